Background: an optimization exercise with open tools, aiming at small area. Do not read the settings as production practice.
RTL that was checked went through simulation tests only; none was proved equivalent to the original.
The runs stand in the order in which they began. Some may have run side by side, so a run need not build on the results above it, and the first need not be the original design.
Not every run is shown, and edits may drop behaviour that the tests do not exercise.
No functional check of the RTL was part of runs 2 and 11 to 13.
In runs 10 to 16 the design's own scripts or RTL, not TritonCTS, make the clock network.
The flow treats the clock pin as an ideal source. Dropping or thinning the clock tree relies on that and would not hold on a real chip.
Power figures rest on the tool's default switching activity, not on a simulated workload.

**run.sh**
```bash
#!/bin/bash
# synth_recipe.tcl (not shown) runs the flow's synth.tcl, then flattens the netlist and writes it again
# the make line also repeats each setting of config.mk as NAME=value (left out here)
make -C /OpenROAD-flow-scripts/flow DESIGN_CONFIG=/design/flow/config.mk WORK_HOME=/design/flow/orfs CLKGATE_MAP_FILE= SYNTH_SCRIPT=/design/flow/synth_recipe.tcl finish
```
**config.mk**
```make
export PLATFORM = sky130hd
export DESIGN_NAME = pwm_softstart
export DESIGN_NICKNAME = pwm_softstart
export VERILOG_FILES = /design/flow/design.v
export SDC_FILE = /design/flow/constraint.sdc
export NUM_CORES = 4
export LEC_CHECK = 0
export CAP_MARGIN = 20
export CORE_MARGIN = 2
export CORE_UTILIZATION = 40
export SLEW_MARGIN = 20
```
**constraint.sdc**
```tcl
create_clock -name core_clock -period 10.0 [get_ports {clk}]
set_input_delay 2.0000 -clock core_clock [delete_from_list [all_inputs] [get_ports {clk}]]
set_output_delay 2.0000 -clock core_clock [all_outputs]
set_load 0.01 [all_outputs]
```
**design.v**
```verilog
module pwm_softstart #(
    parameter integer CLK_PER_MS = 100,
    parameter integer PERIOD     = 2000,
    parameter integer W_T        = 11,
    parameter integer W_I        = 8,
    parameter [127:0] PRESET0    = 128'h0000C8009600640032006400079A00FA,
    parameter [127:0] PRESET1    = 128'h000064004B003200190064000F33007D,
    parameter [127:0] PRESET2    = 128'h000028001E0014000A00640026000032,
    parameter [127:0] PRESET3    = 128'h000014000F000A00050064004C000019
) (
    input  wire       clk,
    input  wire       rst,
    input  wire       ramp_n,
    input  wire       tc_n,
    input  wire       step_n,
    output wire       motor,
    output wire [4:0] led,
    output wire [1:0] mstate,
    output wire [1:0] pidx_o
);
    localparam integer   SETTLE    = 10 * CLK_PER_MS;
    localparam [W_T-1:0] SETTLE_M1 = SETTLE - 1;
    localparam [1:0] MS_OFF   = 2'd0;
    localparam [1:0] MS_ON    = 2'd1;
    localparam [1:0] MS_RAMP  = 2'd2;
    localparam [1:0] MS_PENDQ = 2'd3;
    localparam [2:0] PH_DISPATCH    = 3'd0;
    localparam [2:0] PH_TC          = 3'd1;
    localparam [2:0] PH_TC_SETTLE   = 3'd2;
    localparam [2:0] PH_STEP        = 3'd3;
    localparam [2:0] PH_STEP_SETTLE = 3'd4;
    localparam [2:0] PH_POFF_SETTLE = 3'd5;
    localparam [2:0] PH_RAMP_ON     = 3'd6;
    localparam [2:0] PH_RAMP_OFF    = 3'd7;
    reg [1:0]     ms;
    reg [1:0]     pidx;
    reg           tc_latched;
    reg           step_latched;
    reg [4:0]     led_r;
    reg           motor_r;
    reg [2:0]     ph;
    reg [W_T-1:0] timer;
    reg [W_I-1:0] i;
    reg           ramp_prev;
    assign motor  = motor_r;
    assign led    = led_r;
    assign mstate = ms;
    assign pidx_o = pidx;
    wire ramp_edge = ramp_prev & ~ramp_n;
    reg [1:0] ms1;
    always @(*) begin
        ms1 = ms;
        if (ramp_edge) begin
            if (ms == MS_OFF)
                ms1 = MS_RAMP;
            else if (ms == MS_ON)
                ms1 = MS_PENDQ;
        end
    end
    reg [127:0] rec;
    always @(*) begin
        case (pidx)
            2'd0:    rec = PRESET0;
            2'd1:    rec = PRESET1;
            2'd2:    rec = PRESET2;
            default: rec = PRESET3;
        endcase
    end
    wire [15:0] p_n      = rec[15:0];
    wire [23:0] p_slope  = rec[39:16];
    wire [15:0] p_offset = rec[55:40];
    wire [15:0] p_th1    = rec[71:56];
    wire [15:0] p_th2    = rec[87:72];
    wire [15:0] p_th3    = rec[103:88];
    wire [15:0] p_th4    = rec[119:104];
    function [32:0] on_ticks;
        input [15:0] idx;
        input [23:0] slope;
        input [15:0] offset;
        reg   [39:0] prod;
        begin
            prod     = {24'd0, idx} * {16'd0, slope};
            on_ticks = {1'b0, prod[39:8]} + {17'd0, offset};
        end
    endfunction
    wire [15:0] bc_j    = (ph == PH_DISPATCH) ? 16'd1 : ({{(16-W_I){1'b0}}, i} + 16'd1);
    wire        bc_done = (bc_j >= p_n);
    wire [32:0] bc_on   = on_ticks(bc_j, p_slope, p_offset);
    wire [3:0]  bc_hit  = {bc_j >= p_th4, bc_j >= p_th3, bc_j >= p_th2, bc_j >= p_th1};
    wire [32:0] cur_on  = on_ticks({{(16-W_I){1'b0}}, i}, p_slope, p_offset);
    wire [32:0] cur_off = PERIOD - cur_on;
    wire timer_zero = (timer == {W_T{1'b0}});
    always @(posedge clk) begin
        if (rst) begin
            ms           <= MS_OFF;
            pidx         <= 2'd0;
            tc_latched   <= 1'b0;
            step_latched <= 1'b0;
            led_r        <= 5'b00000;
            motor_r      <= 1'b0;
            ph           <= PH_DISPATCH;
            timer        <= {W_T{1'b0}};
            i            <= {W_I{1'b0}};
            ramp_prev    <= 1'b0;
        end else begin
            ramp_prev <= ramp_n;
            ms        <= ms1;
            case (ph)
                PH_DISPATCH: begin
                    if (ms1 == MS_RAMP) begin
                        led_r[0] <= 1'b1;
                        i <= bc_j[W_I-1:0];
                        motor_r <= 1'b1;
                        if (bc_done) begin
                            ms <= MS_ON;
                            ph <= PH_TC;
                        end else begin
                            if (bc_hit[0]) led_r[1] <= 1'b1;
                            if (bc_hit[1]) led_r[2] <= 1'b1;
                            if (bc_hit[2]) led_r[3] <= 1'b1;
                            if (bc_hit[3]) led_r[4] <= 1'b1;
                            timer <= bc_on[W_T-1:0] - 1'b1;
                            ph    <= PH_RAMP_ON;
                        end
                    end else if (ms1 == MS_PENDQ && ramp_n) begin
                        timer <= SETTLE_M1;
                        ph    <= PH_POFF_SETTLE;
                    end else begin
                        ph <= PH_TC;
                    end
                end
                PH_TC: begin
                    if (!tc_n && !tc_latched) begin
                        tc_latched <= 1'b1;
                        timer      <= SETTLE_M1;
                        ph         <= PH_TC_SETTLE;
                    end else begin
                        if (tc_n)
                            tc_latched <= 1'b0;
                        ph <= PH_STEP;
                    end
                end
                PH_TC_SETTLE: begin
                    if (!timer_zero) begin
                        timer <= timer - 1'b1;
                    end else begin
                        pidx <= pidx + 2'd1;
                        ph   <= PH_STEP;
                    end
                end
                PH_STEP: begin
                    if (!step_n && !step_latched) begin
                        step_latched <= 1'b1;
                        timer        <= SETTLE_M1;
                        ph           <= PH_STEP_SETTLE;
                    end else begin
                        if (step_n)
                            step_latched <= 1'b0;
                        ph <= PH_DISPATCH;
                    end
                end
                PH_STEP_SETTLE: begin
                    if (!timer_zero) begin
                        timer <= timer - 1'b1;
                    end else begin
                        if (ms1 == MS_OFF) begin
                            ms      <= MS_ON;
                            motor_r <= 1'b1;
                            led_r   <= 5'b11111;
                        end else if (ms1 == MS_ON) begin
                            ms      <= MS_OFF;
                            motor_r <= 1'b0;
                            led_r   <= 5'b00000;
                        end
                        ph <= PH_DISPATCH;
                    end
                end
                PH_POFF_SETTLE: begin
                    if (!timer_zero) begin
                        timer <= timer - 1'b1;
                    end else begin
                        ms      <= MS_OFF;
                        motor_r <= 1'b0;
                        led_r   <= 5'b00000;
                        ph      <= PH_TC;
                    end
                end
                PH_RAMP_ON: begin
                    if (!timer_zero) begin
                        timer <= timer - 1'b1;
                    end else if (cur_off != 33'd0) begin
                        motor_r <= 1'b0;
                        timer   <= cur_off[W_T-1:0] - 1'b1;
                        ph      <= PH_RAMP_OFF;
                    end else begin
                        i <= bc_j[W_I-1:0];
                        motor_r <= 1'b1;
                        if (bc_done) begin
                            ms <= MS_ON;
                            ph <= PH_TC;
                        end else begin
                            if (bc_hit[0]) led_r[1] <= 1'b1;
                            if (bc_hit[1]) led_r[2] <= 1'b1;
                            if (bc_hit[2]) led_r[3] <= 1'b1;
                            if (bc_hit[3]) led_r[4] <= 1'b1;
                            timer <= bc_on[W_T-1:0] - 1'b1;
                            ph    <= PH_RAMP_ON;
                        end
                    end
                end
                default: begin  
                    if (!timer_zero) begin
                        timer <= timer - 1'b1;
                    end else begin
                        i <= bc_j[W_I-1:0];
                        motor_r <= 1'b1;
                        if (bc_done) begin
                            ms <= MS_ON;
                            ph <= PH_TC;
                        end else begin
                            if (bc_hit[0]) led_r[1] <= 1'b1;
                            if (bc_hit[1]) led_r[2] <= 1'b1;
                            if (bc_hit[2]) led_r[3] <= 1'b1;
                            if (bc_hit[3]) led_r[4] <= 1'b1;
                            timer <= bc_on[W_T-1:0] - 1'b1;
                            ph    <= PH_RAMP_ON;
                        end
                    end
                end
            endcase
        end
    end
endmodule
```
==> impl_metrics.csv, run 1 <==
group,metric,value,unit
pwr,powerDensity,108,nW/um^2
yosys,syn_nets,1635,
yosys,ys_seq_area_share,6.52,%
sta,worst_slack,0.898,ns
critical_path,cp_slowest_cell,"or4_1",
critical_path,rrSetupSlack,0.90,ns
critical_path,path_max_fanout,14,
placed_design,dp_hpwl,24.8,mm
yosys,ys.flop_type,"dfxtp_1",
pwr,p_leak,5.64,nW
pwr,seq_power_share,16.7,%
die,start_util,40.3,%
placed_design,placement.cell_area,11200,um^2
final_layout,area_delta_synth_final,5.56,%
sta,min_period,9.10,ns
yosys,ys_warn_count,1,
yosys,syn_avg_cell_area,7.95,um^2
critical_path,critPathArrivalTime,9.23,ns
clock_network,path_clk_slew,0.06,ns
worst_hold_path,hold_end,"led_r[0]",
critical_path,cp_top_family,"adder cells",
clock_network,worstSkewPairLatency,0.29,ns
worst_hold_path,hold_start,"led_r[0]",
sta,max-slew-margin-rel,36.2,%
critical_path,max_stage_delay,0.72,ns
placed_design,place_ws,1.10,ns
yosys,netlist_instances,1352,
yosys,yosysTopAreaCell,"fa_1",
sta,fin_crit_sh,91.0,%
clock_network,cts-root-buf,"clkbuf_16",
global_route,grt_pass1_vias,9422,
critical_path,required,10.13,ns
final_layout,drive_gt1_share,3.51,%
route,drc,0,
die,core,26700,um^2
worst_hold_path,hold_class,"reg2reg",
sta,timing.hold.ws,0.479,ns
yosys,async_flop_share,0,%
yosys,ys_ff_latch,35,
critical_path,start_kind,"flip-flop",
sta,rsz0062_at_grt,"false",
pwr,power.share.combinational,70.0,%
yosys,synth_top_area_share,20.9,%
critical_path,reg2reg_to,"ph[1]",
route,via_per_inst,5.62,
route,ant_nets,0,
critical_path,crit_buf_inv,5,
die,rows,60,
sta,worstMarginPinSlew,0.954,ns
global_route,gr-usage-all-layers,22.0,%
route,drt-total-wl,30.3,mm
final_layout,nFillCells,2735,
final_layout,final_nets,1622,
placed_design,io_buffers,14,
status,status,"timing/DRC/antenna clean",
route,wl_per_cell,18.0,um
global_route,grt_pass1_wl,50.2,mm
final_layout,final_cell_area,11300,um^2
pwr,p_switching,649,uW
global_route,grt_remaining_overflow,0,
sta,clock.fmax,110,MHz
clock_network,cts_hold_repair.buffers,0,
final_layout,layout.area.seq,701,um^2
critical_path,ff2ff_path_depth,26,
critical_path,crit_cells,26,
pwr,ir_worst_vdd,0.0993,mV
critical_path,end_kind,"flip-flop",
critical_path,reg2reg_from,"pidx[1]",
die,ios,15,
global_route,grt_start_max_net_pins,36,
yosys,synth_edf_count,0,
clock_network,cts_buffer_depth,2,
sta,fin_setup_tns,0,ns
run,cap_viol_max_count,0,
route,dr.first_iter.drc_count,954,
sta,drv_slew,0,
pwr,p_clk_share,13.3,%
die,die_x,168,um
final_layout,multi_input_area,8990,um^2
placed_design,routabilityCongestion,0.887,
clock_network,post-cts-setup-buffer-count,0,
die,dieArea,28200,um^2
worst_hold_path,whs_path_depth,1,
clock_network,cts_resized,0,
route,vias,9452,
route,first_pass_iters,5,
pwr,internal-power,572,uW
clock_network,clkSinkCount,35,
sta,setup_violations,0,
die,die_y,168,um
yosys,syn_area,10700,um^2
pwr,power,1.22,mW
yosys,synth.area.top_cells,"fa_1 21%, ha_1 19%, inv_1 7.6%",
sta,hold_violations,0,
yosys,ys_types,85,
clock_network,cts_max_level,2,
critical_path,worstSetupPathType,"reg2reg",
final_layout,diodes,0,
clock_network,cts_made_buffers,5,
global_route,antenna_found_initial,0,
clock_network,cts_tree,"built",
sta,fin_skew,0.00896,ns
critical_path,path_common_cell,"inv_1",
pwr,switching_share,53.1,%
-- power by group through the flow --
stage          sequential, mW  clock [mW]  combinational, mW
6_report                0.204       0.162              0.854
3_5_place_dp            0.206           0              0.837
5_1_grt                 0.209       0.171              0.953
2_1_floorplan           0.196           0              0.633
4_1_cts                 0.203       0.165              0.844
3_3_place_gp            0.206           0              0.834
-- metal layers --
| metal | track usage, % | wire (um) | up-vias |
|---|---|---|---|
| met3 | 1.65 | 1670 | 44 |
| met1 | 30.5 | 13800 | 4515 |
| met5 | 0 | 0 | - |
| met2 | 37.0 | 14200 | 337 |
| li1 | - | - | 4556 |
| met4 | 5.94 | 629 | 0 |
-- worst max path at each step --
stage	from	endpoint	slack, ns
floorplan	pidx[1]	timer[3]	2.21
global placement	pidx[1]	ph[1]	1.29
detailed placement	pidx[1]	ph[1]	1.10
CTS	pidx[1]	ph[1]	1.08
global route	pidx[1]	ph[2]	0.46
finish	pidx[1]	ph[1]	0.90
-- registers in the layout, indices dropped and copies added (netlist names) --
register,count
tc_latched,1
led_r,5
timer,11
ph,3
ms,2
motor_r,1
pidx,2
i,8
ramp_prev,1
step_latched,1
-- metrics by stage --
stage / std cells / util, %
2_1_floorplan: 1352 / -
3_5_place_dp: 1673 / 42.0
4_1_cts: 1681 / 42.6
6_report: 1681 / 42.6
3_3_place_gp: 1673 / 42.0
5_1_grt: 1681 / 42.6
-- cells by family (layout without fill, tap and decap cells) --
logic type / Yosys count / count (layout) / share of synthesized area [%]
buffers and inverters: 270 / 258 / 9.87
XOR/XNOR: 64 / 64 / 5.21
AO/OA/AOI/OAI: 282 / 282 / 18.0
AND/OR/NAND/NOR: 403 / 403 / 18.3
flip-flops: 35 / 35 / 6.52
multiplexers: 20 / 20 / 1.94
adder cells (fa/ha/maj): 278 / 278 / 40.2
-- worst register-to-register path: stages, from the launching register on --
cell and delay [ns]:
dfxtp_1 0.44, inv_1 0.25, ha_1 0.60, inv_1 0.45, nor2_1 0.32, ha_1 0.20
inv_1 0.05, fa_1 0.48, fa_1 0.55, inv_1 0.05, fa_1 0.45, ha_1 0.39
a21oi_1 0.30, o21ai_1 0.19, a21oi_1 0.22, xor2_1 0.41, inv_1 0.29, ha_1 0.44
o311ai_0 0.37, a21oi_1 0.13, or3_1 0.40, a2111oi_4 0.39, o2111ai_1 0.24, or4_1 0.72
o21ai_1 0.33, o211a_1 0.21, a221oi_1 0.07
-- area by class of cell --
class	instances	share of cell area, %
clock buffer	6	1.14
inverter	220	7.28
timing repair buffer	30	2.29
multi-input combinational	1047	79.2
tap	341	3.76
clock inverter	2	0.110
sequential	35	6.17
-- cell usage after synthesis, drive strengths merged (6+ instances only) --
cell type,number
nand4,10
a2111oi,7
a31oi,12
o21ai,54
nand3,19
a21oi,78
inv,218
a211oi,13
nand2b,11
or3,11
o21a,14
fa,112
nor3,36
and2,33
a21o,12
dfxtp,35
and3,10
nor2,137
clkbuf,32
o211ai,13
ha,166
nor3b,6
nor2b,8
xnor2,42
xor2,22
nand2,88
or2,6
buf,17
mux2i,16
nor4,8
a221oi,6
o22ai,10
-- layout by cell type (no fill, tap or decap), types with 6 or more instances in the layout --
cell | netlist | layout
nor4_1 | 7 | 7
fa_1 | 112 | 112
nor2b_1 | 8 | 8
and2_1 | 32 | 32
mux2i_1 | 16 | 16
a211oi_1 | 10 | 10
inv_1 | 217 | 217
nand2b_1 | 11 | 11
o21ai_0 | 43 | 43
a31oi_1 | 12 | 12
ha_1 | 166 | 166
nand3_1 | 19 | 19
xor2_1 | 22 | 22
and3_1 | 10 | 10
or2_2 | 6 | 6
a21oi_1 | 77 | 77
buf_4 | 3 | 16
nand4_1 | 10 | 10
nor3b_1 | 6 | 6
or3_1 | 10 | 10
o211ai_1 | 13 | 13
a221oi_1 | 6 | 6
nor3_1 | 36 | 35
a21o_1 | 12 | 12
clkdlybuf4s50_1 | 0 | 14
o21a_1 | 14 | 14
nand2_1 | 88 | 88
nor2_1 | 137 | 137
o21ai_1 | 9 | 9
dfxtp_1 | 35 | 35
o22ai_1 | 9 | 9
xnor2_1 | 42 | 42
==> inputs of run 2 (changes only) <==
==> design.v (replaced) <==
module pwm_softstart (
    input  wire       clk,
    input  wire       rst,
    input  wire       ramp_n,
    input  wire       tc_n,
    input  wire       step_n,
    output wire       motor,
    output wire [4:0] led,
    output wire [1:0] mstate,
    output wire [1:0] pidx_o
);
    localparam [1:0] MS_OFF = 2'd0, MS_ON = 2'd1, MS_RAMP = 2'd2, MS_PENDQ = 2'd3;
    localparam [2:0] PH_DISPATCH    = 3'd0;
    localparam [2:0] PH_TC          = 3'd1;
    localparam [2:0] PH_TC_SETTLE   = 3'd2;
    localparam [2:0] PH_STEP        = 3'd3;
    localparam [2:0] PH_STEP_SETTLE = 3'd4;
    localparam [2:0] PH_POFF_SETTLE = 3'd5;
    localparam [2:0] PH_RAMP_ON     = 3'd6;
    localparam [2:0] PH_RAMP_OFF    = 3'd7;
    localparam [18:0] ACC_INIT = 19'd486655;
    reg [1:0]  ms;
    reg [1:0]  pidx;
    reg        tc_latched, step_latched, ramp_prev;
    reg [2:0]  ph;
    reg [10:0] timer;
    reg [18:0] acc;
    wire ramping = (ph == PH_RAMP_ON) || (ph == PH_RAMP_OFF);
    wire [10:0] off_t = acc[18:8];
    assign mstate = ms;
    assign pidx_o = pidx;
    assign motor  = ms[0] | (ph == PH_RAMP_ON);
    assign led    = ms[0] ? 5'b11111 :
                    ramping ? {off_t < 11'd384, off_t < 11'd768, off_t < 11'd1144,
                               off_t < 11'd1528, 1'b1} : 5'b00000;
    wire ramp_edge = ramp_prev & ~ramp_n;
    reg [1:0] ms1;
    always @(*) begin
        ms1 = ms;
        if (ramp_edge) begin
            if (ms == MS_OFF)     ms1 = MS_RAMP;
            else if (ms == MS_ON) ms1 = MS_PENDQ;
        end
    end
    reg [18:0] slope;
    always @(*) begin
        case (pidx)
            2'd0:    slope = 19'd1946;
            2'd1:    slope = 19'd3891;
            2'd2:    slope = 19'd9728;
            default: slope = 19'd19456;
        endcase
    end
    wire        begin_ramp = (ph == PH_DISPATCH) && (ms1 == MS_RAMP);
    wire [18:0] acc_next   = (begin_ramp ? ACC_INIT : acc) - slope;
    wire        ramp_done  = (acc_next[18:11] == 8'd0);
    wire        timer_zero = (timer == 11'd0);
    always @(posedge clk) begin
        timer <= timer - 1'b1;
        if (rst) begin
            ms           <= MS_OFF;
            pidx         <= 2'd0;
            tc_latched   <= 1'b0;
            step_latched <= 1'b0;
            ph           <= PH_DISPATCH;
            ramp_prev    <= 1'b0;
        end else begin
            ramp_prev <= ramp_n;
            ms        <= ms1;
            case (ph)
                PH_DISPATCH: begin
                    if (ms1 == MS_RAMP) begin
                        acc   <= acc_next;
                        timer <= 11'd1999;
                        ph    <= PH_RAMP_ON;
                    end else if (ms1 == MS_PENDQ && ramp_n) begin
                        timer <= 11'd999;
                        ph    <= PH_POFF_SETTLE;
                    end else begin
                        ph <= PH_TC;
                    end
                end
                PH_TC: begin
                    tc_latched <= ~tc_n;
                    if (!tc_n && !tc_latched) begin
                        timer <= 11'd999;
                        ph    <= PH_TC_SETTLE;
                    end else begin
                        ph <= PH_STEP;
                    end
                end
                PH_TC_SETTLE: begin
                    if (timer_zero) begin
                        pidx <= pidx + 2'd1;
                        ph   <= PH_STEP;
                    end
                end
                PH_STEP: begin
                    step_latched <= ~step_n;
                    if (!step_n && !step_latched) begin
                        timer <= 11'd999;
                        ph    <= PH_STEP_SETTLE;
                    end else begin
                        ph <= PH_DISPATCH;
                    end
                end
                PH_STEP_SETTLE: begin
                    if (timer_zero) begin
                        if (ms1 == MS_OFF)     ms <= MS_ON;
                        else if (ms1 == MS_ON) ms <= MS_OFF;
                        ph <= PH_DISPATCH;
                    end
                end
                PH_POFF_SETTLE: begin
                    if (timer_zero) begin
                        ms <= MS_OFF;
                        ph <= PH_TC;
                    end
                end
                PH_RAMP_ON: begin
                    if (timer == off_t)
                        ph <= PH_RAMP_OFF;
                end
                default: begin  
                    if (timer_zero) begin
                        if (ramp_done) begin
                            ms <= MS_ON;
                            ph <= PH_TC;
                        end else begin
                            acc   <= acc_next;
                            timer <= 11'd1999;
                            ph    <= PH_RAMP_ON;
                        end
                    end
                end
            endcase
        end
    end
endmodule
==> run 2 against run 1 <==
Compared with the run above:
- still clean
- worst hold slack better by 0.027 ns
- sequential share of layout area is 21 points higher
- combinational power is 43% lower
- critical path type is now in2reg
- largest power group unchanged
- highest routed layer unchanged
==> impl_metrics.csv, run 2 <==
group,metric,value,unit
yosys,syn_nets,434,
yosys,netlist_instances,407,
global_route,grt_remaining_overflow,0,
placed_design,routabilityCongestion,0.917,
final_layout,diodes,0,
route,vias,2958,
pwr,p_leak,1.34,nW
yosys,synth_common_cells,"43 x nor2_1, 33 x nand2_1, 25 x a21oi_1, 24 x inv_1, 24 x xnor2_1",
clock_network,cts-root-buf,"clkbuf_8",
status,status,"timing/DRC/antenna clean",
sta,drv_slew,0,
final_layout,drive_gt1_share,6.57,%
yosys,synth_top_area_share,17.1,%
route,drc,0,
sta,rsz0062_at_grt,"false",
worst_hold_path,hold_class,"reg2reg",
yosys,syn_avg_cell_area,8.18,um^2
global_route,grt_pass1_wl,14.1,mm
critical_path,worstSetupPathType,"in2reg",
die,start_util,40.9,%
placed_design,place_ws,3.03,ns
clock_network,post-cts-setup-buffer-count,0,
sta,min_period,6.72,ns
final_layout,area_delta_synth_final,9.25,%
clock_network,path_clk_slew,0.09,ns
sta,fin_skew,0.0136,ns
route,ant_nets,0,
clock_network,cts_tree,"built",
die,core,8130,um^2
die,die_x,95.2,um
pwr,powerDensity,248,nW/um^2
final_layout,layout_common_cells,"43 x nor2_1, 33 x nand2_1, 25 x a21oi_1, 24 x inv_1, 24 x xnor2_1",
critical_path,end_kind,"flip-flop",
critical_path,critPathArrivalTime,6.75,ns
clock_network,clkSinkCount,40,
route,dr.first_iter.drc_count,195,
sta,clock.fmax,149,MHz
critical_path,rrSetupSlack,5.14,ns
yosys,synth_edf_count,19,
yosys,ys_warn_count,1,
sta,worstMarginPinSlew,0.694,ns
final_layout,regMostFlops,"acc",
clock_network,cts_made_buffers,5,
critical_path,path_max_fanout,33,
placed_design,dp_hpwl,6.24,mm
critical_path,required,10.03,ns
clock_network,cts_hold_repair.buffers,0,
global_route,grt_pass1_vias,2840,
critical_path,start_kind,"input pin",
route,wl_per_cell,16.3,um
route,first_pass_iters,4,
final_layout,final_nets,437,
yosys,async_flop_share,0,%
sta,hold_violations,0,
final_layout,mostFrequentLayoutCell,"nor2_1",
yosys,synth_most_common_cell,"nor2_1",
clock_network,cts_max_level,2,
die,dieArea,9070,um^2
die,rows,33,
yosys,ys_types,67,
yosys,yosysTopAreaCell,"edfxtp_1",
sta,worst_slack,3.28,ns
route,drt-total-wl,8.40,mm
final_layout,finalNonFillerCells,516,
sta,max-slew-margin-rel,53.3,%
clock_network,cts_resized,0,
run,cap_viol_max_count,0,
final_layout,reg.largest.list,"acc: 19 flops, timer: 11 flops, ph: 3 flops",
die,ios,15,
placed_design,io_buffers,14,
die,die_y,95.2,um
yosys,syn_area,3330,um^2
placed_design,dp_cells,508,
pwr,ir_worst_vdd,0.137,mV
route,via_per_inst,5.73,
yosys,ys_ff_latch,40,
sta,fin_setup_tns,0,ns
global_route,antenna_found_initial,0,
clock_network,worstSkewPairLatency,0.30,ns
global_route,gr-usage-all-layers,19.8,%
final_layout,largest_register_ffs,19,
global_route,grt_start_max_net_pins,34,
sta,fin_crit_sh,67.2,%
yosys,ys.flop_type,"dfxtp_1",
clock_network,cts_buffer_depth,2,
yosys,synth.area.top_cells,"edfxtp_1 17%, dfxtp_1 13%, ha_1 7.9%",
yosys,ys_seq_area_share,29.8,%
sta,setup_violations,0,
==> run 2: cell types whose count changed in the layout (fill, tap and decap cells not counted), moves of 19 or more <==
cell,previous run,this run
nor3_1,35,8
o21ai_0,43,18
edfxtp_1,0,19
nand2_1,88,33
ha_1,166,21
and2_1,32,2
nor2_1,137,43
a21oi_1,77,25
fa_1,112,1
inv_1,217,24
==> run 2: layout make-up <==
type                    count  area, um^2
flip-flops and latches     40         991
fillers                   823        4500
clock buffers               5        68.8
repair buffers             18         170
well taps                 105         131
multi-input cells         321        2160
clock inverters             3        21.3
inverters                  24        90.1
==> run 2: metrics by stage <==
step	cell area [um^2]	hold slack, ns	power, mW	util [%]
finish	3640	0.507	0.900	44.7
floorplan	3330	0.478	0.674	-
detailed placement	3550	0.493	0.784	43.6
global route	3640	0.555	0.982	44.7
global placement	3550	0.485	0.783	43.6
CTS	3640	0.507	0.900	44.7
==> run 2: logic make-up (layout without fill, tap and decap cells) <==
| logic type | Yosys count | count (layout) | share of synthesized area [%] |
|---|---|---|---|
| compound gates | 115 | 115 | 23.9 |
| xor+xnor | 30 | 30 | 7.89 |
| fa+ha+maj | 22 | 22 | 8.50 |
| buf+inv | 46 | 50 | 5.45 |
| flops | 40 | 40 | 29.8 |
| mux | 3 | 3 | 0.977 |
| simple gates | 151 | 151 | 23.5 |
==> run 2: path summary, 6_finish.rpt <==
path / startpoint / end / cells after the start
hold / removal: step_latched / step_latched / 2
setup reg to reg: ms[0] / acc[1] / 15
setup / recovery: ramp_n / acc[1] / 18
hold reg to reg: step_latched / step_latched / 2
==> run 2: power by group <==
group / leakage [nW] / total, mW / internal, mW / switching [mW]
combinational: 0.944 / 0.485 / 0.205 / 0.280
sequential: 0.347 / 0.305 / 0.233 / 0.0716
clock: 0.0490 / 0.111 / 0.0498 / 0.0607
==> run 2: metal layers <==
metal / global-route usage, % / part of all wire [%] / vias up / wire length (um)
li1: - / - / 1491 / -
met1: 29.7 / 51 / 1400 / 4310
met2: 29.9 / 43 / 61 / 3650
met3: 2.92 / 4.3 / 6 / 361
met4: 4.47 / 0.94 / 0 / 79
met5: 0 / 0 / - / 0
==> run 2: critical path, cell delays in order <==
cell and delay [ns]:
clkdlybuf4s50_1 0.44, inv_1 0.08, a21oi_1 0.12, inv_1 0.12, ha_1 0.25, or4b_1 0.46
buf_4 0.26, and2_1 0.21, ha_1 0.39, a21oi_1 0.23, nand2_1 0.12, or4_1 0.52
o311a_1 0.16, a211o_1 0.26, or4_4 0.46, nor3_1 0.31, o41ai_2 0.09, buf_4 0.25
==> inputs of run 3 (changes only) <==
--- a/design.v
+++ b/design.v
@@ -52,11 +52,13 @@
         endcase
     end
     wire        begin_ramp = (ph == PH_DISPATCH) && (ms1 == MS_RAMP);
-    wire [18:0] acc_next   = (begin_ramp ? ACC_INIT : acc) - slope;
+    wire        next_per   = (ph == PH_RAMP_OFF) && (timer == 11'd0);
+    wire [18:0] acc_next   = (begin_ramp ? ACC_INIT : acc) - ((begin_ramp | next_per) ? slope : 19'd0);
     wire        ramp_done  = (acc_next[18:11] == 8'd0);
     wire        timer_zero = (timer == 11'd0);
     always @(posedge clk) begin
         timer <= timer - 1'b1;
+        acc   <= acc_next;
         if (rst) begin
             ms           <= MS_OFF;
             pidx         <= 2'd0;
@@ -70,7 +72,6 @@
             case (ph)
                 PH_DISPATCH: begin
                     if (ms1 == MS_RAMP) begin
-                        acc   <= acc_next;
                         timer <= 11'd1999;
                         ph    <= PH_RAMP_ON;
                     end else if (ms1 == MS_PENDQ && ramp_n) begin
@@ -127,8 +128,7 @@
                             ms <= MS_ON;
                             ph <= PH_TC;
                         end else begin
-                            acc   <= acc_next;
-                            timer <= 11'd1999;
+                                timer <= 11'd1999;
                             ph    <= PH_RAMP_ON;
                         end
                     end
==> flow/run.sh (new file) <==
#!/bin/bash
# Layout flow: the standard ORFS flow, with an area-oriented ABC script in
# synthesis (no adder-cell mapping, no Kogge-Stone carry lookahead) and plain
# buf_1 cells as the port buffers. Registers come out as in the standard
# synthesis: only the combinational mapping differs.
set -euo pipefail
W=$(pwd)
F=$W/flow
# synth.tcl with abc run on flow/abc.script instead of the ORFS speed script
sed -e "s#log_cmd abc {\*}\$abc_args#log_cmd abc -script $F/abc.script {*}[lrange \$abc_args 2 end]#" \
    "$FLOW_HOME/scripts/synth.tcl" > "$W/own_synth.tcl"
grep -q "abc -script $F/abc.script" "$W/own_synth.tcl"
sed -e "s#source \$::env(SCRIPTS_DIR)/synth.tcl#source $W/own_synth.tcl#" \
    "$W/synth_recipe.tcl" > "$W/own_synth_recipe.tcl"
grep -q "source $W/own_synth.tcl" "$W/own_synth_recipe.tcl"
bash "$W/standard.sh" \
    "SYNTH_SCRIPT=$W/own_synth_recipe.tcl" \
    "ADDER_MAP_FILE=" \
    "SYNTH_OPERATIONS_ARGS=-noshare" \
    "BUFFER_PORTS_ARGS=-buffer_cell sky130_fd_sc_hd__buf_1" \
    finish > "$W/make_flow.log" 2>&1
test -f "$W/out/final.def"
==> flow/abc.script (new file) <==
strash
&get -n
&fraig -x
&put
scorr
dc2
strash
&get -n
&dch -f
&nf -R 1000
&put
==> standard.sh (new file) <==
#!/bin/bash
# synth_recipe.tcl (not shown) runs the flow's synth.tcl, then flattens the netlist and writes it again
# the make line also repeats each setting of config.mk as NAME=value (left out here)
make -C /OpenROAD-flow-scripts/flow DESIGN_CONFIG=/design/flow/config.mk WORK_HOME=/design/flow/orfs CLKGATE_MAP_FILE= SYNTH_SCRIPT=/design/flow/synth_recipe.tcl "${@:-finish}"
removed: run.sh
==> run 3 against run 2 <==
Compared with the run above:
- flip-flop and latch count unchanged
- register-to-register slack got worse by 3.0 ns
- combinational power decreased by about 30%
- final cell count decreased by 30%
- worst hold slack got worse by 0.037 ns
- non-clock buffer count decreased by 2
- sequential share of layout area increased by 6.6 points
- sequential power decreased by 3%
- setup slack got worse by 1.5 ns
- first-iteration DRC count decreased by 49%
- largest cell class unchanged
- routed wire length decreased by 40%
==> impl_metrics.csv, run 3 <==
group,metric,value,unit
global_route,grt_pass1_wl,8.18,mm
critical_path,reg2reg_from,"timer[0]",
yosys,synth_edf_count,0,
yosys,synth_most_common_cell,"nor2_1",
pwr,ir_worst_vdd,0.125,mV
critical_path,start_kind,"input pin",
yosys,ys_warn_count,1,
route,routed.top_layer,"met4",
clock_network,path_clk_slew,0.08,ns
route,wl_met1,2.45,mm
final_layout,area_delta_synth_final,11.4,%
final_layout,final_cell_area,2370,um^2
critical_path,end_kind,"flip-flop",
route,drc,0,
sta,fin_skew,0.0112,ns
clock_network,cts_max_level,2,
route,dr.first_iter.drc_count,99,
final_layout,mostFrequentLayoutCell,"nor2_1",
placed_design,io_buffers,14,
global_route,gr-usage-all-layers,17.1,%
critical_path,cp_slowest_cell,"nor4_1",
critical_path,cp-endpoint,"ph[2]",
global_route,grt_remaining_overflow,0,
critical_path,rrSetupSlack,2.12,ns
yosys,ys_types,37,
critical_path,worstSetupPathType,"in2reg",
sta,clock.fmax,122,MHz
route,via_per_inst,5.40,
sta,hold_violations,0,
status,status,"timing/DRC/antenna clean",
critical_path,path_max_fanout,21,
route,wl_met3,339,um
pwr,p_leak,0.865,nW
global_route,antenna_found_initial,0,
critical_path,required,10.14,ns
global_route,grt_pass1_vias,1684,
final_layout,final_nets,296,
final_layout,drive_gt1_share,3.44,%
clock_network,post-cts-setup-buffer-count,0,
clock_network,cts_made_buffers,5,
clock_network,worstSkewPairLatency,0.29,ns
sta,worstMarginPinSlew,0.986,ns
worst_hold_path,hold_class,"reg2reg",
route,ant_nets,0,
die,core,5110,um^2
yosys,syn_nets,273,
sta,rsz0062_at_grt,"false",
critical_path,critPathArrivalTime,8.33,ns
placed_design,dp_hpwl,3.59,mm
yosys,syn_area,2130,um^2
yosys,netlist_instances,268,
die,rows,26,
die,die_y,76.9,um
sta,drv_slew,0,
yosys,async_flop_share,0,%
pwr,powerDensity,312,nW/um^2
clock_network,clkSinkCount,40,
final_layout,diodes,0,
yosys,synth_common_cells,"50 x nor2_1, 40 x dfxtp_1, 30 x xnor2_1, 25 x nand2_1, 16 x a21oi_1",
global_route,grt_start_max_net_pins,22,
yosys,syn_avg_cell_area,7.94,um^2
die,die_x,76.9,um
sta,fin_setup_tns,0,ns
sta,setup_violations,0,
yosys,ys_ff_latch,40,
final_layout,regMostFlops,"acc",
die,start_util,41.6,%
critical_path,reg2reg_to,"ph[2]",
critical_path,path_common_cell,"a21oi_1",
sta,min_period,8.18,ns
yosys,synth.area.top_cells,"dfxtp_1 38%, xnor2_1 12%, nor2_1 8.8%",
route,wl_per_cell,13.8,um
route,drt-total-wl,5.00,mm
sta,max-slew-margin-rel,33.6,%
critical_path,max_stage_delay,0.76,ns
yosys,ys.flop_type,"dfxtp_1",
sta,fin_crit_sh,81.8,%
yosys,yosysTopAreaCell,"dfxtp_1",
clock_network,cts-root-buf,"clkbuf_8",
critical_path,ff2ff_path_depth,30,
die,dieArea,5920,um^2
placed_design,placement.cell_area,2290,um^2
route,vias,1950,
final_layout,layout_common_cells,"50 x nor2_1, 40 x dfxtp_1, 30 x xnor2_1, 25 x nand2_1, 16 x a21oi_1",
clock_network,cts_hold_repair.buffers,0,
clock_network,cts_resized,0,
critical_path,cp-startpoint,"ramp_n",
die,ios,15,
clock_network,cts_buffer_depth,2,
yosys,ys_seq_area_share,37.6,%
clock_network,cts_tree,"built",
placed_design,routabilityCongestion,0.829,
route,wl_met2,2.18,mm
final_layout,largest_register_ffs,19,
route,first_pass_iters,5,
yosys,synth_top_area_share,37.6,%
run,cap_viol_max_count,0,
final_layout,reg.largest.list,"acc: 19 flops, timer: 11 flops, ph: 3 flops",
-- run 3: changes by cell type after synthesis, moves of 7 or more --
cell,change
nor2_1,+7
o21ai_0,-11
edfxtp_1,-19
ha_1,-21
clkbuf_1,-19
inv_1,-24
nand2b_1,-8
dfxtp_1,+19
a21oi_1,-9
nand2_1,-8
-- run 3: area by class of cell --
type                            count  area (um^2)
Timing Repair Buffer               16         67.6
Tap cell                           70         87.6
Inverter                            5         18.8
Clock inverter                      2         12.5
Multi-Input combinational cell    223         1310
Fill cell                         540         2740
Clock buffer                        5         68.8
Sequential cell                    40          801
-- run 3: through the flow --
stage | instances | setup slack, ns | hold slack (ns) | power [mW] | util [%]
floorplan | 268 | 1.81 | 0.410 | 0.563 | -
global placement | 354 | 1.66 | 0.444 | 0.633 | 44.8
detailed placement | 354 | 1.54 | 0.441 | 0.634 | 44.8
CTS | 361 | 1.82 | 0.460 | 0.740 | 46.4
global route | 361 | 1.30 | 0.493 | 0.798 | 46.4
finish | 361 | 1.82 | 0.469 | 0.738 | 46.4
-- run 3: report_power, final --
| part | switching [mW] | total (mW) | internal, mW |
|---|---|---|---|
| combinational | 0.180 | 0.339 | 0.159 |
| clock | 0.0570 | 0.104 | 0.0473 |
| sequential | 0.0706 | 0.295 | 0.225 |
-- run 3: layer usage --
metal / vias up / track usage, %
met5: - / 0
met4: 0 / 4.73
met3: 4 / 4.59
met2: 58 / 25.6
met1: 893 / 24.0
li1: 995 / -
-- run 3: worst min-delay path by stage --
stage	end	cells past startpoint	from
floorplan	timer[0]	1	timer[0]
global placement	timer[0]	1	timer[0]
detailed placement	timer[0]	1	timer[0]
CTS	timer[0]	1	timer[0]
global route	timer[0]	1	timer[0]
finish	timer[0]	1	timer[0]
-- run 3: critical path: cells and delay by family --
kind | cells | cell delay (ns)
adders and majority gates | 2 | 0.78
and+or+nand+nor | 12 | 2.75
AOI/OAI and AO/OA | 11 | 2.20
xor gates and xnor gates | 1 | 0.16
buffers and inverters | 3 | 0.42
-- run 3: cell families after synthesis --
logic type	Yosys count	synth area share, %
compound gates	51	15.6
xor+xnor	39	16.1
fa+ha+maj	2	0.941
buf+inv	5	0.882
flops	40	37.6
simple gates	131	28.8
==> inputs of run 4 (changes only) <==
--- a/config.mk
+++ b/config.mk
@@ -7,5 +7,6 @@
 export LEC_CHECK = 0
 export CAP_MARGIN = 20
 export CORE_MARGIN = 2
-export CORE_UTILIZATION = 40
+export CORE_UTILIZATION = 75
+export CTS_BUF_LIST = sky130_fd_sc_hd__clkbuf_4
 export SLEW_MARGIN = 20
==> run 4 against run 3 <==
Compared with the run above:
- still clean
- critical path depth up 1
- power decreased by 2.3%
- via count is 3.2% higher
- synthesized cell count unchanged
- clock skew is 0.0021 ns lower
- clock-buffer cell count up 1
- routed wire length decreased by 6.4%
- fmax increased by 3.0%
- sequential power about the same
- core utilization rose by 37 points
- largest power group unchanged
- highest routed layer unchanged
==> impl_metrics.csv, run 4 <==
group,metric,value,unit
global_route,top_usage_layer,"met2",
route,dr.first_iter.drc_count,119,
yosys,async_flop_share,0,%
pwr,powerDensity,315,nW/um^2
yosys,synth_common_cells,"50 x nor2_1, 40 x dfxtp_1, 30 x xnor2_1, 25 x nand2_1, 16 x a21oi_1",
placed_design,placement.cell_area,2240,um^2
sta,max-slew-margin-rel,36.3,%
route,drc,0,
yosys,ys_warn_count,1,
critical_path,path_max_fanout,10,
yosys,ys_seq_area_share,37.6,%
global_route,gr-usage-all-layers,31.0,%
global_route,grt_use_met2,48.8,%
sta,drv_slew,0,
clock_network,cts_tree,"built",
critical_path,worstSetupPathType,"reg2reg",
sta,hold_violations,0,
yosys,synth_top_area_share,37.6,%
placed_design,io_buffers,14,
sta,worst_slack,2.06,ns
yosys,ys_ff_latch,40,
final_layout,nFillCells,163,
critical_path,max_stage_delay,0.73,ns
global_route,grt_use_met1,41.3,%
yosys,syn_area,2130,um^2
yosys,ys.flop_type,"dfxtp_1",
die,core,2730,um^2
global_route,use_met3,7.48,%
clock_network,worstSkewPairLatency,0.35,ns
die,rows,19,
die,dieArea,3280,um^2
pwr,power,721,uW
die,ios,15,
sta,clock.fmax,126,MHz
yosys,synth.area.top_cells,"dfxtp_1 38%, xnor2_1 12%, nor2_1 8.8%",
clock_network,cts_made_buffers,5,
final_layout,drive_gt1_share,3.44,%
sta,fin_skew,0.00910,ns
critical_path,rrSetupSlack,2.06,ns
die,die_x,57.3,um
final_layout,diodes,0,
placed_design,dp_hpwl,3.53,mm
final_layout,finalCoreUtilization,83.7,%
yosys,synth_most_common_cell,"nor2_1",
placed_design,place_ws,1.71,ns
sta,setup_violations,0,
pwr,ir_worst_vdd,0.240,mV
yosys,netlist_instances,268,
final_layout,final_nets,296,
yosys,syn_nets,273,
clock_network,path_clk_slew,0.11,ns
route,ant_nets,0,
critical_path,required,10.21,ns
worst_hold_path,hold_class,"reg2reg",
die,die_y,57.3,um
sta,fin_crit_sh,79.4,%
placed_design,routabilityCongestion,0.830,
clock_network,cts_max_level,2,
route,vias,2013,
clock_network,cts_resized,0,
global_route,grt_pass1_vias,1781,
final_layout,largest_register_ffs,19,
sta,min_period,7.94,ns
run,cap_viol_max_count,0,
die,start_util,77.8,%
route,wl_per_cell,14.5,um
global_route,grt_start_max_net_pins,21,
final_layout,layout_common_cells,"50 x nor2_1, 40 x dfxtp_1, 30 x xnor2_1, 25 x nand2_1, 16 x a21oi_1",
clock_network,clkSinkCount,40,
yosys,ys_types,37,
route,first_pass_iters,4,
final_layout,mostFrequentLayoutCell,"nor2_1",
yosys,synth_edf_count,0,
sta,fin_setup_tns,0,ns
sta,worstMarginPinSlew,0.947,ns
clock_network,post-cts-setup-buffer-count,0,
route,drt-total-wl,4.68,mm
final_layout,area_delta_synth_final,7.59,%
global_route,grt_remaining_overflow,0,
status,status,"timing/DRC/antenna clean",
final_layout,reg.largest.list,"acc: 19 flops, timer: 11 flops, ph: 3 flops",
pwr,p_leak,0.856,nW
route,via_per_inst,6.25,
yosys,yosysTopAreaCell,"dfxtp_1",
global_route,grt_pass1_wl,7.90,mm
final_layout,regMostFlops,"acc",
critical_path,critPathArrivalTime,8.16,ns
critical_path,end_kind,"flip-flop",
clock_network,cts_buffer_depth,2,
critical_path,cp_slowest_cell,"nor4_1",
final_layout,final_cell_area,2290,um^2
critical_path,crit_buf_inv,1,
clock_network,cts-root-buf,"clkbuf_4",
critical_path,start_kind,"flip-flop",
clock_network,cts_hold_repair.buffers,0,
sta,rsz0062_at_grt,"false",
yosys,syn_avg_cell_area,7.94,um^2
global_route,antenna_found_initial,0,
critical_path,cp_top_family,"simple AND/OR/NAND/NOR gates",
## run 4: cell counts after synthesis
No cell type changed its count.
## run 4: kinds of logic after synthesis
| kind of cell | share of synthesized area [%] |
|---|---|
| xor+xnor | 16.1 |
| compound gates | 15.6 |
| flops | 37.6 |
| simple gates | 28.8 |
| fa+ha+maj | 0.941 |
| buf+inv | 0.882 |
## run 4: final timing paths
check / from / cells after the start / end
max: timer[0] / 30 / ph[2]
min: timer[0] / 1 / timer[0]
max reg2reg: timer[0] / 30 / ph[2]
min reg2reg: timer[0] / 1 / timer[0]
## run 4: cell type report
cell class | count | area (um^2) | area share (%)
multi-input cells | 223 | 1310 | 57.4
repair buffers | 16 | 67.6 | 2.95
well taps | 31 | 38.8 | 1.69
clock buffers | 6 | 45.0 | 1.97
clock inverters | 1 | 5.00 | 0.219
inverters | 5 | 18.8 | 0.820
flip-flops and latches | 40 | 801 | 35.0
## run 4: metal layers
metal  routed length, um  vias up
met5                   0        -
met1                2050      912
met4                 108        0
met2                2180       85
li1                    -     1002
met3                 340       14
## run 4: report_power, final
group	internal [mW]	leakage, nW	switching (mW)
logic	0.159	0.492	0.189
clock network	0.0286	0.0315	0.0498
registers	0.225	0.333	0.0706
## run 4: stage by stage
| step | cells | hold slack, ns |
|---|---|---|
| 2_1_floorplan | 268 | 0.410 |
| 3_3_place_gp | 315 | 0.437 |
| 3_5_place_dp | 315 | 0.447 |
| 4_1_cts | 322 | 0.473 |
| 5_1_grt | 322 | 0.497 |
| 6_report | 322 | 0.482 |
## run 4: worst register-to-register path: cells and delay by family, from the launching register on
kind,cells,cell delay (ns)
buf+inv,1,0.22
fa+ha+maj,2,0.46
simple gates,16,4.80
flops,1,0.38
compound gates,11,1.96
==> inputs of run 5 (changes only) <==
--- a/design.v
+++ b/design.v
@@ -10,14 +10,14 @@
     output wire [1:0] pidx_o
 );
     localparam [1:0] MS_OFF = 2'd0, MS_ON = 2'd1, MS_RAMP = 2'd2, MS_PENDQ = 2'd3;
-    localparam [2:0] PH_DISPATCH    = 3'd0;
-    localparam [2:0] PH_TC          = 3'd1;
-    localparam [2:0] PH_TC_SETTLE   = 3'd2;
-    localparam [2:0] PH_STEP        = 3'd3;
-    localparam [2:0] PH_STEP_SETTLE = 3'd4;
-    localparam [2:0] PH_POFF_SETTLE = 3'd5;
+    localparam [2:0] PH_DISPATCH    = 3'd5;
+    localparam [2:0] PH_TC          = 3'd2;
+    localparam [2:0] PH_TC_SETTLE   = 3'd3;
+    localparam [2:0] PH_STEP        = 3'd1;
+    localparam [2:0] PH_STEP_SETTLE = 3'd7;
+    localparam [2:0] PH_POFF_SETTLE = 3'd4;
     localparam [2:0] PH_RAMP_ON     = 3'd6;
-    localparam [2:0] PH_RAMP_OFF    = 3'd7;
+    localparam [2:0] PH_RAMP_OFF    = 3'd0;
     localparam [18:0] ACC_INIT = 19'd486655;
     reg [1:0]  ms;
     reg [1:0]  pidx;
--- a/flow/run.sh
+++ b/flow/run.sh
@@ -1,8 +1,9 @@
 #!/bin/bash
 # Layout flow: the standard ORFS flow, with an area-oriented ABC script in
-# synthesis (no adder-cell mapping, no Kogge-Stone carry lookahead) and plain
-# buf_1 cells as the port buffers. Registers come out as in the standard
-# synthesis: only the combinational mapping differs.
+# synthesis (no adder-cell mapping, no Kogge-Stone carry lookahead), plain
+# buf_1 cells as the port buffers and the clock tree arguments in
+# flow/cts_args. Registers come out as in the standard synthesis: only the
+# combinational mapping differs.
 set -euo pipefail
 W=$(pwd)
 F=$W/flow
@@ -18,5 +19,6 @@
     "ADDER_MAP_FILE=" \
     "SYNTH_OPERATIONS_ARGS=-noshare" \
     "BUFFER_PORTS_ARGS=-buffer_cell sky130_fd_sc_hd__buf_1" \
+    "CTS_ARGS=$(cat "$F/cts_args")" \
     finish > "$W/make_flow.log" 2>&1
 test -f "$W/out/final.def"
==> flow/abc.script (replaced) <==
strash
&get -n
&fraig -x
&put
scorr
dc2
strash
&get -n
&dch -f
&nf -R 1000
&put
strash
&get -n
&dch -f
&nf -R 1000
&put
==> flow/cts_args (new file) <==
-sink_clustering_enable -repair_clock_nets -buf_list sky130_fd_sc_hd__clkbuf_8 -sink_clustering_size 40 -sink_clustering_max_diameter 300 -dont_use_dummy_load
==> config.mk (replaced) <==
export PLATFORM = sky130hd
export DESIGN_NAME = pwm_softstart
export DESIGN_NICKNAME = pwm_softstart
export VERILOG_FILES = /design/flow/design.v
export SDC_FILE = /design/flow/constraint.sdc
export NUM_CORES = 4
export LEC_CHECK = 0
export CAP_MARGIN = 0
export CORE_MARGIN = 2
export CORE_UTILIZATION = 75
export SLEW_MARGIN = 0
==> run 5 against run 4 <==
Compared with the run above:
- sequential power hardly changed
- global-route usage is 2.7 points higher
- setup slack worse by 0.35 ns
- die area is 3.4% lower
- final cell count is 5.6% lower
- combinational power is 15% lower
- clock power is 22% higher
- via count is 5.1% lower
- first-iteration DRC count is 2.5% lower
- register-to-register slack worse by 0.35 ns
- synthesized cell count is 5.6% lower
- cell area is 2.7% lower
- largest cell class unchanged
==> impl_metrics.csv, run 5 <==
group,metric,value,unit
critical_path,crit_buf_inv,0,
critical_path,path_max_fanout,7,
run,cap_viol_max_count,0,
yosys,syn_avg_cell_area,8.10,um^2
route,ant_nets,0,
sta,drv_slew,0,
clock_network,cts_hold_repair.buffers,0,
yosys,ys.flop_type,"dfxtp_1",
final_layout,reg.largest.list,"acc: 19 flops, timer: 11 flops, ph: 3 flops",
yosys,syn_nets,258,
die,dieArea,3170,um^2
clock_network,cts_made_buffers,5,
pwr,p_leak,0.837,nW
route,wl_per_cell,15.7,um
sta,timing.hold.ws,0.451,ns
clock_network,cts_buffer_depth,2,
placed_design,io_buffers,14,
clock_network,post-cts-setup-buffer-count,0,
pwr,seq_power_share,43.0,%
clock_network,cts_resized,0,
critical_path,max_stage_delay,0.76,ns
clock_network,cts_tree,"built",
critical_path,critPathArrivalTime,8.50,ns
global_route,grt_start_max_net_pins,24,
yosys,ys_ff_latch,40,
global_route,grt_remaining_overflow,0,
final_layout,largest_register_ffs,19,
route,first_pass_iters,5,
sta,fin_skew,0.0159,ns
yosys,ys_seq_area_share,39.1,%
sta,hold_violations,0,
sta,worstMarginPinSlew,0.883,ns
critical_path,worstSetupPathType,"reg2reg",
sta,clock.fmax,121,MHz
final_layout,regMostFlops,"acc",
yosys,synth_top_area_share,39.1,%
status,status,"timing/DRC/antenna clean",
sta,max-slew-margin-rel,40.3,%
critical_path,start_kind,"flip-flop",
route,drc,0,
final_layout,diodes,0,
pwr,switching_share,42.1,%
die,core,2520,um^2
yosys,syn_area,2050,um^2
pwr,powerDensity,309,nW/um^2
global_route,gr-usage-all-layers,33.7,%
route,dr.first_iter.drc_count,116,
critical_path,required,10.21,ns
sta,min_period,8.29,ns
route,via_per_inst,6.28,
yosys,yosysTopAreaCell,"dfxtp_1",
final_layout,layout_common_cells,"40 x dfxtp_1, 32 x nor2_1, 26 x nand2_1, 23 x o21ai_0, 21 x xor2_1",
die,start_util,81.2,%
global_route,grt_pass1_wl,8.35,mm
clock_network,cts_max_level,2,
sta,fin_setup_tns,0,ns
final_layout,mostFrequentLayoutCell,"dfxtp_1",
worst_hold_path,hold_class,"reg2reg",
final_layout,final_nets,281,
critical_path,rrSetupSlack,1.71,ns
clock_network,clkSinkCount,40,
placed_design,dp_hpwl,3.40,mm
pwr,ir_worst_vdd,0.246,mV
global_route,grt_pass1_vias,1841,
clock_network,worstSkewPairLatency,0.30,ns
placed_design,routabilityCongestion,0.899,
pwr,p_clk_share,13.8,%
critical_path,cp_top_family,"simple AND/OR/NAND/NOR gates",
sta,fin_crit_sh,82.9,%
critical_path,end_kind,"flip-flop",
yosys,ys_warn_count,1,
sta,rsz0062_at_grt,"false",
clock_network,cts-root-buf,"clkbuf_8",
pwr,power.share.combinational,43.1,%
yosys,netlist_instances,253,
route,drt-total-wl,4.77,mm
clock_network,path_clk_slew,0.07,ns
global_route,antenna_found_initial,0,
yosys,synth_common_cells,"40 x dfxtp_1, 32 x nor2_1, 26 x nand2_1, 23 x o21ai_0, 21 x xor2_1",
critical_path,path_common_cell,"or3_1",
yosys,ys_types,35,
pwr,internal-power,399,uW
sta,setup_violations,0,
die,ios,15,
final_layout,area_delta_synth_final,8.74,%
die,die_x,56.3,um
die,die_y,56.3,um
yosys,async_flop_share,0,%
route,vias,1910,
yosys,synth.area.top_cells,"dfxtp_1 39%, xor2_1 9.0%, xnor2_1 6.8%",
pwr,p_switching,290,uW
critical_path,cp_slowest_cell,"nor4b_1",
yosys,synth_most_common_cell,"dfxtp_1",
final_layout,drive_gt1_share,2.92,%
die,rows,18,
yosys,synth_edf_count,0,
run 5: worst reg2reg max path, delay by kind of cell (launching register included):
family | cells | cell delay (ns)
simple gates | 19 | 5.47
compound gates | 12 | 1.91
fa+ha+maj | 2 | 0.47
flops | 1 | 0.34
run 5: path summary, 6_finish.rpt:
check              to  depth (start not counted)      from
min          timer[0]                          1  timer[0]
max             ms[0]                         33  timer[2]
min reg2reg  timer[0]                          1  timer[0]
max reg2reg     ms[0]                         33  timer[2]
run 5: cell families (layout without fill, tap and decap cells):
family | after synthesis | in the layout | synth area share [%]
AND/OR/NAND/NOR | 109 | 109 | 25.2
AO/OA/AOI/OAI | 62 | 62 | 18.3
flip-flops | 40 | 40 | 39.1
XOR/XNOR | 37 | 37 | 15.8
buffers and inverters | 3 | 24 | 0.550
adder cells (fa/ha/maj) | 2 | 2 | 0.977
run 5: metrics by stage:
stage | cell area [um^2] | utilization (%) | cells | setup WS [ns] | total power [mW]
CTS | 2230 | 88.3 | 304 | 1.82 | 0.683
finish | 2230 | 88.3 | 304 | 1.71 | 0.689
floorplan | 2050 | - | 253 | 1.69 | 0.512
global route | 2230 | 88.3 | 304 | 0.928 | 0.738
global placement | 2160 | 85.6 | 299 | 2.05 | 0.570
detailed placement | 2160 | 85.6 | 299 | 1.69 | 0.584
run 5: area by class of cell:
cell class	count	area, um^2
Clock buffer	5	68.8
Fill cell	147	295
Inverter	3	11.3
Multi-Input combinational cell	210	1240
Sequential cell	40	801
Tap cell	30	37.5
Timing Repair Buffer	16	67.6
run 5: routing by layer:
metal / wire length [um] / GRT usage, % / vias up
li1: - / - / 943
met1: 2000 / 40.4 / 867
met2: 2350 / 56.5 / 85
met3: 292 / 10.1 / 15
met4: 125 / 12.9 / 0
met5: 0 / 0 / -
run 5: power by group through the flow:
stage / logic (mW) / clock network (mW) / registers (mW)
after global routing: 0.333 / 0.102 / 0.303
after global placement: 0.277 / 0 / 0.293
after detailed placement: 0.288 / 0 / 0.297
final: 0.297 / 0.0954 / 0.297
after CTS: 0.294 / 0.0953 / 0.294
after floorplan: 0.236 / 0 / 0.276
==> inputs of run 6 (changes only) <==
==> flow/cts_args (replaced) <==
-sink_clustering_enable -repair_clock_nets -buf_list sky130_fd_sc_hd__clkbuf_16 -dont_use_dummy_load
==> run 6 against run 5 <==
Compared with the run above:
- critical path depth unchanged
- area after synthesis did not move
- combinational power rose by 1%
- setup slack got worse by 0.046 ns
- cell area increased by 2.5%
==> impl_metrics.csv, run 6 <==
group,metric,value,unit
yosys,synth_most_common_cell,"dfxtp_1",
final_layout,regMostFlops,"acc",
yosys,syn_avg_cell_area,8.10,um^2
clock_network,cts-root-buf,"clkbuf_16",
route,ant_nets,0,
route,drt-total-wl,5.00,mm
yosys,async_flop_share,0,%
sta,drv_slew,0,
placed_design,io_buffers,14,
yosys,netlist_instances,253,
run,cap_viol_max_count,0,
clock_network,clkSinkCount,40,
clock_network,cts_buffer_depth,2,
pwr,p_clk_share,19.2,%
global_route,antenna_found_initial,0,
final_layout,diodes,0,
clock_network,worstSkewPairLatency,0.28,ns
critical_path,path_common_cell,"or3_1",
die,dieArea,3170,um^2
yosys,ys_warn_count,1,
status,status,"timing/DRC/antenna clean",
route,dr.first_iter.drc_count,210,
sta,fin_crit_sh,83.3,%
pwr,switching_share,40.3,%
sta,worstMarginPinSlew,0.845,ns
clock_network,cts_made_buffers,5,
worst_hold_path,hold_start,"timer[0]",
final_layout,largest_register_ffs,19,
die,core,2520,um^2
placed_design,dp_hpwl,3.40,mm
pwr,seq_power_share,40.2,%
yosys,synth_common_cells,"40 x dfxtp_1, 32 x nor2_1, 26 x nand2_1, 23 x o21ai_0, 21 x xor2_1",
route,drc,0,
critical_path,required,10.20,ns
yosys,ys_types,35,
yosys,syn_nets,258,
route,wl_per_cell,16.4,um
yosys,ys.flop_type,"dfxtp_1",
final_layout,layout_common_cells,"40 x dfxtp_1, 32 x nor2_1, 26 x nand2_1, 23 x o21ai_0, 21 x xor2_1",
clock_network,path_clk_slew,0.05,ns
sta,min_period,8.33,ns
clock_network,cts_max_level,2,
critical_path,start_kind,"flip-flop",
critical_path,reg2reg_from,"timer[2]",
die,die_x,56.3,um
yosys,ys_seq_area_share,39.1,%
route,first_pass_iters,5,
sta,hold_violations,0,
sta,clock.fmax,120,MHz
clock_network,cts_tree,"built",
global_route,grt_pass1_vias,1879,
sta,rsz0062_at_grt,"false",
final_layout,finalCoreUtilization,90.5,%
critical_path,end_kind,"flip-flop",
critical_path,worstSetupPathType,"reg2reg",
die,rows,18,
final_layout,drive_gt1_share,2.92,%
global_route,gr-usage-all-layers,33.8,%
yosys,syn_area,2050,um^2
sta,fin_setup_tns,0,ns
pwr,power,742,uW
global_route,grt_remaining_overflow,0,
pwr,p_switching,299,uW
pwr,ir_worst_vdd,0.326,mV
placed_design,routabilityCongestion,0.899,
yosys,synth_edf_count,0,
sta,max-slew-margin-rel,42.9,%
route,via_per_inst,6.46,
placed_design,placement.cell_area,2160,um^2
die,start_util,81.2,%
pwr,powerDensity,325,nW/um^2
critical_path,cp-startpoint,"timer[2]",
route,vias,1965,
pwr,p_leak,0.862,nW
final_layout,final_cell_area,2280,um^2
critical_path,max_stage_delay,0.72,ns
global_route,grt_pass1_wl,8.42,mm
critical_path,cp_slowest_cell,"nor4b_1",
pwr,internal-power,443,uW
die,ios,15,
clock_network,cts_hold_repair.buffers,0,
yosys,yosysTopAreaCell,"dfxtp_1",
clock_network,post-cts-setup-buffer-count,0,
global_route,grt_start_max_net_pins,24,
final_layout,mostFrequentLayoutCell,"dfxtp_1",
die,die_y,56.3,um
final_layout,reg.largest.list,"acc: 19 flops, timer: 11 flops, ph: 3 flops",
critical_path,path_max_fanout,7,
critical_path,critPathArrivalTime,8.53,ns
pwr,power.share.combinational,40.6,%
clock_network,cts_resized,0,
yosys,synth.area.top_cells,"dfxtp_1 39%, xor2_1 9.0%, xnor2_1 6.8%",
yosys,ys_ff_latch,40,
worst_hold_path,hold_class,"reg2reg",
final_layout,final_nets,281,
sta,setup_violations,0,
yosys,synth_top_area_share,39.1,%
final_layout,area_delta_synth_final,11.5,%
sta,fin_skew,0.00902,ns
## run 6: layer usage
metal	vias to the layer above	share of wire, %	GRT usage (%)
met3	13	6.8	9.22
met4	0	2.3	11.9
met1	911	42	41.1
li1	945	-	-
met2	96	49	57.3
met5	-	0	0
## run 6: final cells by class
cell class | instances | area (um^2)
flip-flops and latches | 40 | 801
repair buffers | 16 | 67.6
clock buffers | 5 | 125
multi-input cells | 210 | 1240
inverters | 3 | 11.3
fillers | 117 | 239
well taps | 30 | 37.5
## run 6: cell families after synthesis
logic type	synth area share (%)
AND/OR/NAND/NOR	25.2
AO/OA/AOI/OAI	18.3
flip-flops	39.1
XOR/XNOR	15.8
buffers and inverters	0.550
adder cells (fa/ha/maj)	0.977
## run 6: worst paths after layout
path                    to  slack, ns  depth (start not counted)
setup reg to reg     ms[0]       1.67                         33
setup / recovery     ms[0]       1.67                         33
hold / removal    timer[0]       0.46                          1
hold reg to reg   timer[0]       0.46                          1
## run 6: power groups by stage
stage               combinational, mW  sequential [mW]  clock [mW]
finish                          0.301            0.299       0.142
global route                    0.334            0.304       0.150
CTS                             0.298            0.295       0.144
detailed placement              0.288            0.297           0
global placement                0.277            0.293           0
floorplan                       0.236            0.276           0
## run 6: critical path: cells and delay by family (launching register included)
kind	cells	cell delay [ns]
adders and majority gates	2	0.48
and+or+nand+nor	19	5.50
AOI/OAI and AO/OA	12	1.90
DFF	1	0.34
## run 6: through the flow
stage / worst slack, ns / cells / hold WS (ns)
after floorplan: 1.69 / 253 / 0.410
after global placement: 2.05 / 299 / 0.432
after detailed placement: 1.69 / 299 / 0.440
after CTS: 1.82 / 304 / 0.451
after global routing: 0.984 / 304 / 0.474
final: 1.67 / 304 / 0.456
==> inputs of run 7 (changes only) <==
==> flow/cts_args (replaced) <==
-repair_clock_nets -buf_list sky130_fd_sc_hd__clkbuf_8 -dont_use_dummy_load
==> run 7 against run 6 <==
Compared with the run above:
- still clean on timing, DRC and antenna
- clock-buffer cell count did not move
- global-route usage fell by 0.11 points
- first-iteration DRC count fell by 45%
- clock skew rose by 0.0068 ns
- power fell by 7.1%
==> impl_metrics.csv, run 7 <==
group,metric,value,unit
status,status,"timing/DRC/antenna clean",
clock_network,cts_buffer_depth,2,
global_route,antenna_found_initial,0,
sta,drv_slew,0,
critical_path,rrSetupSlack,1.71,ns
final_layout,finalNonFillerCells,304,
route,dr.first_iter.drc_count,116,
global_route,grt_pass1_vias,1841,
sta,rsz0062_at_grt,"false",
clock_network,cts_tree,"built",
pwr,powerDensity,309,nW/um^2
pwr,p_clk_share,13.8,%
pwr,power.share.combinational,43.1,%
final_layout,largest_register_ffs,19,
yosys,yosysTopAreaCell,"dfxtp_1",
yosys,ys.flop_type,"dfxtp_1",
route,first_pass_iters,5,
route,ant_nets,0,
clock_network,clkSinkCount,40,
yosys,ys_seq_area_share,39.1,%
placed_design,routabilityCongestion,0.899,
final_layout,regMostFlops,"acc",
clock_network,post-cts-setup-buffer-count,0,
yosys,syn_avg_cell_area,8.10,um^2
sta,fin_skew,0.0159,ns
route,drt-total-wl,4.77,mm
yosys,synth_top_area_share,39.1,%
final_layout,final_nets,281,
yosys,netlist_instances,253,
sta,setup_violations,0,
pwr,power,689,uW
critical_path,cp_slowest_cell,"nor4b_1",
clock_network,worstSkewPairLatency,0.30,ns
die,start_util,81.2,%
critical_path,end_kind,"flip-flop",
critical_path,max_stage_delay,0.76,ns
route,drc,0,
die,rows,18,
critical_path,path_common_cell,"or3_1",
die,core,2520,um^2
global_route,grt_pass1_wl,8.35,mm
sta,min_period,8.29,ns
yosys,syn_area,2050,um^2
critical_path,critPathArrivalTime,8.50,ns
final_layout,drive_gt1_share,2.92,%
yosys,synth_most_common_cell,"dfxtp_1",
pwr,p_leak,0.837,nW
yosys,synth_edf_count,0,
final_layout,area_delta_synth_final,8.74,%
sta,worstMarginPinSlew,0.883,ns
clock_network,cts_resized,0,
pwr,ir_worst_vdd,0.246,mV
final_layout,diodes,0,
sta,fin_crit_sh,82.9,%
placed_design,io_buffers,14,
global_route,gr-usage-all-layers,33.7,%
critical_path,required,10.21,ns
clock_network,cts_max_level,2,
route,via_per_inst,6.28,
final_layout,mostFrequentLayoutCell,"dfxtp_1",
clock_network,cts-root-buf,"clkbuf_8",
critical_path,path_max_fanout,7,
sta,hold_violations,0,
sta,fin_setup_tns,0,ns
route,wl_per_cell,15.7,um
critical_path,start_kind,"flip-flop",
clock_network,cts_made_buffers,5,
yosys,syn_nets,258,
placed_design,dp_hpwl,3.40,mm
sta,clock.fmax,121,MHz
die,die_y,56.3,um
yosys,synth.area.top_cells,"dfxtp_1 39%, xor2_1 9.0%, xnor2_1 6.8%",
global_route,grt_start_max_net_pins,24,
pwr,switching_share,42.1,%
pwr,seq_power_share,43.0,%
yosys,async_flop_share,0,%
yosys,synth_common_cells,"40 x dfxtp_1, 32 x nor2_1, 26 x nand2_1, 23 x o21ai_0, 21 x xor2_1",
run,cap_viol_max_count,0,
clock_network,path_clk_slew,0.07,ns
route,vias,1910,
final_layout,reg.largest.list,"acc: 19 flops, timer: 11 flops, ph: 3 flops",
critical_path,worstSetupPathType,"reg2reg",
placed_design,dp_cells,299,
final_layout,layout_common_cells,"40 x dfxtp_1, 32 x nor2_1, 26 x nand2_1, 23 x o21ai_0, 21 x xor2_1",
pwr,p_switching,290,uW
sta,max-slew-margin-rel,40.3,%
yosys,ys_types,35,
die,die_x,56.3,um
global_route,grt_remaining_overflow,0,
pwr,internal-power,399,uW
die,ios,15,
die,dieArea,3170,um^2
yosys,ys_ff_latch,40,
worst_hold_path,hold_class,"reg2reg",
yosys,ys_warn_count,1,
clock_network,cts_hold_repair.buffers,0,
[run 7: changes by cell type in the layout (fill, tap and decap cells not counted)]
cell,delta
clkbuf_16,-5
clkbuf_8,+5
[run 7: worst max-delay path, delay by kind of cell (launching register included)]
kind / cells / cell delay (ns)
adders and majority gates: 2 / 0.47
AOI/OAI and AO/OA: 12 / 1.91
and+or+nand+nor: 19 / 5.46
DFF: 1 / 0.34
[run 7: layer usage]
| metal | track usage [%] | share of wire [%] | vias up |
|---|---|---|---|
| li1 | - | - | 943 |
| met1 | 40.4 | 42 | 867 |
| met2 | 56.5 | 49 | 85 |
| met3 | 10.1 | 6.1 | 15 |
| met4 | 12.9 | 2.6 | 0 |
| met5 | 0 | 0 | - |
[run 7: worst paths after layout]
path             from       end  cells after the start
max reg2reg  timer[2]     ms[0]                     33
min          timer[0]  timer[0]                      1
min reg2reg  timer[0]  timer[0]                      1
max          timer[2]     ms[0]                     33
[run 7: layout make-up]
cell class                      count  area, um^2
Clock buffer                        5        68.8
Sequential cell                    40         801
Tap cell                           30        37.5
Multi-Input combinational cell    210        1240
Fill cell                         147         295
Inverter                            3        11.3
Timing Repair Buffer               16        67.6
[run 7: cell families (layout without fill, tap and decap cells)]
logic type	count (synthesis)	in the layout	share of synthesized area, %
AO/OA/AOI/OAI	62	62	18.3
XOR/XNOR	37	37	15.8
adder cells (fa/ha/maj)	2	2	0.977
buffers and inverters	3	24	0.550
flip-flops	40	40	39.1
AND/OR/NAND/NOR	109	109	25.2
[run 7: power by group through the flow]
| stage | combinational (mW) | clock [mW] | sequential (mW) |
|---|---|---|---|
| CTS | 0.294 | 0.0953 | 0.294 |
| detailed placement | 0.288 | 0 | 0.297 |
| finish | 0.297 | 0.0954 | 0.297 |
| global route | 0.333 | 0.102 | 0.303 |
| global placement | 0.277 | 0 | 0.293 |
| floorplan | 0.236 | 0 | 0.276 |
[run 7: metrics by stage]
step	utilization, %	hold WS, ns	setup WS (ns)	area [um^2]
final	88.3	0.451	1.71	2230
after detailed placement	85.6	0.440	1.69	2160
after global routing	88.3	0.478	0.928	2230
after floorplan	-	0.410	1.69	2050
after global placement	85.6	0.432	2.05	2160
after CTS	88.3	0.454	1.82	2230
==> inputs of run 8 (changes only) <==
==> flow/run.sh (replaced) <==
#!/bin/bash
# Layout flow: the standard ORFS flow, with
#  - an area-oriented ABC script in synthesis (flow/abc.script; no adder-cell
#    mapping, no Kogge-Stone carry lookahead). Registers come out as in the
#    standard synthesis: only the combinational mapping differs.
#  - plain buf_1 cells as the port buffers,
#  - one clock buffer (cell in flow/clk_buf) at the centre of the flip-flops
#    instead of TritonCTS's H-tree (flow/cts_hook.tcl).
# make's full output goes to make_flow.log; ORFS's per-step logs to orfs/logs.
set -euo pipefail
W=$(pwd)
F=$W/flow
# synth.tcl with abc run on flow/abc.script instead of the ORFS speed script
sed -e "s#log_cmd abc {\*}\$abc_args#log_cmd abc -script $F/abc.script {*}[lrange \$abc_args 2 end]#" \
    "$FLOW_HOME/scripts/synth.tcl" > "$W/own_synth.tcl"
grep -q "abc -script $F/abc.script" "$W/own_synth.tcl"
sed -e "s#source \$::env(SCRIPTS_DIR)/synth.tcl#source $W/own_synth.tcl#" \
    "$W/synth_recipe.tcl" > "$W/own_synth_recipe.tcl"
grep -q "source $W/own_synth.tcl" "$W/own_synth_recipe.tcl"
export CLK_BUF_FILE="$F/clk_buf"
bash "$W/standard.sh" \
    "SYNTH_SCRIPT=$W/own_synth_recipe.tcl" \
    "ADDER_MAP_FILE=" \
    "SYNTH_OPERATIONS_ARGS=-noshare" \
    "BUFFER_PORTS_ARGS=-buffer_cell sky130_fd_sc_hd__buf_1" \
    "PRE_CTS_TCL=$F/cts_hook.tcl" \
    finish > "$W/make_flow.log" 2>&1
test -f "$W/out/final.def"
==> flow/abc.script (replaced) <==
strash
&get -n
&fraig -x
&put
scorr
dc2
strash
&get -n
&deepsyn -T 60 -S 7
&put
strash
&get -n
&dch -f
&nf -R 1000
&put
==> flow/clk_buf (new file) <==
sky130_fd_sc_hd__clkbuf_16
==> flow/cts_hook.tcl (new file) <==
# PRE_CTS hook: the clock net gets one buffer, placed at the centre of the
# flip-flops, in place of TritonCTS's two-level H-tree (which needs five
# buffers for this design's 40 flip-flops). Every flip-flop's clock comes
# from the same buffer, so no register is skewed against another.
set clk_buf_cell [string trim [exec cat $::env(CLK_BUF_FILE)]]
set block [ord::get_db_block]
set dbu [$block getDbUnitsPerMicron]
set sx 0.0
set sy 0.0
set n 0
foreach inst [$block getInsts] {
  if {[[$inst getMaster] isSequential]} {
    set bb [$inst getBBox]
    set sx [expr {$sx + ([$bb xMin] + [$bb xMax]) / 2.0}]
    set sy [expr {$sy + ([$bb yMin] + [$bb yMax]) / 2.0}]
    incr n
  }
}
puts "PRE_CTS hook: $n flip-flops, one $clk_buf_cell on the clock net"
insert_buffer -buffer_cell $clk_buf_cell -net clk \
  -location [list [expr {$sx / $n / $dbu}] [expr {$sy / $n / $dbu}]] \
  -buffer_name clkbuf_root -net_name clknet_root
set clk_net [$block findNet clknet_root]
$clk_net setSigType CLOCK
rename clock_tree_synthesis tritoncts_clock_tree_synthesis
proc clock_tree_synthesis {args} {
  puts "clock_tree_synthesis skipped: the PRE_CTS hook buffered the clock"
}
--- a/config.mk
+++ b/config.mk
@@ -6,6 +6,6 @@
 export NUM_CORES = 4
 export LEC_CHECK = 0
 export CAP_MARGIN = 0
-export CORE_MARGIN = 2
-export CORE_UTILIZATION = 75
+export CORE_AREA = 2.5 2.5 60.5 60.5
+export DIE_AREA = 0 0 63 63
 export SLEW_MARGIN = 0
removed: flow/cts_args
==> run 8 against run 7 <==
Compared with the run above:
- the run now fails in clock tree synthesis (4_1_cts)
- synthesized cell count fell by 0.79%
- area after synthesis fell by 3.2%
==> impl_metrics.csv, run 8 <==
group,metric,value,unit
status,status,"did not finish",
status,stop_stage,"clock tree synthesis (4_1_cts)",
status,error_line,"Error: cts.tcl, 6 invalid command name \"NULL\"",
yosys,synth_comb_area_leader,"simple AND/OR/NAND/NOR gates",
yosys,synth_most_common_cell,"dfxtp_1",
yosys,synth-simple-area-share,29.5,%
yosys,syn_nets,256,
yosys,ys.flop_type,"dfxtp_1",
yosys,yosys.area_share.adder,0,%
placed_design,io_buffers,14,
placed_design,dp_hpwl,3.19,mm
yosys,syn_avg_cell_area,7.90,um^2
yosys,synth_common_cells,"40 x dfxtp_1, 23 x nor2_1, 22 x nand2_1, 17 x o21ai_0",
yosys,synth_top_area_share,40.4,%
die,rows,21,
yosys,syn_area,1980,um^2
yosys,ys_warn_count,1,
yosys,yosysTopAreaCell,"dfxtp_1",
yosys,synthMuxAreaShare,0,%
yosys,synth.area.top_cells,"dfxtp_1 40%, nor2_1 4.4%, o21ai_0 4.3%",
die,ios,15,
placed_design,routabilityCongestion,0.890,
die,die_y,63,um
yosys,ys_ff_latch,40,
yosys,synth_xor_area_share,4.86,%
yosys,async_flop_share,0,%
die,die_x,63,um
yosys,synth_compound_area_share,22.2,%
yosys,ys_seq_area_share,40.4,%
yosys,synth_edf_count,0,
placed_design,dp_cells,311,
die,start_util,60.3,%
yosys,netlist_instances,251,
yosys,ys_types,36,
[run 8: through the flow]
step           instance area, um^2  power, mW  utilization, %  worst slack (ns)
2_1_floorplan                 1980      0.326               -              2.32
3_3_place_gp                  2090      0.358            63.7              1.42
3_5_place_dp                  2090      0.359            63.7              1.26
[run 8: cell families after synthesis]
| family | count (synthesis) |
|---|---|
| xor+xnor | 11 |
| compound gates | 69 |
| flops | 40 |
| simple gates | 115 |
| buf+inv | 16 |
[run 8: worst max path at each step]
stage | startpoint | endpoint | depth (start not counted)
after floorplan | timer[0] | ms[0] | 39
after global placement | timer[0] | ms[0] | 38
after detailed placement | timer[0] | ms[0] | 38
[run 8: power by group through the flow]
stage	Combinational (mW)	Clock [mW]	Sequential (mW)
floorplan	0.104	0	0.223
global placement	0.126	0	0.232
detailed placement	0.127	0	0.232
==> inputs of run 9 (changes only) <==
==> flow/clk_buf (replaced) <==
sky130_fd_sc_hd__clkbuf_8
==> run 9 against run 8 <==
Compared with the run above:
- the flow again stops in clock tree synthesis (4_1_cts)
- synthesized cell count unchanged
- area after synthesis unchanged
==> impl_metrics.csv, run 9 <==
group,metric,value,unit
die,ios,15,
die,die_y,63,um
yosys,syn_avg_cell_area,7.90,um^2
yosys,synth_common_cells,"40 x dfxtp_1, 23 x nor2_1, 22 x nand2_1, 17 x o21ai_0",
placed_design,routabilityCongestion,0.890,
die,rows,21,
yosys,async_flop_share,0,%
yosys,ys_warn_count,1,
yosys,ys_seq_area_share,40.4,%
yosys,ys.flop_type,"dfxtp_1",
yosys,ys_types,36,
yosys,synth.area.top_cells,"dfxtp_1 40%, nor2_1 4.4%, o21ai_0 4.3%",
yosys,ys_ff_latch,40,
yosys,synth_most_common_cell,"dfxtp_1",
status,error_line,"Error: cts.tcl, 6 invalid command name \"NULL\"",
yosys,synth_top_area_share,40.4,%
yosys,synth_edf_count,0,
status,stop_stage,"clock tree synthesis (4_1_cts)",
yosys,yosysTopAreaCell,"dfxtp_1",
placed_design,io_buffers,14,
yosys,syn_area,1980,um^2
placed_design,place_ws,1.26,ns
placed_design,dp_hpwl,3.19,mm
placed_design,placement.cell_area,2090,um^2
status,status,"did not finish",
die,start_util,60.3,%
yosys,syn_nets,256,
yosys,netlist_instances,251,
die,die_x,63,um
==> run 9: cell counts after synthesis <==
Identical to the previous run, type by type.
==> run 9: worst max path at each step <==
stage | from | endpoint
3_5_place_dp | timer[0] | ms[0]
2_1_floorplan | timer[0] | ms[0]
3_3_place_gp | timer[0] | ms[0]
==> run 9: logic make-up after synthesis <==
group,synth area share (%)
simple gates,29.5
compound gates,22.2
flops,40.4
buf+inv,3.03
xor+xnor,4.86
==> run 9: stage by stage <==
step,hold slack [ns],cells
floorplan,0.412,251
global placement,0.429,311
detailed placement,0.440,311
==> run 9: power by group through the flow <==
stage | clock (mW) | sequential (mW) | combinational (mW)
3_5_place_dp | 0 | 0.232 | 0.127
3_3_place_gp | 0 | 0.232 | 0.126
2_1_floorplan | 0 | 0.223 | 0.104
==> inputs of run 10 (changes only) <==
==> flow/clk_buf (replaced) <==
2 sky130_fd_sc_hd__clkbuf_8
==> flow/cts_hook.tcl (replaced) <==
# PRE_CTS hook: in place of TritonCTS's two-level H-tree (five buffers for
# this design's 40 flip-flops), the clock port drives K clock buffers
# directly, each placed at the centre of a cluster of flip-flops and driving
# that cluster's clock pins. flow/clk_buf holds K and the buffer cell. Every
# flip-flop's clock passes through one buffer of the same cell, with no
# skew added on purpose.
lassign [string trim [exec cat $::env(CLK_BUF_FILE)]] nbuf clk_buf_cell
set block [ord::get_db_block]
set dbu [$block getDbUnitsPerMicron]
# flip-flops as {name x y} in microns, sorted by x then y
set ffs {}
foreach inst [$block getInsts] {
  if {[[$inst getMaster] isSequential]} {
    set bb [$inst getBBox]
    lappend ffs [list [$inst getName] \
      [expr {([$bb xMin] + [$bb xMax]) / 2.0 / $dbu}] \
      [expr {([$bb yMin] + [$bb yMax]) / 2.0 / $dbu}]]
  }
}
set ffs [lsort -real -index 1 [lsort -real -index 2 $ffs]]
set n [llength $ffs]
# k-means, started from K equal slices of the x-sorted list
set cents {}
for {set k 0} {$k < $nbuf} {incr k} {
  set lo [expr {$k * $n / $nbuf}]
  set hi [expr {($k + 1) * $n / $nbuf - 1}]
  set sx 0.0; set sy 0.0
  foreach f [lrange $ffs $lo $hi] { set sx [expr {$sx + [lindex $f 1]}]; set sy [expr {$sy + [lindex $f 2]}] }
  set m [expr {$hi - $lo + 1}]
  lappend cents [list [expr {$sx / $m}] [expr {$sy / $m}]]
}
for {set it 0} {$it < 20} {incr it} {
  set groups [lrepeat $nbuf {}]
  foreach f $ffs {
    set best 0; set bd 1e30
    for {set k 0} {$k < $nbuf} {incr k} {
      lassign [lindex $cents $k] cx cy
      set d [expr {([lindex $f 1] - $cx) ** 2 + ([lindex $f 2] - $cy) ** 2}]
      if {$d < $bd} { set bd $d; set best $k }
    }
    lset groups $best [concat [lindex $groups $best] [list $f]]
  }
  set cents {}
  foreach g $groups {
    set sx 0.0; set sy 0.0
    foreach f $g { set sx [expr {$sx + [lindex $f 1]}]; set sy [expr {$sy + [lindex $f 2]}] }
    set m [expr {max(1, [llength $g])}]
    lappend cents [list [expr {$sx / $m}] [expr {$sy / $m}]]
  }
}
set k 0
foreach g $groups c $cents {
  if {[llength $g] == 0} continue
  set pins {}
  foreach f $g {
    set inst [$block findInst [lindex $f 0]]
    foreach it [$inst getITerms] {
      if {[$it isClocked]} { lappend pins [get_pins -of_objects [get_cells [lindex $f 0]] -filter "name == [[$it getMTerm] getName]"] }
    }
  }
  puts "PRE_CTS hook: $clk_buf_cell $k drives [llength $pins] clock pins, at $c"
  insert_buffer -buffer_cell $clk_buf_cell -net clk -load_pins $pins \
    -location $c -buffer_name clkbuf_$k -net_name clknet_$k
  incr k
}
rename clock_tree_synthesis tritoncts_clock_tree_synthesis
proc clock_tree_synthesis {args} {
  puts "clock_tree_synthesis skipped: the PRE_CTS hook buffered the clock"
}
==> run 10 against run 9 <==
Compared with the run above:
- now clean on timing, DRC and antenna
- synthesized cell count did not move
- area after synthesis did not move
==> impl_metrics.csv, run 10 <==
group,metric,value,unit
global_route,grt_start_max_net_pins,22,
global_route,antenna_found_initial,0,
yosys,netlist_instances,251,
final_layout,nFillCells,297,
yosys,async_flop_share,0,%
yosys,syn_nets,256,
yosys,ys_ff_latch,40,
yosys,synth_top_area_share,40.4,%
yosys,yosysTopAreaCell,"dfxtp_1",
global_route,grt_pass1_vias,1663,
final_layout,regMostFlops,"acc",
yosys,syn_area,1980,um^2
clock_network,cts_resized,0,
critical_path,critPathArrivalTime,8.94,ns
placed_design,place_ws,1.26,ns
critical_path,ff2ff_path_depth,39,
die,dieArea,3970,um^2
critical_path,reg2reg_from,"timer[0]",
clock_network,path_clk_slew,0.10,ns
clock_network,post-cts-setup-buffer-count,0,
sta,min_period,8.83,ns
sta,worst_slack,1.17,ns
critical_path,required,10.11,ns
clock_network,worstSkewPairLatency,0.17,ns
die,core,3280,um^2
global_route,grt_remaining_overflow,0,
final_layout,layout_common_cells,"40 x dfxtp_1, 23 x nor2_1, 22 x nand2_1, 17 x o21ai_0",
critical_path,crit_buf_inv,0,
critical_path,reg2reg_to,"ms[0]",
sta,fin_skew,0.0141,ns
final_layout,reg.largest.list,"acc: 19 flops, timer: 11 flops, ph: 3 flops",
route,dr.first_iter.drc_count,141,
placed_design,routabilityCongestion,0.890,
die,die_x,63,um
die,ios,15,
pwr,powerDensity,195,nW/um^2
clock_network,cts_hold_repair.buffers,0,
die,rows,21,
die,start_util,60.3,%
route,vias,1801,
sta,clock.fmax,113,MHz
run,cap_viol_max_count,0,
worst_hold_path,whs_path_depth,2,
critical_path,path_common_cell,"nor2_1",
worst_hold_path,hold_start,"tc_latched",
die,die_y,63,um
sta,timing.hold.ws,0.458,ns
status,status,"timing/DRC/antenna clean",
yosys,ys.flop_type,"dfxtp_1",
sta,worstMarginPinSlew,0.773,ns
final_layout,mostFrequentLayoutCell,"dfxtp_1",
worst_hold_path,hold_end,"tc_latched",
final_layout,final_nets,274,
yosys,ys_seq_area_share,40.4,%
pwr,power,414,uW
sta,setup_violations,0,
sta,hold_violations,0,
critical_path,worstSetupPathType,"reg2reg",
critical_path,rrSetupSlack,1.17,ns
yosys,synth.area.top_cells,"dfxtp_1 40%, nor2_1 4.4%, o21ai_0 4.3%",
route,wl_per_cell,13.3,um
final_layout,diodes,0,
route,drt-total-wl,4.17,mm
route,first_pass_iters,4,
final_layout,largest_register_ffs,19,
route,ant_nets,0,
critical_path,path_max_fanout,7,
route,via_per_inst,5.75,
critical_path,start_kind,"flip-flop",
sta,fin_setup_tns,0,ns
critical_path,cp_slowest_cell,"or4_1",
critical_path,end_kind,"flip-flop",
sta,rsz0062_at_grt,"false",
yosys,synth_common_cells,"40 x dfxtp_1, 23 x nor2_1, 22 x nand2_1, 17 x o21ai_0",
sta,fin_crit_sh,88.3,%
pwr,ir_worst_vdd,0.190,mV
pwr,p_leak,0.781,nW
route,drc,0,
yosys,syn_avg_cell_area,7.90,um^2
yosys,synth_most_common_cell,"dfxtp_1",
yosys,synth_edf_count,0,
sta,max-slew-margin-rel,48.4,%
global_route,grt_pass1_wl,7.36,mm
critical_path,max_stage_delay,0.50,ns
final_layout,area_delta_synth_final,6.94,%
placed_design,io_buffers,14,
yosys,ys_warn_count,1,
yosys,ys_types,36,
worst_hold_path,hold_class,"reg2reg",
placed_design,dp_hpwl,3.19,mm
final_layout,drive_gt1_share,0.749,%
sta,drv_slew,0,
global_route,gr-usage-all-layers,21.8,%
critical_path,cp_top_family,"simple AND/OR/NAND/NOR gates",
==> run 10: cell counts after synthesis <==
No cell type changed its count.
==> run 10: layer usage <==
| layer | part of all wire (%) | vias to the layer above | wire length [um] | track usage (%) |
|---|---|---|---|---|
| met1 | 50 | 819 | 2080 | 30.6 |
| met4 | 0.96 | 0 | 40 | 3.61 |
| met2 | 46 | 35 | 1900 | 36.6 |
| met3 | 3.6 | 4 | 151 | 2.34 |
| met5 | 0 | - | 0 | 0 |
| li1 | - | 943 | - | - |
==> run 10: layout make-up, without the clock buffers <==
| cell class | instances | area [um^2] | area share [%] |
|---|---|---|---|
| repair buffers | 14 | 52.6 | 2.48 |
| inverters | 16 | 60.1 | 2.83 |
| multi-input cells | 195 | 1120 | 52.9 |
| flip-flops and latches | 40 | 801 | 37.8 |
| well taps | 46 | 57.6 | 2.72 |
==> run 10: logic make-up after synthesis <==
| group | synth area share (%) |
|---|---|
| AOI/OAI and AO/OA | 22.2 |
| and+or+nand+nor | 29.5 |
| xor gates and xnor gates | 4.86 |
| DFF | 40.4 |
| buffers and inverters | 3.03 |
==> run 10: how the worst max path moves through the flow <==
stage                  start  endpoint  cells after the start
CTS                 timer[0]     ms[0]                     38
floorplan           timer[0]     ms[0]                     39
global placement    timer[0]     ms[0]                     38
finish              timer[0]     ms[0]                     39
global route        timer[0]     ms[0]                     38
detailed placement  timer[0]     ms[0]                     38
==> run 10: power breakdown <==
| group | internal, mW | switching, mW |
|---|---|---|
| Sequential | 0.193 | 0.0367 |
| Clock | 0.0187 | 0.0378 |
| Combinational | 0.0561 | 0.0720 |
| Total | 0.268 | 0.147 |
==> run 10: worst register-to-register path, delay by kind of cell (launching register included) <==
family | cells | cell delay [ns]
AO/OA/AOI/OAI | 11 | 1.76
XOR/XNOR | 3 | 0.55
flip-flops | 1 | 0.37
AND/OR/NAND/NOR | 25 | 6.10
==> run 10: per-stage QoR <==
step           utilization, %  cell area (um^2)  cells
2_1_floorplan               -              1980    251
5_1_grt                  64.5              2120    313
3_5_place_dp             63.7              2090    311
4_1_cts                  64.5              2120    313
6_report                 64.5              2120    313
3_3_place_gp             63.7              2090    311
==> inputs of run 11 (changes only) <==
--- a/design.v
+++ b/design.v
@@ -10,14 +10,14 @@
     output wire [1:0] pidx_o
 );
     localparam [1:0] MS_OFF = 2'd0, MS_ON = 2'd1, MS_RAMP = 2'd2, MS_PENDQ = 2'd3;
-    localparam [2:0] PH_DISPATCH    = 3'd5;
-    localparam [2:0] PH_TC          = 3'd2;
+    localparam [2:0] PH_DISPATCH    = 3'd2;
+    localparam [2:0] PH_TC          = 3'd5;
     localparam [2:0] PH_TC_SETTLE   = 3'd3;
     localparam [2:0] PH_STEP        = 3'd1;
-    localparam [2:0] PH_STEP_SETTLE = 3'd7;
-    localparam [2:0] PH_POFF_SETTLE = 3'd4;
-    localparam [2:0] PH_RAMP_ON     = 3'd6;
-    localparam [2:0] PH_RAMP_OFF    = 3'd0;
+    localparam [2:0] PH_STEP_SETTLE = 3'd0;
+    localparam [2:0] PH_POFF_SETTLE = 3'd7;
+    localparam [2:0] PH_RAMP_ON     = 3'd4;
+    localparam [2:0] PH_RAMP_OFF    = 3'd6;
     localparam [18:0] ACC_INIT = 19'd486655;
     reg [1:0]  ms;
     reg [1:0]  pidx;
==> flow/run.sh (replaced) <==
#!/bin/bash
# Layout flow: the standard ORFS flow, with
#  - area-oriented technology mapping in synthesis: ABC runs flow/abc.script
#    (deepsyn then area-recovering mapping) once per seed in ABC_SEEDS and
#    the smallest mapping is kept (flow/abc_multi.tcl); no adder-cell
#    mapping and no Kogge-Stone carry lookahead. Registers come out as in
#    the standard synthesis: only the combinational mapping differs.
#  - plain buf_1 cells as the port buffers,
#  - two clock buffers driven by the clock port, each at the centre of a
#    cluster of flip-flops, instead of TritonCTS's H-tree (flow/cts_hook.tcl,
#    buffer count and cell in flow/clk_buf).
# make's full output goes to make_flow.log; ORFS's per-step logs to orfs/logs.
set -euo pipefail
W=$(pwd)
F=$W/flow
# synth.tcl with its abc call replaced by flow/abc_multi.tcl
sed -e "s#log_cmd abc {\*}\$abc_args#source $F/abc_multi.tcl#" \
    "$FLOW_HOME/scripts/synth.tcl" > "$W/own_synth.tcl"
grep -q "source $F/abc_multi.tcl" "$W/own_synth.tcl"
sed -e "s#source \$::env(SCRIPTS_DIR)/synth.tcl#source $W/own_synth.tcl#" \
    "$W/synth_recipe.tcl" > "$W/own_synth_recipe.tcl"
grep -q "source $W/own_synth.tcl" "$W/own_synth_recipe.tcl"
export OWN_FLOW_DIR="$F" OWN_WORK_DIR="$W" ABC_SEEDS="1 2 3 4 5 6 7 8"
export CLK_BUF_FILE="$F/clk_buf"
bash "$W/standard.sh" \
    "SYNTH_SCRIPT=$W/own_synth_recipe.tcl" \
    "ADDER_MAP_FILE=" \
    "SYNTH_OPERATIONS_ARGS=-noshare" \
    "BUFFER_PORTS_ARGS=-buffer_cell sky130_fd_sc_hd__buf_1" \
    "PRE_CTS_TCL=$F/cts_hook.tcl" \
    finish > "$W/make_flow.log" 2>&1
test -f "$W/out/final.def"
==> flow/abc.script (replaced) <==
strash
&get -n
&fraig -x
&put
scorr
dc2
strash
&get -n
&deepsyn -T 45 -S @SEED@
&put
strash
&get -n
&dch -f
&nf -R 1000
&put
==> flow/abc_multi.tcl (new file) <==
# Sourced by own_synth.tcl in place of its one abc call: map the design with
# ABC once for each seed in ABC_SEEDS, using flow/abc.script with @SEED@
# replaced, and keep the mapping with the smallest cell area.
set base_args [lrange $abc_args 2 end]
set script_text [exec cat $::env(OWN_FLOW_DIR)/abc.script]
design -save pre_abc
set best_area 1e18
set best_seed -1
foreach seed $::env(ABC_SEEDS) {
  design -load pre_abc
  set sf $::env(OWN_WORK_DIR)/abc_seed$seed.script
  set fh [open $sf w]
  puts $fh [string map [list @SEED@ $seed] $script_text]
  close $fh
  log_cmd abc -script $sf {*}$base_args
  set txt [tee -q -s result.string stat {*}$lib_args]
  if {![regexp {Chip area for module [^:]*: ([0-9.]+)} $txt -> area]} { error "no area after abc seed $seed" }
  puts "abc seed $seed: cell area $area"
  if {$area < $best_area} {
    set best_area $area
    set best_seed $seed
    design -save best_abc
  }
}
puts "abc: keeping seed $best_seed, cell area $best_area"
design -load best_abc
==> run 11 against run 10 <==
Compared with the run above:
- still clean on timing, DRC and antenna
- fmax down 1.8%
- setup slack worse by 0.16 ns
- register-to-register slack worse by 0.16 ns
- global-route usage up 0.87 points
- core utilization down 1.0 points
- critical endpoint is now ph[0]
- sequential share of layout area up 0.61 points
- area after synthesis down 2.3%
- first-iteration DRC count down 14%
- critical path type unchanged
==> impl_metrics.csv, run 11 <==
group,metric,value,unit
status,status,"timing/DRC/antenna clean",
global_route,grt_use_met2,38.3,%
final_layout,area_delta_synth_final,7.76,%
placed_design,io_buffers,14,
sta,fin_skew,0.00261,ns
die,start_util,58.9,%
final_layout,diodes,0,
clock_network,cts_hold_repair.buffers,0,
yosys,ys_types,38,
route,drc,0,
pwr,p_leak,0.734,nW
yosys,synth_compound_area_share,21.4,%
yosys,yosys.area_share.adder,0.517,%
die,ios,15,
global_route,use_met3,1.26,%
route,vias,1798,
global_route,antenna_found_initial,0,
yosys,synth.area.top_cells,"dfxtp_1 41%, nor2_1 5.8%, o21ai_0 4.9%",
critical_path,critPathArrivalTime,9.07,ns
critical_path,path_common_cell,"or3_1",
final_layout,final_nets,268,
pwr,powerDensity,240,nW/um^2
global_route,top_usage_layer,"met2",
route,via_per_inst,5.86,
placed_design,dp_hpwl,3.24,mm
route,drt-total-wl,4.28,mm
final_layout,final_cell_area,2090,um^2
critical_path,cp-endpoint,"ph[0]",
route,first_pass_iters,4,
final_layout,drive_gt1_share,1.53,%
critical_path,end_kind,"flip-flop",
yosys,synth_comb_area_leader,"simple AND/OR/NAND/NOR gates",
critical_path,path_max_fanout,7,
yosys,synth_edf_count,0,
sta,setup_violations,0,
yosys,ys_warn_count,1,
sta,timing.hold.ws,0.486,ns
critical_path,reg2reg_to,"ph[0]",
critical_path,required,10.09,ns
critical_path,rrSetupSlack,1.01,ns
yosys,syn_nets,249,
yosys,synth_most_common_cell,"dfxtp_1",
sta,hold_violations,0,
sta,drv_slew,0,
yosys,ys.flop_type,"dfxtp_1",
yosys,synth_common_cells,"40 x dfxtp_1, 30 x nor2_1, 21 x nand2_1, 19 x o21ai_0, 15 x clkinv_1",
run,cap_viol_max_count,0,
yosys,synth_top_area_share,41.4,%
global_route,grt_pass1_wl,7.62,mm
critical_path,start_kind,"flip-flop",
global_route,grt_remaining_overflow,0,
critical_path,worstSetupPathType,"reg2reg",
worst_hold_path,hold_class,"reg2reg",
route,dr.first_iter.drc_count,121,
final_layout,nFillCells,307,
yosys,netlist_instances,244,
final_layout,regMostFlops,"acc",
die,die_y,63,um
critical_path,reg2reg_from,"timer[0]",
critical_path,ff2ff_path_depth,35,
pwr,ir_worst_vdd,0.159,mV
route,ant_nets,0,
global_route,grt_use_met1,32.8,%
sta,max-slew-margin-rel,53.9,%
clock_network,path_clk_slew,0.12,ns
final_layout,largest_register_ffs,19,
die,core,3280,um^2
global_route,gr-usage-all-layers,22.6,%
sta,fin_setup_tns,0,ns
sta,fin_crit_sh,89.9,%
yosys,synth_xor_area_share,6.79,%
global_route,grt_pass1_vias,1619,
yosys,ys_seq_area_share,41.4,%
die,rows,21,
yosys,syn_avg_cell_area,7.93,um^2
final_layout,layout_common_cells,"40 x dfxtp_1, 30 x nor2_1, 21 x nand2_1, 19 x o21ai_0, 15 x clkinv_1",
clock_network,worstSkewPairLatency,0.17,ns
sta,rsz0062_at_grt,"false",
placed_design,routabilityCongestion,0.804,
critical_path,max_stage_delay,0.57,ns
final_layout,mostFrequentLayoutCell,"dfxtp_1",
final_layout,finalCoreUtilization,63.5,%
placed_design,placement.cell_area,2050,um^2
yosys,synthMuxAreaShare,0,%
yosys,yosysTopAreaCell,"dfxtp_1",
die,die_x,63,um
yosys,async_flop_share,0,%
yosys,syn_area,1940,um^2
final_layout,reg.largest.list,"acc: 19 flops, timer: 11 flops, ph: 3 flops",
sta,worstMarginPinSlew,0.692,ns
die,dieArea,3970,um^2
critical_path,cp_slowest_cell,"or4_1",
yosys,synth-simple-area-share,27.0,%
route,wl_per_cell,13.9,um
sta,clock.fmax,111,MHz
critical_path,cp-startpoint,"timer[0]",
global_route,grt_start_max_net_pins,22,
sta,min_period,8.99,ns
yosys,ys_ff_latch,40,
==> run 11: changes by cell type in the layout (fill, tap and decap cells not counted), sizes merged, moves of 3 or more <==
cell,change
or2,-9
and3,-7
nor2,+7
xnor2,+6
nand2b,+5
o22ai,+4
o2bb2ai,-4
a211oi,-3
a21oi,-3
a222oi,+3
o31ai,-3
==> run 11: cells by family after synthesis <==
group / Yosys count
xor gates and xnor gates: 15
DFF: 40
AOI/OAI and AO/OA: 65
buffers and inverters: 15
and+or+nand+nor: 108
adders and majority gates: 1
==> run 11: power by group <==
part           switching [mW]  total, mW  internal, mW
combinational          0.0936      0.173        0.0797
sequential             0.0549      0.268         0.213
clock                  0.0409     0.0597        0.0188
total                   0.189      0.501         0.312
==> run 11: worst max-delay path, delay by kind of cell (launching register included) <==
| kind | cells | cell delay, ns |
|---|---|---|
| adder cells (fa/ha/maj) | 1 | 0.37 |
| AND/OR/NAND/NOR | 20 | 5.27 |
| XOR/XNOR | 2 | 0.36 |
| buffers and inverters | 1 | 0.17 |
| AO/OA/AOI/OAI | 11 | 2.34 |
| flip-flops | 1 | 0.39 |
==> run 11: repair_timing <==
action                                  CTS  global route
endpoints found under the setup margin    0             3
setup buffers                             0             0
resized for setup                         0             1
==> run 11: final cells by class, without the clock buffers <==
class	count	area, um^2	area share [%]
multi-input combinational	189	1080	51.9
inverter	15	56.3	2.70
sequential	40	801	38.4
timing repair buffer	15	60.1	2.88
tap	46	57.6	2.76
==> run 11: through the flow <==
| step | power [mW] | setup slack (ns) | std cells |
|---|---|---|---|
| floorplan | 0.397 | 1.68 | 244 |
| global placement | 0.438 | 1.16 | 305 |
| detailed placement | 0.441 | 1.01 | 305 |
| CTS | 0.486 | 0.948 | 307 |
| global route | 0.543 | 0.0801 | 307 |
| finish | 0.501 | 1.01 | 307 |
==> run 11: worst min path at each step <==
stage	from	endpoint	slack [ns]	cells after the start
after CTS	timer[0]	timer[0]	0.46	1
after global placement	timer[0]	timer[0]	0.45	1
after global routing	timer[0]	timer[0]	0.52	1
after detailed placement	timer[0]	timer[0]	0.46	1
after floorplan	timer[0]	timer[0]	0.41	1
final	timer[0]	timer[0]	0.49	1
==> run 11: metal layers <==
layer	vias up	wire [um]	part of all wire, %
met2	50	1980	46
met5	-	0	0
li1	916	-	-
met4	0	56	1.3
met3	6	210	4.9
met1	826	2030	47
==> inputs of run 12 (changes only) <==
--- a/design.v
+++ b/design.v
@@ -52,12 +52,12 @@
         endcase
     end
     wire        begin_ramp = (ph == PH_DISPATCH) && (ms1 == MS_RAMP);
-    wire        next_per   = (ph == PH_RAMP_OFF) && (timer == 11'd0);
+    wire        next_per   = (ph == PH_RAMP_OFF) && (timer == 11'h7FF);
     wire [18:0] acc_next   = (begin_ramp ? ACC_INIT : acc) - ((begin_ramp | next_per) ? slope : 19'd0);
     wire        ramp_done  = (acc_next[18:11] == 8'd0);
-    wire        timer_zero = (timer == 11'd0);
+    wire        timer_zero = (timer == 11'h7FF);
     always @(posedge clk) begin
-        timer <= timer - 1'b1;
+        timer <= timer + 1'b1;
         acc   <= acc_next;
         if (rst) begin
             ms           <= MS_OFF;
@@ -72,10 +72,10 @@
             case (ph)
                 PH_DISPATCH: begin
                     if (ms1 == MS_RAMP) begin
-                        timer <= 11'd1999;
+                        timer <= 11'd48;
                         ph    <= PH_RAMP_ON;
                     end else if (ms1 == MS_PENDQ && ramp_n) begin
-                        timer <= 11'd999;
+                        timer <= 11'd1048;
                         ph    <= PH_POFF_SETTLE;
                     end else begin
                         ph <= PH_TC;
@@ -84,7 +84,7 @@
                 PH_TC: begin
                     tc_latched <= ~tc_n;
                     if (!tc_n && !tc_latched) begin
-                        timer <= 11'd999;
+                        timer <= 11'd1048;
                         ph    <= PH_TC_SETTLE;
                     end else begin
                         ph <= PH_STEP;
@@ -99,7 +99,7 @@
                 PH_STEP: begin
                     step_latched <= ~step_n;
                     if (!step_n && !step_latched) begin
-                        timer <= 11'd999;
+                        timer <= 11'd1048;
                         ph    <= PH_STEP_SETTLE;
                     end else begin
                         ph <= PH_DISPATCH;
@@ -119,7 +119,7 @@
                     end
                 end
                 PH_RAMP_ON: begin
-                    if (timer == off_t)
+                    if (timer == ~off_t)
                         ph <= PH_RAMP_OFF;
                 end
                 default: begin  
@@ -128,7 +128,7 @@
                             ms <= MS_ON;
                             ph <= PH_TC;
                         end else begin
-                                timer <= 11'd1999;
+                                timer <= 11'd48;
                             ph    <= PH_RAMP_ON;
                         end
                     end
==> flow/clk_buf (replaced) <==
3 sky130_fd_sc_hd__clkbuf_8
==> run 12 against run 11 <==
Compared with the run above:
- first-iteration DRC count shrank 58%
- sequential share of layout area rose by 0.28 points
- synthesized cell count fell by 2.5%
- die area stayed put
- flip-flop and latch count unchanged
- routed wire length is 4.5% lower
- setup slack improved by 1.4 ns
- clock skew up 0.019 ns
- via count decreased by 5.3%
- register-to-register slack gained 2.1 ns
- critical path depth is 7 lower
- area after synthesis fell by 1.2%
==> impl_metrics.csv, run 12 <==
group,metric,value,unit
pwr,power.share.combinational,27.0,%
critical_path,end_kind,"flip-flop",
yosys,async_flop_share,0,%
placed_design,io_buffers,14,
route,wl_per_cell,13.5,um
yosys,syn_nets,243,
sta,clock.fmax,133,MHz
pwr,seq_power_share,57.4,%
status,status,"timing/DRC/antenna clean",
route,ant_nets,0,
yosys,ys_types,34,
sta,hold_violations,0,
sta,setup_violations,0,
pwr,p_clk_share,15.6,%
sta,max-slew-margin-rel,35.4,%
route,vias,1702,
final_layout,reg.largest.list,"acc: 19 flops, timer: 11 flops, ph: 3 flops",
die,ios,15,
yosys,synth_most_common_cell,"dfxtp_1",
clock_network,cts_hold_repair.buffers,0,
global_route,grt_remaining_overflow,0,
global_route,gr-usage-all-layers,20.5,%
critical_path,path_max_fanout,17,
critical_path,critPathArrivalTime,7.58,ns
yosys,synth.area.top_cells,"dfxtp_1 42%, a21oi_1 8.1%, xnor2_1 6.9%",
yosys,ys_ff_latch,40,
worst_hold_path,hold_class,"reg2reg",
yosys,syn_area,1910,um^2
placed_design,dp_cells,299,
yosys,ys.flop_type,"dfxtp_1",
die,die_y,63,um
critical_path,worstSetupPathType,"in2reg",
final_layout,finalNonFillerCells,302,
yosys,ys_seq_area_share,41.9,%
placed_design,dp_hpwl,3.02,mm
sta,min_period,7.54,ns
final_layout,mostFrequentLayoutCell,"dfxtp_1",
clock_network,cts_resized,0,
pwr,switching_share,32.8,%
global_route,grt_pass1_wl,6.78,mm
run,cap_viol_max_count,0,
yosys,synth_top_area_share,41.9,%
yosys,netlist_instances,238,
route,drc,0,
sta,worstMarginPinSlew,0.959,ns
critical_path,required,10.04,ns
critical_path,cp_slowest_cell,"or3_1",
die,die_x,63,um
final_layout,drive_gt1_share,1.56,%
die,rows,21,
route,dr.first_iter.drc_count,51,
global_route,grt_start_max_net_pins,18,
critical_path,crit_buf_inv,2,
die,start_util,58.2,%
sta,drv_slew,0,
yosys,ys_warn_count,1,
critical_path,start_kind,"input pin",
sta,rsz0062_at_grt,"false",
route,drt-total-wl,4.09,mm
final_layout,layout_common_cells,"40 x dfxtp_1, 31 x nor2_1, 31 x a21oi_1, 20 x nand2_1",
final_layout,final_cell_area,2070,um^2
global_route,antenna_found_initial,0,
final_layout,diodes,0,
yosys,synth_common_cells,"40 x dfxtp_1, 31 x a21oi_1, 31 x nor2_1, 20 x nand2_1",
final_layout,largest_register_ffs,19,
yosys,yosysTopAreaCell,"dfxtp_1",
placed_design,routabilityCongestion,0.865,
pwr,powerDensity,207,nW/um^2
sta,fin_skew,0.0212,ns
sta,fin_setup_tns,0,ns
clock_network,worstSkewPairLatency,0.15,ns
critical_path,max_stage_delay,0.54,ns
final_layout,area_delta_synth_final,8.31,%
route,via_per_inst,5.64,
final_layout,final_nets,263,
sta,timing.hold.ws,0.464,ns
yosys,syn_avg_cell_area,8.03,um^2
pwr,p_leak,0.738,nW
yosys,synth_edf_count,0,
clock_network,path_clk_slew,0.09,ns
placed_design,placement.cell_area,2030,um^2
clock_network,post-cts-setup-buffer-count,0,
pwr,ir_worst_vdd,0.0995,mV
pwr,p_switching,140,uW
final_layout,nFillCells,314,
die,dieArea,3970,um^2
final_layout,regMostFlops,"acc",
pwr,internal-power,287,uW
sta,fin_crit_sh,75.4,%
route,first_pass_iters,6,
global_route,grt_pass1_vias,1544,
critical_path,cp_top_family,"simple AND/OR/NAND/NOR gates",
die,core,3280,um^2
critical_path,path_common_cell,"a21oi_1",
run 12: cell type report, without the clock buffers:
class                           instances  area (um^2)  area share (%)
Inverter                                3         11.3           0.544
Multi-Input combinational cell        195         1100            53.1
Sequential cell                        40          801            38.7
Tap cell                               46         57.6            2.78
Timing Repair Buffer                   15         60.1            2.90
run 12: cell families after synthesis:
kind of cell,share of synthesized area (%)
flops,41.9
compound gates,21.4
xor+xnor,10.1
simple gates,26.0
buf+inv,0.589
run 12: layer usage:
metal	vias up	GRT usage, %	routed length (um)
met5	-	0	0
met2	24	37.6	1960
met1	776	27.3	1980
met3	7	1.08	99
met4	0	2.22	53
li1	895	-	-
run 12: worst reg2reg max path, delay by kind of cell, from the launching register on:
family	cells	cell delay [ns]
XOR/XNOR	1	0.20
AO/OA/AOI/OAI	11	1.85
flip-flops	1	0.42
AND/OR/NAND/NOR	18	4.37
run 12: through the flow:
| step | setup WS (ns) | total power, mW | utilization [%] |
|---|---|---|---|
| floorplan | 3.34 | 0.335 | - |
| global placement | 2.40 | 0.361 | 61.8 |
| detailed placement | 2.36 | 0.364 | 61.8 |
| CTS | 2.32 | 0.417 | 63.0 |
| global route | 1.74 | 0.457 | 63.0 |
| finish | 2.46 | 0.428 | 63.0 |
run 12: final timing paths:
check	from	to	slack (ns)	cells past startpoint
setup / recovery	ramp_n	ms[1]	2.46	28
hold / removal	tc_latched	tc_latched	0.46	2
setup reg to reg	timer[0]	ms[1]	3.08	30
hold reg to reg	tc_latched	tc_latched	0.46	2
run 12: power by group through the flow:
stage	logic, mW	clock network (mW)	registers, mW
global route	0.133	0.0721	0.252
detailed placement	0.116	0	0.248
floorplan	0.0962	0	0.238
global placement	0.113	0	0.248
finish	0.116	0.0666	0.245
CTS	0.117	0.0515	0.249
==> inputs of run 13 (changes only) <==
==> flow/clk_buf (replaced) <==
2 sky130_fd_sc_hd__clkbuf_8
==> run 13 against run 12 <==
Compared with the run above:
- critical endpoint unchanged
- synthesized cell count stayed put
- worst hold slack gained 0.0027 ns
- area after synthesis unchanged
- combinational power about the same
- critical path type unchanged
- sequential power hardly changed
- flip-flop and latch count is the same
- clock power is 13% lower
- critical path depth unchanged
==> impl_metrics.csv, run 13 <==
group,metric,value,unit
clock_network,worstSkewPairLatency,0.18,ns
yosys,ys_types,34,
route,via_per_inst,5.62,
pwr,p_clk_share,13.8,%
sta,fin_crit_sh,75.0,%
critical_path,worstSetupPathType,"in2reg",
final_layout,regMostFlops,"acc",
sta,worstMarginPinSlew,0.959,ns
pwr,seq_power_share,58.5,%
yosys,synth_common_cells,"40 x dfxtp_1, 31 x a21oi_1, 31 x nor2_1, 20 x nand2_1",
critical_path,cp_slowest_cell,"or3_1",
critical_path,max_stage_delay,0.53,ns
yosys,netlist_instances,238,
route,wl_met1,1.93,mm
die,ios,15,
final_layout,reg.largest.list,"acc: 19 flops, timer: 11 flops, ph: 3 flops",
route,routed.top_layer,"met4",
placed_design,dp_hpwl,3.02,mm
sta,clock.fmax,133,MHz
sta,min_period,7.50,ns
global_route,antenna_found_initial,0,
final_layout,nFillCells,312,
global_route,gr-usage-all-layers,20.7,%
pwr,powerDensity,204,nW/um^2
die,die_x,63,um
critical_path,path_max_fanout,17,
pwr,ir_worst_vdd,0.0978,mV
final_layout,layout_common_cells,"40 x dfxtp_1, 31 x nor2_1, 31 x a21oi_1, 20 x nand2_1",
pwr,power.share.combinational,27.7,%
route,wl_met3,126,um
clock_network,path_clk_slew,0.11,ns
die,start_util,58.2,%
yosys,synth_top_area_share,41.9,%
placed_design,io_buffers,14,
pwr,switching_share,33.7,%
sta,rsz0062_at_grt,"false",
die,core,3280,um^2
yosys,syn_nets,243,
route,drt-total-wl,4.05,mm
pwr,power,420,uW
final_layout,diodes,0,
yosys,ys_warn_count,1,
route,drc,0,
route,vias,1693,
global_route,grt_pass1_vias,1541,
critical_path,required,10.05,ns
yosys,synth.area.top_cells,"dfxtp_1 42%, a21oi_1 8.1%, xnor2_1 6.9%",
yosys,synth_most_common_cell,"dfxtp_1",
clock_network,cts_hold_repair.buffers,0,
status,status,"timing/DRC/antenna clean",
placed_design,routabilityCongestion,0.865,
final_layout,drive_gt1_share,1.18,%
critical_path,path_common_cell,"a21oi_1",
yosys,ys.flop_type,"dfxtp_1",
global_route,grt_start_max_net_pins,23,
sta,max-slew-margin-rel,35.4,%
yosys,synth_edf_count,0,
worst_hold_path,hold_class,"reg2reg",
critical_path,critPathArrivalTime,7.55,ns
yosys,ys_ff_latch,40,
route,wl_met2,1.95,mm
clock_network,post-cts-setup-buffer-count,0,
global_route,grt_remaining_overflow,0,
sta,hold_violations,0,
yosys,yosysTopAreaCell,"dfxtp_1",
route,first_pass_iters,4,
pwr,p_switching,141,uW
final_layout,largest_register_ffs,19,
critical_path,end_kind,"flip-flop",
yosys,async_flop_share,0,%
yosys,ys_seq_area_share,41.9,%
route,wl_per_cell,13.5,um
route,ant_nets,0,
final_layout,mostFrequentLayoutCell,"dfxtp_1",
die,die_y,63,um
final_layout,area_delta_synth_final,7.59,%
run,cap_viol_max_count,0,
sta,drv_slew,0,
critical_path,crit_buf_inv,2,
die,dieArea,3970,um^2
die,rows,21,
route,dr.first_iter.drc_count,88,
critical_path,start_kind,"input pin",
final_layout,final_nets,262,
critical_path,cp_top_family,"simple AND/OR/NAND/NOR gates",
sta,fin_skew,0.0173,ns
clock_network,cts_resized,0,
sta,setup_violations,0,
yosys,syn_avg_cell_area,8.03,um^2
pwr,internal-power,278,uW
global_route,grt_pass1_wl,6.80,mm
pwr,p_leak,0.731,nW
yosys,syn_area,1910,um^2
sta,fin_setup_tns,0,ns
[run 13: changes by cell type in the layout (fill, tap and decap cells not counted)]
cell	before	now
clkbuf_8	3	2
[run 13: cell families (layout without fill, tap and decap cells)]
| group | Yosys count | in the layout | share of synthesized area (%) |
|---|---|---|---|
| DFF | 40 | 40 | 41.9 |
| and+or+nand+nor | 103 | 103 | 26.0 |
| buffers and inverters | 3 | 20 | 0.589 |
| xor gates and xnor gates | 22 | 22 | 10.1 |
| AOI/OAI and AO/OA | 70 | 70 | 21.4 |
[run 13: final cells by class, without the clock buffers]
| type | count | area [um^2] | share of cell area (%) |
|---|---|---|---|
| inverters | 3 | 11.3 | 0.547 |
| multi-input cells | 195 | 1100 | 53.5 |
| flip-flops and latches | 40 | 801 | 38.9 |
| well taps | 46 | 57.6 | 2.80 |
| repair buffers | 15 | 60.1 | 2.92 |
[run 13: worst reg2reg max path, delay by kind of cell, from the launching register on]
| family | cells | cell delay [ns] |
|---|---|---|
| AOI/OAI and AO/OA | 11 | 1.85 |
| xor gates and xnor gates | 1 | 0.19 |
| DFF | 1 | 0.44 |
| and+or+nand+nor | 18 | 4.35 |
[run 13: per-stage QoR]
stage / utilization (%) / setup slack [ns] / cells / area (um^2) / hold slack (ns)
3_5_place_dp: 61.8 / 2.36 / 299 / 2030 / 0.451
6_report: 62.6 / 2.50 / 301 / 2060 / 0.467
2_1_floorplan: - / 3.34 / 238 / 1910 / 0.430
5_1_grt: 62.6 / 1.75 / 301 / 2060 / 0.478
3_3_place_gp: 61.8 / 2.40 / 299 / 2030 / 0.440
4_1_cts: 62.6 / 2.32 / 301 / 2060 / 0.451
[run 13: metal layers]
metal / global-route usage, % / vias to the layer above
met2: 37.8 / 18
li1: - / 896
met4: 1.94 / 0
met5: 0 / -
met3: 1.08 / 4
met1: 27.7 / 775
[run 13: worst paths after layout]
path | slack [ns] | depth (start not counted) | start | endpoint
setup reg to reg | 3.05 | 30 | timer[0] | ms[1]
hold reg to reg | 0.47 | 2 | tc_latched | tc_latched
hold / removal | 0.47 | 2 | tc_latched | tc_latched
setup / recovery | 2.50 | 28 | ramp_n | ms[1]
[run 13: power by group through the flow]
stage	logic [mW]	clock network (mW)	registers (mW)
final	0.116	0.0579	0.245
after global routing	0.134	0.0644	0.252
after CTS	0.118	0.0427	0.249
after detailed placement	0.116	0	0.248
after global placement	0.113	0	0.248
after floorplan	0.0962	0	0.238
==> inputs of run 14 (changes only) <==
--- a/design.v
+++ b/design.v
@@ -18,6 +18,9 @@
     localparam [2:0] PH_POFF_SETTLE = 3'd7;
     localparam [2:0] PH_RAMP_ON     = 3'd4;
     localparam [2:0] PH_RAMP_OFF    = 3'd6;
+    localparam [10:0] T_SETTLE = 11'd1048;    
+    localparam [10:0] T_PERIOD = 11'd48;      
+    localparam [10:0] T_END    = 11'h7FF;
     localparam [18:0] ACC_INIT = 19'd486655;
     reg [1:0]  ms;
     reg [1:0]  pidx;
@@ -25,8 +28,8 @@
     reg [2:0]  ph;
     reg [10:0] timer;
     reg [18:0] acc;
-    wire ramping = (ph == PH_RAMP_ON) || (ph == PH_RAMP_OFF);
-    wire [10:0] off_t = acc[18:8];
+    wire        ramping = (ph == PH_RAMP_ON) || (ph == PH_RAMP_OFF);
+    wire [10:0] off_t   = acc[18:8];
     assign mstate = ms;
     assign pidx_o = pidx;
     assign motor  = ms[0] | (ph == PH_RAMP_ON);
@@ -51,11 +54,11 @@
             default: slope = 19'd19456;
         endcase
     end
+    wire        timer_end  = (timer == T_END);
     wire        begin_ramp = (ph == PH_DISPATCH) && (ms1 == MS_RAMP);
-    wire        next_per   = (ph == PH_RAMP_OFF) && (timer == 11'h7FF);
+    wire        next_per   = (ph == PH_RAMP_OFF) && timer_end;
     wire [18:0] acc_next   = (begin_ramp ? ACC_INIT : acc) - ((begin_ramp | next_per) ? slope : 19'd0);
     wire        ramp_done  = (acc_next[18:11] == 8'd0);
-    wire        timer_zero = (timer == 11'h7FF);
     always @(posedge clk) begin
         timer <= timer + 1'b1;
         acc   <= acc_next;
@@ -72,10 +75,10 @@
             case (ph)
                 PH_DISPATCH: begin
                     if (ms1 == MS_RAMP) begin
-                        timer <= 11'd48;
+                        timer <= T_PERIOD;
                         ph    <= PH_RAMP_ON;
                     end else if (ms1 == MS_PENDQ && ramp_n) begin
-                        timer <= 11'd1048;
+                        timer <= T_SETTLE;
                         ph    <= PH_POFF_SETTLE;
                     end else begin
                         ph <= PH_TC;
@@ -84,14 +87,14 @@
                 PH_TC: begin
                     tc_latched <= ~tc_n;
                     if (!tc_n && !tc_latched) begin
-                        timer <= 11'd1048;
+                        timer <= T_SETTLE;
                         ph    <= PH_TC_SETTLE;
                     end else begin
                         ph <= PH_STEP;
                     end
                 end
                 PH_TC_SETTLE: begin
-                    if (timer_zero) begin
+                    if (timer_end) begin
                         pidx <= pidx + 2'd1;
                         ph   <= PH_STEP;
                     end
@@ -99,21 +102,21 @@
                 PH_STEP: begin
                     step_latched <= ~step_n;
                     if (!step_n && !step_latched) begin
-                        timer <= 11'd1048;
+                        timer <= T_SETTLE;
                         ph    <= PH_STEP_SETTLE;
                     end else begin
                         ph <= PH_DISPATCH;
                     end
                 end
                 PH_STEP_SETTLE: begin
-                    if (timer_zero) begin
+                    if (timer_end) begin
                         if (ms1 == MS_OFF)     ms <= MS_ON;
                         else if (ms1 == MS_ON) ms <= MS_OFF;
                         ph <= PH_DISPATCH;
                     end
                 end
                 PH_POFF_SETTLE: begin
-                    if (timer_zero) begin
+                    if (timer_end) begin
                         ms <= MS_OFF;
                         ph <= PH_TC;
                     end
@@ -123,12 +126,12 @@
                         ph <= PH_RAMP_OFF;
                 end
                 default: begin  
-                    if (timer_zero) begin
+                    if (timer_end) begin
                         if (ramp_done) begin
                             ms <= MS_ON;
                             ph <= PH_TC;
                         end else begin
-                                timer <= 11'd48;
+                            timer <= T_PERIOD;
                             ph    <= PH_RAMP_ON;
                         end
                     end
==> flow/cts_hook.tcl (replaced) <==
# PRE_CTS hook: in place of TritonCTS's two-level H-tree (five buffers for
# this design's 40 flip-flops), the clock port drives K clock buffers
# directly, each placed at the centre of a group of flip-flops and driving
# that group's clock pins. flow/clk_buf holds K and the buffer cell. Every
# flip-flop's clock passes through one buffer of the same cell, with no
# skew added on purpose.
lassign [string trim [exec cat $::env(CLK_BUF_FILE)]] nbuf clk_buf_cell
set block [ord::get_db_block]
set dbu [$block getDbUnitsPerMicron]
# flip-flops as {name x y} in microns, sorted by x then y
set ffs {}
foreach inst [$block getInsts] {
  if {[[$inst getMaster] isSequential]} {
    set bb [$inst getBBox]
    lappend ffs [list [$inst getName] \
      [expr {([$bb xMin] + [$bb xMax]) / 2.0 / $dbu}] \
      [expr {([$bb yMin] + [$bb yMax]) / 2.0 / $dbu}]]
  }
}
set ffs [lsort -real -index 1 [lsort -real -index 2 $ffs]]
set n [llength $ffs]
# K groups of equal size: slices of the flip-flops sorted along the longer
# side of their bounding box; each buffer sits at its group's centre
set xs [lmap f $ffs {lindex $f 1}]
set ys [lmap f $ffs {lindex $f 2}]
set ax [expr {([tcl::mathfunc::max {*}$xs] - [tcl::mathfunc::min {*}$xs]) >= ([tcl::mathfunc::max {*}$ys] - [tcl::mathfunc::min {*}$ys]) ? 1 : 2}]
set ffs [lsort -real -index $ax $ffs]
set groups {}
set cents {}
for {set k 0} {$k < $nbuf} {incr k} {
  set g [lrange $ffs [expr {$k * $n / $nbuf}] [expr {($k + 1) * $n / $nbuf - 1}]]
  set sx 0.0; set sy 0.0
  foreach f $g { set sx [expr {$sx + [lindex $f 1]}]; set sy [expr {$sy + [lindex $f 2]}] }
  lappend groups $g
  lappend cents [list [expr {$sx / [llength $g]}] [expr {$sy / [llength $g]}]]
}
set k 0
foreach g $groups c $cents {
  if {[llength $g] == 0} continue
  set pins {}
  foreach f $g {
    set inst [$block findInst [lindex $f 0]]
    foreach it [$inst getITerms] {
      if {[$it isClocked]} { lappend pins [get_pins -of_objects [get_cells [lindex $f 0]] -filter "name == [[$it getMTerm] getName]"] }
    }
  }
  puts "PRE_CTS hook: $clk_buf_cell $k drives [llength $pins] clock pins, at $c"
  insert_buffer -buffer_cell $clk_buf_cell -net clk -load_pins $pins \
    -location $c -buffer_name clkbuf_$k -net_name clknet_$k
  incr k
}
rename clock_tree_synthesis tritoncts_clock_tree_synthesis
proc clock_tree_synthesis {args} {
  puts "clock_tree_synthesis skipped: the PRE_CTS hook buffered the clock"
}
==> run 14 against run 13 <==
Compared with the run above:
- flip-flop and latch count unchanged
- routed wire length decreased by 0.49%
- via count increased by 0.53%
- critical endpoint unchanged
- largest power group unchanged
==> impl_metrics.csv, run 14 <==
group,metric,value,unit
status,status,"timing/DRC/antenna clean",
run,cap_viol_max_count,0,
global_route,top_usage_layer,"met2",
route,wl_per_cell,13.4,um
yosys,synth_top_area_share,41.9,%
final_layout,final_nets,262,
clock_network,cts_hold_repair.buffers,0,
worst_hold_path,hold_class,"reg2reg",
sta,clock.fmax,133,MHz
global_route,grt_remaining_overflow,0,
clock_network,worstSkewPairLatency,0.17,ns
sta,min_period,7.52,ns
die,rows,21,
die,core,3280,um^2
final_layout,layout_common_cells,"40 x dfxtp_1, 31 x nor2_1, 31 x a21oi_1, 20 x nand2_1",
final_layout,layout.area.seq,801,um^2
route,first_pass_iters,4,
critical_path,reg2reg_to,"ms[1]",
route,drt-total-wl,4.03,mm
yosys,syn_nets,243,
global_route,use_met3,0.721,%
placed_design,dp_hpwl,3.02,mm
final_layout,regMostFlops,"acc",
sta,worstMarginPinSlew,0.958,ns
placed_design,routabilityCongestion,0.865,
clock_network,path_clk_slew,0.12,ns
critical_path,start_kind,"input pin",
sta,timing.hold.ws,0.469,ns
clock_network,post-cts-setup-buffer-count,0,
sta,drv_slew,0,
critical_path,ff2ff_path_depth,30,
sta,fin_crit_sh,75.2,%
worst_hold_path,whs_path_depth,2,
sta,hold_violations,0,
global_route,grt_use_met2,36.8,%
global_route,gr-usage-all-layers,20.4,%
route,vias,1702,
route,ant_nets,0,
yosys,ys_seq_area_share,41.9,%
route,drc,0,
sta,fin_skew,0.0102,ns
worst_hold_path,hold_start,"tc_latched",
yosys,ys_ff_latch,40,
yosys,syn_avg_cell_area,8.03,um^2
critical_path,rrSetupSlack,3.05,ns
final_layout,nFillCells,314,
final_layout,reg.largest.list,"acc: 19 flops, timer: 11 flops, ph: 3 flops",
final_layout,diodes,0,
die,ios,15,
yosys,syn_area,1910,um^2
final_layout,largest_register_ffs,19,
sta,fin_setup_tns,0,ns
yosys,ys_warn_count,1,
final_layout,area_delta_synth_final,7.59,%
yosys,async_flop_share,0,%
critical_path,path_max_fanout,17,
global_route,grt_pass1_wl,6.75,mm
yosys,synth.area.top_cells,"dfxtp_1 42%, a21oi_1 8.1%, xnor2_1 6.9%",
sta,rsz0062_at_grt,"false",
final_layout,multi_input_area,1100,um^2
placed_design,io_buffers,14,
global_route,grt_pass1_vias,1529,
critical_path,end_kind,"flip-flop",
global_route,grt_start_max_net_pins,21,
final_layout,drive_gt1_share,1.18,%
yosys,yosysTopAreaCell,"dfxtp_1",
critical_path,critPathArrivalTime,7.59,ns
die,die_y,63,um
final_layout,mostFrequentLayoutCell,"dfxtp_1",
yosys,netlist_instances,238,
critical_path,worstSetupPathType,"in2reg",
pwr,p_leak,0.731,nW
global_route,grt_use_met1,28.0,%
placed_design,placement.cell_area,2030,um^2
yosys,synth_most_common_cell,"dfxtp_1",
route,dr.first_iter.drc_count,62,
sta,max-slew-margin-rel,35.5,%
die,dieArea,3970,um^2
yosys,synth_edf_count,0,
sta,setup_violations,0,
yosys,synth_common_cells,"40 x dfxtp_1, 31 x a21oi_1, 31 x nor2_1, 20 x nand2_1",
clock_network,cts_resized,0,
die,die_x,63,um
critical_path,reg2reg_from,"timer[0]",
critical_path,required,10.07,ns
pwr,ir_worst_vdd,0.102,mV
route,via_per_inst,5.65,
final_layout,final_cell_area,2060,um^2
worst_hold_path,hold_end,"tc_latched",
yosys,ys_types,34,
yosys,ys.flop_type,"dfxtp_1",
die,start_util,58.2,%
pwr,power,419,uW
pwr,powerDensity,204,nW/um^2
global_route,antenna_found_initial,0,
[run 14: worst max-delay path, stage by stage]
cell and delay [ns]:
buf_1 0.09, clkinv_1 0.09, a21oi_1 0.25, or3_1 0.55, nand2_1 0.14, nand2b_1 0.19
nor2_1 0.13, xnor2_1 0.24, a21oi_1 0.08, o21ai_0 0.25, or2_0 0.18, nand2_1 0.08
a31oi_1 0.33, a21oi_1 0.12, nor2_1 0.15, a21oi_1 0.08, nand2b_1 0.19, o21ai_0 0.22
a21oi_1 0.10, a21o_1 0.23, nor2_1 0.20, a31oi_1 0.17, or3_1 0.40, a21oi_1 0.15
o21ai_0 0.11, nor4_1 0.43, nand4_1 0.23, nor3b_1 0.20
[run 14: cells by family (layout without fill, tap and decap cells)]
kind of cell    Yosys count  after routing  share of synthesized area (%)
buf+inv                   3             20                          0.589
compound gates           70             70                           21.4
simple gates            103            103                           26.0
flops                    40             40                           41.9
xor+xnor                 22             22                           10.1
[run 14: cell type report, without the clock buffers]
cell class / instances / area share, %
Timing Repair Buffer: 15 / 2.92
Multi-Input combinational cell: 195 / 53.5
Inverter: 3 / 0.547
Sequential cell: 40 / 38.9
Tap cell: 46 / 2.80
[run 14: how the worst max path moves through the flow]
stage / endpoint / cells after the start / slack (ns) / from
floorplan: ms[1] / 27 / 3.34 / ramp_n
global placement: ms[1] / 28 / 2.40 / ramp_n
detailed placement: ms[1] / 28 / 2.36 / ramp_n
CTS: ms[1] / 28 / 2.32 / ramp_n
global route: ms[1] / 28 / 1.76 / ramp_n
finish: ms[1] / 28 / 2.48 / ramp_n
[run 14: per-stage QoR]
stage / utilization, % / worst slack, ns / cells
finish: 62.6 / 2.48 / 301
global route: 62.6 / 1.76 / 301
CTS: 62.6 / 2.32 / 301
detailed placement: 61.8 / 2.36 / 299
global placement: 61.8 / 2.40 / 299
floorplan: - / 3.34 / 238
[run 14: routing by layer]
| layer | part of all wire [%] | routed length, um | up-vias |
|---|---|---|---|
| li1 | - | - | 900 |
| met1 | 49 | 1960 | 782 |
| met2 | 48 | 1940 | 17 |
| met3 | 2.3 | 93 | 3 |
| met4 | 0.92 | 37 | 0 |
| met5 | 0 | 0 | - |
[run 14: power breakdown]
group	switching, mW	leakage [nW]	internal, mW	total [mW]
clock network	0.0398	0.0144	0.0188	0.0586
registers	0.0434	0.330	0.202	0.245
logic	0.0576	0.387	0.0578	0.115
total	0.141	0.731	0.278	0.419
==> inputs of run 15 (changes only) <==
--- a/config.mk
+++ b/config.mk
@@ -8,4 +8,5 @@
 export CAP_MARGIN = 0
 export CORE_AREA = 2.5 2.5 60.5 60.5
 export DIE_AREA = 0 0 63 63
+export PLACE_DENSITY = 0.85
 export SLEW_MARGIN = 0
==> run 15 against run 14 <==
Compared with the run above:
- still clean
- clock power hardly changed
- cell area did not move
- global-route usage is 1.2 points higher
- final cell count stayed put
- area after synthesis did not move
==> impl_metrics.csv, run 15 <==
group,metric,value,unit
status,status,"timing/DRC/antenna clean",
critical_path,rrSetupSlack,3.09,ns
yosys,synth.area.top_cells,"dfxtp_1 42%, a21oi_1 8.1%, xnor2_1 6.9%",
route,dr.first_iter.drc_count,117,
clock_network,path_clk_slew,0.12,ns
critical_path,required,10.07,ns
route,drc,0,
final_layout,largest_register_ffs,19,
placed_design,routabilityCongestion,0.858,
sta,rsz0062_at_grt,"false",
critical_path,reg2reg_from,"timer[0]",
pwr,power,423,uW
sta,hold_violations,0,
clock_network,cts_hold_repair.buffers,0,
yosys,synth_common_cells,"40 x dfxtp_1, 31 x a21oi_1, 31 x nor2_1, 20 x nand2_1",
die,die_x,63,um
die,ios,15,
critical_path,path_common_cell,"a21oi_1",
sta,worstMarginPinSlew,0.926,ns
sta,setup_violations,0,
critical_path,end_kind,"flip-flop",
global_route,gr-usage-all-layers,21.6,%
critical_path,cp_top_family,"simple AND/OR/NAND/NOR gates",
yosys,async_flop_share,0,%
die,dieArea,3970,um^2
final_layout,finalNonFillerCells,301,
yosys,synth_edf_count,0,
pwr,p_switching,145,uW
final_layout,finalCoreUtilization,62.6,%
sta,max-slew-margin-rel,37.6,%
final_layout,mostFrequentLayoutCell,"dfxtp_1",
pwr,seq_power_share,58.3,%
final_layout,regMostFlops,"acc",
yosys,ys.flop_type,"dfxtp_1",
critical_path,start_kind,"input pin",
sta,fin_crit_sh,75.1,%
global_route,antenna_found_initial,0,
yosys,ys_types,34,
pwr,internal-power,278,uW
die,start_util,58.2,%
clock_network,post-cts-setup-buffer-count,0,
pwr,switching_share,34.2,%
route,via_per_inst,5.96,
pwr,p_clk_share,13.9,%
pwr,power.share.combinational,27.8,%
critical_path,max_stage_delay,0.53,ns
worst_hold_path,hold_end,"acc[2]",
route,drt-total-wl,4.18,mm
clock_network,cts_resized,0,
pwr,p_leak,0.731,nW
clock_network,worstSkewPairLatency,0.17,ns
critical_path,ff2ff_path_depth,30,
critical_path,cp-startpoint,"ramp_n",
route,ant_nets,0,
yosys,yosysTopAreaCell,"dfxtp_1",
placed_design,dp_cells,299,
yosys,netlist_instances,238,
critical_path,crit_buf_inv,2,
critical_path,reg2reg_to,"ms[1]",
worst_hold_path,whs_path_depth,2,
worst_hold_path,hold_start,"acc[2]",
final_layout,drive_gt1_share,1.18,%
yosys,syn_avg_cell_area,8.03,um^2
yosys,ys_warn_count,1,
final_layout,layout_common_cells,"40 x dfxtp_1, 31 x nor2_1, 31 x a21oi_1, 20 x nand2_1",
pwr,ir_worst_vdd,0.126,mV
placed_design,dp_hpwl,3.14,mm
final_layout,final_nets,262,
sta,drv_slew,0,
yosys,ys_seq_area_share,41.9,%
final_layout,area_delta_synth_final,7.59,%
yosys,ys_ff_latch,40,
sta,fin_setup_tns,0,ns
global_route,grt_pass1_vias,1592,
worst_hold_path,hold_class,"reg2reg",
route,wl_per_cell,13.9,um
global_route,grt_remaining_overflow,0,
final_layout,reg.largest.list,"acc: 19 flops, timer: 11 flops, ph: 3 flops",
global_route,grt_start_max_net_pins,21,
die,rows,21,
critical_path,path_max_fanout,17,
die,die_y,63,um
sta,clock.fmax,133,MHz
route,vias,1793,
die,core,3280,um^2
yosys,syn_nets,243,
route,first_pass_iters,4,
critical_path,critPathArrivalTime,7.58,ns
global_route,grt_pass1_wl,7.20,mm
critical_path,worstSetupPathType,"in2reg",
critical_path,cp_slowest_cell,"or3_1",
sta,min_period,7.51,ns
sta,fin_skew,0.00541,ns
yosys,syn_area,1910,um^2
yosys,synth_most_common_cell,"dfxtp_1",
placed_design,io_buffers,14,
pwr,powerDensity,206,nW/um^2
run,cap_viol_max_count,0,
yosys,synth_top_area_share,41.9,%
final_layout,diodes,0,
==> run 15: layout make-up, without the clock buffers <==
| cell class | count | area (um^2) |
|---|---|---|
| multi-input combinational | 195 | 1100 |
| sequential | 40 | 801 |
| tap | 46 | 57.6 |
| inverter | 3 | 11.3 |
| timing repair buffer | 15 | 60.1 |
| fill | 294 | 1230 |
==> run 15: worst max-delay path by stage <==
stage | to | slack, ns | cells past startpoint
detailed placement | ms[1] | 2.41 | 28
finish | ms[1] | 2.49 | 28
global route | timer[5] | 1.73 | 29
floorplan | ms[1] | 3.34 | 27
global placement | ms[1] | 2.67 | 28
CTS | ms[1] | 2.35 | 28
==> run 15: logic make-up (layout without fill, tap and decap cells) <==
logic type,after synthesis,after routing,share of synthesized area (%)
xor+xnor,22,22,10.1
buf+inv,3,20,0.589
simple gates,103,103,26.0
compound gates,70,70,21.4
flops,40,40,41.9
==> run 15: worst min-delay path, stage by stage (launching register included) <==
cell and delay, ns:
dfxtp_1 0.34, a21oi_1 0.06, nand2_1 0.06
==> run 15: power groups by stage <==
stage               combinational, mW  sequential [mW]  clock (mW)
finish                          0.118            0.247      0.0588
global route                    0.134            0.253      0.0663
CTS                             0.117            0.250      0.0427
detailed placement              0.117            0.249           0
global placement                0.113            0.248           0
floorplan                      0.0962            0.238           0
==> run 15: per-layer routing <==
metal | global-route usage, % | up-vias | wire length [um]
li1 | - | 898 | -
met1 | 30.6 | 832 | 1910
met2 | 36.7 | 56 | 2000
met3 | 1.08 | 7 | 209
met4 | 3.89 | 0 | 61
met5 | 0 | - | 0
==> run 15: metrics by stage <==
step	hold slack (ns)	worst slack (ns)	instance area (um^2)
after floorplan	0.430	3.34	1910
after global placement	0.441	2.67	2030
after detailed placement	0.450	2.41	2030
after CTS	0.452	2.35	2060
after global routing	0.510	1.73	2060
final	0.484	2.49	2060
==> inputs of run 16 (changes only) <==
--- a/flow/run.sh
+++ b/flow/run.sh
@@ -20,7 +20,7 @@
 sed -e "s#source \$::env(SCRIPTS_DIR)/synth.tcl#source $W/own_synth.tcl#" \
     "$W/synth_recipe.tcl" > "$W/own_synth_recipe.tcl"
 grep -q "source $W/own_synth.tcl" "$W/own_synth_recipe.tcl"
-export OWN_FLOW_DIR="$F" OWN_WORK_DIR="$W" ABC_SEEDS="1 2 3 4 5 6 7 8"
+export OWN_FLOW_DIR="$F" OWN_WORK_DIR="$W" ABC_SEEDS="1 2 3 4 5 6 7 8 9 10 11 12 13 14 15 16"
 export CLK_BUF_FILE="$F/clk_buf"
 bash "$W/standard.sh" \
     "SYNTH_SCRIPT=$W/own_synth_recipe.tcl" \
==> run 16 against run 15 <==
Compared with the run above:
- clock skew did not move
- area after synthesis is the same
- sequential share of layout area did not move
- clock power about the same
- still clean
==> impl_metrics.csv, run 16 <==
group,metric,value,unit
status,status,"timing/DRC/antenna clean",
final_layout,regMostFlops,"acc",
yosys,ys_types,34,
yosys,netlist_instances,238,
sta,drv_slew,0,
critical_path,cp_slowest_cell,"or3_1",
route,first_pass_iters,4,
final_layout,finalCoreUtilization,62.6,%
critical_path,path_max_fanout,17,
final_layout,largest_register_ffs,19,
yosys,async_flop_share,0,%
sta,fin_crit_sh,75.1,%
route,vias,1793,
sta,rsz0062_at_grt,"false",
route,drt-total-wl,4.18,mm
sta,max-slew-margin-rel,37.6,%
critical_path,required,10.07,ns
sta,setup_violations,0,
pwr,ir_worst_vdd,0.126,mV
route,ant_nets,0,
yosys,ys_seq_area_share,41.9,%
final_layout,mostFrequentLayoutCell,"dfxtp_1",
final_layout,area_delta_synth_final,7.59,%
sta,clock.fmax,133,MHz
sta,worst_slack,2.49,ns
run,cap_viol_max_count,0,
route,via_per_inst,5.96,
sta,min_period,7.51,ns
yosys,synth.area.top_cells,"dfxtp_1 42%, a21oi_1 8.1%, xnor2_1 6.9%",
final_layout,reg.largest.list,"acc: 19 flops, timer: 11 flops, ph: 3 flops",
critical_path,reg2reg_from,"timer[0]",
sta,fin_setup_tns,0,ns
die,die_x,63,um
sta,timing.hold.ws,0.484,ns
final_layout,final_nets,262,
final_layout,diodes,0,
final_layout,layout_common_cells,"40 x dfxtp_1, 31 x nor2_1, 31 x a21oi_1, 20 x nand2_1",
global_route,grt_pass1_wl,7.20,mm
die,dieArea,3970,um^2
die,start_util,58.2,%
global_route,grt_start_max_net_pins,21,
yosys,syn_avg_cell_area,8.03,um^2
yosys,ys_ff_latch,40,
pwr,p_leak,0.731,nW
yosys,synth_top_area_share,41.9,%
clock_network,cts_hold_repair.buffers,0,
yosys,syn_nets,243,
yosys,ys_warn_count,1,
critical_path,critPathArrivalTime,7.58,ns
route,wl_per_cell,13.9,um
critical_path,worstSetupPathType,"in2reg",
global_route,grt_remaining_overflow,0,
placed_design,io_buffers,14,
critical_path,path_common_cell,"a21oi_1",
critical_path,cp-startpoint,"ramp_n",
global_route,gr-usage-all-layers,21.6,%
die,core,3280,um^2
placed_design,dp_hpwl,3.14,mm
route,dr.first_iter.drc_count,117,
clock_network,post-cts-setup-buffer-count,0,
final_layout,drive_gt1_share,1.18,%
die,die_y,63,um
global_route,grt_pass1_vias,1592,
yosys,synth_edf_count,0,
critical_path,start_kind,"input pin",
yosys,synth_most_common_cell,"dfxtp_1",
yosys,syn_area,1910,um^2
placed_design,routabilityCongestion,0.858,
clock_network,path_clk_slew,0.12,ns
pwr,power,423,uW
critical_path,max_stage_delay,0.53,ns
yosys,synth_common_cells,"40 x dfxtp_1, 31 x a21oi_1, 31 x nor2_1, 20 x nand2_1",
critical_path,end_kind,"flip-flop",
yosys,yosysTopAreaCell,"dfxtp_1",
sta,hold_violations,0,
die,rows,21,
worst_hold_path,hold_class,"reg2reg",
pwr,powerDensity,206,nW/um^2
placed_design,place_ws,2.41,ns
sta,worstMarginPinSlew,0.926,ns
global_route,antenna_found_initial,0,
sta,fin_skew,0.00541,ns
yosys,ys.flop_type,"dfxtp_1",
route,drc,0,
clock_network,cts_resized,0,
clock_network,worstSkewPairLatency,0.17,ns
worst_hold_path,hold_start,"acc[2]",
die,ios,15,
==> run 16: cell counts after synthesis <==
Identical to the previous run, type by type.
==> run 16: cell type report, without the clock buffers <==
cell class / count / area (um^2)
Sequential cell: 40 / 801
Inverter: 3 / 11.3
Timing Repair Buffer: 15 / 60.1
Tap cell: 46 / 57.6
Fill cell: 294 / 1230
Multi-Input combinational cell: 195 / 1100
==> run 16: routing by layer <==
layer | vias up | global-route usage [%] | wire length [um]
met4 | 0 | 3.89 | 61
met1 | 832 | 30.6 | 1910
li1 | 898 | - | -
met5 | - | 0 | 0
met3 | 7 | 1.08 | 209
met2 | 56 | 36.7 | 2000
==> run 16: kinds of logic (layout without fill, tap and decap cells) <==
family / count (synthesis) / in the layout / synth area share, %
compound gates: 70 / 70 / 21.4
simple gates: 103 / 103 / 26.0
xor+xnor: 22 / 22 / 10.1
flops: 40 / 40 / 41.9
buf+inv: 3 / 20 / 0.589
==> run 16: final timing paths <==
check	endpoint	slack, ns	cells after the start
worst min register to register	acc[2]	0.48	2
worst max register to register	ms[1]	3.09	30
worst min-delay path	acc[2]	0.48	2
worst max-delay path	ms[1]	2.49	28
==> run 16: where the power goes <==
part	internal (mW)	leakage, nW	total [mW]	switching [mW]
logic	0.0578	0.387	0.118	0.0598
clock network	0.0188	0.0144	0.0588	0.0400
registers	0.202	0.330	0.247	0.0448
total	0.278	0.731	0.423	0.145
==> run 16: through the flow <==
stage / cell area, um^2 / std cells
final: 2060 / 301
after global routing: 2060 / 301
after CTS: 2060 / 301
after detailed placement: 2030 / 299
after global placement: 2030 / 299
after floorplan: 1910 / 238
==> run 16: worst max-delay path, delay by kind of cell <==
| family | cells | cell delay (ns) |
|---|---|---|
| and+or+nand+nor | 13 | 3.04 |
| xor gates and xnor gates | 1 | 0.23 |
| AOI/OAI and AO/OA | 12 | 2.13 |
| buffers and inverters | 2 | 0.18 |

separate check: timing with driven ports:
No port has a modelled driver above. Below, the same layouts with a new extraction and two added sets of constraints.
Step 1 sets driving cells, clkbuf_16 on the clock port and buf_2 on the other inputs (assumed; they add their load-dependent delay and slew).
Step 2 also shifts input and output timing later by t, the mid clock arrival at the registers, as if the neighbouring blocks saw the same clock.
Slacks: ideal / step 1 / step 2; pairs: ideal / step 1.
run	shift t [ns]	slack for setup (ns)	worst setup path at the end	slew at the worst register clock pin (ns)	worst data-port slew with drivers (ns)
run 1	0.324	0.898 / 0.898 / 0.898	register to register	0.06 / 0.06	0.04
run 2	0.323	3.277 / 3.286 / 2.964	input to register	0.09 / 0.09	0.03
run 3	0.315	1.818 / 1.825 / 1.511	input to register	0.08 / 0.08	0.03
run 4	0.372	2.060 / 2.059 / 1.689	input to register	0.11 / 0.11	0.03
run 5	0.312	1.712 / 1.712 / 1.459	input to register	0.08 / 0.08	0.03
run 6	0.302	1.666 / 1.666 / 1.433	input to register	0.06 / 0.06	0.03
run 7	0.312	1.712 / 1.712 / 1.459	input to register	0.08 / 0.08	0.03
run 10	0.200	1.174 / 1.174 / 1.174	register to register	0.12 / 0.12	0.03
run 11	0.206	1.014 / 1.014 / 1.014	register to register	0.12 / 0.12	0.03
run 12	0.188	2.463 / 2.486 / 2.299	input to register	0.09 / 0.09	0.03
run 13	0.205	2.504 / 2.519 / 2.314	input to register	0.12 / 0.12	0.03
run 14	0.207	2.479 / 2.495 / 2.289	input to register	0.12 / 0.12	0.03
run 15	0.206	2.490 / 2.505 / 2.299	input to register	0.12 / 0.12	0.03
run 16	0.206	2.490 / 2.505 / 2.299	input to register	0.12 / 0.12	0.03
After both steps every run listed still meets setup and hold. The setup slack of run 4, which loses most, moves by -0.001 ns with the drivers and by -0.371 ns with both steps.
